From an optimization exercise on the open Yosys and OpenROAD flow, aimed at small area, a short achievable clock period and few clock cycles; shortcuts taken in it are not production practice.
The RTL was checked by simulation tests, not by an equivalence proof against the original design.
Runs are listed by start time; runs that overlapped did not see each other's results, and the first one shown may already differ from the original design.
Not every run is shown, and edits may drop behaviour that the tests do not exercise.
Power figures rest on the tool's default switching activity, not on a simulated workload.

===== config.mk =====
export PLATFORM = sky130hd
export DESIGN_NAME = xxh32_accel
export DESIGN_NICKNAME = xxh32_accel
export VERILOG_FILES = /design/flow/design.v
export SDC_FILE = /design/flow/constraint.sdc
export NUM_CORES = 4
export LEC_CHECK = 0
export CAP_MARGIN = 20
export CORE_MARGIN = 2
export CORE_UTILIZATION = 40
export SLEW_MARGIN = 20

===== constraint.sdc =====
create_clock -name core_clock -period 25.0 [get_ports {clk}]
set_input_delay 5.0000 -clock core_clock [delete_from_list [all_inputs] [get_ports {clk}]]
set_output_delay 5.0000 -clock core_clock [all_outputs]
set_load 0.01 [all_outputs]

===== design.v =====
module xxh32_accel (
  input  wire        clk,
  input  wire        rst,
  input  wire        in_valid,
  output wire        in_ready,
  input  wire [1:0]  in_op,
  input  wire [31:0] in_data,
  input  wire [2:0]  in_nbytes,
  output reg         out_valid,
  output reg  [31:0] out_digest
);
  localparam [31:0] P1 = 32'h9E3779B1;
  localparam [31:0] P2 = 32'h85EBCA77;
  localparam [31:0] P3 = 32'hC2B2AE3D;
  localparam [31:0] P4 = 32'h27D4EB2F;
  localparam [31:0] P5 = 32'h165667B1;
  localparam [1:0] OP_UPDATE = 2'd0;
  localparam [1:0] OP_INIT   = 2'd1;
  localparam [1:0] OP_DIGEST = 2'd2;
  localparam [2:0] S_IDLE = 3'd0;
  localparam [2:0] S_CONV = 3'd1;
  localparam [2:0] S_WORD = 3'd2;
  localparam [2:0] S_BYTE = 3'd3;
  localparam [2:0] S_AV1  = 3'd4;
  localparam [2:0] S_AV2  = 3'd5;
  localparam [2:0] S_AV3  = 3'd6;
  reg [31:0]  v1, v2, v3, v4;
  reg [31:0]  total;
  reg [127:0] mem;        
  reg [3:0]   memsize;
  reg         saw_group;
  reg [2:0]   state;
  reg [31:0]  h;
  reg [4:0]   p;
  function [31:0] rotl;
    input [31:0] x;
    input integer r;
    begin
      rotl = (x << r) | (x >> (32 - r));
    end
  endfunction
  function [31:0] round32;
    input [31:0] acc;
    input [31:0] w;
    reg   [31:0] t;
    begin
      t = acc + w * P2;
      round32 = {t[18:0], t[31:19]} * P1;
    end
  endfunction
  assign in_ready = (state == S_IDLE);
  wire accept = in_valid && in_ready;
  reg [151:0] joined;
  reg [4:0]   cnt;
  integer k;
  always @* begin
    joined = {24'd0, mem};
    for (k = 0; k < 4; k = k + 1)
      if (k < in_nbytes)
        joined[8*(memsize + k) +: 8] = in_data[8*k +: 8];
    cnt = {1'b0, memsize} + {2'b00, in_nbytes};
  end
  wire [31:0] tail_word = mem[8*p +: 32];
  wire [7:0]  tail_byte = mem[8*p +: 8];
  always @(posedge clk) begin
    if (rst) begin
      state     <= S_IDLE;
      out_valid <= 1'b0;
    end else begin
      out_valid <= 1'b0;
      case (state)
        S_IDLE: begin
          if (accept) begin
            case (in_op)
              OP_UPDATE: begin
                total <= total + {29'd0, in_nbytes};
                if (cnt >= 5'd16) begin
                  v1      <= round32(v1, joined[31:0]);
                  v2      <= round32(v2, joined[63:32]);
                  v3      <= round32(v3, joined[95:64]);
                  v4      <= round32(v4, joined[127:96]);
                  saw_group   <= 1'b1;
                  mem[23:0] <= joined[151:128];
                  memsize <= cnt[3:0];
                end else begin
                  mem     <= joined[127:0];
                  memsize <= cnt[3:0];
                end
              end
              OP_INIT: begin
                v1      <= in_data + P1 + P2;
                v2      <= in_data + P2;
                v3      <= in_data;
                v4      <= in_data - P1;
                total   <= 32'd0;
                memsize <= 4'd0;
                saw_group   <= 1'b0;
              end
              OP_DIGEST: begin
                state <= S_CONV;
              end
              default: ;
            endcase
          end
        end
        S_CONV: begin
          if (saw_group)
            h <= rotl(v1, 1) + rotl(v2, 7) + rotl(v3, 12) + rotl(v4, 18) + total;
          else
            h <= v3 + P5 + total;
          p     <= 5'd0;
          state <= S_WORD;
        end
        S_WORD: begin
          if (p + 5'd4 <= {1'b0, memsize}) begin
            h <= rotl(h + tail_word * P3, 17) * P4;
            p <= p + 5'd4;
          end else begin
            state <= S_BYTE;
          end
        end
        S_BYTE: begin
          if (p < {1'b0, memsize}) begin
            h <= rotl(h + {24'd0, tail_byte} * P5, 11) * P1;
            p <= p + 5'd1;
          end else begin
            state <= S_AV1;
          end
        end
        S_AV1: begin
          h     <= (h ^ (h >> 15)) * P2;
          state <= S_AV2;
        end
        S_AV2: begin
          h     <= (h ^ (h >> 13)) * P3;
          state <= S_AV3;
        end
        S_AV3: begin
          out_digest <= h ^ (h >> 16);
          out_valid  <= 1'b1;
          state      <= S_IDLE;
        end
        default: state <= S_IDLE;
      endcase
    end
  end
endmodule

===== run.sh =====
#!/bin/bash
# synth_recipe.tcl (not shown) runs the flow's synth.tcl, then flattens the netlist and writes it again
# the make line also repeats each setting of config.mk as NAME=value (left out here)
make -C /OpenROAD-flow-scripts/flow DESIGN_CONFIG=/design/flow/config.mk WORK_HOME=/design/flow/orfs CLKGATE_MAP_FILE= SYNTH_SCRIPT=/design/flow/synth_recipe.tcl finish

==> results of run 1 <==
cells in the final DEF (no fill, tap or decap), types with 61 or more instances in the layout:
cell type,synthesis,final
a22oi_1,73,73
nand2_1,492,492
a21o_1,144,144
inv_1,4963,4962
nor2_1,543,538
edfxtp_1,362,362
and2_1,62,61
o21a_1,86,86
fa_1,3148,3148
o21bai_1,63,63
buf_4,2,323
nand3_1,114,114
xor2_1,308,305
ha_1,2622,2622
o21ai_0,392,387
nor2b_1,74,74
nor3_1,101,97
a21oi_1,558,555
nand2b_1,78,78
o22ai_1,204,204
a211oi_1,77,75
xnor2_1,757,753
mux2i_1,215,214
clkdlybuf4s50_1,0,71
flip-flops by register name, indices dropped and copies added (netlist names):
signal      cells
mem           128
p               5
v4             32
v2             32
out_valid       1
v3             32
saw_group       1
h              32
out_digest     32
total          32
memsize         4
v1             32
state           3
worst max-delay path by stage:
stage | start | to | slack, ps
after CTS | in_nbytes[2] | v3[31] | 3270
final | in_nbytes[2] | v3[31] | 3160
after global placement | in_nbytes[2] | v3[31] | 2740
after detailed placement | in_nbytes[2] | v3[31] | 2580
after floorplan | in_nbytes[2] | v3[31] | 4740
after global routing | in_nbytes[2] | v1[31] | 2050
cells by family after synthesis:
| group | after synthesis | synth area share [%] |
|---|---|---|
| fa+ha+maj | 5783 | 59.9 |
| simple gates | 1712 | 5.02 |
| xor+xnor | 1094 | 6.23 |
| flops | 366 | 6.83 |
| buf+inv | 5262 | 12.3 |
| mux | 253 | 1.63 |
| compound gates | 2018 | 8.06 |
routing by layer:
layer	wire, µm	up-vias
met1	237000	58500
met5	160	-
li1	-	51600
met2	248000	4615
met4	36100	24
met3	47400	1065
Yosys cell counts (73+ instances only):
master and n:
inv_1 4963, fa_1 3148, ha_1 2622, xnor2_1 757, a21oi_1 558, nor2_1 543
nand2_1 492, o21ai_0 392, edfxtp_1 362, xor2_1 308, clkbuf_1 232, mux2i_1 215
o22ai_1 204, a21o_1 144, nand3_1 114, nor3_1 101, o21a_1 86, nand2b_1 78
a211oi_1 77, nor2b_1 74, a22oi_1 73
layout make-up:
type | instances | area share [%]
multi-input cells | 10900 | 75.9
inverters | 4972 | 10.9
flip-flops and latches | 366 | 6.41
well taps | 5265 | 3.85
repair buffers | 400 | 1.87
clock buffers | 56 | 0.745
clock inverters | 37 | 0.265
diodes | 16 | 0.0234
metrics by stage:
| step | instance area, µm² | setup WS, ps | hold slack, ps | std cells | util (%) |
|---|---|---|---|---|---|
| after global routing | 171000 | 2050 | 800 | 22000 | 42.8 |
| final | 171000 | 3160 | 752 | 22000 | 42.8 |
| after CTS | 171000 | 3270 | 753 | 22000 | 42.8 |
| after global placement | 169000 | 2740 | 728 | 21900 | 42.4 |
| after floorplan | 160000 | 4740 | 424 | 16500 | - |
| after detailed placement | 169000 | 2580 | 737 | 21900 | 42.4 |
worst min-delay path, delay by kind of cell (launching register included):
kind | cells | cell delay [ps]
flip-flops | 1 | 460
AND/OR/NAND/NOR | 1 | 70
XOR/XNOR | 1 | 100
==> out/metrics.yaml, run 1 <==
detailed_routing:
  first_iter_violations: 10300
  vias_per_cell: 5.27
  antenna_left: 0
  vias: 116000
  first_pass_iters: 7
  drcViolationCount: 0
  drt-wirelength-per-cell_um: 25.9
  wl_mm: 569
timing:
  max_clock_freq_mhz: 45.8
  finClkSkew_ps: 68.9
  layout_min_cycle_time_ps: 21840
  setup_violations: 0
  rsz0062_at_grt: "false"
  finalCritPeriodShare_pct: 87.4
  drv_slew: 0
  relSlewSlack_pct: 12.5
  worstMarginPinSlew_ps: 1310
  hold_viol_final: 0
  setup_tns_ps: 0
worst_setup_path:
  r2r_end: "v1[31]"
  cp_top_family: "adder cells"
  cpMostUsedCell: "fa_1"
  path_max_fanout: 13
  worst-r2r-cell-count: 56
  cpMaxStageDelayCell: "o22ai_1"
  crit_type: "in2reg"
  r2r_slack_ps: 5150
  path_buf_inv: 13
  required_ps: 25450
  crit_path_max_incr_delay_ps: 860
  worstPathArrival_ps: 22280
  path_depth: 62
  rr_startpoint: "memsize[1]"
  endpoint_kind: "flip-flop"
  cp-start-kind: "input pin"
cts:
  ctsResizeCount: 0
  cts_buffers: 50
  cts.sinks: 366
  cts_root_buffer: "clkbuf_16"
  post_cts_buffers: 0
  postCtsHoldBufs: 0
  clock_latency_ps: 740
  clockBufferDepth: 3
  cts_tree: "done"
  cts_max_level: 2
  cts.reportedPaths.clkPinSlew_ps: 60
grt:
  grt_pass1_wl_mm: 838
  overflow: 0
  top_usage_layer: "met2"
  met2_usage_pct: 43.6
  antenna_found_initial: 38
  gr-usage-met3_pct: 5.54
  grt_pass1_vias: 122000
  met1_usage_pct: 38.3
  grt_max_degree: 167
  grt_use_total_pct: 28.4
floorplan:
  die_w_um: 637
  num_rows: 232
  ios: 74
  core_mm2: 0.399
  die_area_mm2: 0.406
  die_height_um: 637
  initial_utilization_pct: 40.1
worst_hold_path:
  hp-class: "reg2reg"
  min_to: "total[26]"
  hold_depth: 2
  hold_start: "total[26]"
synth:
  syn_nets: 22300
  synth-seq-cells: 366
  synth-edff-count: 362
  ys_async_sr_fraction_pct: 0
  synthTopCellsByArea: "fa_1, ha_1, inv_1"
  synth_cell_types: 107
  netlist_area_mm2: 0.160
  synth_flop_cell: "edfxtp_1"
  syn_area_per_cell_um2: 9.72
  synth_top_area_cell: "fa_1"
  synth_top_area_share_pct: 39.3
  netlist_instances: 16500
  yosysWarningCount: 1
  yosysSeqAreaShare_pct: 6.83
run_status:
  status: "timing/DRC/antenna clean"
cells_and_area:
  drive_above_1_share_pct: 3.39
  fillers: 39100
  nets: 22500
  syn_to_final_growth_pct: 6.68
  seq_area_mm2: 0.0110
  multi_input_area_mm2: 0.130
placement:
  routabilityCongestion: 1.06
  dpl.hpwl_mm: 497
  port_buffers: 73
flow_run:
  cap_viol_max_count: 0
Testbench counts, summed over its fixed seeds: cycles 34,432.
Power of run 1 is not shown: default switching activity piles up to over one toggle a cycle in this logic, so the estimate is an artifact.
==> run 2: changes to the inputs <==
==> design.v (replaced) <==
module xxh32_accel (
  input  wire        clk,
  input  wire        rst,
  input  wire        in_valid,
  output wire        in_ready,
  input  wire [1:0]  in_op,
  input  wire [31:0] in_data,
  input  wire [2:0]  in_nbytes,
  output reg         out_valid,
  output reg  [31:0] out_digest
);
  localparam [1:0] OP_UPDATE = 2'd0;
  localparam [1:0] OP_INIT   = 2'd1;
  localparam [1:0] OP_DIGEST = 2'd2;
  localparam [1:0] E_IDLE = 2'd0;
  localparam [1:0] E_RUN  = 2'd1;
  localparam [1:0] E_AV1  = 2'd2;
  localparam [1:0] E_AV2  = 2'd3;
  reg         rdy;               
  reg         go_r;              
  reg         str_r;             
  reg         wc_r;              
  reg         iv;                
  reg  [1:0]  iop;
  reg  [31:0] idat;
  reg  [2:0]  inb;
  reg  [31:0] lane0, lane1, lane2, lane3;    
  reg  [31:0] total;             
  reg         saw;               
  reg  [23:0] part;              
  reg  [31:0] slot0, slot1, slot2;           
  reg  [31:0] t;                 
  reg  [31:0] h;                 
  reg         bx_act;            
  reg  [1:0]  bx_lane;
  reg         b_pure;            
  reg         by_act;            
  reg  [1:0]  by_lane;
  reg  [1:0]  e_st;
  reg  [2:0]  e_xi;              
  reg  [1:0]  e_k;               
  reg  [2:0]  e_n;               
  reg         e_yv;              
  reg  [2:0]  e_yj;
  reg  [23:0] bq;                
  reg         e_more;            
  reg         e_tw, e_tb;        
  assign in_ready = rdy;
  always @* out_digest = h;
  function [31:0] rotl;
    input [31:0] x;
    input integer r;
    begin
      rotl = (x << r) | (x >> (32 - r));
    end
  endfunction
  wire       wordc   = wc_r;
  wire       stripe  = str_r;
  function can_go_f;
    input [1:0] op;
    input       str;
    input [1:0] est;
    input       emore;
    input       bxa;
    input       bya;
    begin
      case (op)
        OP_UPDATE: can_go_f = !(str && (est == E_AV2 || est == E_AV1 || emore));
        OP_INIT:   can_go_f = !bxa && !bya;
        OP_DIGEST: can_go_f = (est == E_IDLE) && !bxa;
        default:   can_go_f = 1'b1;
      endcase
    end
  endfunction
  wire go      = go_r;
  wire upd_go  = go && (iop == OP_UPDATE);
  wire init_go = go && (iop == OP_INIT);
  wire dig_go  = go && (iop == OP_DIGEST);
  wire b_start = upd_go && stripe;
  wire [7:0] d0 = idat[7:0], d1 = idat[15:8], d2 = idat[23:16], d3 = idat[31:24];
  wire [7:0] p0 = part[7:0], p1 = part[15:8], p2 = part[23:16];
  reg  [7:0] j0, j1, j2, j3, j4, j5, j6;
  always @* begin
    case (total[1:0])
      2'd0: begin j0 = d0; j1 = d1; j2 = d2; j3 = d3; j4 = d3; j5 = d3; j6 = d3; end
      2'd1: begin j0 = p0; j1 = d0; j2 = d1; j3 = d2; j4 = d3; j5 = d3; j6 = d3; end
      2'd2: begin j0 = p0; j1 = p1; j2 = d0; j3 = d1; j4 = d2; j5 = d3; j6 = d3; end
      default: begin j0 = p0; j1 = p1; j2 = p2; j3 = d0; j4 = d1; j5 = d2; j6 = d3; end
    endcase
  end
  wire [31:0] pword = {j3, j2, j1, j0};
  wire [23:0] part_n = wordc ? {j6, j5, j4} : {j2, j1, j0};
  wire [23:0] part_n_all = upd_go ? part_n : part;
  wire bx_now   = b_start || bx_act;
  wire [1:0] bxl = b_start ? 2'd3 : bx_lane;
  wire lpure    = b_start ? !saw : b_pure;
  wire e_term   = dig_go || e_more;
  wire e_xg     = (e_term || e_st == E_AV1 || e_st == E_AV2) && !bx_act;
  wire x_word   = e_xg && e_term && e_tw;
  wire x_byte   = e_xg && e_term && e_tb;
  wire x_av1    = e_xg && e_st == E_AV1;
  wire x_av2    = e_st == E_AV2;
  wire [2:0] xi = e_xi;
  reg [31:0] slot_rd;
  wire [1:0] sidx = bx_now ? bx_lane : xi[1:0];
  always @* begin
    case (sidx)
      2'd0: slot_rd = slot0;
      2'd1: slot_rd = slot1;
      default: slot_rd = slot2;
    endcase
  end
  reg [31:0] lane_rd;
  wire [1:0] lidx = lpure ? 2'd2 : bxl;
  always @* begin
    case (lidx)
      2'd0: lane_rd = lane0;
      2'd1: lane_rd = lane1;
      2'd2: lane_rd = lane2;
      default: lane_rd = lane3;
    endcase
  end
  wire        sel_p2 = bx_now || x_av1;
  wire        sel_p3 = x_word || x_av2;
  wire [31:0] bx_v   = bx_now ? (b_start ? pword : slot_rd) : (h ^ (h >> 15));
  wire [31:0] b3_v   = x_av2 ? (t ^ (t >> 13)) : slot_rd;
  wire [7:0]  b5_v   = bq[7:0];
  wire [31:0] xp2 = sel_p2 ? bx_v : 32'd0;
  wire [31:0] xn2 = sel_p2 ? ~bx_v : 32'd0;
  wire [31:0] xp3 = sel_p3 ? b3_v : 32'd0;
  wire [31:0] xn3 = sel_p3 ? ~b3_v : 32'd0;
  wire [7:0]  xp5 = x_byte ? b5_v : 8'd0;
  wire [7:0]  xn5 = x_byte ? ~b5_v : 8'd0;
  wire [31:0] xa  = bx_now ? lane_rd : 32'd0;
  wire xs_p2n   = sel_p2 && !(bx_now && lpure);
  wire xs_pure0 = bx_now && lpure && bxl == 2'd0;
  wire xs_pure1 = bx_now && lpure && bxl == 2'd1;
  wire xs_pure2 = bx_now && lpure && bxl == 2'd2;
  wire xs_pure3 = bx_now && lpure && bxl == 2'd3;
  wire xs_p3    = sel_p3;
  wire xs_p5    = x_byte;
  wire y_conv = !by_act && e_yv && e_yj == 3'd0;
  wire y_word = !by_act && e_yv && e_yj != 3'd0 && e_yj <= {1'b0, e_k};
  wire y_byte = !by_act && e_yv && e_yj != 3'd0 && !(e_yj <= {1'b0, e_k});
  wire        sel_p1 = by_act || y_byte;
  wire [31:0] a1_v = by_act ? rotl(t, 13) : rotl(h, 11);
  wire [31:0] yp1 = sel_p1 ? a1_v : 32'd0;
  wire [31:0] yn1 = sel_p1 ? ~a1_v : 32'd0;
  wire [31:0] yp4 = y_word ? rotl(h, 17) : 32'd0;
  wire [31:0] yn4 = y_word ? ~rotl(h, 17) : 32'd0;
  wire [31:0] yc0 = y_conv ? (saw ? rotl(lane0, 1) : lane2) : 32'd0;
  wire [31:0] yc1 = (y_conv && saw) ? rotl(lane1, 7) : 32'd0;
  wire [31:0] yc2 = (y_conv && saw) ? rotl(lane2, 12) : 32'd0;
  wire [31:0] yc3 = (y_conv && saw) ? rotl(lane3, 18) : 32'd0;
  wire [31:0] yc4 = y_conv ? total : 32'd0;
  wire [31:0] yd  = (!by_act && e_yv) ? t : 32'd0;
  wire ys_p1 = sel_p1;
  wire ys_p4 = y_word;
  wire ys_c5 = y_conv && !saw;
  wire xq1 = xn2[0] | xp3[0] | xp5[0];
  wire xq2 = xn2[1] | xp3[1] | xp5[1];
  wire xq3 = xn2[2] | xp3[2] | xp5[2];
  wire xq4 = xn2[3] | xp3[3] | xp5[3];
  wire xq5 = xn2[4] | xp3[4] | xp5[4];
  wire xq6 = xn2[5] | xp3[5] | xp5[5];
  wire xq7 = xn2[6] | xp3[6] | xp5[6];
  wire xq8 = xn2[7] | xp3[7] | xp5[7];
  wire xq9 = xn2[8] | xp3[8];
  wire xq10 = xn2[9] | xp3[9];
  wire xq11 = xn2[10] | xp3[10];
  wire xq12 = xn2[11] | xp3[11];
  wire xq13 = xn2[12] | xp3[12];
  wire xq14 = xn2[13] | xp3[13];
  wire xq15 = xn2[14] | xp3[14];
  wire xq16 = xn2[15] | xp3[15];
  wire xq17 = xn2[16] | xp3[16];
  wire xq18 = xn2[17] | xp3[17];
  wire xq19 = xn2[18] | xp3[18];
  wire xq20 = xn2[19] | xp3[19];
  wire xq21 = xn2[20] | xp3[20];
  wire xq22 = xn2[21] | xp3[21];
  wire xq23 = xn2[22] | xp3[22];
  wire xq24 = xn2[23] | xp3[23];
  wire xq25 = xn2[24] | xp3[24];
  wire xq26 = xn2[25] | xp3[25];
  wire xq27 = xn2[26] | xp3[26];
  wire xq28 = xn2[27] | xp3[27];
  wire xq29 = xn2[28] | xp3[28];
  wire xq30 = xn2[29] | xp3[29];
  wire xq31 = xn2[30] | xp3[30];
  wire xq32 = xn2[31] | xp3[31];
  wire xq33 = xn2[0] | xn3[1];
  wire xq34 = xn2[1] | xn3[2] | xn5[0];
  wire xq35 = xn2[2] | xn3[3] | xn5[1];
  wire xq36 = xn2[3] | xn3[4] | xn5[2];
  wire xq37 = xn2[4] | xn3[5] | xn5[3];
  wire xq38 = xn2[5] | xn3[6] | xn5[4];
  wire xq39 = xn2[6] | xn3[7] | xn5[5];
  wire xq40 = xn2[7] | xn3[8] | xn5[6];
  wire xq41 = xn2[8] | xn3[9] | xn5[7];
  wire xq42 = xn2[9] | xn3[10];
  wire xq43 = xn2[10] | xn3[11];
  wire xq44 = xn2[11] | xn3[12];
  wire xq45 = xn2[12] | xn3[13];
  wire xq46 = xn2[13] | xn3[14];
  wire xq47 = xn2[14] | xn3[15];
  wire xq48 = xn2[15] | xn3[16];
  wire xq49 = xn2[16] | xn3[17];
  wire xq50 = xn2[17] | xn3[18];
  wire xq51 = xn2[18] | xn3[19];
  wire xq52 = xn2[19] | xn3[20];
  wire xq53 = xn2[20] | xn3[21];
  wire xq54 = xn2[21] | xn3[22];
  wire xq55 = xn2[22] | xn3[23];
  wire xq56 = xn2[23] | xn3[24];
  wire xq57 = xn2[24] | xn3[25];
  wire xq58 = xn2[25] | xn3[26];
  wire xq59 = xn2[26] | xn3[27];
  wire xq60 = xn2[27] | xn3[28];
  wire xq61 = xn2[28] | xn3[29];
  wire xq62 = xp2[0] | xp3[1] | xn5[1];
  wire xq63 = xp2[1] | xp3[2] | xn5[2];
  wire xq64 = xp2[2] | xp3[3] | xn5[3];
  wire xq65 = xp2[3] | xp3[4] | xn5[4];
  wire xq66 = xp2[4] | xp3[5] | xn5[5];
  wire xq67 = xp2[5] | xp3[6] | xn5[6];
  wire xq68 = xp2[6] | xp3[7] | xn5[7];
  wire xq69 = xp2[7] | xp3[8];
  wire xq70 = xp2[8] | xp3[9];
  wire xq71 = xp2[9] | xp3[10];
  wire xq72 = xp2[10] | xp3[11];
  wire xq73 = xp2[11] | xp3[12];
  wire xq74 = xp2[12] | xp3[13];
  wire xq75 = xp2[13] | xp3[14];
  wire xq76 = xp2[14] | xp3[15];
  wire xq77 = xp2[15] | xp3[16];
  wire xq78 = xp2[16] | xp3[17];
  wire xq79 = xp2[17] | xp3[18];
  wire xq80 = xp2[18] | xp3[19];
  wire xq81 = xp2[19] | xp3[20];
  wire xq82 = xp2[20] | xp3[21];
  wire xq83 = xp2[21] | xp3[22];
  wire xq84 = xp2[22] | xp3[23];
  wire xq85 = xp2[23] | xp3[24];
  wire xq86 = xp2[24] | xp3[25];
  wire xq87 = xp3[0] | xn5[0];
  wire xq88 = xp2[0] | xn3[0];
  wire xq89 = xp2[1] | xn3[1];
  wire xq90 = xp2[2] | xn3[2] | xp5[0];
  wire xq91 = xp2[3] | xn3[3] | xp5[1];
  wire xq92 = xp2[4] | xn3[4] | xp5[2];
  wire xq93 = xp2[5] | xn3[5] | xp5[3];
  wire xq94 = xp2[6] | xn3[6] | xp5[4];
  wire xq95 = xp2[7] | xn3[7] | xp5[5];
  wire xq96 = xp2[8] | xn3[8] | xp5[6];
  wire xq97 = xp2[9] | xn3[9] | xp5[7];
  wire xq98 = xp2[10] | xn3[10];
  wire xq99 = xp2[11] | xn3[11];
  wire xq100 = xp2[12] | xn3[12];
  wire xq101 = xp2[13] | xn3[13];
  wire xq102 = xp2[14] | xn3[14];
  wire xq103 = xp2[15] | xn3[15];
  wire xq104 = xp2[16] | xn3[16];
  wire xq105 = xp2[17] | xn3[17];
  wire xq106 = xp2[18] | xn3[18];
  wire xq107 = xp2[19] | xn3[19];
  wire xq108 = xp2[20] | xn3[20];
  wire xq109 = xp2[21] | xn3[21];
  wire xq110 = xp2[22] | xn3[22];
  wire xq111 = xp2[1] | xn3[0];
  wire xq112 = xp2[2] | xn3[1] | xn5[0];
  wire xq113 = xp2[3] | xn3[2] | xn5[1];
  wire xq114 = xp2[4] | xn3[3] | xn5[2];
  wire xq115 = xp2[5] | xn3[4] | xn5[3];
  wire xq116 = xp2[6] | xn3[5] | xn5[4];
  wire xq117 = xp2[7] | xn3[6] | xn5[5];
  wire xq118 = xp2[8] | xn3[7] | xn5[6];
  wire xq119 = xp2[9] | xn3[8] | xn5[7];
  wire xq120 = xp2[10] | xn3[9];
  wire xq121 = xp2[11] | xn3[10];
  wire xq122 = xp2[12] | xn3[11];
  wire xq123 = xp2[13] | xn3[12];
  wire xq124 = xp2[14] | xn3[13];
  wire xq125 = xp2[15] | xn3[14];
  wire xq126 = xp2[16] | xn3[15];
  wire xq127 = xp2[17] | xn3[16];
  wire xq128 = xp2[18] | xn3[17];
  wire xq129 = xp2[19] | xn3[18];
  wire xq130 = xp2[20] | xn3[19];
  wire xq131 = xn2[0] | xn3[0];
  wire xq132 = xn2[1] | xn3[1] | xp5[0];
  wire xq133 = xn2[2] | xn3[2] | xp5[1];
  wire xq134 = xn2[3] | xn3[3] | xp5[2];
  wire xq135 = xn2[4] | xn3[4] | xp5[3];
  wire xq136 = xn2[5] | xn3[5] | xp5[4];
  wire xq137 = xn2[6] | xn3[6] | xp5[5];
  wire xq138 = xn2[7] | xn3[7] | xp5[6];
  wire xq139 = xn2[8] | xn3[8] | xp5[7];
  wire xq140 = xn2[9] | xn3[9];
  wire xq141 = xn2[10] | xn3[10];
  wire xq142 = xn2[11] | xn3[11];
  wire xq143 = xn2[12] | xn3[12];
  wire xq144 = xn2[13] | xn3[13];
  wire xq145 = xn2[14] | xn3[14];
  wire xq146 = xn2[15] | xn3[15];
  wire xq147 = xn2[16] | xn3[16];
  wire xq148 = xn2[17] | xn3[17];
  wire xq149 = xn2[0] | xn3[2] | xn5[1];
  wire xq150 = xn2[1] | xn3[3] | xn5[2];
  wire xq151 = xn2[2] | xn3[4] | xn5[3];
  wire xq152 = xn2[3] | xn3[5] | xn5[4];
  wire xq153 = xn2[4] | xn3[6] | xn5[5];
  wire xq154 = xn2[5] | xn3[7] | xn5[6];
  wire xq155 = xn2[6] | xn3[8] | xn5[7];
  wire xq156 = xn2[7] | xn3[9];
  wire xq157 = xn2[8] | xn3[10];
  wire xq158 = xn2[9] | xn3[11];
  wire xq159 = xn2[10] | xn3[12];
  wire xq160 = xn2[11] | xn3[13];
  wire xq161 = xn2[12] | xn3[14];
  wire xq162 = xn2[13] | xn3[15];
  wire xq163 = xn3[1] | xn5[0];
  wire xq164 = xn2[0] | xp3[2] | xn5[1];
  wire xq165 = xn2[1] | xp3[3] | xn5[2];
  wire xq166 = xn2[2] | xp3[4] | xn5[3];
  wire xq167 = xn2[3] | xp3[5] | xn5[4];
  wire xq168 = xn2[4] | xp3[6] | xn5[5];
  wire xq169 = xn2[5] | xp3[7] | xn5[6];
  wire xq170 = xn2[6] | xp3[8] | xn5[7];
  wire xq171 = xn2[7] | xp3[9];
  wire xq172 = xn2[8] | xp3[10];
  wire xq173 = xn2[9] | xp3[11];
  wire xq174 = xn2[10] | xp3[12];
  wire xq175 = xn2[11] | xp3[13];
  wire xq176 = xp3[1] | xn5[0];
  wire xq177 = xn2[0] | xn3[5] | xn5[4];
  wire xq178 = xn2[1] | xn3[6] | xn5[5];
  wire xq179 = xn2[2] | xn3[7] | xn5[6];
  wire xq180 = xn2[3] | xn3[8] | xn5[7];
  wire xq181 = xn2[4] | xn3[9];
  wire xq182 = xn2[5] | xn3[10];
  wire xq183 = xn2[6] | xn3[11];
  wire xq184 = xn3[1] | xn5[0];
  wire xq185 = xn3[2] | xn5[1];
  wire xq186 = xn3[3] | xn5[2];
  wire xq187 = xn3[4] | xn5[3];
  wire xq188 = xp2[0] | xn3[5] | xp5[4];
  wire xq189 = xp2[1] | xn3[6] | xp5[5];
  wire xq190 = xp2[2] | xn3[7] | xp5[6];
  wire xq191 = xp2[3] | xn3[8] | xp5[7];
  wire xq192 = xp2[4] | xn3[9];
  wire xq193 = xn3[1] | xp5[0];
  wire xq194 = xn3[2] | xp5[1];
  wire xq195 = xn3[3] | xp5[2];
  wire xq196 = xn3[4] | xp5[3];
  wire xq197 = xp2[0] | xn3[7] | xn5[6];
  wire xq198 = xn3[1] | xn5[0];
  wire xq199 = xn3[2] | xn5[1];
  wire xq200 = xn3[3] | xn5[2];
  wire xq201 = xn3[4] | xn5[3];
  wire xq202 = xn3[5] | xn5[4];
  wire xq203 = xn3[6] | xn5[5];
  wire xq204 = xp3[1] | xn5[0];
  wire xq205 = xp3[2] | xn5[1];
  wire xq206 = xp3[3] | xn5[2];
  wire xq207 = xp3[4] | xn5[3];
  wire xq208 = xp3[5] | xn5[4];
  wire xq209 = xn3[0] | xp5[1];
  wire xq210 = xn3[1] | xp5[2];
  wire xq211 = xq27 ^ xq56;
  wire xq212 = xq27 & xq56;
  wire xq213, xq214;
  xxh32_fa u_xq213 (.a(xq28), .b(xq57), .c(xq82), .s(xq213), .co(xq214));
  wire xq215 = xq29 ^ xq58;
  wire xq216 = xq29 & xq58;
  wire xq217, xq218;
  xxh32_fa u_xq217 (.a(xq30), .b(xq59), .c(xq84), .s(xq217), .co(xq218));
  wire xq219 = xq108 ^ xq128;
  wire xq220 = xq108 & xq128;
  wire xq221, xq222;
  xxh32_fa u_xq221 (.a(xq31), .b(xq60), .c(xq85), .s(xq221), .co(xq222));
  wire xq223, xq224;
  xxh32_fa u_xq223 (.a(xq109), .b(xq129), .c(xq147), .s(xq223), .co(xq224));
  wire xq225, xq226;
  xxh32_fa u_xq225 (.a(xq32), .b(xq61), .c(xq86), .s(xq225), .co(xq226));
  wire xq227, xq228;
  xxh32_fa u_xq227 (.a(xq110), .b(xq130), .c(xq148), .s(xq227), .co(xq228));
  wire xq229 = xq19 ^ xq48;
  wire xq230 = xq19 & xq48;
  wire xq231, xq232;
  xxh32_fa u_xq231 (.a(xq20), .b(xq49), .c(xq74), .s(xq231), .co(xq232));
  wire xq233, xq234;
  xxh32_fa u_xq233 (.a(xq21), .b(xq50), .c(xq75), .s(xq233), .co(xq234));
  wire xq235 = xq99 ^ xq119;
  wire xq236 = xq99 & xq119;
  wire xq237, xq238;
  xxh32_fa u_xq237 (.a(xq22), .b(xq51), .c(xq76), .s(xq237), .co(xq238));
  wire xq239, xq240;
  xxh32_fa u_xq239 (.a(xq100), .b(xq120), .c(xq138), .s(xq239), .co(xq240));
  wire xq241, xq242;
  xxh32_fa u_xq241 (.a(xq23), .b(xq52), .c(xq77), .s(xq241), .co(xq242));
  wire xq243, xq244;
  xxh32_fa u_xq243 (.a(xq101), .b(xq121), .c(xq139), .s(xq243), .co(xq244));
  wire xq245 = xq153 ^ xq166;
  wire xq246 = xq153 & xq166;
  wire xq247, xq248;
  xxh32_fa u_xq247 (.a(xq24), .b(xq53), .c(xq78), .s(xq247), .co(xq248));
  wire xq249, xq250;
  xxh32_fa u_xq249 (.a(xq102), .b(xq122), .c(xq140), .s(xq249), .co(xq250));
  wire xq251, xq252;
  xxh32_fa u_xq251 (.a(xq154), .b(xq167), .c(xq186), .s(xq251), .co(xq252));
  wire xq253, xq254;
  xxh32_fa u_xq253 (.a(xq25), .b(xq54), .c(xq79), .s(xq253), .co(xq254));
  wire xq255, xq256;
  xxh32_fa u_xq255 (.a(xq103), .b(xq123), .c(xq141), .s(xq255), .co(xq256));
  wire xq257, xq258;
  xxh32_fa u_xq257 (.a(xq155), .b(xq168), .c(xq187), .s(xq257), .co(xq258));
  wire xq259 = xq194 ^ xn3[0];
  wire xq260 = xq194 & xn3[0];
  wire xq261, xq262;
  xxh32_fa u_xq261 (.a(xq26), .b(xq55), .c(xq80), .s(xq261), .co(xq262));
  wire xq263, xq264;
  xxh32_fa u_xq263 (.a(xq104), .b(xq124), .c(xq142), .s(xq263), .co(xq264));
  wire xq265, xq266;
  xxh32_fa u_xq265 (.a(xq156), .b(xq169), .c(xq177), .s(xq265), .co(xq266));
  wire xq267, xq268;
  xxh32_fa u_xq267 (.a(xq195), .b(xq198), .c(xa[25]), .s(xq267), .co(xq268));
  wire xq269, xq270;
  xxh32_fa u_xq269 (.a(xq211), .b(xq81), .c(xq105), .s(xq269), .co(xq270));
  wire xq271, xq272;
  xxh32_fa u_xq271 (.a(xq125), .b(xq143), .c(xq157), .s(xq271), .co(xq272));
  wire xq273, xq274;
  xxh32_fa u_xq273 (.a(xq170), .b(xq178), .c(xq196), .s(xq273), .co(xq274));
  wire xq275, xq276;
  xxh32_fa u_xq275 (.a(xq199), .b(xp3[0]), .c(xa[26]), .s(xq275), .co(xq276));
  wire xq277, xq278;
  xxh32_fa u_xq277 (.a(xq212), .b(xq213), .c(xq106), .s(xq277), .co(xq278));
  wire xq279, xq280;
  xxh32_fa u_xq279 (.a(xq126), .b(xq144), .c(xq158), .s(xq279), .co(xq280));
  wire xq281, xq282;
  xxh32_fa u_xq281 (.a(xq171), .b(xq179), .c(xq188), .s(xq281), .co(xq282));
  wire xq283, xq284;
  xxh32_fa u_xq283 (.a(xq200), .b(xq204), .c(xa[27]), .s(xq283), .co(xq284));
  wire xq285, xq286;
  xxh32_fa u_xq285 (.a(xq214), .b(xq215), .c(xq83), .s(xq285), .co(xq286));
  wire xq287, xq288;
  xxh32_fa u_xq287 (.a(xq107), .b(xq127), .c(xq145), .s(xq287), .co(xq288));
  wire xq289, xq290;
  xxh32_fa u_xq289 (.a(xq159), .b(xq172), .c(xq180), .s(xq289), .co(xq290));
  wire xq291, xq292;
  xxh32_fa u_xq291 (.a(xq189), .b(xq201), .c(xq205), .s(xq291), .co(xq292));
  wire xq293, xq294;
  xxh32_fa u_xq293 (.a(xq216), .b(xq217), .c(xq219), .s(xq293), .co(xq294));
  wire xq295, xq296;
  xxh32_fa u_xq295 (.a(xq146), .b(xq160), .c(xq173), .s(xq295), .co(xq296));
  wire xq297, xq298;
  xxh32_fa u_xq297 (.a(xq181), .b(xq190), .c(xq202), .s(xq297), .co(xq298));
  wire xq299, xq300;
  xxh32_fa u_xq299 (.a(xq206), .b(xp5[0]), .c(xa[29]), .s(xq299), .co(xq300));
  wire xq301, xq302;
  xxh32_fa u_xq301 (.a(xq218), .b(xq220), .c(xq221), .s(xq301), .co(xq302));
  wire xq303, xq304;
  xxh32_fa u_xq303 (.a(xq223), .b(xq161), .c(xq174), .s(xq303), .co(xq304));
  wire xq305, xq306;
  xxh32_fa u_xq305 (.a(xq182), .b(xq191), .c(xq203), .s(xq305), .co(xq306));
  wire xq307, xq308;
  xxh32_fa u_xq307 (.a(xq207), .b(xq209), .c(xa[30]), .s(xq307), .co(xq308));
  wire xq309, xq310;
  xxh32_fa u_xq309 (.a(xq222), .b(xq224), .c(xq225), .s(xq309), .co(xq310));
  wire xq311, xq312;
  xxh32_fa u_xq311 (.a(xq227), .b(xq162), .c(xq175), .s(xq311), .co(xq312));
  wire xq313, xq314;
  xxh32_fa u_xq313 (.a(xq183), .b(xq192), .c(xq197), .s(xq313), .co(xq314));
  wire xq315, xq316;
  xxh32_fa u_xq315 (.a(xq208), .b(xq210), .c(xa[31]), .s(xq315), .co(xq316));
  wire xq317 = xq12 ^ xq41;
  wire xq318 = xq12 & xq41;
  wire xq319, xq320;
  xxh32_fa u_xq319 (.a(xq13), .b(xq42), .c(xq67), .s(xq319), .co(xq320));
  wire xq321 = xq14 ^ xq43;
  wire xq322 = xq14 & xq43;
  wire xq323, xq324;
  xxh32_fa u_xq323 (.a(xq15), .b(xq44), .c(xq69), .s(xq323), .co(xq324));
  wire xq325 = xq93 ^ xq113;
  wire xq326 = xq93 & xq113;
  wire xq327, xq328;
  xxh32_fa u_xq327 (.a(xq16), .b(xq45), .c(xq70), .s(xq327), .co(xq328));
  wire xq329, xq330;
  xxh32_fa u_xq329 (.a(xq94), .b(xq114), .c(xq132), .s(xq329), .co(xq330));
  wire xq331, xq332;
  xxh32_fa u_xq331 (.a(xq17), .b(xq46), .c(xq71), .s(xq331), .co(xq332));
  wire xq333, xq334;
  xxh32_fa u_xq333 (.a(xq95), .b(xq115), .c(xq133), .s(xq333), .co(xq334));
  wire xq335 = xn3[0] ^ xa[16];
  wire xq336 = xn3[0] & xa[16];
  wire xq337, xq338;
  xxh32_fa u_xq337 (.a(xq18), .b(xq47), .c(xq72), .s(xq337), .co(xq338));
  wire xq339, xq340;
  xxh32_fa u_xq339 (.a(xq96), .b(xq116), .c(xq134), .s(xq339), .co(xq340));
  wire xq341, xq342;
  xxh32_fa u_xq341 (.a(xq163), .b(xa[17]), .c(xs_pure0), .s(xq341), .co(xq342));
  wire xq343, xq344;
  xxh32_fa u_xq343 (.a(xq229), .b(xq73), .c(xq97), .s(xq343), .co(xq344));
  wire xq345, xq346;
  xxh32_fa u_xq345 (.a(xq117), .b(xq135), .c(xq149), .s(xq345), .co(xq346));
  wire xq347, xq348;
  xxh32_fa u_xq347 (.a(xp3[0]), .b(xa[18]), .c((xs_p2n | xs_pure0 | xs_pure2 | xs_pure3)), .s(xq347), .co(xq348));
  wire xq349, xq350;
  xxh32_fa u_xq349 (.a(xq230), .b(xq231), .c(xq98), .s(xq349), .co(xq350));
  wire xq351, xq352;
  xxh32_fa u_xq351 (.a(xq118), .b(xq136), .c(xq150), .s(xq351), .co(xq352));
  wire xq353, xq354;
  xxh32_fa u_xq353 (.a(xq176), .b(xa[19]), .c((xs_pure3 | xs_p5)), .s(xq353), .co(xq354));
  wire xq355, xq356;
  xxh32_fa u_xq355 (.a(xq232), .b(xq233), .c(xq235), .s(xq355), .co(xq356));
  wire xq357, xq358;
  xxh32_fa u_xq357 (.a(xq137), .b(xq151), .c(xq164), .s(xq357), .co(xq358));
  wire xq359, xq360;
  xxh32_fa u_xq359 (.a(xn3[0]), .b(xa[20]), .c((xs_p2n | xs_pure0 | xs_pure2 | xs_pure3 | xs_p3)), .s(xq359), .co(xq360));
  wire xq361, xq362;
  xxh32_fa u_xq361 (.a(xq234), .b(xq236), .c(xq237), .s(xq361), .co(xq362));
  wire xq363, xq364;
  xxh32_fa u_xq363 (.a(xq239), .b(xq152), .c(xq165), .s(xq363), .co(xq364));
  wire xq365, xq366;
  xxh32_fa u_xq365 (.a(xq184), .b(xa[21]), .c(xs_pure0), .s(xq365), .co(xq366));
  wire xq367, xq368;
  xxh32_fa u_xq367 (.a(xq238), .b(xq240), .c(xq241), .s(xq367), .co(xq368));
  wire xq369, xq370;
  xxh32_fa u_xq369 (.a(xq243), .b(xq245), .c(xq185), .s(xq369), .co(xq370));
  wire xq371, xq372;
  xxh32_fa u_xq371 (.a(xn3[0]), .b(xa[22]), .c((xs_pure3 | xs_p3)), .s(xq371), .co(xq372));
  wire xq373, xq374;
  xxh32_fa u_xq373 (.a(xq242), .b(xq244), .c(xq246), .s(xq373), .co(xq374));
  wire xq375, xq376;
  xxh32_fa u_xq375 (.a(xq247), .b(xq249), .c(xq251), .s(xq375), .co(xq376));
  wire xq377, xq378;
  xxh32_fa u_xq377 (.a(xq193), .b(xa[23]), .c(xs_pure3), .s(xq377), .co(xq378));
  wire xq379, xq380;
  xxh32_fa u_xq379 (.a(xq248), .b(xq250), .c(xq252), .s(xq379), .co(xq380));
  wire xq381, xq382;
  xxh32_fa u_xq381 (.a(xq253), .b(xq255), .c(xq257), .s(xq381), .co(xq382));
  wire xq383, xq384;
  xxh32_fa u_xq383 (.a(xq259), .b(xa[24]), .c((xs_pure3 | xs_p3)), .s(xq383), .co(xq384));
  wire xq385, xq386;
  xxh32_fa u_xq385 (.a(xq254), .b(xq256), .c(xq258), .s(xq385), .co(xq386));
  wire xq387, xq388;
  xxh32_fa u_xq387 (.a(xq260), .b(xq261), .c(xq263), .s(xq387), .co(xq388));
  wire xq389, xq390;
  xxh32_fa u_xq389 (.a(xq265), .b(xq267), .c((xs_p2n | xs_pure0 | xs_pure2 | xs_pure3)), .s(xq389), .co(xq390));
  wire xq391, xq392;
  xxh32_fa u_xq391 (.a(xq262), .b(xq264), .c(xq266), .s(xq391), .co(xq392));
  wire xq393, xq394;
  xxh32_fa u_xq393 (.a(xq268), .b(xq269), .c(xq271), .s(xq393), .co(xq394));
  wire xq395, xq396;
  xxh32_fa u_xq395 (.a(xq273), .b(xq275), .c(xs_pure0), .s(xq395), .co(xq396));
  wire xq397, xq398;
  xxh32_fa u_xq397 (.a(xq270), .b(xq272), .c(xq274), .s(xq397), .co(xq398));
  wire xq399, xq400;
  xxh32_fa u_xq399 (.a(xq276), .b(xq277), .c(xq279), .s(xq399), .co(xq400));
  wire xq401, xq402;
  xxh32_fa u_xq401 (.a(xq281), .b(xq283), .c(xs_pure1), .s(xq401), .co(xq402));
  wire xq403, xq404;
  xxh32_fa u_xq403 (.a(xq278), .b(xq280), .c(xq282), .s(xq403), .co(xq404));
  wire xq405, xq406;
  xxh32_fa u_xq405 (.a(xq284), .b(xq285), .c(xq287), .s(xq405), .co(xq406));
  wire xq407, xq408;
  xxh32_fa u_xq407 (.a(xq289), .b(xq291), .c(xa[28]), .s(xq407), .co(xq408));
  wire xq409, xq410;
  xxh32_fa u_xq409 (.a(xq286), .b(xq288), .c(xq290), .s(xq409), .co(xq410));
  wire xq411, xq412;
  xxh32_fa u_xq411 (.a(xq292), .b(xq293), .c(xq295), .s(xq411), .co(xq412));
  wire xq413, xq414;
  xxh32_fa u_xq413 (.a(xq297), .b(xq299), .c((xs_pure0 | xs_pure3 | xs_p5)), .s(xq413), .co(xq414));
  wire xq415, xq416;
  xxh32_fa u_xq415 (.a(xq294), .b(xq296), .c(xq298), .s(xq415), .co(xq416));
  wire xq417, xq418;
  xxh32_fa u_xq417 (.a(xq300), .b(xq301), .c(xq303), .s(xq417), .co(xq418));
  wire xq419, xq420;
  xxh32_fa u_xq419 (.a(xq305), .b(xq307), .c((xs_pure3 | xs_p3 | xs_p5)), .s(xq419), .co(xq420));
  wire xq421, xq422;
  xxh32_fa u_xq421 (.a(xq302), .b(xq304), .c(xq306), .s(xq421), .co(xq422));
  wire xq423, xq424;
  xxh32_fa u_xq423 (.a(xq308), .b(xq309), .c(xq311), .s(xq423), .co(xq424));
  wire xq425, xq426;
  xxh32_fa u_xq425 (.a(xq313), .b(xq315), .c((xs_pure1 | xs_p5)), .s(xq425), .co(xq426));
  wire xq427 = xq7 ^ xq36;
  wire xq428 = xq7 & xq36;
  wire xq429, xq430;
  xxh32_fa u_xq429 (.a(xq8), .b(xq37), .c(xq62), .s(xq429), .co(xq430));
  wire xq431 = xq9 ^ xq38;
  wire xq432 = xq9 & xq38;
  wire xq433, xq434;
  xxh32_fa u_xq433 (.a(xq10), .b(xq39), .c(xq64), .s(xq433), .co(xq434));
  wire xq435 = xq88 ^ xa[9];
  wire xq436 = xq88 & xa[9];
  wire xq437, xq438;
  xxh32_fa u_xq437 (.a(xq11), .b(xq40), .c(xq65), .s(xq437), .co(xq438));
  wire xq439, xq440;
  xxh32_fa u_xq439 (.a(xq89), .b(xa[10]), .c((xs_pure0 | xs_pure3)), .s(xq439), .co(xq440));
  wire xq441, xq442;
  xxh32_fa u_xq441 (.a(xq317), .b(xq66), .c(xq90), .s(xq441), .co(xq442));
  wire xq443, xq444;
  xxh32_fa u_xq443 (.a(xp2[0]), .b(xa[11]), .c(xs_pure1), .s(xq443), .co(xq444));
  wire xq445, xq446;
  xxh32_fa u_xq445 (.a(xq318), .b(xq319), .c(xq91), .s(xq445), .co(xq446));
  wire xq447, xq448;
  xxh32_fa u_xq447 (.a(xq111), .b(xa[12]), .c((xs_p3 | xs_p5)), .s(xq447), .co(xq448));
  wire xq449, xq450;
  xxh32_fa u_xq449 (.a(xq320), .b(xq321), .c(xq68), .s(xq449), .co(xq450));
  wire xq451, xq452;
  xxh32_fa u_xq451 (.a(xq92), .b(xq112), .c(xa[13]), .s(xq451), .co(xq452));
  wire xq453, xq454;
  xxh32_fa u_xq453 (.a(xq322), .b(xq323), .c(xq325), .s(xq453), .co(xq454));
  wire xq455, xq456;
  xxh32_fa u_xq455 (.a(xq131), .b(xa[14]), .c((xs_p2n | xs_pure2 | xs_pure3 | xs_p3 | xs_p5)), .s(xq455), .co(xq456));
  wire xq457, xq458;
  xxh32_fa u_xq457 (.a(xq324), .b(xq326), .c(xq327), .s(xq457), .co(xq458));
  wire xq459, xq460;
  xxh32_fa u_xq459 (.a(xq329), .b(xa[15]), .c((xs_pure0 | xs_pure3 | xs_p5)), .s(xq459), .co(xq460));
  wire xq461, xq462;
  xxh32_fa u_xq461 (.a(xq328), .b(xq330), .c(xq331), .s(xq461), .co(xq462));
  wire xq463, xq464;
  xxh32_fa u_xq463 (.a(xq333), .b(xq335), .c((xs_pure0 | xs_p3 | xs_p5)), .s(xq463), .co(xq464));
  wire xq465, xq466;
  xxh32_fa u_xq465 (.a(xq332), .b(xq334), .c(xq336), .s(xq465), .co(xq466));
  wire xq467, xq468;
  xxh32_fa u_xq467 (.a(xq337), .b(xq339), .c(xq341), .s(xq467), .co(xq468));
  wire xq469, xq470;
  xxh32_fa u_xq469 (.a(xq338), .b(xq340), .c(xq342), .s(xq469), .co(xq470));
  wire xq471, xq472;
  xxh32_fa u_xq471 (.a(xq343), .b(xq345), .c(xq347), .s(xq471), .co(xq472));
  wire xq473, xq474;
  xxh32_fa u_xq473 (.a(xq344), .b(xq346), .c(xq348), .s(xq473), .co(xq474));
  wire xq475, xq476;
  xxh32_fa u_xq475 (.a(xq349), .b(xq351), .c(xq353), .s(xq475), .co(xq476));
  wire xq477, xq478;
  xxh32_fa u_xq477 (.a(xq350), .b(xq352), .c(xq354), .s(xq477), .co(xq478));
  wire xq479, xq480;
  xxh32_fa u_xq479 (.a(xq355), .b(xq357), .c(xq359), .s(xq479), .co(xq480));
  wire xq481, xq482;
  xxh32_fa u_xq481 (.a(xq356), .b(xq358), .c(xq360), .s(xq481), .co(xq482));
  wire xq483, xq484;
  xxh32_fa u_xq483 (.a(xq361), .b(xq363), .c(xq365), .s(xq483), .co(xq484));
  wire xq485, xq486;
  xxh32_fa u_xq485 (.a(xq362), .b(xq364), .c(xq366), .s(xq485), .co(xq486));
  wire xq487, xq488;
  xxh32_fa u_xq487 (.a(xq367), .b(xq369), .c(xq371), .s(xq487), .co(xq488));
  wire xq489, xq490;
  xxh32_fa u_xq489 (.a(xq368), .b(xq370), .c(xq372), .s(xq489), .co(xq490));
  wire xq491, xq492;
  xxh32_fa u_xq491 (.a(xq373), .b(xq375), .c(xq377), .s(xq491), .co(xq492));
  wire xq493, xq494;
  xxh32_fa u_xq493 (.a(xq374), .b(xq376), .c(xq378), .s(xq493), .co(xq494));
  wire xq495, xq496;
  xxh32_fa u_xq495 (.a(xq379), .b(xq381), .c(xq383), .s(xq495), .co(xq496));
  wire xq497, xq498;
  xxh32_fa u_xq497 (.a(xq380), .b(xq382), .c(xq384), .s(xq497), .co(xq498));
  wire xq499, xq500;
  xxh32_fa u_xq499 (.a(xq385), .b(xq387), .c(xq389), .s(xq499), .co(xq500));
  wire xq501, xq502;
  xxh32_fa u_xq501 (.a(xq386), .b(xq388), .c(xq390), .s(xq501), .co(xq502));
  wire xq503, xq504;
  xxh32_fa u_xq503 (.a(xq391), .b(xq393), .c(xq395), .s(xq503), .co(xq504));
  wire xq505, xq506;
  xxh32_fa u_xq505 (.a(xq392), .b(xq394), .c(xq396), .s(xq505), .co(xq506));
  wire xq507, xq508;
  xxh32_fa u_xq507 (.a(xq397), .b(xq399), .c(xq401), .s(xq507), .co(xq508));
  wire xq509, xq510;
  xxh32_fa u_xq509 (.a(xq398), .b(xq400), .c(xq402), .s(xq509), .co(xq510));
  wire xq511, xq512;
  xxh32_fa u_xq511 (.a(xq403), .b(xq405), .c(xq407), .s(xq511), .co(xq512));
  wire xq513, xq514;
  xxh32_fa u_xq513 (.a(xq404), .b(xq406), .c(xq408), .s(xq513), .co(xq514));
  wire xq515, xq516;
  xxh32_fa u_xq515 (.a(xq409), .b(xq411), .c(xq413), .s(xq515), .co(xq516));
  wire xq517, xq518;
  xxh32_fa u_xq517 (.a(xq410), .b(xq412), .c(xq414), .s(xq517), .co(xq518));
  wire xq519, xq520;
  xxh32_fa u_xq519 (.a(xq415), .b(xq417), .c(xq419), .s(xq519), .co(xq520));
  wire xq521, xq522;
  xxh32_fa u_xq521 (.a(xq416), .b(xq418), .c(xq420), .s(xq521), .co(xq522));
  wire xq523, xq524;
  xxh32_fa u_xq523 (.a(xq421), .b(xq423), .c(xq425), .s(xq523), .co(xq524));
  wire xq525 = xq3 ^ xn3[0];
  wire xq526 = xq3 & xn3[0];
  wire xq527, xq528;
  xxh32_fa u_xq527 (.a(xq4), .b(xq33), .c(xa[3]), .s(xq527), .co(xq528));
  wire xq529, xq530;
  xxh32_fa u_xq529 (.a(xq5), .b(xq34), .c(xa[4]), .s(xq529), .co(xq530));
  wire xq531, xq532;
  xxh32_fa u_xq531 (.a(xq6), .b(xq35), .c(xa[5]), .s(xq531), .co(xq532));
  wire xq533, xq534;
  xxh32_fa u_xq533 (.a(xq427), .b(xq87), .c(xa[6]), .s(xq533), .co(xq534));
  wire xq535, xq536;
  xxh32_fa u_xq535 (.a(xq428), .b(xq429), .c(xa[7]), .s(xq535), .co(xq536));
  wire xq537, xq538;
  xxh32_fa u_xq537 (.a(xq430), .b(xq431), .c(xq63), .s(xq537), .co(xq538));
  wire xq539, xq540;
  xxh32_fa u_xq539 (.a(xq432), .b(xq433), .c(xq435), .s(xq539), .co(xq540));
  wire xq541, xq542;
  xxh32_fa u_xq541 (.a(xq434), .b(xq436), .c(xq437), .s(xq541), .co(xq542));
  wire xq543, xq544;
  xxh32_fa u_xq543 (.a(xq438), .b(xq440), .c(xq441), .s(xq543), .co(xq544));
  wire xq545, xq546;
  xxh32_fa u_xq545 (.a(xq442), .b(xq444), .c(xq445), .s(xq545), .co(xq546));
  wire xq547, xq548;
  xxh32_fa u_xq547 (.a(xq446), .b(xq448), .c(xq449), .s(xq547), .co(xq548));
  wire xq549, xq550;
  xxh32_fa u_xq549 (.a(xq450), .b(xq452), .c(xq453), .s(xq549), .co(xq550));
  wire xq551, xq552;
  xxh32_fa u_xq551 (.a(xq454), .b(xq456), .c(xq457), .s(xq551), .co(xq552));
  wire xq553, xq554;
  xxh32_fa u_xq553 (.a(xq458), .b(xq460), .c(xq461), .s(xq553), .co(xq554));
  wire xq555, xq556;
  xxh32_fa u_xq555 (.a(xq462), .b(xq464), .c(xq465), .s(xq555), .co(xq556));
  wire xq557, xq558;
  xxh32_fa u_xq557 (.a(xq466), .b(xq468), .c(xq469), .s(xq557), .co(xq558));
  wire xq559, xq560;
  xxh32_fa u_xq559 (.a(xq470), .b(xq472), .c(xq473), .s(xq559), .co(xq560));
  wire xq561, xq562;
  xxh32_fa u_xq561 (.a(xq474), .b(xq476), .c(xq477), .s(xq561), .co(xq562));
  wire xq563, xq564;
  xxh32_fa u_xq563 (.a(xq478), .b(xq480), .c(xq481), .s(xq563), .co(xq564));
  wire xq565, xq566;
  xxh32_fa u_xq565 (.a(xq482), .b(xq484), .c(xq485), .s(xq565), .co(xq566));
  wire xq567, xq568;
  xxh32_fa u_xq567 (.a(xq486), .b(xq488), .c(xq489), .s(xq567), .co(xq568));
  wire xq569, xq570;
  xxh32_fa u_xq569 (.a(xq490), .b(xq492), .c(xq493), .s(xq569), .co(xq570));
  wire xq571, xq572;
  xxh32_fa u_xq571 (.a(xq494), .b(xq496), .c(xq497), .s(xq571), .co(xq572));
  wire xq573, xq574;
  xxh32_fa u_xq573 (.a(xq498), .b(xq500), .c(xq501), .s(xq573), .co(xq574));
  wire xq575, xq576;
  xxh32_fa u_xq575 (.a(xq502), .b(xq504), .c(xq505), .s(xq575), .co(xq576));
  wire xq577, xq578;
  xxh32_fa u_xq577 (.a(xq506), .b(xq508), .c(xq509), .s(xq577), .co(xq578));
  wire xq579, xq580;
  xxh32_fa u_xq579 (.a(xq510), .b(xq512), .c(xq513), .s(xq579), .co(xq580));
  wire xq581, xq582;
  xxh32_fa u_xq581 (.a(xq514), .b(xq516), .c(xq517), .s(xq581), .co(xq582));
  wire xq583, xq584;
  xxh32_fa u_xq583 (.a(xq518), .b(xq520), .c(xq521), .s(xq583), .co(xq584));
  wire xq585 = xq1 ^ xa[0];
  wire xq586 = xq1 & xa[0];
  wire xq587 = xq2 ^ xa[1];
  wire xq588 = xq2 & xa[1];
  wire xq589, xq590;
  xxh32_fa u_xq589 (.a(xq525), .b(xa[2]), .c(xs_p3), .s(xq589), .co(xq590));
  wire xq591, xq592;
  xxh32_fa u_xq591 (.a(xq526), .b(xq527), .c((xs_p2n | xs_pure2 | xs_pure3)), .s(xq591), .co(xq592));
  wire xq593, xq594;
  xxh32_fa u_xq593 (.a(xq528), .b(xq529), .c((xs_pure0 | xs_pure3 | xs_p5)), .s(xq593), .co(xq594));
  wire xq595, xq596;
  xxh32_fa u_xq595 (.a(xq530), .b(xq531), .c(xs_pure0), .s(xq595), .co(xq596));
  wire xq597, xq598;
  xxh32_fa u_xq597 (.a(xq532), .b(xq533), .c((xs_pure3 | xs_p5)), .s(xq597), .co(xq598));
  wire xq599, xq600;
  xxh32_fa u_xq599 (.a(xq534), .b(xq535), .c(xs_pure1), .s(xq599), .co(xq600));
  wire xq601, xq602;
  xxh32_fa u_xq601 (.a(xq536), .b(xq537), .c(xa[8]), .s(xq601), .co(xq602));
  wire xq603, xq604;
  xxh32_fa u_xq603 (.a(xq538), .b(xq539), .c((xs_pure1 | xs_pure3 | xs_p3)), .s(xq603), .co(xq604));
  wire xq605, xq606;
  xxh32_fa u_xq605 (.a(xq540), .b(xq541), .c(xq439), .s(xq605), .co(xq606));
  wire xq607, xq608;
  xxh32_fa u_xq607 (.a(xq542), .b(xq543), .c(xq443), .s(xq607), .co(xq608));
  wire xq609, xq610;
  xxh32_fa u_xq609 (.a(xq544), .b(xq545), .c(xq447), .s(xq609), .co(xq610));
  wire xq611, xq612;
  xxh32_fa u_xq611 (.a(xq546), .b(xq547), .c(xq451), .s(xq611), .co(xq612));
  wire xq613, xq614;
  xxh32_fa u_xq613 (.a(xq548), .b(xq549), .c(xq455), .s(xq613), .co(xq614));
  wire xq615, xq616;
  xxh32_fa u_xq615 (.a(xq550), .b(xq551), .c(xq459), .s(xq615), .co(xq616));
  wire xq617, xq618;
  xxh32_fa u_xq617 (.a(xq552), .b(xq553), .c(xq463), .s(xq617), .co(xq618));
  wire xq619, xq620;
  xxh32_fa u_xq619 (.a(xq554), .b(xq555), .c(xq467), .s(xq619), .co(xq620));
  wire xq621, xq622;
  xxh32_fa u_xq621 (.a(xq556), .b(xq557), .c(xq471), .s(xq621), .co(xq622));
  wire xq623, xq624;
  xxh32_fa u_xq623 (.a(xq558), .b(xq559), .c(xq475), .s(xq623), .co(xq624));
  wire xq625, xq626;
  xxh32_fa u_xq625 (.a(xq560), .b(xq561), .c(xq479), .s(xq625), .co(xq626));
  wire xq627, xq628;
  xxh32_fa u_xq627 (.a(xq562), .b(xq563), .c(xq483), .s(xq627), .co(xq628));
  wire xq629, xq630;
  xxh32_fa u_xq629 (.a(xq564), .b(xq565), .c(xq487), .s(xq629), .co(xq630));
  wire xq631, xq632;
  xxh32_fa u_xq631 (.a(xq566), .b(xq567), .c(xq491), .s(xq631), .co(xq632));
  wire xq633, xq634;
  xxh32_fa u_xq633 (.a(xq568), .b(xq569), .c(xq495), .s(xq633), .co(xq634));
  wire xq635, xq636;
  xxh32_fa u_xq635 (.a(xq570), .b(xq571), .c(xq499), .s(xq635), .co(xq636));
  wire xq637, xq638;
  xxh32_fa u_xq637 (.a(xq572), .b(xq573), .c(xq503), .s(xq637), .co(xq638));
  wire xq639, xq640;
  xxh32_fa u_xq639 (.a(xq574), .b(xq575), .c(xq507), .s(xq639), .co(xq640));
  wire xq641, xq642;
  xxh32_fa u_xq641 (.a(xq576), .b(xq577), .c(xq511), .s(xq641), .co(xq642));
  wire xq643, xq644;
  xxh32_fa u_xq643 (.a(xq578), .b(xq579), .c(xq515), .s(xq643), .co(xq644));
  wire xq645, xq646;
  xxh32_fa u_xq645 (.a(xq580), .b(xq581), .c(xq519), .s(xq645), .co(xq646));
  wire xq647, xq648;
  xxh32_fa u_xq647 (.a(xq582), .b(xq583), .c(xq523), .s(xq647), .co(xq648));
  wire [31:0] xs_a = {xq646, xq644, xq642, xq640, xq638, xq636, xq634, xq632, xq630, xq628, xq626, xq624, xq622, xq620, xq618, xq616, xq614, xq612, xq610, xq608, xq606, xq604, xq602, xq600, xq598, xq596, xq594, xq592, xq590, xq588, xq586, xq585};
  wire [31:0] xs_b = {xq647, xq645, xq643, xq641, xq639, xq637, xq635, xq633, xq631, xq629, xq627, xq625, xq623, xq621, xq619, xq617, xq615, xq613, xq611, xq609, xq607, xq605, xq603, xq601, xq599, xq597, xq595, xq593, xq591, xq589, xq587, (xs_p2n | xs_pure0 | xs_pure2)};
  wire yq1 = yp1[0] | yn4[0] | yc0[0];
  wire yq2 = yp1[1] | yn4[1] | yc0[1];
  wire yq3 = yp1[2] | yn4[2] | yc0[2];
  wire yq4 = yp1[3] | yn4[3] | yc0[3];
  wire yq5 = yp1[4] | yn4[4] | yc0[4];
  wire yq6 = yp1[5] | yn4[5] | yc0[5];
  wire yq7 = yp1[6] | yn4[6] | yc0[6];
  wire yq8 = yp1[7] | yn4[7] | yc0[7];
  wire yq9 = yp1[8] | yn4[8] | yc0[8];
  wire yq10 = yp1[9] | yn4[9] | yc0[9];
  wire yq11 = yp1[10] | yn4[10] | yc0[10];
  wire yq12 = yp1[11] | yn4[11] | yc0[11];
  wire yq13 = yp1[12] | yn4[12] | yc0[12];
  wire yq14 = yp1[13] | yn4[13] | yc0[13];
  wire yq15 = yp1[14] | yn4[14] | yc0[14];
  wire yq16 = yp1[15] | yn4[15] | yc0[15];
  wire yq17 = yp1[16] | yn4[16] | yc0[16];
  wire yq18 = yp1[17] | yn4[17] | yc0[17];
  wire yq19 = yp1[18] | yn4[18] | yc0[18];
  wire yq20 = yp1[19] | yn4[19] | yc0[19];
  wire yq21 = yp1[20] | yn4[20] | yc0[20];
  wire yq22 = yp1[21] | yn4[21] | yc0[21];
  wire yq23 = yp1[22] | yn4[22] | yc0[22];
  wire yq24 = yp1[23] | yn4[23] | yc0[23];
  wire yq25 = yp1[24] | yn4[24] | yc0[24];
  wire yq26 = yp1[25] | yn4[25] | yc0[25];
  wire yq27 = yp1[26] | yn4[26] | yc0[26];
  wire yq28 = yp1[27] | yn4[27] | yc0[27];
  wire yq29 = yp1[28] | yn4[28] | yc0[28];
  wire yq30 = yp1[29] | yn4[29] | yc0[29];
  wire yq31 = yp1[30] | yn4[30] | yc0[30];
  wire yq32 = yp1[31] | yn4[31] | yc0[31];
  wire yq33 = yn1[0] | yn4[0] | yc1[4];
  wire yq34 = yn1[1] | yn4[1] | yc1[5];
  wire yq35 = yn1[2] | yn4[2] | yc1[6];
  wire yq36 = yn1[3] | yn4[3] | yc1[7];
  wire yq37 = yn1[4] | yn4[4] | yc1[8];
  wire yq38 = yn1[5] | yn4[5] | yc1[9];
  wire yq39 = yn1[6] | yn4[6] | yc1[10];
  wire yq40 = yn1[7] | yn4[7] | yc1[11];
  wire yq41 = yn1[8] | yn4[8] | yc1[12];
  wire yq42 = yn1[9] | yn4[9] | yc1[13];
  wire yq43 = yn1[10] | yn4[10] | yc1[14];
  wire yq44 = yn1[11] | yn4[11] | yc1[15];
  wire yq45 = yn1[12] | yn4[12] | yc1[16];
  wire yq46 = yn1[13] | yn4[13] | yc1[17];
  wire yq47 = yn1[14] | yn4[14] | yc1[18];
  wire yq48 = yn1[15] | yn4[15] | yc1[19];
  wire yq49 = yn1[16] | yn4[16] | yc1[20];
  wire yq50 = yn1[17] | yn4[17] | yc1[21];
  wire yq51 = yn1[18] | yn4[18] | yc1[22];
  wire yq52 = yn1[19] | yn4[19] | yc1[23];
  wire yq53 = yn1[20] | yn4[20] | yc1[24];
  wire yq54 = yn1[21] | yn4[21] | yc1[25];
  wire yq55 = yn1[22] | yn4[22] | yc1[26];
  wire yq56 = yn1[23] | yn4[23] | yc1[27];
  wire yq57 = yn1[24] | yn4[24] | yc1[28];
  wire yq58 = yn1[25] | yn4[25] | yc1[29];
  wire yq59 = yn1[26] | yn4[26] | yc1[30];
  wire yq60 = yn1[27] | yn4[27] | yc1[31];
  wire yq61 = yn1[0] | yp4[0] | yc2[6];
  wire yq62 = yn1[1] | yp4[1] | yc2[7];
  wire yq63 = yn1[2] | yp4[2] | yc2[8];
  wire yq64 = yn1[3] | yp4[3] | yc2[9];
  wire yq65 = yn1[4] | yp4[4] | yc2[10];
  wire yq66 = yn1[5] | yp4[5] | yc2[11];
  wire yq67 = yn1[6] | yp4[6] | yc2[12];
  wire yq68 = yn1[7] | yp4[7] | yc2[13];
  wire yq69 = yn1[8] | yp4[8] | yc2[14];
  wire yq70 = yn1[9] | yp4[9] | yc2[15];
  wire yq71 = yn1[10] | yp4[10] | yc2[16];
  wire yq72 = yn1[11] | yp4[11] | yc2[17];
  wire yq73 = yn1[12] | yp4[12] | yc2[18];
  wire yq74 = yn1[13] | yp4[13] | yc2[19];
  wire yq75 = yn1[14] | yp4[14] | yc2[20];
  wire yq76 = yn1[15] | yp4[15] | yc2[21];
  wire yq77 = yn1[16] | yp4[16] | yc2[22];
  wire yq78 = yn1[17] | yp4[17] | yc2[23];
  wire yq79 = yn1[18] | yp4[18] | yc2[24];
  wire yq80 = yn1[19] | yp4[19] | yc2[25];
  wire yq81 = yn1[20] | yp4[20] | yc2[26];
  wire yq82 = yn1[21] | yp4[21] | yc2[27];
  wire yq83 = yn1[22] | yp4[22] | yc2[28];
  wire yq84 = yn1[23] | yp4[23] | yc2[29];
  wire yq85 = yn1[24] | yp4[24] | yc2[30];
  wire yq86 = yn1[25] | yp4[25] | yc2[31];
  wire yq87 = yp1[0] | yn4[1] | yc3[9];
  wire yq88 = yp1[1] | yn4[2] | yc3[10];
  wire yq89 = yp1[2] | yn4[3] | yc3[11];
  wire yq90 = yp1[3] | yn4[4] | yc3[12];
  wire yq91 = yp1[4] | yn4[5] | yc3[13];
  wire yq92 = yp1[5] | yn4[6] | yc3[14];
  wire yq93 = yp1[6] | yn4[7] | yc3[15];
  wire yq94 = yp1[7] | yn4[8] | yc3[16];
  wire yq95 = yp1[8] | yn4[9] | yc3[17];
  wire yq96 = yp1[9] | yn4[10] | yc3[18];
  wire yq97 = yp1[10] | yn4[11] | yc3[19];
  wire yq98 = yp1[11] | yn4[12] | yc3[20];
  wire yq99 = yp1[12] | yn4[13] | yc3[21];
  wire yq100 = yp1[13] | yn4[14] | yc3[22];
  wire yq101 = yp1[14] | yn4[15] | yc3[23];
  wire yq102 = yp1[15] | yn4[16] | yc3[24];
  wire yq103 = yp1[16] | yn4[17] | yc3[25];
  wire yq104 = yp1[17] | yn4[18] | yc3[26];
  wire yq105 = yp1[18] | yn4[19] | yc3[27];
  wire yq106 = yp1[19] | yn4[20] | yc3[28];
  wire yq107 = yp1[20] | yn4[21] | yc3[29];
  wire yq108 = yp1[21] | yn4[22] | yc3[30];
  wire yq109 = yp1[22] | yn4[23] | yc3[31];
  wire yq110 = yn4[0] | yc3[8];
  wire yq111 = yn1[0] | yn4[1] | yc4[11];
  wire yq112 = yn1[1] | yn4[2] | yc4[12];
  wire yq113 = yn1[2] | yn4[3] | yc4[13];
  wire yq114 = yn1[3] | yn4[4] | yc4[14];
  wire yq115 = yn1[4] | yn4[5] | yc4[15];
  wire yq116 = yn1[5] | yn4[6] | yc4[16];
  wire yq117 = yn1[6] | yn4[7] | yc4[17];
  wire yq118 = yn1[7] | yn4[8] | yc4[18];
  wire yq119 = yn1[8] | yn4[9] | yc4[19];
  wire yq120 = yn1[9] | yn4[10] | yc4[20];
  wire yq121 = yn1[10] | yn4[11] | yc4[21];
  wire yq122 = yn1[11] | yn4[12] | yc4[22];
  wire yq123 = yn1[12] | yn4[13] | yc4[23];
  wire yq124 = yn1[13] | yn4[14] | yc4[24];
  wire yq125 = yn1[14] | yn4[15] | yc4[25];
  wire yq126 = yn1[15] | yn4[16] | yc4[26];
  wire yq127 = yn1[16] | yn4[17] | yc4[27];
  wire yq128 = yn1[17] | yn4[18] | yc4[28];
  wire yq129 = yn1[18] | yn4[19] | yc4[29];
  wire yq130 = yn1[19] | yn4[20] | yc4[30];
  wire yq131 = yn1[20] | yn4[21] | yc4[31];
  wire yq132 = yn4[0] | yc4[10];
  wire yq133 = yn1[0] | yn4[3];
  wire yq134 = yn1[1] | yn4[4];
  wire yq135 = yn1[2] | yn4[5];
  wire yq136 = yn1[3] | yn4[6];
  wire yq137 = yn1[4] | yn4[7];
  wire yq138 = yn1[5] | yn4[8];
  wire yq139 = yn1[6] | yn4[9];
  wire yq140 = yn1[7] | yn4[10];
  wire yq141 = yn1[8] | yn4[11];
  wire yq142 = yn1[9] | yn4[12];
  wire yq143 = yn1[10] | yn4[13];
  wire yq144 = yn1[11] | yn4[14];
  wire yq145 = yn1[12] | yn4[15];
  wire yq146 = yn1[13] | yn4[16];
  wire yq147 = yn1[14] | yn4[17];
  wire yq148 = yn1[15] | yn4[18];
  wire yq149 = yn1[16] | yn4[19];
  wire yq150 = yn1[0] | yp4[3];
  wire yq151 = yn1[1] | yp4[4];
  wire yq152 = yn1[2] | yp4[5];
  wire yq153 = yn1[3] | yp4[6];
  wire yq154 = yn1[4] | yp4[7];
  wire yq155 = yn1[5] | yp4[8];
  wire yq156 = yn1[6] | yp4[9];
  wire yq157 = yn1[7] | yp4[10];
  wire yq158 = yn1[8] | yp4[11];
  wire yq159 = yn1[9] | yp4[12];
  wire yq160 = yn1[10] | yp4[13];
  wire yq161 = yn1[11] | yp4[14];
  wire yq162 = yn1[12] | yp4[15];
  wire yq163 = yp1[0] | yp4[4];
  wire yq164 = yp1[1] | yp4[5];
  wire yq165 = yp1[2] | yp4[6];
  wire yq166 = yp1[3] | yp4[7];
  wire yq167 = yp1[4] | yp4[8];
  wire yq168 = yp1[5] | yp4[9];
  wire yq169 = yp1[6] | yp4[10];
  wire yq170 = yp1[7] | yp4[11];
  wire yq171 = yp1[8] | yp4[12];
  wire yq172 = yp1[9] | yp4[13];
  wire yq173 = yn1[0] | yp4[5];
  wire yq174 = yn1[1] | yp4[6];
  wire yq175 = yn1[2] | yp4[7];
  wire yq176 = yn1[3] | yp4[8];
  wire yq177 = yn1[4] | yp4[9];
  wire yq178 = yn1[5] | yp4[10];
  wire yq179 = yn1[6] | yp4[11];
  wire yq180 = yp1[0] | yn4[7];
  wire yq181 = yp1[1] | yn4[8];
  wire yq182 = yp1[2] | yn4[9];
  wire yq183 = yp1[0] | yp4[4];
  wire yq184 = yq19 ^ yq47;
  wire yq185 = yq19 & yq47;
  wire yq186, yq187;
  xxh32_fa u_yq186 (.a(yq20), .b(yq48), .c(yq74), .s(yq186), .co(yq187));
  wire yq188, yq189;
  xxh32_fa u_yq188 (.a(yq21), .b(yq49), .c(yq75), .s(yq188), .co(yq189));
  wire yq190 = yq98 ^ yq120;
  wire yq191 = yq98 & yq120;
  wire yq192, yq193;
  xxh32_fa u_yq192 (.a(yq22), .b(yq50), .c(yq76), .s(yq192), .co(yq193));
  wire yq194 = yq99 ^ yq121;
  wire yq195 = yq99 & yq121;
  wire yq196, yq197;
  xxh32_fa u_yq196 (.a(yq23), .b(yq51), .c(yq77), .s(yq196), .co(yq197));
  wire yq198, yq199;
  xxh32_fa u_yq198 (.a(yq100), .b(yq122), .c(yq140), .s(yq198), .co(yq199));
  wire yq200 = yq153 ^ yq163;
  wire yq201 = yq153 & yq163;
  wire yq202, yq203;
  xxh32_fa u_yq202 (.a(yq24), .b(yq52), .c(yq78), .s(yq202), .co(yq203));
  wire yq204, yq205;
  xxh32_fa u_yq204 (.a(yq101), .b(yq123), .c(yq141), .s(yq204), .co(yq205));
  wire yq206 = yq154 ^ yq164;
  wire yq207 = yq154 & yq164;
  wire yq208, yq209;
  xxh32_fa u_yq208 (.a(yq25), .b(yq53), .c(yq79), .s(yq208), .co(yq209));
  wire yq210, yq211;
  xxh32_fa u_yq210 (.a(yq102), .b(yq124), .c(yq142), .s(yq210), .co(yq211));
  wire yq212 = yq155 ^ yq165;
  wire yq213 = yq155 & yq165;
  wire yq214, yq215;
  xxh32_fa u_yq214 (.a(yq26), .b(yq54), .c(yq80), .s(yq214), .co(yq215));
  wire yq216, yq217;
  xxh32_fa u_yq216 (.a(yq103), .b(yq125), .c(yq143), .s(yq216), .co(yq217));
  wire yq218, yq219;
  xxh32_fa u_yq218 (.a(yq156), .b(yq166), .c(yq173), .s(yq218), .co(yq219));
  wire yq220, yq221;
  xxh32_fa u_yq220 (.a(yq27), .b(yq55), .c(yq81), .s(yq220), .co(yq221));
  wire yq222, yq223;
  xxh32_fa u_yq222 (.a(yq104), .b(yq126), .c(yq144), .s(yq222), .co(yq223));
  wire yq224, yq225;
  xxh32_fa u_yq224 (.a(yq157), .b(yq167), .c(yq174), .s(yq224), .co(yq225));
  wire yq226, yq227;
  xxh32_fa u_yq226 (.a(yq28), .b(yq56), .c(yq82), .s(yq226), .co(yq227));
  wire yq228, yq229;
  xxh32_fa u_yq228 (.a(yq105), .b(yq127), .c(yq145), .s(yq228), .co(yq229));
  wire yq230, yq231;
  xxh32_fa u_yq230 (.a(yq158), .b(yq168), .c(yq175), .s(yq230), .co(yq231));
  wire yq232, yq233;
  xxh32_fa u_yq232 (.a(yq29), .b(yq57), .c(yq83), .s(yq232), .co(yq233));
  wire yq234, yq235;
  xxh32_fa u_yq234 (.a(yq106), .b(yq128), .c(yq146), .s(yq234), .co(yq235));
  wire yq236, yq237;
  xxh32_fa u_yq236 (.a(yq159), .b(yq169), .c(yq176), .s(yq236), .co(yq237));
  wire yq238 = yn4[6] ^ yp4[1];
  wire yq239 = yn4[6] & yp4[1];
  wire yq240, yq241;
  xxh32_fa u_yq240 (.a(yq30), .b(yq58), .c(yq84), .s(yq240), .co(yq241));
  wire yq242, yq243;
  xxh32_fa u_yq242 (.a(yq107), .b(yq129), .c(yq147), .s(yq242), .co(yq243));
  wire yq244, yq245;
  xxh32_fa u_yq244 (.a(yq160), .b(yq170), .c(yq177), .s(yq244), .co(yq245));
  wire yq246, yq247;
  xxh32_fa u_yq246 (.a(yq180), .b(yp4[2]), .c(yp4[0]), .s(yq246), .co(yq247));
  wire yq248, yq249;
  xxh32_fa u_yq248 (.a(yq31), .b(yq59), .c(yq85), .s(yq248), .co(yq249));
  wire yq250, yq251;
  xxh32_fa u_yq250 (.a(yq108), .b(yq130), .c(yq148), .s(yq250), .co(yq251));
  wire yq252, yq253;
  xxh32_fa u_yq252 (.a(yq161), .b(yq171), .c(yq178), .s(yq252), .co(yq253));
  wire yq254, yq255;
  xxh32_fa u_yq254 (.a(yq181), .b(yp4[3]), .c(yp4[1]), .s(yq254), .co(yq255));
  wire yq256, yq257;
  xxh32_fa u_yq256 (.a(yq32), .b(yq60), .c(yq86), .s(yq256), .co(yq257));
  wire yq258, yq259;
  xxh32_fa u_yq258 (.a(yq109), .b(yq131), .c(yq149), .s(yq258), .co(yq259));
  wire yq260, yq261;
  xxh32_fa u_yq260 (.a(yq162), .b(yq172), .c(yq179), .s(yq260), .co(yq261));
  wire yq262, yq263;
  xxh32_fa u_yq262 (.a(yq182), .b(yq183), .c(yp4[2]), .s(yq262), .co(yq263));
  wire yq264 = yq1 ^ yc1[0];
  wire yq265 = yq1 & yc1[0];
  wire yq266 = yq2 ^ yc1[1];
  wire yq267 = yq2 & yc1[1];
  wire yq268 = yq3 ^ yc1[2];
  wire yq269 = yq3 & yc1[2];
  wire yq270 = yq4 ^ yc1[3];
  wire yq271 = yq4 & yc1[3];
  wire yq272, yq273;
  xxh32_fa u_yq272 (.a(yq5), .b(yq33), .c(yc2[4]), .s(yq272), .co(yq273));
  wire yq274, yq275;
  xxh32_fa u_yq274 (.a(yq6), .b(yq34), .c(yc2[5]), .s(yq274), .co(yq275));
  wire yq276, yq277;
  xxh32_fa u_yq276 (.a(yq7), .b(yq35), .c(yq61), .s(yq276), .co(yq277));
  wire yq278, yq279;
  xxh32_fa u_yq278 (.a(yq8), .b(yq36), .c(yq62), .s(yq278), .co(yq279));
  wire yq280, yq281;
  xxh32_fa u_yq280 (.a(yq9), .b(yq37), .c(yq63), .s(yq280), .co(yq281));
  wire yq282, yq283;
  xxh32_fa u_yq282 (.a(yq10), .b(yq38), .c(yq64), .s(yq282), .co(yq283));
  wire yq284, yq285;
  xxh32_fa u_yq284 (.a(yq11), .b(yq39), .c(yq65), .s(yq284), .co(yq285));
  wire yq286, yq287;
  xxh32_fa u_yq286 (.a(yq12), .b(yq40), .c(yq66), .s(yq286), .co(yq287));
  wire yq288, yq289;
  xxh32_fa u_yq288 (.a(yq13), .b(yq41), .c(yq67), .s(yq288), .co(yq289));
  wire yq290 = yq90 ^ yq112;
  wire yq291 = yq90 & yq112;
  wire yq292, yq293;
  xxh32_fa u_yq292 (.a(yq14), .b(yq42), .c(yq68), .s(yq292), .co(yq293));
  wire yq294, yq295;
  xxh32_fa u_yq294 (.a(yq91), .b(yq113), .c(yn4[1]), .s(yq294), .co(yq295));
  wire yq296, yq297;
  xxh32_fa u_yq296 (.a(yq15), .b(yq43), .c(yq69), .s(yq296), .co(yq297));
  wire yq298, yq299;
  xxh32_fa u_yq298 (.a(yq92), .b(yq114), .c(yn4[2]), .s(yq298), .co(yq299));
  wire yq300, yq301;
  xxh32_fa u_yq300 (.a(yq16), .b(yq44), .c(yq70), .s(yq300), .co(yq301));
  wire yq302, yq303;
  xxh32_fa u_yq302 (.a(yq93), .b(yq115), .c(yq133), .s(yq302), .co(yq303));
  wire yq304, yq305;
  xxh32_fa u_yq304 (.a(yq17), .b(yq45), .c(yq71), .s(yq304), .co(yq305));
  wire yq306, yq307;
  xxh32_fa u_yq306 (.a(yq94), .b(yq116), .c(yq134), .s(yq306), .co(yq307));
  wire yq308, yq309;
  xxh32_fa u_yq308 (.a(yq18), .b(yq46), .c(yq72), .s(yq308), .co(yq309));
  wire yq310, yq311;
  xxh32_fa u_yq310 (.a(yq95), .b(yq117), .c(yq135), .s(yq310), .co(yq311));
  wire yq312 = yp4[1] ^ yd[17];
  wire yq313 = yp4[1] & yd[17];
  wire yq314, yq315;
  xxh32_fa u_yq314 (.a(yq184), .b(yq73), .c(yq96), .s(yq314), .co(yq315));
  wire yq316, yq317;
  xxh32_fa u_yq316 (.a(yq118), .b(yq136), .c(yp4[2]), .s(yq316), .co(yq317));
  wire yq318, yq319;
  xxh32_fa u_yq318 (.a(yp4[0]), .b(yd[18]), .c(ys_c5), .s(yq318), .co(yq319));
  wire yq320, yq321;
  xxh32_fa u_yq320 (.a(yq185), .b(yq186), .c(yq97), .s(yq320), .co(yq321));
  wire yq322, yq323;
  xxh32_fa u_yq322 (.a(yq119), .b(yq137), .c(yq150), .s(yq322), .co(yq323));
  wire yq324, yq325;
  xxh32_fa u_yq324 (.a(yp4[1]), .b(yd[19]), .c(ys_p1), .s(yq324), .co(yq325));
  wire yq326, yq327;
  xxh32_fa u_yq326 (.a(yq187), .b(yq188), .c(yq190), .s(yq326), .co(yq327));
  wire yq328, yq329;
  xxh32_fa u_yq328 (.a(yq138), .b(yq151), .c(yp4[2]), .s(yq328), .co(yq329));
  wire yq330, yq331;
  xxh32_fa u_yq330 (.a(yp4[0]), .b(yd[20]), .c(ys_c5), .s(yq330), .co(yq331));
  wire yq332, yq333;
  xxh32_fa u_yq332 (.a(yq189), .b(yq191), .c(yq192), .s(yq332), .co(yq333));
  wire yq334, yq335;
  xxh32_fa u_yq334 (.a(yq194), .b(yq139), .c(yq152), .s(yq334), .co(yq335));
  wire yq336, yq337;
  xxh32_fa u_yq336 (.a(yp4[3]), .b(yp4[1]), .c(yd[21]), .s(yq336), .co(yq337));
  wire yq338, yq339;
  xxh32_fa u_yq338 (.a(yq193), .b(yq195), .c(yq196), .s(yq338), .co(yq339));
  wire yq340, yq341;
  xxh32_fa u_yq340 (.a(yq198), .b(yq200), .c(yp4[2]), .s(yq340), .co(yq341));
  wire yq342, yq343;
  xxh32_fa u_yq342 (.a(yn4[0]), .b(yd[22]), .c((ys_p4 | ys_c5)), .s(yq342), .co(yq343));
  wire yq344, yq345;
  xxh32_fa u_yq344 (.a(yq197), .b(yq199), .c(yq201), .s(yq344), .co(yq345));
  wire yq346, yq347;
  xxh32_fa u_yq346 (.a(yq202), .b(yq204), .c(yq206), .s(yq346), .co(yq347));
  wire yq348, yq349;
  xxh32_fa u_yq348 (.a(yp4[3]), .b(yn4[1]), .c(yd[23]), .s(yq348), .co(yq349));
  wire yq350, yq351;
  xxh32_fa u_yq350 (.a(yq203), .b(yq205), .c(yq207), .s(yq350), .co(yq351));
  wire yq352, yq353;
  xxh32_fa u_yq352 (.a(yq208), .b(yq210), .c(yq212), .s(yq352), .co(yq353));
  wire yq354, yq355;
  xxh32_fa u_yq354 (.a(yp4[4]), .b(yn4[2]), .c(yd[24]), .s(yq354), .co(yq355));
  wire yq356, yq357;
  xxh32_fa u_yq356 (.a(yq209), .b(yq211), .c(yq213), .s(yq356), .co(yq357));
  wire yq358, yq359;
  xxh32_fa u_yq358 (.a(yq214), .b(yq216), .c(yq218), .s(yq358), .co(yq359));
  wire yq360, yq361;
  xxh32_fa u_yq360 (.a(yn4[3]), .b(yd[25]), .c((ys_p1 | ys_c5)), .s(yq360), .co(yq361));
  wire yq362, yq363;
  xxh32_fa u_yq362 (.a(yq215), .b(yq217), .c(yq219), .s(yq362), .co(yq363));
  wire yq364, yq365;
  xxh32_fa u_yq364 (.a(yq220), .b(yq222), .c(yq224), .s(yq364), .co(yq365));
  wire yq366, yq367;
  xxh32_fa u_yq366 (.a(yn4[4]), .b(yd[26]), .c(ys_c5), .s(yq366), .co(yq367));
  wire yq368, yq369;
  xxh32_fa u_yq368 (.a(yq221), .b(yq223), .c(yq225), .s(yq368), .co(yq369));
  wire yq370, yq371;
  xxh32_fa u_yq370 (.a(yq226), .b(yq228), .c(yq230), .s(yq370), .co(yq371));
  wire yq372, yq373;
  xxh32_fa u_yq372 (.a(yn4[5]), .b(yp4[0]), .c(yd[27]), .s(yq372), .co(yq373));
  wire yq374, yq375;
  xxh32_fa u_yq374 (.a(yq227), .b(yq229), .c(yq231), .s(yq374), .co(yq375));
  wire yq376, yq377;
  xxh32_fa u_yq376 (.a(yq232), .b(yq234), .c(yq236), .s(yq376), .co(yq377));
  wire yq378, yq379;
  xxh32_fa u_yq378 (.a(yq238), .b(yd[28]), .c(ys_c5), .s(yq378), .co(yq379));
  wire yq380, yq381;
  xxh32_fa u_yq380 (.a(yq233), .b(yq235), .c(yq237), .s(yq380), .co(yq381));
  wire yq382, yq383;
  xxh32_fa u_yq382 (.a(yq239), .b(yq240), .c(yq242), .s(yq382), .co(yq383));
  wire yq384, yq385;
  xxh32_fa u_yq384 (.a(yq244), .b(yq246), .c(yd[29]), .s(yq384), .co(yq385));
  wire yq386, yq387;
  xxh32_fa u_yq386 (.a(yq241), .b(yq243), .c(yq245), .s(yq386), .co(yq387));
  wire yq388, yq389;
  xxh32_fa u_yq388 (.a(yq247), .b(yq248), .c(yq250), .s(yq388), .co(yq389));
  wire yq390, yq391;
  xxh32_fa u_yq390 (.a(yq252), .b(yq254), .c(yd[30]), .s(yq390), .co(yq391));
  wire yq392, yq393;
  xxh32_fa u_yq392 (.a(yq249), .b(yq251), .c(yq253), .s(yq392), .co(yq393));
  wire yq394, yq395;
  xxh32_fa u_yq394 (.a(yq255), .b(yq256), .c(yq258), .s(yq394), .co(yq395));
  wire yq396, yq397;
  xxh32_fa u_yq396 (.a(yq260), .b(yq262), .c(yd[31]), .s(yq396), .co(yq397));
  wire yq398, yq399;
  xxh32_fa u_yq398 (.a(yq264), .b(yc2[0]), .c(yc3[0]), .s(yq398), .co(yq399));
  wire yq400, yq401;
  xxh32_fa u_yq400 (.a(yq265), .b(yq266), .c(yc2[1]), .s(yq400), .co(yq401));
  wire yq402 = yc3[1] ^ yc4[1];
  wire yq403 = yc3[1] & yc4[1];
  wire yq404, yq405;
  xxh32_fa u_yq404 (.a(yq267), .b(yq268), .c(yc2[2]), .s(yq404), .co(yq405));
  wire yq406, yq407;
  xxh32_fa u_yq406 (.a(yc3[2]), .b(yc4[2]), .c(yd[2]), .s(yq406), .co(yq407));
  wire yq408, yq409;
  xxh32_fa u_yq408 (.a(yq269), .b(yq270), .c(yc2[3]), .s(yq408), .co(yq409));
  wire yq410, yq411;
  xxh32_fa u_yq410 (.a(yc3[3]), .b(yc4[3]), .c(yd[3]), .s(yq410), .co(yq411));
  wire yq412, yq413;
  xxh32_fa u_yq412 (.a(yq271), .b(yq272), .c(yc3[4]), .s(yq412), .co(yq413));
  wire yq414, yq415;
  xxh32_fa u_yq414 (.a(yc4[4]), .b(yd[4]), .c((ys_p1 | ys_p4 | ys_c5)), .s(yq414), .co(yq415));
  wire yq416, yq417;
  xxh32_fa u_yq416 (.a(yq273), .b(yq274), .c(yc3[5]), .s(yq416), .co(yq417));
  wire yq418, yq419;
  xxh32_fa u_yq418 (.a(yc4[5]), .b(yd[5]), .c(ys_c5), .s(yq418), .co(yq419));
  wire yq420, yq421;
  xxh32_fa u_yq420 (.a(yq275), .b(yq276), .c(yc3[6]), .s(yq420), .co(yq421));
  wire yq422, yq423;
  xxh32_fa u_yq422 (.a(yc4[6]), .b(yd[6]), .c(ys_p1), .s(yq422), .co(yq423));
  wire yq424, yq425;
  xxh32_fa u_yq424 (.a(yq277), .b(yq278), .c(yc3[7]), .s(yq424), .co(yq425));
  wire yq426, yq427;
  xxh32_fa u_yq426 (.a(yc4[7]), .b(yd[7]), .c(ys_c5), .s(yq426), .co(yq427));
  wire yq428, yq429;
  xxh32_fa u_yq428 (.a(yq279), .b(yq280), .c(yq110), .s(yq428), .co(yq429));
  wire yq430, yq431;
  xxh32_fa u_yq430 (.a(yc4[8]), .b(yd[8]), .c((ys_p4 | ys_c5)), .s(yq430), .co(yq431));
  wire yq432, yq433;
  xxh32_fa u_yq432 (.a(yq281), .b(yq282), .c(yq87), .s(yq432), .co(yq433));
  wire yq434, yq435;
  xxh32_fa u_yq434 (.a(yc4[9]), .b(yd[9]), .c(ys_c5), .s(yq434), .co(yq435));
  wire yq436, yq437;
  xxh32_fa u_yq436 (.a(yq283), .b(yq284), .c(yq88), .s(yq436), .co(yq437));
  wire yq438, yq439;
  xxh32_fa u_yq438 (.a(yq132), .b(yd[10]), .c((ys_p4 | ys_c5)), .s(yq438), .co(yq439));
  wire yq440, yq441;
  xxh32_fa u_yq440 (.a(yq285), .b(yq286), .c(yq89), .s(yq440), .co(yq441));
  wire yq442, yq443;
  xxh32_fa u_yq442 (.a(yq111), .b(yd[11]), .c(ys_p1), .s(yq442), .co(yq443));
  wire yq444, yq445;
  xxh32_fa u_yq444 (.a(yq287), .b(yq288), .c(yq290), .s(yq444), .co(yq445));
  wire yq446, yq447;
  xxh32_fa u_yq446 (.a(yn4[0]), .b(yd[12]), .c(ys_p4), .s(yq446), .co(yq447));
  wire yq448, yq449;
  xxh32_fa u_yq448 (.a(yq289), .b(yq291), .c(yq292), .s(yq448), .co(yq449));
  wire yq450, yq451;
  xxh32_fa u_yq450 (.a(yq294), .b(yd[13]), .c(ys_c5), .s(yq450), .co(yq451));
  wire yq452, yq453;
  xxh32_fa u_yq452 (.a(yq293), .b(yq295), .c(yq296), .s(yq452), .co(yq453));
  wire yq454, yq455;
  xxh32_fa u_yq454 (.a(yq298), .b(yd[14]), .c(ys_c5), .s(yq454), .co(yq455));
  wire yq456, yq457;
  xxh32_fa u_yq456 (.a(yq297), .b(yq299), .c(yq300), .s(yq456), .co(yq457));
  wire yq458, yq459;
  xxh32_fa u_yq458 (.a(yq302), .b(yd[15]), .c(ys_p1), .s(yq458), .co(yq459));
  wire yq460, yq461;
  xxh32_fa u_yq460 (.a(yq301), .b(yq303), .c(yq304), .s(yq460), .co(yq461));
  wire yq462, yq463;
  xxh32_fa u_yq462 (.a(yq306), .b(yp4[0]), .c(yd[16]), .s(yq462), .co(yq463));
  wire yq464, yq465;
  xxh32_fa u_yq464 (.a(yq305), .b(yq307), .c(yq308), .s(yq464), .co(yq465));
  wire yq466, yq467;
  xxh32_fa u_yq466 (.a(yq310), .b(yq312), .c(ys_c5), .s(yq466), .co(yq467));
  wire yq468, yq469;
  xxh32_fa u_yq468 (.a(yq309), .b(yq311), .c(yq313), .s(yq468), .co(yq469));
  wire yq470, yq471;
  xxh32_fa u_yq470 (.a(yq314), .b(yq316), .c(yq318), .s(yq470), .co(yq471));
  wire yq472, yq473;
  xxh32_fa u_yq472 (.a(yq315), .b(yq317), .c(yq319), .s(yq472), .co(yq473));
  wire yq474, yq475;
  xxh32_fa u_yq474 (.a(yq320), .b(yq322), .c(yq324), .s(yq474), .co(yq475));
  wire yq476, yq477;
  xxh32_fa u_yq476 (.a(yq321), .b(yq323), .c(yq325), .s(yq476), .co(yq477));
  wire yq478, yq479;
  xxh32_fa u_yq478 (.a(yq326), .b(yq328), .c(yq330), .s(yq478), .co(yq479));
  wire yq480, yq481;
  xxh32_fa u_yq480 (.a(yq327), .b(yq329), .c(yq331), .s(yq480), .co(yq481));
  wire yq482, yq483;
  xxh32_fa u_yq482 (.a(yq332), .b(yq334), .c(yq336), .s(yq482), .co(yq483));
  wire yq484, yq485;
  xxh32_fa u_yq484 (.a(yq333), .b(yq335), .c(yq337), .s(yq484), .co(yq485));
  wire yq486, yq487;
  xxh32_fa u_yq486 (.a(yq338), .b(yq340), .c(yq342), .s(yq486), .co(yq487));
  wire yq488, yq489;
  xxh32_fa u_yq488 (.a(yq339), .b(yq341), .c(yq343), .s(yq488), .co(yq489));
  wire yq490, yq491;
  xxh32_fa u_yq490 (.a(yq344), .b(yq346), .c(yq348), .s(yq490), .co(yq491));
  wire yq492, yq493;
  xxh32_fa u_yq492 (.a(yq345), .b(yq347), .c(yq349), .s(yq492), .co(yq493));
  wire yq494, yq495;
  xxh32_fa u_yq494 (.a(yq350), .b(yq352), .c(yq354), .s(yq494), .co(yq495));
  wire yq496, yq497;
  xxh32_fa u_yq496 (.a(yq351), .b(yq353), .c(yq355), .s(yq496), .co(yq497));
  wire yq498, yq499;
  xxh32_fa u_yq498 (.a(yq356), .b(yq358), .c(yq360), .s(yq498), .co(yq499));
  wire yq500, yq501;
  xxh32_fa u_yq500 (.a(yq357), .b(yq359), .c(yq361), .s(yq500), .co(yq501));
  wire yq502, yq503;
  xxh32_fa u_yq502 (.a(yq362), .b(yq364), .c(yq366), .s(yq502), .co(yq503));
  wire yq504, yq505;
  xxh32_fa u_yq504 (.a(yq363), .b(yq365), .c(yq367), .s(yq504), .co(yq505));
  wire yq506, yq507;
  xxh32_fa u_yq506 (.a(yq368), .b(yq370), .c(yq372), .s(yq506), .co(yq507));
  wire yq508, yq509;
  xxh32_fa u_yq508 (.a(yq369), .b(yq371), .c(yq373), .s(yq508), .co(yq509));
  wire yq510, yq511;
  xxh32_fa u_yq510 (.a(yq374), .b(yq376), .c(yq378), .s(yq510), .co(yq511));
  wire yq512, yq513;
  xxh32_fa u_yq512 (.a(yq375), .b(yq377), .c(yq379), .s(yq512), .co(yq513));
  wire yq514, yq515;
  xxh32_fa u_yq514 (.a(yq380), .b(yq382), .c(yq384), .s(yq514), .co(yq515));
  wire yq516, yq517;
  xxh32_fa u_yq516 (.a(yq381), .b(yq383), .c(yq385), .s(yq516), .co(yq517));
  wire yq518, yq519;
  xxh32_fa u_yq518 (.a(yq386), .b(yq388), .c(yq390), .s(yq518), .co(yq519));
  wire yq520, yq521;
  xxh32_fa u_yq520 (.a(yq387), .b(yq389), .c(yq391), .s(yq520), .co(yq521));
  wire yq522, yq523;
  xxh32_fa u_yq522 (.a(yq392), .b(yq394), .c(yq396), .s(yq522), .co(yq523));
  wire yq524 = yq398 ^ yc4[0];
  wire yq525 = yq398 & yc4[0];
  wire yq526, yq527;
  xxh32_fa u_yq526 (.a(yq399), .b(yq400), .c(yq402), .s(yq526), .co(yq527));
  wire yq528, yq529;
  xxh32_fa u_yq528 (.a(yq401), .b(yq403), .c(yq404), .s(yq528), .co(yq529));
  wire yq530, yq531;
  xxh32_fa u_yq530 (.a(yq405), .b(yq407), .c(yq408), .s(yq530), .co(yq531));
  wire yq532, yq533;
  xxh32_fa u_yq532 (.a(yq409), .b(yq411), .c(yq412), .s(yq532), .co(yq533));
  wire yq534, yq535;
  xxh32_fa u_yq534 (.a(yq413), .b(yq415), .c(yq416), .s(yq534), .co(yq535));
  wire yq536, yq537;
  xxh32_fa u_yq536 (.a(yq417), .b(yq419), .c(yq420), .s(yq536), .co(yq537));
  wire yq538, yq539;
  xxh32_fa u_yq538 (.a(yq421), .b(yq423), .c(yq424), .s(yq538), .co(yq539));
  wire yq540, yq541;
  xxh32_fa u_yq540 (.a(yq425), .b(yq427), .c(yq428), .s(yq540), .co(yq541));
  wire yq542, yq543;
  xxh32_fa u_yq542 (.a(yq429), .b(yq431), .c(yq432), .s(yq542), .co(yq543));
  wire yq544, yq545;
  xxh32_fa u_yq544 (.a(yq433), .b(yq435), .c(yq436), .s(yq544), .co(yq545));
  wire yq546, yq547;
  xxh32_fa u_yq546 (.a(yq437), .b(yq439), .c(yq440), .s(yq546), .co(yq547));
  wire yq548, yq549;
  xxh32_fa u_yq548 (.a(yq441), .b(yq443), .c(yq444), .s(yq548), .co(yq549));
  wire yq550, yq551;
  xxh32_fa u_yq550 (.a(yq445), .b(yq447), .c(yq448), .s(yq550), .co(yq551));
  wire yq552, yq553;
  xxh32_fa u_yq552 (.a(yq449), .b(yq451), .c(yq452), .s(yq552), .co(yq553));
  wire yq554, yq555;
  xxh32_fa u_yq554 (.a(yq453), .b(yq455), .c(yq456), .s(yq554), .co(yq555));
  wire yq556, yq557;
  xxh32_fa u_yq556 (.a(yq457), .b(yq459), .c(yq460), .s(yq556), .co(yq557));
  wire yq558, yq559;
  xxh32_fa u_yq558 (.a(yq461), .b(yq463), .c(yq464), .s(yq558), .co(yq559));
  wire yq560, yq561;
  xxh32_fa u_yq560 (.a(yq465), .b(yq467), .c(yq468), .s(yq560), .co(yq561));
  wire yq562, yq563;
  xxh32_fa u_yq562 (.a(yq469), .b(yq471), .c(yq472), .s(yq562), .co(yq563));
  wire yq564, yq565;
  xxh32_fa u_yq564 (.a(yq473), .b(yq475), .c(yq476), .s(yq564), .co(yq565));
  wire yq566, yq567;
  xxh32_fa u_yq566 (.a(yq477), .b(yq479), .c(yq480), .s(yq566), .co(yq567));
  wire yq568, yq569;
  xxh32_fa u_yq568 (.a(yq481), .b(yq483), .c(yq484), .s(yq568), .co(yq569));
  wire yq570, yq571;
  xxh32_fa u_yq570 (.a(yq485), .b(yq487), .c(yq488), .s(yq570), .co(yq571));
  wire yq572, yq573;
  xxh32_fa u_yq572 (.a(yq489), .b(yq491), .c(yq492), .s(yq572), .co(yq573));
  wire yq574, yq575;
  xxh32_fa u_yq574 (.a(yq493), .b(yq495), .c(yq496), .s(yq574), .co(yq575));
  wire yq576, yq577;
  xxh32_fa u_yq576 (.a(yq497), .b(yq499), .c(yq500), .s(yq576), .co(yq577));
  wire yq578, yq579;
  xxh32_fa u_yq578 (.a(yq501), .b(yq503), .c(yq504), .s(yq578), .co(yq579));
  wire yq580, yq581;
  xxh32_fa u_yq580 (.a(yq505), .b(yq507), .c(yq508), .s(yq580), .co(yq581));
  wire yq582, yq583;
  xxh32_fa u_yq582 (.a(yq509), .b(yq511), .c(yq512), .s(yq582), .co(yq583));
  wire yq584, yq585;
  xxh32_fa u_yq584 (.a(yq513), .b(yq515), .c(yq516), .s(yq584), .co(yq585));
  wire yq586, yq587;
  xxh32_fa u_yq586 (.a(yq517), .b(yq519), .c(yq520), .s(yq586), .co(yq587));
  wire yq588 = yq524 ^ yd[0];
  wire yq589 = yq524 & yd[0];
  wire yq590, yq591;
  xxh32_fa u_yq590 (.a(yq525), .b(yq526), .c(yd[1]), .s(yq590), .co(yq591));
  wire yq592, yq593;
  xxh32_fa u_yq592 (.a(yq527), .b(yq528), .c(yq406), .s(yq592), .co(yq593));
  wire yq594, yq595;
  xxh32_fa u_yq594 (.a(yq529), .b(yq530), .c(yq410), .s(yq594), .co(yq595));
  wire yq596, yq597;
  xxh32_fa u_yq596 (.a(yq531), .b(yq532), .c(yq414), .s(yq596), .co(yq597));
  wire yq598, yq599;
  xxh32_fa u_yq598 (.a(yq533), .b(yq534), .c(yq418), .s(yq598), .co(yq599));
  wire yq600, yq601;
  xxh32_fa u_yq600 (.a(yq535), .b(yq536), .c(yq422), .s(yq600), .co(yq601));
  wire yq602, yq603;
  xxh32_fa u_yq602 (.a(yq537), .b(yq538), .c(yq426), .s(yq602), .co(yq603));
  wire yq604, yq605;
  xxh32_fa u_yq604 (.a(yq539), .b(yq540), .c(yq430), .s(yq604), .co(yq605));
  wire yq606, yq607;
  xxh32_fa u_yq606 (.a(yq541), .b(yq542), .c(yq434), .s(yq606), .co(yq607));
  wire yq608, yq609;
  xxh32_fa u_yq608 (.a(yq543), .b(yq544), .c(yq438), .s(yq608), .co(yq609));
  wire yq610, yq611;
  xxh32_fa u_yq610 (.a(yq545), .b(yq546), .c(yq442), .s(yq610), .co(yq611));
  wire yq612, yq613;
  xxh32_fa u_yq612 (.a(yq547), .b(yq548), .c(yq446), .s(yq612), .co(yq613));
  wire yq614, yq615;
  xxh32_fa u_yq614 (.a(yq549), .b(yq550), .c(yq450), .s(yq614), .co(yq615));
  wire yq616, yq617;
  xxh32_fa u_yq616 (.a(yq551), .b(yq552), .c(yq454), .s(yq616), .co(yq617));
  wire yq618, yq619;
  xxh32_fa u_yq618 (.a(yq553), .b(yq554), .c(yq458), .s(yq618), .co(yq619));
  wire yq620, yq621;
  xxh32_fa u_yq620 (.a(yq555), .b(yq556), .c(yq462), .s(yq620), .co(yq621));
  wire yq622, yq623;
  xxh32_fa u_yq622 (.a(yq557), .b(yq558), .c(yq466), .s(yq622), .co(yq623));
  wire yq624, yq625;
  xxh32_fa u_yq624 (.a(yq559), .b(yq560), .c(yq470), .s(yq624), .co(yq625));
  wire yq626, yq627;
  xxh32_fa u_yq626 (.a(yq561), .b(yq562), .c(yq474), .s(yq626), .co(yq627));
  wire yq628, yq629;
  xxh32_fa u_yq628 (.a(yq563), .b(yq564), .c(yq478), .s(yq628), .co(yq629));
  wire yq630, yq631;
  xxh32_fa u_yq630 (.a(yq565), .b(yq566), .c(yq482), .s(yq630), .co(yq631));
  wire yq632, yq633;
  xxh32_fa u_yq632 (.a(yq567), .b(yq568), .c(yq486), .s(yq632), .co(yq633));
  wire yq634, yq635;
  xxh32_fa u_yq634 (.a(yq569), .b(yq570), .c(yq490), .s(yq634), .co(yq635));
  wire yq636, yq637;
  xxh32_fa u_yq636 (.a(yq571), .b(yq572), .c(yq494), .s(yq636), .co(yq637));
  wire yq638, yq639;
  xxh32_fa u_yq638 (.a(yq573), .b(yq574), .c(yq498), .s(yq638), .co(yq639));
  wire yq640, yq641;
  xxh32_fa u_yq640 (.a(yq575), .b(yq576), .c(yq502), .s(yq640), .co(yq641));
  wire yq642, yq643;
  xxh32_fa u_yq642 (.a(yq577), .b(yq578), .c(yq506), .s(yq642), .co(yq643));
  wire yq644, yq645;
  xxh32_fa u_yq644 (.a(yq579), .b(yq580), .c(yq510), .s(yq644), .co(yq645));
  wire yq646, yq647;
  xxh32_fa u_yq646 (.a(yq581), .b(yq582), .c(yq514), .s(yq646), .co(yq647));
  wire yq648, yq649;
  xxh32_fa u_yq648 (.a(yq583), .b(yq584), .c(yq518), .s(yq648), .co(yq649));
  wire yq650, yq651;
  xxh32_fa u_yq650 (.a(yq585), .b(yq586), .c(yq522), .s(yq650), .co(yq651));
  wire [31:0] ys_a = {yq649, yq647, yq645, yq643, yq641, yq639, yq637, yq635, yq633, yq631, yq629, yq627, yq625, yq623, yq621, yq619, yq617, yq615, yq613, yq611, yq609, yq607, yq605, yq603, yq601, yq599, yq597, yq595, yq593, yq591, yq589, yq588};
  wire [31:0] ys_b = {yq650, yq648, yq646, yq644, yq642, yq640, yq638, yq636, yq634, yq632, yq630, yq628, yq626, yq624, yq622, yq620, yq618, yq616, yq614, yq612, yq610, yq608, yq606, yq604, yq602, yq600, yq598, yq596, yq594, yq592, yq590, (ys_p4 | ys_c5)};
  wire [31:0] x_out = xs_a + xs_b;
  wire [31:0] y_out = ys_a + ys_b;
  wire       acc    = in_valid && rdy;
  wire       iv_n   = acc || (iv && !go);
  wire [1:0] iop_n  = acc ? in_op : iop;
  wire [2:0] inb_n  = acc ? in_nbytes : inb;
  wire [31:0] total_n = init_go ? 32'd0 : upd_go ? total + {29'd0, inb} : total;
  wire       bx_act_n  = b_start || (bx_act && bx_lane != 2'd2);
  wire       e_done_y  = !by_act && e_yv && e_yj == e_n;
  reg  [1:0] e_st_n;
  always @* begin
    e_st_n = e_st;
    if (dig_go) e_st_n = E_RUN;
    else case (e_st)
      E_RUN: if (e_done_y) e_st_n = E_AV1;
      E_AV1: if (e_xg) e_st_n = E_AV2;
      E_AV2: e_st_n = E_IDLE;
      default: ;
    endcase
  end
  wire       e_idle_n = (e_st_n == E_IDLE);
  wire [2:0] e_xi_n = e_idle_n ? 3'd0 : (e_xg && e_term) ? xi + 3'd1 : e_xi;
  wire [1:0] e_k_n  = e_idle_n ? total_n[3:2] : e_k;
  wire [2:0] e_n_n  = e_idle_n ? ({1'b0, total_n[3:2]} + {1'b0, total_n[1:0]}) : e_n;
  wire       e_more_n = (e_st_n == E_RUN) && (e_xi_n <= e_n_n);
  wire       e_tw_n   = e_xi_n < {1'b0, e_k_n};
  wire       e_tb_n   = !e_tw_n && (e_xi_n < e_n_n);
  wire [2:0] cnt_n    = {1'b0, total_n[1:0]} + inb_n;
  wire       stripe_n = cnt_n[2] & (total_n[3:2] == 2'd3);
  wire       cgo_n    = can_go_f(iop_n, stripe_n, e_st_n, e_more_n, bx_act_n, b_start || bx_act);
  wire       rdy_n    = !iv_n || cgo_n;
  always @(posedge clk) begin
    if (rst) begin
      rdy       <= 1'b1;
      go_r      <= 1'b0;
      iv        <= 1'b0;
      bx_act    <= 1'b0;
      by_act    <= 1'b0;
      e_st      <= E_IDLE;
      e_yv      <= 1'b0;
      out_valid <= 1'b0;
    end else begin
      rdy    <= rdy_n;
      go_r   <= iv_n && cgo_n;
      iv     <= iv_n;
      bx_act <= bx_act_n;
      by_act <= bx_now;
      e_st   <= e_st_n;
      e_yv   <= e_xg && e_term;
      out_valid <= x_av2;
    end
    if (acc) begin
      iop  <= in_op;
      idat <= in_data;
      inb  <= in_nbytes;
    end
    total <= rst ? 32'd0 : total_n;
    str_r <= stripe_n;
    wc_r  <= cnt_n[2];
    if (init_go) saw <= 1'b0;
    else if (b_start) saw <= 1'b1;
    if (b_start) b_pure <= !saw;
    if (upd_go) begin
      part <= part_n;
      if (wordc && total[3:2] == 2'd0) slot0 <= pword;
      if (wordc && total[3:2] == 2'd1) slot1 <= pword;
      if (wordc && total[3:2] == 2'd2) slot2 <= pword;
    end
    bx_lane <= b_start ? 2'd0 : bx_lane + 2'd1;
    by_lane <= bxl;
    if (bx_now || (e_xg && !x_av2)) t <= x_out;
    if (x_av2) h <= x_out ^ (x_out >> 16);
    else if (e_yv && !by_act) h <= y_out;
    if (by_act) begin
      case (by_lane)
        2'd0: lane0 <= y_out;
        2'd1: lane1 <= y_out;
        2'd2: lane2 <= y_out;
        default: lane3 <= y_out;
      endcase
    end else if (init_go) lane2 <= idat;
    e_xi   <= e_xi_n;
    e_k    <= e_k_n;
    e_n    <= e_n_n;
    e_more <= !rst && e_more_n;
    e_tw   <= e_tw_n;
    e_tb   <= e_tb_n;
    if (e_idle_n) bq <= part_n_all;
    else if (x_byte) bq <= {8'd0, bq[23:8]};
    if (e_xg && e_term) e_yj <= xi;
  end
endmodule
module xxh32_fa (input wire a, input wire b, input wire c, output wire s, output wire co);
  assign s = a ^ b ^ c;
  assign co = (a & b) | (a & c) | (b & c);
endmodule
--- a/config.mk
+++ b/config.mk
@@ -9,3 +9,5 @@
 export CORE_MARGIN = 2
 export CORE_UTILIZATION = 40
 export SLEW_MARGIN = 20
+export SYNTH_HIERARCHICAL = 1
+export SYNTH_MINIMUM_KEEP_SIZE = 0
==> run 2 against run 1 <==
  * Critical path depth decreased by 39
  * Via count decreased by 74%
  * Count of clock-buffer cells in the layout grew 11
  * Final cell count decreased by 79%
  * First-iteration DRC count down 55%
  * Routed wire length fell by 70%
  * Utilization increased by 2.0 points
  * Die area decreased by 77%
  * Sequential share of layout area increased by 24 points
  * Register-to-register slack better by 10000 ps
  * Critical endpoint is now lane2[27]
  * Largest cell class unchanged
==> out/metrics.yaml, run 2 <==
run_status:
  status: "timing/DRC/antenna clean"
cts:
  cts_tree: "done"
  clock_latency_ps: 670  # -70 ps
  post_cts_buffers: 0  # unchanged
  clockBufferDepth: 3  # unchanged
  postCtsHoldBufs: 0  # unchanged
  cts.sinks: 436  # +19%
  cts_buffers: 51  # +2.0%
  cts_root_buffer: "clkbuf_16"
  cts.reportedPaths.clkPinSlew_ps: 60  # about the same
  ctsResizeCount: 0  # unchanged
  cts_max_level: 2  # unchanged
placement:
  routabilityCongestion: 1.08  # +2.5%
  dpl.hpwl_mm: 133  # -73%
  port_buffers: 73  # unchanged
  pre_cts_ws_ps: 15980  # +13400 ps
detailed_routing:
  maxUsedRoutingLayer: "met5"
  vias: 29600  # -74%
  antenna_left: 0  # unchanged
  met3_length_mm: 24.2  # -49%
  first_iter_violations: 4653  # -55%
  wl_met1_mm: 67.3  # -72%
  drcViolationCount: 0  # unchanged
  wl_mm: 169  # -70%
  wl_met2_mm: 68.0  # -73%
  first_pass_iters: 8  # +1
  vias_per_cell: 6.53  # +24%
  drt-wirelength-per-cell_um: 37.2  # +44%
synth:
  synthXorXnorAreaFrac_pct: 3.40  # -2.8 points
  muxShareOfSynthArea_pct: 7.23  # +5.6 points
  synth_flop_cell: "edfxtp_1"
  yosysWarningCount: 7  # +6
  synth_common_cells: "nand2_1, fa_1, edfxtp_1"
  synth_top_area_cell: "edfxtp_1"
  syn_nets: 3829  # -83%
  synth-edff-count: 347  # -4.1%
  synthSimpleGateAreaFrac_pct: 13.4  # +8.4 points
  synth_top_area_share_pct: 28.9  # -10 points
  synth-seq-cells: 436  # +19%
  synthTopCellsByArea: "edfxtp_1, fa_1, dfxtp_1"
  netlist_instances: 3254  # -80%
  synth_cell_types: 93  # -13%
  synthAdderAreaFrac_pct: 27.4  # -32 points
  synth_comb_area_leader: "adder cells"
  syn_area_per_cell_um2: 11.1  # +14%
  synth-compound-area-share_pct: 12.2  # +4.2 points
  netlist_area_mm2: 0.0361  # -78%
  synth.most_common_cell: "nand2_1"
  yosysSeqAreaShare_pct: 33.8  # +27 points
  ys_async_sr_fraction_pct: 0  # unchanged
cells_and_area:
  nets: 3880  # -83%
  final_cell_mix: "nand2_1, fa_1, edfxtp_1"
  syn_to_final_growth_pct: 11.6
  final_common_cell: "nand2_1"
  drive_above_1_share_pct: 10.7  # +7.3 points
worst_setup_path:
  crit_type: "reg2reg"
  worstPathArrival_ps: 9970  # -12310 ps
  worst-r2r-cell-count: 23  # -59%
  cp-start-kind: "flip-flop"
  path_max_fanout: 31  # +18
  endpoint_kind: "flip-flop"
  required_ps: 25500  # +50 ps
timing:
  postLayoutSetupSlackWorst_ps: 15530  # +12370 ps
  finClkSkew_ps: 46.1  # -22.8 ps
  setup_violations: 0  # unchanged
  rsz0062_at_grt: "false"
  drv_slew: 0  # unchanged
  hold_viol_final: 0  # unchanged
  worstMarginPinSlew_ps: 1330  # +26.1 ps
  layout_min_cycle_time_ps: 9470  # -12370 ps
  max_clock_freq_mhz: 106  # +130%
  setup_tns_ps: 0  # unchanged
  relSlewSlack_pct: 10.4  # -2.1 points
  finalCritPeriodShare_pct: 37.9  # -49 points
grt:
  grt_max_degree: 72  # -57%
  grt_pass1_vias: 28600  # -77%
  antenna_found_initial: 22  # -42%
  grt_pass1_wl_mm: 232  # -72%
  grt_use_total_pct: 36.1  # +7.7 points
  overflow: 0  # unchanged
floorplan:
  core_mm2: 0.0897  # -78%
  die_w_um: 304  # -52%
  die_area_mm2: 0.0926  # -77%
  num_rows: 110  # -53%
  die_height_um: 304  # -52%
  ios: 74  # unchanged
  initial_utilization_pct: 40.2  # about the same
worst_hold_path:
  hold_depth: 0  # -2
  hp-class: "reg2reg"
power:
  ir_drop_v: 0.0000663
  p_int_uw: 1630
  seq_power_share_pct: 38.7
  clockPowerShare_pct: 30.7
  combPwrFrac_pct: 30.6
  power_density_mw_per_mm2: 65.0
  switchingPower_uw: 984
  leakage_uw: 0.0186
  switching_share_pct: 37.6
flow_run:
  cap_viol_max_count: 0  # unchanged
## run 2: changes by cell type in the layout (fill, tap and decap cells not counted), sizes merged, moves of 143 or more
cell | before | now
xor2 | 310 | 58
nor2 | 544 | 238
a21oi | 560 | 215
o21ai | 400 | 152
ha | 2622 | 111
buf | 329 | 88
inv | 4973 | 67
xnor2 | 760 | 81
mux2i | 215 | 72
o22ai | 205 | 32
fa | 3148 | 424
## run 2: area by class of cell
cell class	count	area, µm²
inverter	66	248
clock inverter	29	399
timing repair buffer	162	1400
tap	1176	1470
fill	8434	49500
antenna	8	20.0
multi-input combinational	2588	23100
clock buffer	67	1390
sequential	436	12200
## run 2: path summary, 6_finish.rpt
check / slack, ps / endpoint / startpoint
max reg2reg: 15530 / lane2[27] / e_yj[1]
min: 460 / e_yj[2] / e_xi[2]
min reg2reg: 460 / e_yj[2] / e_xi[2]
max: 15530 / lane2[27] / e_yj[1]
## run 2: metrics by stage
stage | hold slack (ps) | instances | area, µm² | utilization (%) | power [µW]
2_1_floorplan | 428 | 3254 | 36100 | - | 1390
3_3_place_gp | 437 | 4426 | 38400 | 42.8 | 1770
3_5_place_dp | 445 | 4427 | 38400 | 42.8 | 1780
4_1_cts | 461 | 4523 | 40200 | 44.8 | 2580
5_1_grt | 471 | 4525 | 40200 | 44.8 | 2680
6_report | 457 | 4532 | 40200 | 44.9 | 2620
## run 2: per-layer routing
layer | track usage [%] | up-vias
li1 | - | 11700
met1 | 50.3 | 15100
met2 | 50.4 | 2379
met3 | 13.2 | 427
met4 | 15.4 | 22
met5 | 0 | -
## run 2: kinds of logic (layout without fill, tap and decap cells)
group	Yosys count	count (layout)
DFF	436	436
other	0	8
muxes	190	190
buffers and inverters	230	324
adders and majority gates	535	535
AOI/OAI and AO/OA	680	680
xor gates and xnor gates	139	139
and+or+nand+nor	1044	1044
## run 2: worst max-delay path: stages (launching register included)
cell	delay (ps)
edfxtp_1	450
ha_1	340
a21oi_1	150
a21oi_1	120
nor2_1	220
nor3_2	60
buf_4	230
nor2_1	580
inv_2	540
nand2_1	280
o221ai_1	240
fa_1	660
fa_1	480
fa_1	470
fa_1	580
fa_1	480
ha_1	390
nand2_1	80
or3_1	430
o31ai_1	760
a41oi_2	250
and2b_1	220
xnor2_1	910
mux2_2	320
## run 2: power groups by stage
stage               Combinational, µW  Sequential [µW]  Clock, µW
CTS                               766             1000        810
global placement                  756             1020          0
global route                      830             1010        838
detailed placement                760             1020          0
finish                            799             1010        804
floorplan                         441              949          0
## run 2: modules after synthesis (local to each module, per instance)
module	cells inside	times used	cell area (µm²)	flip-flops and latches
xxh32_accel	2834	1	27600	436
xxh32_fa	1	420	20.0	0
Testbench counts for the RTL of run 2, summed over its fixed seeds: cycles 31,635.
==> run 3: changes to the inputs <==
--- a/design.v
+++ b/design.v
@@ -17,13 +17,14 @@
   localparam [1:0] E_AV1  = 2'd2;
   localparam [1:0] E_AV2  = 2'd3;
   reg         rdy;               
-  reg         go_r;              
-  reg         str_r;             
-  reg         wc_r;              
   reg         iv;                
   reg  [1:0]  iop;
   reg  [31:0] idat;
   reg  [2:0]  inb;
+  reg         go_r;              
+  reg         upd_r, init_r, dig_r;    
+  reg         bs_r;              
+  reg         wc_r;              
   reg  [31:0] lane0, lane1, lane2, lane3;    
   reg  [31:0] total;             
   reg         saw;               
@@ -40,13 +41,18 @@
   reg  [2:0]  e_xi;              
   reg  [1:0]  e_k;               
   reg  [2:0]  e_n;               
-  reg         e_yv;              
-  reg  [2:0]  e_yj;
-  reg  [23:0] bq;                
   reg         e_more;            
   reg         e_tw, e_tb;        
+  reg  [23:0] bq;                
+  reg         e_yv;              
+  reg  [2:0]  e_yj;
+  reg         xm_burst, xm_av1, xm_av2, xm_word, xm_byte, xm_term;
+  reg         xm_p2, xm_p3, xm_k2, xm_i0, xm_i1, xm_i3;
+  reg         ym_p1, ym_rot13, ym_rot11, ym_p4, ym_conv, ym_cs, ym_cn, ym_d;
+  reg         xs_bs, xs_b0, xs_b1, xs_b2, xs_av1, xs_w0, xs_w1, xs_w2, xs_av2;
+  reg         xs_l0, xs_l1, xs_l2, xs_l3;
   assign in_ready = rdy;
-  always @* out_digest = h;
+  always @* out_digest = t ^ (t >> 16);    
   function [31:0] rotl;
     input [31:0] x;
     input integer r;
@@ -54,29 +60,11 @@
       rotl = (x << r) | (x >> (32 - r));
     end
   endfunction
-  wire       wordc   = wc_r;
-  wire       stripe  = str_r;
-  function can_go_f;
-    input [1:0] op;
-    input       str;
-    input [1:0] est;
-    input       emore;
-    input       bxa;
-    input       bya;
-    begin
-      case (op)
-        OP_UPDATE: can_go_f = !(str && (est == E_AV2 || est == E_AV1 || emore));
-        OP_INIT:   can_go_f = !bxa && !bya;
-        OP_DIGEST: can_go_f = (est == E_IDLE) && !bxa;
-        default:   can_go_f = 1'b1;
-      endcase
-    end
-  endfunction
-  wire go      = go_r;
-  wire upd_go  = go && (iop == OP_UPDATE);
-  wire init_go = go && (iop == OP_INIT);
-  wire dig_go  = go && (iop == OP_DIGEST);
-  wire b_start = upd_go && stripe;
+  wire upd_go  = go_r && upd_r;
+  wire init_go = go_r && init_r;
+  wire dig_go  = go_r && dig_r;
+  wire b_start = bs_r;
+  wire wordc   = wc_r;
   wire [7:0] d0 = idat[7:0], d1 = idat[15:8], d2 = idat[23:16], d3 = idat[31:24];
   wire [7:0] p0 = part[7:0], p1 = part[15:8], p2 = part[23:16];
   reg  [7:0] j0, j1, j2, j3, j4, j5, j6;
@@ -88,75 +76,40 @@
       default: begin j0 = p0; j1 = p1; j2 = p2; j3 = d0; j4 = d1; j5 = d2; j6 = d3; end
     endcase
   end
-  wire [31:0] pword = {j3, j2, j1, j0};
-  wire [23:0] part_n = wordc ? {j6, j5, j4} : {j2, j1, j0};
-  wire [23:0] part_n_all = upd_go ? part_n : part;
-  wire bx_now   = b_start || bx_act;
-  wire [1:0] bxl = b_start ? 2'd3 : bx_lane;
-  wire lpure    = b_start ? !saw : b_pure;
-  wire e_term   = dig_go || e_more;
-  wire e_xg     = (e_term || e_st == E_AV1 || e_st == E_AV2) && !bx_act;
-  wire x_word   = e_xg && e_term && e_tw;
-  wire x_byte   = e_xg && e_term && e_tb;
-  wire x_av1    = e_xg && e_st == E_AV1;
-  wire x_av2    = e_st == E_AV2;
-  wire [2:0] xi = e_xi;
-  reg [31:0] slot_rd;
-  wire [1:0] sidx = bx_now ? bx_lane : xi[1:0];
-  always @* begin
-    case (sidx)
-      2'd0: slot_rd = slot0;
-      2'd1: slot_rd = slot1;
-      default: slot_rd = slot2;
-    endcase
-  end
-  reg [31:0] lane_rd;
-  wire [1:0] lidx = lpure ? 2'd2 : bxl;
-  always @* begin
-    case (lidx)
-      2'd0: lane_rd = lane0;
-      2'd1: lane_rd = lane1;
-      2'd2: lane_rd = lane2;
-      default: lane_rd = lane3;
-    endcase
-  end
-  wire        sel_p2 = bx_now || x_av1;
-  wire        sel_p3 = x_word || x_av2;
-  wire [31:0] bx_v   = bx_now ? (b_start ? pword : slot_rd) : (h ^ (h >> 15));
-  wire [31:0] b3_v   = x_av2 ? (t ^ (t >> 13)) : slot_rd;
-  wire [7:0]  b5_v   = bq[7:0];
-  wire [31:0] xp2 = sel_p2 ? bx_v : 32'd0;
-  wire [31:0] xn2 = sel_p2 ? ~bx_v : 32'd0;
-  wire [31:0] xp3 = sel_p3 ? b3_v : 32'd0;
-  wire [31:0] xn3 = sel_p3 ? ~b3_v : 32'd0;
-  wire [7:0]  xp5 = x_byte ? b5_v : 8'd0;
-  wire [7:0]  xn5 = x_byte ? ~b5_v : 8'd0;
-  wire [31:0] xa  = bx_now ? lane_rd : 32'd0;
-  wire xs_p2n   = sel_p2 && !(bx_now && lpure);
-  wire xs_pure0 = bx_now && lpure && bxl == 2'd0;
-  wire xs_pure1 = bx_now && lpure && bxl == 2'd1;
-  wire xs_pure2 = bx_now && lpure && bxl == 2'd2;
-  wire xs_pure3 = bx_now && lpure && bxl == 2'd3;
-  wire xs_p3    = sel_p3;
-  wire xs_p5    = x_byte;
-  wire y_conv = !by_act && e_yv && e_yj == 3'd0;
-  wire y_word = !by_act && e_yv && e_yj != 3'd0 && e_yj <= {1'b0, e_k};
-  wire y_byte = !by_act && e_yv && e_yj != 3'd0 && !(e_yj <= {1'b0, e_k});
-  wire        sel_p1 = by_act || y_byte;
-  wire [31:0] a1_v = by_act ? rotl(t, 13) : rotl(h, 11);
-  wire [31:0] yp1 = sel_p1 ? a1_v : 32'd0;
-  wire [31:0] yn1 = sel_p1 ? ~a1_v : 32'd0;
-  wire [31:0] yp4 = y_word ? rotl(h, 17) : 32'd0;
-  wire [31:0] yn4 = y_word ? ~rotl(h, 17) : 32'd0;
-  wire [31:0] yc0 = y_conv ? (saw ? rotl(lane0, 1) : lane2) : 32'd0;
-  wire [31:0] yc1 = (y_conv && saw) ? rotl(lane1, 7) : 32'd0;
-  wire [31:0] yc2 = (y_conv && saw) ? rotl(lane2, 12) : 32'd0;
-  wire [31:0] yc3 = (y_conv && saw) ? rotl(lane3, 18) : 32'd0;
-  wire [31:0] yc4 = y_conv ? total : 32'd0;
-  wire [31:0] yd  = (!by_act && e_yv) ? t : 32'd0;
-  wire ys_p1 = sel_p1;
-  wire ys_p4 = y_word;
-  wire ys_c5 = y_conv && !saw;
+  wire [31:0] pword  = {j3, j2, j1, j0};
+  wire [23:0] part_n = upd_go ? (wordc ? {j6, j5, j4} : {j2, j1, j0}) : part;
+  wire [31:0] hx = h ^ (h >> 15);
+  wire [31:0] tx = t ^ (t >> 13);
+  wire [31:0] xp2 = ({32{xs_bs}} & pword) | ({32{xs_b0}} & slot0) | ({32{xs_b1}} & slot1)
+                  | ({32{xs_b2}} & slot2) | ({32{xs_av1}} & hx);
+  wire [31:0] xn2 = {32{xm_p2}} & ~xp2;
+  wire [31:0] xp3 = ({32{xs_w0}} & slot0) | ({32{xs_w1}} & slot1) | ({32{xs_w2}} & slot2)
+                  | ({32{xs_av2}} & tx);
+  wire [31:0] xn3 = {32{xm_p3}} & ~xp3;
+  wire [7:0]  xp5 = {8{xm_byte}} & bq[7:0];
+  wire [7:0]  xn5 = {8{xm_byte}} & ~bq[7:0];
+  wire [31:0] xa  = ({32{xs_l0}} & lane0) | ({32{xs_l1}} & lane1) | ({32{xs_l2}} & lane2)
+                  | ({32{xs_l3}} & lane3);
+  wire xs_p2n   = xm_k2;
+  wire xs_pure0 = xm_i0;
+  wire xs_pure1 = xm_i1;
+  wire xs_pure2 = 1'b0;
+  wire xs_pure3 = xm_i3;
+  wire xs_p3    = xm_p3;
+  wire xs_p5    = xm_byte;
+  wire [31:0] yp1 = ({32{ym_rot13}} & rotl(t, 13)) | ({32{ym_rot11}} & rotl(h, 11));
+  wire [31:0] yn1 = {32{ym_p1}} & ~yp1;
+  wire [31:0] yp4 = {32{ym_p4}} & rotl(h, 17);
+  wire [31:0] yn4 = {32{ym_p4}} & ~yp4;
+  wire [31:0] yc0 = ({32{ym_cs}} & rotl(lane0, 1)) | ({32{ym_cn}} & lane2);
+  wire [31:0] yc1 = {32{ym_cs}} & rotl(lane1, 7);
+  wire [31:0] yc2 = {32{ym_cs}} & rotl(lane2, 12);
+  wire [31:0] yc3 = {32{ym_cs}} & rotl(lane3, 18);
+  wire [31:0] yc4 = {32{ym_conv}} & total;
+  wire [31:0] yd  = {32{ym_d}} & t;
+  wire ys_p1 = ym_p1;
+  wire ys_p4 = ym_p4;
+  wire ys_c5 = ym_cn;
   wire xq1 = xn2[0] | xp3[0] | xp5[0];
   wire xq2 = xn2[1] | xp3[1] | xp5[1];
   wire xq3 = xn2[2] | xp3[2] | xp5[2];
@@ -1462,77 +1415,160 @@
   wire [31:0] ys_b = {yq650, yq648, yq646, yq644, yq642, yq640, yq638, yq636, yq634, yq632, yq630, yq628, yq626, yq624, yq622, yq620, yq618, yq616, yq614, yq612, yq610, yq608, yq606, yq604, yq602, yq600, yq598, yq596, yq594, yq592, yq590, (ys_p4 | ys_c5)};
   wire [31:0] x_out = xs_a + xs_b;
   wire [31:0] y_out = ys_a + ys_b;
-  wire       acc    = in_valid && rdy;
-  wire       iv_n   = acc || (iv && !go);
-  wire [1:0] iop_n  = acc ? in_op : iop;
-  wire [2:0] inb_n  = acc ? in_nbytes : inb;
+  wire       keep    = iv && !go_r;
+  wire       iv_n    = keep || in_valid;
+  wire [1:0] iop_n   = keep ? iop : in_op;
   wire [31:0] total_n = init_go ? 32'd0 : upd_go ? total + {29'd0, inb} : total;
+  wire        saw_n   = init_go ? 1'b0 : b_start ? 1'b1 : saw;
+  wire        bpure_n = b_start ? !saw : b_pure;
   wire       bx_act_n  = b_start || (bx_act && bx_lane != 2'd2);
-  wire       e_done_y  = !by_act && e_yv && e_yj == e_n;
+  wire [1:0] bx_lane_n = b_start ? 2'd0 : bx_lane + 2'd1;
+  wire       xterm     = xm_term;               
+  wire       e_done_y  = e_yv && e_yj == e_n;
   reg  [1:0] e_st_n;
   always @* begin
     e_st_n = e_st;
     if (dig_go) e_st_n = E_RUN;
     else case (e_st)
       E_RUN: if (e_done_y) e_st_n = E_AV1;
-      E_AV1: if (e_xg) e_st_n = E_AV2;
+      E_AV1: if (xm_av1) e_st_n = E_AV2;
       E_AV2: e_st_n = E_IDLE;
       default: ;
     endcase
   end
   wire       e_idle_n = (e_st_n == E_IDLE);
-  wire [2:0] e_xi_n = e_idle_n ? 3'd0 : (e_xg && e_term) ? xi + 3'd1 : e_xi;
+  wire [2:0] e_xi_n = e_idle_n ? 3'd0 : xterm ? e_xi + 3'd1 : e_xi;
   wire [1:0] e_k_n  = e_idle_n ? total_n[3:2] : e_k;
   wire [2:0] e_n_n  = e_idle_n ? ({1'b0, total_n[3:2]} + {1'b0, total_n[1:0]}) : e_n;
   wire       e_more_n = (e_st_n == E_RUN) && (e_xi_n <= e_n_n);
   wire       e_tw_n   = e_xi_n < {1'b0, e_k_n};
   wire       e_tb_n   = !e_tw_n && (e_xi_n < e_n_n);
-  wire [2:0] cnt_n    = {1'b0, total_n[1:0]} + inb_n;
-  wire       stripe_n = cnt_n[2] & (total_n[3:2] == 2'd3);
-  wire       cgo_n    = can_go_f(iop_n, stripe_n, e_st_n, e_more_n, bx_act_n, b_start || bx_act);
-  wire       rdy_n    = !iv_n || cgo_n;
+  wire busyx_n = e_more_n || e_st_n == E_AV1 || e_st_n == E_AV2;
+  wire cg_upd  = !(total_n[3:2] == 2'd3 && busyx_n);    
+  wire cg_init = !bx_act_n && !xm_burst;                 
+  wire cg_dig  = e_idle_n && !bx_act_n;
+  reg  cg_keep, cg_new;
+  always @* begin
+    case (iop)
+      OP_UPDATE: cg_keep = cg_upd;
+      OP_INIT:   cg_keep = cg_init;
+      OP_DIGEST: cg_keep = cg_dig;
+      default:   cg_keep = 1'b1;
+    endcase
+    case (in_op)
+      OP_UPDATE: cg_new = cg_upd;
+      OP_INIT:   cg_new = cg_init;
+      OP_DIGEST: cg_new = cg_dig;
+      default:   cg_new = 1'b1;
+    endcase
+  end
+  wire       cgo_n  = keep ? cg_keep : cg_new;
+  wire       go_n   = keep ? cg_keep : (in_valid && cg_new);
+  wire [1:0] psz_n  = total_n[1:0];
+  wire [2:0] cnt_k  = {1'b0, psz_n} + inb;
+  wire       ge1 = |in_nbytes, ge2 = in_nbytes[2] | in_nbytes[1];
+  wire       ge3 = in_nbytes[2] | (in_nbytes[1] & in_nbytes[0]), ge4 = in_nbytes[2];
+  wire       wc_new = psz_n == 2'd0 ? ge4 : psz_n == 2'd1 ? ge3 : psz_n == 2'd2 ? ge2 : ge1;
+  wire       wc_n   = keep ? cnt_k[2] : wc_new;
+  wire       pos3_n = total_n[3:2] == 2'd3;
+  wire       bs_n   = keep ? (cg_keep && iop == OP_UPDATE && cnt_k[2] && pos3_n)
+                           : (in_valid && in_op == OP_UPDATE && cg_upd && wc_new && pos3_n);
+  wire       dg_n   = keep ? (cg_keep && iop == OP_DIGEST) : (in_valid && in_op == OP_DIGEST && cg_dig);
+  wire       bxnow_n  = bs_n || bx_act_n;
+  wire       erun_n   = e_more_n && !bx_act_n;         
+  wire       eterm_n  = dg_n || erun_n;
+  wire       xword_n  = eterm_n && e_tw_n;
+  wire       xbyte_n  = eterm_n && e_tb_n;
+  wire       xav1_n   = e_st_n == E_AV1 && !bx_act_n;
+  wire       xav2_n   = e_st_n == E_AV2;
+  wire       xp2_n    = bxnow_n || xav1_n;
+  wire       npure_n  = !saw_n;                          
+  wire [1:0] bl_n     = bx_lane_n;
   always @(posedge clk) begin
     if (rst) begin
       rdy       <= 1'b1;
-      go_r      <= 1'b0;
       iv        <= 1'b0;
+      go_r      <= 1'b0;
+      bs_r      <= 1'b0;
       bx_act    <= 1'b0;
       by_act    <= 1'b0;
       e_st      <= E_IDLE;
+      e_more    <= 1'b0;
       e_yv      <= 1'b0;
       out_valid <= 1'b0;
+      xm_burst  <= 1'b0;
+      xm_av1    <= 1'b0;
+      xm_av2    <= 1'b0;
+      xm_word   <= 1'b0;
+      xm_byte   <= 1'b0;
+      xm_term   <= 1'b0;
+      xm_p2     <= 1'b0;
+      xm_p3     <= 1'b0;
     end else begin
-      rdy    <= rdy_n;
-      go_r   <= iv_n && cgo_n;
-      iv     <= iv_n;
-      bx_act <= bx_act_n;
-      by_act <= bx_now;
-      e_st   <= e_st_n;
-      e_yv   <= e_xg && e_term;
-      out_valid <= x_av2;
+      rdy       <= !iv_n || cgo_n;
+      iv        <= iv_n;
+      go_r      <= go_n;
+      bs_r      <= bs_n;
+      bx_act    <= bx_act_n;
+      by_act    <= xm_burst;
+      e_st      <= e_st_n;
+      e_more    <= e_more_n;
+      e_yv      <= xterm;
+      out_valid <= xm_av2;
+      xm_burst  <= bxnow_n;
+      xm_av1    <= xav1_n;
+      xm_av2    <= xav2_n;
+      xm_word   <= xword_n;
+      xm_byte   <= xbyte_n;
+      xm_term   <= eterm_n;
+      xm_p2     <= xp2_n;
+      xm_p3     <= xword_n || xav2_n;
     end
-    if (acc) begin
+    if (!keep) begin
       iop  <= in_op;
       idat <= in_data;
       inb  <= in_nbytes;
     end
-    total <= rst ? 32'd0 : total_n;
-    str_r <= stripe_n;
-    wc_r  <= cnt_n[2];
-    if (init_go) saw <= 1'b0;
-    else if (b_start) saw <= 1'b1;
-    if (b_start) b_pure <= !saw;
-    if (upd_go) begin
-      part <= part_n;
-      if (wordc && total[3:2] == 2'd0) slot0 <= pword;
-      if (wordc && total[3:2] == 2'd1) slot1 <= pword;
-      if (wordc && total[3:2] == 2'd2) slot2 <= pword;
-    end
-    bx_lane <= b_start ? 2'd0 : bx_lane + 2'd1;
-    by_lane <= bxl;
-    if (bx_now || (e_xg && !x_av2)) t <= x_out;
-    if (x_av2) h <= x_out ^ (x_out >> 16);
-    else if (e_yv && !by_act) h <= y_out;
+    upd_r  <= iop_n == OP_UPDATE;
+    init_r <= iop_n == OP_INIT;
+    dig_r  <= iop_n == OP_DIGEST;
+    wc_r   <= wc_n;
+    xm_k2   <= (bs_n && !npure_n) || (bx_act_n && !(bpure_n && bl_n != 2'd2)) || xav1_n;
+    xm_i0   <= bx_act_n && bpure_n && bl_n == 2'd0;
+    xm_i1   <= bx_act_n && bpure_n && bl_n == 2'd1;
+    xm_i3   <= bs_n && npure_n;
+    xs_bs   <= !rst && bs_n;
+    xs_b0   <= !rst && bx_act_n && bx_lane_n == 2'd0;
+    xs_b1   <= !rst && bx_act_n && bx_lane_n == 2'd1;
+    xs_b2   <= !rst && bx_act_n && bx_lane_n == 2'd2;
+    xs_av1  <= !rst && xav1_n;
+    xs_w0   <= !rst && eterm_n && e_tw_n && e_xi_n[1:0] == 2'd0;
+    xs_w1   <= !rst && erun_n && e_tw_n && e_xi_n[1:0] == 2'd1;
+    xs_w2   <= !rst && erun_n && e_tw_n && e_xi_n[1:0] == 2'd2;
+    xs_av2  <= !rst && xav2_n;
+    xs_l0   <= !rst && bx_act_n && !bpure_n && bl_n == 2'd0;
+    xs_l1   <= !rst && bx_act_n && !bpure_n && bl_n == 2'd1;
+    xs_l2   <= !rst && ((bx_act_n && (bpure_n || bl_n == 2'd2)) || (bs_n && npure_n));
+    xs_l3   <= !rst && bs_n && !npure_n;
+    ym_p1    <= xm_burst || (xterm && e_xi != 3'd0 && !(e_xi <= {1'b0, e_k}));
+    ym_rot13 <= xm_burst;
+    ym_p4    <= xterm && e_xi != 3'd0 && e_xi <= {1'b0, e_k};
+    ym_conv  <= xterm && e_xi == 3'd0;
+    ym_rot11 <= xterm && e_xi != 3'd0 && !(e_xi <= {1'b0, e_k});
+    ym_cs    <= xterm && e_xi == 3'd0 && saw_n;
+    ym_cn    <= xterm && e_xi == 3'd0 && !saw_n;
+    ym_d     <= xterm;
+    total <= total_n;
+    saw   <= saw_n;
+    b_pure <= bpure_n;
+    part  <= part_n;
+    if (upd_go && wordc && total[3:2] == 2'd0) slot0 <= pword;
+    if (upd_go && wordc && total[3:2] == 2'd1) slot1 <= pword;
+    if (upd_go && wordc && total[3:2] == 2'd2) slot2 <= pword;
+    bx_lane <= bx_lane_n;
+    by_lane <= b_start ? 2'd3 : bx_lane;
+    t <= x_out;                  
+    if (e_yv) h <= y_out;
     if (by_act) begin
       case (by_lane)
         2'd0: lane0 <= y_out;
@@ -1541,15 +1577,14 @@
         default: lane3 <= y_out;
       endcase
     end else if (init_go) lane2 <= idat;
-    e_xi   <= e_xi_n;
-    e_k    <= e_k_n;
-    e_n    <= e_n_n;
-    e_more <= !rst && e_more_n;
-    e_tw   <= e_tw_n;
-    e_tb   <= e_tb_n;
-    if (e_idle_n) bq <= part_n_all;
-    else if (x_byte) bq <= {8'd0, bq[23:8]};
-    if (e_xg && e_term) e_yj <= xi;
+    e_xi <= e_xi_n;
+    e_k  <= e_k_n;
+    e_n  <= e_n_n;
+    e_tw <= e_tw_n;
+    e_tb <= e_tb_n;
+    if (e_idle_n) bq <= part_n;
+    else if (xm_byte) bq <= {8'd0, bq[23:8]};
+    if (xterm) e_yj <= e_xi;
   end
 endmodule
 module xxh32_fa (input wire a, input wire b, input wire c, output wire s, output wire co);
==> flow/run.sh (new file) <==
#!/bin/bash
set -euo pipefail
bash standard.sh SETUP_SLACK_MARGIN=18.5 finish > standard.log 2>&1
==> standard.sh (new file) <==
#!/bin/bash
# synth_recipe.tcl (not shown) runs the flow's synth.tcl, then flattens the netlist and writes it again
# the make line also repeats each setting of config.mk as NAME=value (left out here)
make -C /OpenROAD-flow-scripts/flow DESIGN_CONFIG=/design/flow/config.mk WORK_HOME=/design/flow/orfs CLKGATE_MAP_FILE= SYNTH_SCRIPT=/design/flow/synth_recipe.tcl "${@:-finish}"
--- a/config.mk
+++ b/config.mk
@@ -5,6 +5,7 @@
 export SDC_FILE = /design/flow/constraint.sdc
 export NUM_CORES = 4
 export LEC_CHECK = 0
+export ABC_AREA = 1
 export CAP_MARGIN = 20
 export CORE_MARGIN = 2
 export CORE_UTILIZATION = 40
removed: run.sh
==> run 3 against run 2 <==
  * Total power up 59%
  * Flip-flop and latch count rose by 32
  * Still clean on timing, DRC and antenna
  * Synthesized area down 1.2%
  * Routed wire length increased by 7.1%
  * Largest cell class unchanged
  * Combinational power grew to 2.7 times the previous value
  * Setup slack better by 3000 ps
==> out/metrics.yaml, run 3 <==
run_status:
  status: "timing/DRC/antenna clean"
worst_setup_path:
  crit_type: "reg2out"
  worstPathArrival_ps: 1490  # -8480 ps
  r2r_slack_ps: 18580  # +3050 ps
  required_ps: 20000  # -5500 ps
  endpoint_kind: "output pin"
  path_max_fanout: 3  # -90%
  cp-start-kind: "flip-flop"
  worst-r2r-cell-count: 21  # -8.7%
  r2r_end: "lane2[30]"
  rr_startpoint: "h[2]"
synth:
  synth_top_area_share_pct: 26.8  # -2.1 points
  synth_common_cells: "nand2_1, inv_1, fa_1"
  synth-edff-count: 318  # -8.4%
  synthTopCellsByArea: "edfxtp_1, fa_1, nand2_1"
  ys_async_sr_fraction_pct: 0  # unchanged
  synth-seq-cells: 468  # +7.3%
  yosysSeqAreaShare_pct: 35.2  # +1.4 points
  yosysWarningCount: 7  # unchanged
  synth_top_area_cell: "edfxtp_1"
  synth_cell_types: 56  # -40%
  syn_nets: 4400  # +15%
  synth.most_common_cell: "nand2_1"
  netlist_instances: 3828  # +18%
  syn_area_per_cell_um2: 9.31  # -16%
  synth_flop_cell: "edfxtp_1"
  netlist_area_mm2: 0.0356  # -1.2%
placement:
  port_buffers: 73  # unchanged
  routabilityCongestion: 1.10  # +2.0%
  dpl.hpwl_mm: 144  # +8.0%
detailed_routing:
  vias_per_cell: 6.07  # -7.0%
  drt-wirelength-per-cell_um: 34.8  # -6.6%
  vias: 31500  # +6.6%
  first_iter_violations: 4560  # -2.0%
  drcViolationCount: 0  # unchanged
  wl_mm: 181  # +7.1%
  first_pass_iters: 7  # -1
  antenna_left: 0  # unchanged
power:
  clockPowerShare_pct: 20.4  # -10 points
  power_density_mw_per_mm2: 100  # +55%
  seq_power_share_pct: 27.2  # -12 points
  switchingPower_uw: 1910  # +94%
  report.power.total_uw: 4170  # +59%
  combPwrFrac_pct: 52.4  # +22 points
  leakage_uw: 0.0204  # +9.8%
  ir_drop_v: 0.000142  # +110%
  switching_share_pct: 45.8  # +8.2 points
  p_int_uw: 2260  # +39%
timing:
  worstMarginPinSlew_ps: 1270  # -61.7 ps
  setup_violations: 0  # unchanged
  drv_slew: 0  # unchanged
  relSlewSlack_pct: 14.9  # +4.5 points
  rsz0062_at_grt: "true"
  layout_min_cycle_time_ps: 6490  # -2980 ps
  max_clock_freq_mhz: 154  # +46%
  finalCritPeriodShare_pct: 26.0  # -12 points
  hold_viol_final: 0  # unchanged
  setup_tns_ps: 0  # unchanged
  finClkSkew_ps: 61.6  # +15.5 ps
cts:
  cts.sinks: 468  # +7.3%
  cts_max_level: 2  # unchanged
  cts_buffers: 55  # +7.8%
  cts.reportedPaths.clkPinSlew_ps: 80  # +20 ps
  clock_latency_ps: 680  # about the same
  clockBufferDepth: 3  # unchanged
  cts_tree: "done"
  cts_root_buffer: "clkbuf_16"
grt:
  grt_use_total_pct: 39.5  # +3.4 points
  grt_max_degree: 103  # +43%
  grt_pass1_wl_mm: 247  # +6.6%
  overflow: 0  # unchanged
  grt_pass1_vias: 31200  # +9.1%
  antenna_found_initial: 9  # -59%
cells_and_area:
  nets: 4553  # +17%
  final_common_cell: "nand2_1"
  final_cell_mix: "nand2_1, inv_1, fa_1"
  drive_above_1_share_pct: 12.3  # +1.6 points
  syn_to_final_growth_pct: 16.5
worst_hold_path:
  min_to: "out_valid"
  hp-class: "reg2reg"
  hold_start: "xm_av2"
  hold_depth: 2  # +2
floorplan:
  die_height_um: 302  # -0.58%
  die_w_um: 302  # -0.58%
  die_area_mm2: 0.0915  # -1.2%
  ios: 74  # unchanged
  num_rows: 109  # -0.91%
  core_mm2: 0.0884  # -1.5%
  initial_utilization_pct: 40.3  # +0.14 points
flow_run:
  cap_viol_max_count: 0  # unchanged
[run 3: area by class of cell]
class                           instances  area (µm²)
Fill cell                            8613       46900
Multi-Input combinational cell       2761       21600
Sequential cell                       468       12700
Timing Repair Buffer                  226        2100
Inverter                              469        1820
Clock buffer                           70        1550
Tap cell                             1165        1460
Clock inverter                         32         362
Antenna cell                            6        15.0
[run 3: logic make-up (layout without fill, tap and decap cells)]
| family | Yosys count | after routing | share of synthesized area, % |
|---|---|---|---|
| other | 0 | 6 | 0 |
| flip-flops | 468 | 468 | 35.2 |
| AND/OR/NAND/NOR | 1548 | 1548 | 18.1 |
| XOR/XNOR | 85 | 85 | 2.09 |
| buffers and inverters | 599 | 797 | 6.50 |
| adder cells (fa/ha/maj) | 532 | 532 | 27.6 |
| AO/OA/AOI/OAI | 596 | 596 | 10.5 |
[run 3: routing by layer]
layer / global-route usage [%] / vias to the layer above / part of all wire [%]
li1: - / 13000 / -
met1: 50.8 / 15800 / 38
met2: 59.1 / 2154 / 43
met3: 11.5 / 527 / 11
met4: 24.1 / 10 / 7.6
met5: 0 / - / 0.035
[run 3: power groups by stage]
stage	Combinational, µW	Sequential, µW	Clock [µW]
3_3_place_gp	1870	1160	0
4_1_cts	2010	1120	857
2_1_floorplan	1060	1070	0
6_report	2190	1130	850
5_1_grt	2300	1140	886
3_5_place_dp	1870	1160	0
[run 3: worst max-delay path by stage]
stage              from       endpoint  cells after the start
2_1_floorplan  total[1]          t[30]                     22
3_3_place_gp      ym_cs      lane2[30]                     18
3_5_place_dp      ym_cs      lane2[30]                     18
4_1_cts           ym_cn      lane2[30]                     20
5_1_grt        total[1]          t[30]                     23
6_report          t[24]  out_digest[8]                      3
[run 3: worst max-delay path, cell delays in order, from the launching register on]
cell,delay [ps]
dfxtp_4,430
buf_6,120
xor2_1,120
buf_2,150
[run 3: stage by stage]
step                      std cells  hold WS (ps)  cell area (µm²)  setup WS (ps)  util (%)
after floorplan                3828           361            35600          19220         -
after global placement         5007           398            37900          17550      42.8
after detailed placement       5008           402            37900          17520      42.9
after CTS                      5166           413            40800          18360      46.1
after global routing           5191           438            41500          18440      47.0
final                          5197           410            41500          18510      47.0
[run 3: repair_timing]
action | in CTS | in global routing
resized for setup | 226 | 131
setup endpoints to repair | 139 | 85
pin swaps | 8 | 12
cloned | 0 | 2
hold buffers | 0 | 0
setup buffers | 56 | 22
[run 3: per-module statistics from Yosys (local to each module, per instance)]
module | flip-flops and latches | copies in the design
xxh32_accel | 468 | 1
xxh32_fa | 0 | 420
Testbench counts for the RTL of run 3, summed over its fixed seeds: cycles 31,659.

[what the ideal ports hide]
In the flow no input, the clock included, has a driving cell. The finished layouts below were timed again as built, in two steps. Step 1, drivers: a clkbuf_16 drives clk and a buf_2 each remaining input, both assumed. Step 2 adds t to the input delays and takes it off the output delays; t is the mean of the earliest and latest rising clock arrival at the registers after step 1. Input paths then give back, and output paths get back, about the clock's delay inside the block. Slacks: ideal / step 1 / step 2; pairs: ideal / step 1.
| run | shift t [ns] | setup WS [ns] | slew at the worst register clock pin (ns) |
|---|---|---|---|
| run 1 | 0.796 | 3.162 / 3.104 / 2.308 | 0.08 / 0.08 |
| run 2 | 0.714 | 15.528 / 15.528 / 15.528 | 0.09 / 0.09 |
| run 3 | 0.716 | 18.510 / 18.440 / 18.213 | 0.08 / 0.08 |
After both steps setup and hold are still met in every run listed. The setup slack of run 1, which loses most, moves by -0.058 ns with the drivers and by -0.854 ns with both steps.
